From an optimization exercise on the open Yosys and OpenROAD flow, aimed at small area; shortcuts taken in it are not production practice. RTL that was checked went through simulation tests only; none was proved equivalent to the original. Order is by start time. A run may have started before the one above it ended, and the first run may already hold edits. The series may have gaps, and a smaller design here may also do less where the tests do not look. The RTL of runs 1, 12 to 18, 21 and 24 was laid out without a check of its function. No activity file was given, so power comes from the tool's default toggle rates.

$ cat run.sh
#!/bin/bash
# synth_recipe.tcl (not shown) runs the flow's synth.tcl, then flattens the netlist and writes it again
# the make line also repeats each setting of config.mk as NAME=value (left out here)
make -C /OpenROAD-flow-scripts/flow DESIGN_CONFIG=/design/flow/config.mk WORK_HOME=/design/flow/orfs CLKGATE_MAP_FILE= SYNTH_SCRIPT=/design/flow/synth_recipe.tcl finish
$ cat constraint.sdc
create_clock -name core_clock -period 10.0 [get_ports {clk}]
set_input_delay 2.0000 -clock core_clock [delete_from_list [all_inputs] [get_ports {clk}]]
set_output_delay 2.0000 -clock core_clock [all_outputs]
set_load 0.01 [all_outputs]
$ cat design.v
module relaymux_debouncer #(
    parameter int unsigned W_DEB = 100
) (
    input  logic       clk,
    input  logic       rst,
    input  logic       tick,
    input  logic [1:0] btn_raw,
    input  logic       take,
    output logic       quiet,
    output logic [1:0] ev
);
    logic [31:0] now;
    logic [31:0] last;
    logic [1:0]  acc;
    logic [1:0]  acc_r;
    logic [31:0] elapsed;
    assign elapsed = now - last;
    assign quiet   = (acc != 2'b00) && (elapsed > W_DEB);
    assign ev      = (take && quiet) ? acc : 2'b00;
    assign acc_r   = (take && quiet) ? 2'b00 : acc;
    always_ff @(posedge clk) begin
        if (rst) begin
            now  <= 32'd0;
            last <= 32'd0;
            acc  <= 2'b00;
        end else if (tick) begin
            if (btn_raw != 2'b00) begin
                acc  <= acc_r | btn_raw;
                last <= now;
            end else begin
                acc <= acc_r;
            end
            now <= now + 32'd1;
        end else begin
            acc <= acc_r;
        end
    end
endmodule
module relaymux_relay_bank #(
    parameter int unsigned N     = 8,
    parameter int unsigned T_OP  = 10,
    parameter int unsigned T_REL = 10
) (
    input  logic         clk,
    input  logic         rst,
    input  logic         tick,
    input  logic         start,
    input  logic [1:0]   start_spec,    
    input  logic [N-1:0] start_mask,    
    output logic [N-1:0] relay,
    output logic         busy,
    output logic         seq_done
);
    localparam logic [1:0] SP_OPEN    = 2'd0;
    localparam logic [1:0] SP_CLOSE   = 2'd1;
    localparam logic [1:0] SP_SET_BBM = 2'd2;
    localparam logic [1:0] SP_SET_MBB = 2'd3;
    localparam logic K_OPEN  = 1'b0;
    localparam logic K_CLOSE = 1'b1;
    localparam logic [15:0] DLY_OP  = T_OP;
    localparam logic [15:0] DLY_REL = T_REL;
    logic         seq;         
    logic [15:0]  dly;
    logic         p2_valid;
    logic         p2_kind;
    logic [N-1:0] p2_mask;
    assign busy     = seq;
    assign seq_done = seq && tick && !(dly > 16'd1) && !p2_valid;
    always_ff @(posedge clk) begin
        if (rst) begin
            relay    <= '0;
            seq      <= 1'b0;
            dly      <= 16'd0;
            p2_valid <= 1'b0;
            p2_kind  <= K_OPEN;
            p2_mask  <= '0;
        end else if (seq) begin
            if (tick) begin
                if (dly > 16'd1) begin
                    dly <= dly - 16'd1;
                end else if (p2_valid) begin
                    if (p2_kind == K_OPEN) begin
                        relay <= relay & ~p2_mask;
                        dly   <= DLY_REL;
                    end else begin
                        relay <= relay | p2_mask;
                        dly   <= DLY_OP;
                    end
                    p2_valid <= 1'b0;
                end else begin
                    seq <= 1'b0;
                    dly <= 16'd0;
                end
            end
        end else if (start) begin
            seq <= 1'b1;
            case (start_spec)
                SP_OPEN: begin
                    relay    <= relay & ~start_mask;
                    dly      <= DLY_REL;
                    p2_valid <= 1'b0;
                end
                SP_CLOSE: begin
                    relay    <= relay | start_mask;
                    dly      <= DLY_OP;
                    p2_valid <= 1'b0;
                end
                SP_SET_BBM: begin
                    relay    <= relay & ~(relay & ~start_mask);
                    dly      <= DLY_REL;
                    p2_valid <= 1'b1;
                    p2_kind  <= K_CLOSE;
                    p2_mask  <= start_mask;
                end
                default: begin
                    relay    <= relay | start_mask;
                    dly      <= DLY_OP;
                    p2_valid <= 1'b1;
                    p2_kind  <= K_OPEN;
                    p2_mask  <= relay & ~start_mask;
                end
            endcase
        end
    end
endmodule
module relaymux_ctrl #(
    parameter int unsigned N           = 8,
    parameter int unsigned QMAX        = 32,
    parameter int unsigned IDENT_LEN   = 17,
    parameter logic [8*IDENT_LEN-1:0] IDENT_BYTES = "relaymux v7 #00A7"
) (
    input  logic         clk,
    input  logic         rst,
    input  logic         cmd_valid,
    input  logic [31:0]  cmd_data,
    input  logic         cmd_last,
    input  logic         cmd_err,
    output logic         cmd_ready,
    input  logic         rsp_ready,
    output logic         rsp_valid,
    output logic [31:0]  rsp_data,
    output logic         rsp_last,
    output logic [1:0]   man_evt,
    output logic         man_evt_stb,
    input  logic         quiet,
    input  logic [1:0]   ev,
    output logic         take,
    input  logic [N-1:0] relay,
    input  logic         seq_done,
    output logic         rb_start,
    output logic [1:0]   rb_spec,
    output logic [N-1:0] rb_mask
);
    function automatic integer str_max(input integer n);
        integer c;
        str_max = 3 + (n - 1);
        for (c = 1; c <= n; c = c + 1) str_max = str_max + ((c >= 10) ? 2 : 1);
    endfunction
    function automatic integer max4(input integer a, input integer b, input integer c,
                                    input integer d);
        max4 = a;
        if (b > max4) max4 = b;
        if (c > max4) max4 = c;
        if (d > max4) max4 = d;
    endfunction
    localparam int STRMAX   = str_max(N);
    localparam int RBUF_MAX = 1 + max4(QMAX, STRMAX, IDENT_LEN, 1);
    localparam int QW       = $clog2(QMAX + 1);
    localparam logic [15:0] IDENT_LEN16 = IDENT_LEN;
    localparam logic [N-1:0] VALID = {N{1'b1}};
    localparam logic [2:0] C_IDLE = 3'd0;
    localparam logic [2:0] C_ARGS = 3'd1;
    localparam logic [2:0] C_SEQ  = 3'd2;
    localparam logic [2:0] C_MAN  = 3'd3;
    localparam logic [2:0] C_RSP  = 3'd4;
    localparam logic [3:0] OP_OPEN     = 4'h1;
    localparam logic [3:0] OP_CLOSE    = 4'h2;
    localparam logic [3:0] OP_CLOSE_Q  = 4'h3;
    localparam logic [3:0] OP_OPEN_ALL = 4'h4;
    localparam logic [3:0] OP_STATE_Q  = 4'h5;
    localparam logic [3:0] OP_SET      = 4'h6;
    localparam logic [3:0] OP_SET_MBB  = 4'h7;
    localparam logic [3:0] OP_GET_Q    = 4'h8;
    localparam logic [3:0] OP_IDENT    = 4'h9;
    localparam logic [3:0] K_ACK   = 4'h0;
    localparam logic [3:0] K_FLAGS = 4'h1;
    localparam logic [3:0] K_INT   = 4'h2;
    localparam logic [3:0] K_STR   = 4'h3;
    localparam logic [3:0] K_IDENT = 4'h4;
    localparam logic [3:0] K_ERROR = 4'hF;
    localparam logic [7:0] E_NONE      = 8'h00;
    localparam logic [7:0] E_OPCODE    = 8'h01;
    localparam logic [7:0] E_MISSING   = 8'h02;
    localparam logic [7:0] E_MALFORMED = 8'h03;
    localparam logic [7:0] E_CHANNEL   = 8'h04;
    localparam logic [7:0] E_EXTRA     = 8'h05;
    localparam logic [7:0] E_ORDER     = 8'h06;
    localparam logic [7:0] E_TOO_LONG  = 8'h07;
    localparam logic [1:0] SP_OPEN    = 2'd0;
    localparam logic [1:0] SP_CLOSE   = 2'd1;
    localparam logic [1:0] SP_SET_BBM = 2'd2;
    localparam logic [1:0] SP_SET_MBB = 2'd3;
    localparam logic [1:0] CLS_NONE = 2'd0;
    localparam logic [1:0] CLS_LIST = 2'd1;
    localparam logic [1:0] CLS_NUM  = 2'd2;
    function automatic logic [1:0] arg_class(input logic [3:0] op);
        case (op)
            OP_OPEN, OP_CLOSE, OP_CLOSE_Q: arg_class = CLS_LIST;
            OP_SET, OP_SET_MBB:            arg_class = CLS_NUM;
            default:                       arg_class = CLS_NONE;
        endcase
    endfunction
    function automatic logic [31:0] hdr(input logic [3:0] kind, input logic [7:0] code,
                                        input logic [15:0] len);
        hdr = {kind, 4'b0000, code, len};
    endfunction
    function automatic logic [N-1:0] cycle_next(input logic [N-1:0] r);
        integer i;
        if (r == '0) begin
            cycle_next = {{(N-1){1'b0}}, 1'b1};
        end else begin
            cycle_next = '0;
            for (i = 0; i < N - 1; i = i + 1)
                if (r[i]) cycle_next = {{(N-1){1'b0}}, 1'b1} << (i + 1);
            if (r[N-1]) cycle_next = '0;
        end
    endfunction
    logic [2:0]              ctl;
    logic [3:0]              op;
    logic [7:0]              err;
    logic [15:0]             nargs;
    logic [N-1:0]            amask;
    logic [31:0]             aval;
    logic [QMAX-1:0]         qflags;
    logic [QW-1:0]           qcnt;
    logic [RBUF_MAX*32-1:0]  rbuf;
    logic [15:0]             rlen;
    logic [15:0]             ridx;
    logic [1:0]              mev;
    logic                    mev_stb;
    assign take        = (ctl == C_IDLE);
    assign cmd_ready   = (ctl == C_IDLE && !quiet) || (ctl == C_ARGS);
    assign rsp_valid   = (ctl == C_RSP);
    assign rsp_data    = rsp_valid ? rbuf[ridx*32 +: 32] : 32'h0;
    assign rsp_last    = rsp_valid && (ridx == rlen - 16'd1);
    assign man_evt     = mev;
    assign man_evt_stb = mev_stb;
    logic [2:0]      n_ctl;
    logic [3:0]      n_op;
    logic [7:0]      n_err;
    logic [15:0]     n_nargs;
    logic [N-1:0]    n_amask;
    logic [31:0]     n_aval;
    logic [QMAX-1:0] n_qflags;
    logic [QW-1:0]   n_qcnt;
    logic [15:0]     n_ridx;
    logic [1:0]      n_mev;
    logic            n_mev_stb;
    logic            finish;         
    logic            rsp_load;       
    logic [3:0]      rsp_kind;
    logic [7:0]      rsp_code;
    logic [1:0]      e_kind;
    logic [7:0]      e_from;
    logic [7:0]      e_ch;
    logic [7:0]      e_lo;
    logic [7:0]      e_hi;
    logic [7:0]      fin_err;
    logic [15:0]     q_sum;           
    always_comb begin
        n_ctl     = ctl;
        n_op      = op;
        n_err     = err;
        n_nargs   = nargs;
        n_amask   = amask;
        n_aval    = aval;
        n_qflags  = qflags;
        n_qcnt    = qcnt;
        n_ridx    = ridx;
        n_mev     = mev;
        n_mev_stb = 1'b0;
        finish    = 1'b0;
        rsp_load  = 1'b0;
        rsp_kind  = K_ACK;
        rsp_code  = E_NONE;
        rb_start  = 1'b0;
        rb_spec   = SP_OPEN;
        rb_mask   = '0;
        fin_err   = E_NONE;
        e_kind = cmd_data[31:30];
        e_from = cmd_data[15:8];
        e_ch   = cmd_data[7:0];
        e_lo   = (e_kind == 2'b00) ? e_ch : e_from;
        e_hi   = e_ch;
        q_sum  = {{(16-QW){1'b0}}, qcnt} + {8'd0, e_hi} - {8'd0, e_lo} + 16'd1;
        case (ctl)
            C_IDLE: begin
                if (ev != 2'b00) begin
                    rb_start = 1'b1;
                    if (ev[1]) begin
                        rb_spec = SP_OPEN;
                        rb_mask = VALID;
                    end else begin
                        rb_spec = SP_SET_BBM;
                        rb_mask = cycle_next(relay);
                    end
                    n_ctl     = C_MAN;
                    n_mev     = ev;
                    n_mev_stb = 1'b1;
                end else if (cmd_valid) begin
                    n_op     = cmd_data[3:0];
                    n_err    = (cmd_data[31:4] != 28'd0 || cmd_data[3:0] == 4'h0 ||
                                cmd_data[3:0] > 4'h9 || cmd_err) ? E_OPCODE : E_NONE;
                    n_nargs  = 16'd0;
                    n_amask  = '0;
                    n_aval   = 32'd0;
                    n_qflags = '0;
                    n_qcnt   = '0;
                    if (cmd_last) finish = 1'b1;
                    else          n_ctl  = C_ARGS;
                end
            end
            C_ARGS: begin
                if (cmd_valid) begin
                    if (err == E_NONE) begin
                        if (arg_class(op) == CLS_LIST) begin
                            if (cmd_err) begin
                                n_err = E_MALFORMED;
                            end else if (e_kind[1] || cmd_data[29:16] != 14'd0) begin
                                n_err = E_MALFORMED;
                            end else if (e_kind == 2'b00 && e_from != 8'd0) begin
                                n_err = E_MALFORMED;
                            end else if (e_lo < 8'd1 || e_lo > N || e_hi < 8'd1 || e_hi > N) begin
                                n_err = E_CHANNEL;
                            end else if (e_lo > e_hi) begin
                                n_err = E_ORDER;
                            end else if (op == OP_CLOSE_Q && q_sum > QMAX) begin
                                n_err = E_TOO_LONG;
                            end else begin
                                if (op == OP_CLOSE_Q) begin
                                    for (int j = 0; j < N; j++) begin
                                        if (j + 1 >= e_lo && j + 1 <= e_hi)
                                            n_qflags[qcnt + j + 1 - e_lo] = relay[j];
                                    end
                                    n_qcnt = q_sum[QW-1:0];
                                end
                                for (int j = 0; j < N; j++) begin
                                    if (j + 1 >= e_lo && j + 1 <= e_hi)
                                        n_amask[j] = 1'b1;
                                end
                            end
                        end else if (arg_class(op) == CLS_NUM) begin
                            if (nargs >= 16'd1)  n_err  = E_EXTRA;
                            else if (cmd_err)    n_err  = E_MALFORMED;
                            else                 n_aval = cmd_data;
                        end
                    end
                    if (nargs != 16'hFFFF) n_nargs = nargs + 16'd1;
                    if (cmd_last) finish = 1'b1;
                end
            end
            C_SEQ: begin
                if (seq_done) begin
                    rsp_load = 1'b1;
                    rsp_kind = K_ACK;
                    n_ctl    = C_RSP;
                end
            end
            C_MAN: begin
                if (seq_done) n_ctl = C_IDLE;
            end
            C_RSP: begin
                if (rsp_ready) begin
                    if (ridx == rlen - 16'd1) begin
                        n_ctl  = C_IDLE;
                        n_ridx = 16'd0;
                    end else begin
                        n_ridx = ridx + 16'd1;
                    end
                end
            end
            default: n_ctl = C_IDLE;
        endcase
        if (finish) begin
            fin_err = n_err;
            if (fin_err == E_NONE && arg_class(n_op) != CLS_NONE && n_nargs == 16'd0)
                fin_err = E_MISSING;
            if (fin_err != E_NONE) begin
                rsp_load = 1'b1;
                rsp_kind = K_ERROR;
                rsp_code = fin_err;
                n_ctl    = C_RSP;
            end else begin
                case (n_op)
                    OP_OPEN: begin
                        rb_start = 1'b1; rb_spec = SP_OPEN;    rb_mask = n_amask;
                        n_ctl = C_SEQ;
                    end
                    OP_CLOSE: begin
                        rb_start = 1'b1; rb_spec = SP_CLOSE;   rb_mask = n_amask;
                        n_ctl = C_SEQ;
                    end
                    OP_OPEN_ALL: begin
                        rb_start = 1'b1; rb_spec = SP_OPEN;    rb_mask = VALID;
                        n_ctl = C_SEQ;
                    end
                    OP_SET: begin
                        rb_start = 1'b1; rb_spec = SP_SET_BBM; rb_mask = n_aval[N-1:0];
                        n_ctl = C_SEQ;
                    end
                    OP_SET_MBB: begin
                        rb_start = 1'b1; rb_spec = SP_SET_MBB; rb_mask = n_aval[N-1:0];
                        n_ctl = C_SEQ;
                    end
                    OP_CLOSE_Q: begin
                        rsp_load = 1'b1; rsp_kind = K_FLAGS; n_ctl = C_RSP;
                    end
                    OP_STATE_Q: begin
                        rsp_load = 1'b1; rsp_kind = K_STR;   n_ctl = C_RSP;
                    end
                    OP_GET_Q: begin
                        rsp_load = 1'b1; rsp_kind = K_INT;   n_ctl = C_RSP;
                    end
                    default: begin   
                        rsp_load = 1'b1; rsp_kind = K_IDENT; n_ctl = C_RSP;
                    end
                endcase
            end
        end
    end
    logic [RBUF_MAX*32-1:0] nbuf;
    logic [15:0]            nlen;
    int                     pos;
    logic                   first;
    always_comb begin
        nbuf  = '0;
        nlen  = 16'd1;
        pos   = 0;
        first = 1'b1;
        case (rsp_kind)
            K_FLAGS: begin
                for (int i = 0; i < QMAX; i++)
                    nbuf[(i + 1)*32 +: 32] = {31'd0, n_qflags[i]};
                nbuf[31:0] = hdr(K_FLAGS, E_NONE, {{(16-QW){1'b0}}, n_qcnt});
                nlen       = {{(16-QW){1'b0}}, n_qcnt} + 16'd1;
            end
            K_INT: begin
                nbuf[63:32] = {{(32-N){1'b0}}, relay};
                nbuf[31:0]  = hdr(K_INT, E_NONE, 16'd1);
                nlen        = 16'd2;
            end
            K_STR: begin
                nbuf[1*32 +: 32] = 32'h28;    
                nbuf[2*32 +: 32] = 32'h40;    
                pos = 3;
                for (int c = 1; c <= N; c++) begin
                    if (relay[c-1]) begin
                        if (!first) begin
                            nbuf[pos*32 +: 32] = 32'h2C;    
                            pos = pos + 1;
                        end
                        if (c >= 10) begin
                            nbuf[pos*32 +: 32] = 32'h30 + c / 10;
                            pos = pos + 1;
                        end
                        nbuf[pos*32 +: 32] = 32'h30 + c % 10;
                        pos   = pos + 1;
                        first = 1'b0;
                    end
                end
                nbuf[pos*32 +: 32] = 32'h29;            
                nbuf[31:0] = hdr(K_STR, E_NONE, pos[15:0]);
                nlen       = pos[15:0] + 16'd1;
            end
            K_IDENT: begin
                for (int i = 0; i < IDENT_LEN; i++)
                    nbuf[(i + 1)*32 +: 32] = {24'd0, IDENT_BYTES[8*(IDENT_LEN-1-i) +: 8]};
                nbuf[31:0] = hdr(K_IDENT, E_NONE, IDENT_LEN16);
                nlen       = IDENT_LEN16 + 16'd1;
            end
            K_ERROR: begin
                nbuf[31:0] = hdr(K_ERROR, rsp_code, 16'd0);
            end
            default: begin   
                nbuf[31:0] = hdr(K_ACK, E_NONE, 16'd0);
            end
        endcase
    end
    always_ff @(posedge clk) begin
        if (rst) begin
            ctl     <= C_IDLE;
            op      <= 4'h0;
            err     <= E_NONE;
            nargs   <= 16'd0;
            amask   <= '0;
            aval    <= 32'd0;
            qflags  <= '0;
            qcnt    <= '0;
            rlen    <= 16'd0;
            ridx    <= 16'd0;
            mev     <= 2'b00;
            mev_stb <= 1'b0;
        end else begin
            ctl     <= n_ctl;
            op      <= n_op;
            err     <= n_err;
            nargs   <= n_nargs;
            amask   <= n_amask;
            aval    <= n_aval;
            qflags  <= n_qflags;
            qcnt    <= n_qcnt;
            ridx    <= n_ridx;
            mev     <= n_mev;
            mev_stb <= n_mev_stb;
            if (rsp_load) begin
                rlen <= nlen;
                ridx <= 16'd0;
            end
        end
    end
    always_ff @(posedge clk) begin
        if (rsp_load) rbuf <= nbuf;
    end
endmodule
module relaymux #(
    parameter int unsigned N         = 8,
    parameter int unsigned W_DEB     = 100,
    parameter int unsigned T_OP      = 10,
    parameter int unsigned T_REL     = 10,
    parameter int unsigned QMAX      = 32,
    parameter int unsigned IDENT_LEN = 17,
    parameter logic [8*IDENT_LEN-1:0] IDENT_BYTES = "relaymux v7 #00A7"
) (
    input  logic         clk,
    input  logic         rst,
    input  logic         tick,
    input  logic [1:0]   btn_raw,
    input  logic         cmd_valid,
    input  logic [31:0]  cmd_data,
    input  logic         cmd_last,
    input  logic         cmd_err,
    input  logic         rsp_ready,
    output logic [N-1:0] relay_out,
    output logic         cmd_ready,
    output logic         rsp_valid,
    output logic [31:0]  rsp_data,
    output logic         rsp_last,
    output logic         busy,
    output logic [1:0]   man_evt,
    output logic         man_evt_stb
);
    logic         quiet;
    logic [1:0]   ev;
    logic         take;
    logic [N-1:0] relay;
    logic         seq_busy;
    logic         seq_done;
    logic         rb_start;
    logic [1:0]   rb_spec;
    logic [N-1:0] rb_mask;
    logic         c_cmd_ready;
    logic         c_rsp_valid;
    logic [31:0]  c_rsp_data;
    logic         c_rsp_last;
    logic [1:0]   c_man_evt;
    logic         c_man_evt_stb;
    relaymux_debouncer #(
        .W_DEB (W_DEB)
    ) u_deb (
        .clk     (clk),
        .rst     (rst),
        .tick    (tick),
        .btn_raw (btn_raw),
        .take    (take),
        .quiet   (quiet),
        .ev      (ev)
    );
    relaymux_relay_bank #(
        .N     (N),
        .T_OP  (T_OP),
        .T_REL (T_REL)
    ) u_bank (
        .clk        (clk),
        .rst        (rst),
        .tick       (tick),
        .start      (rb_start),
        .start_spec (rb_spec),
        .start_mask (rb_mask),
        .relay      (relay),
        .busy       (seq_busy),
        .seq_done   (seq_done)
    );
    relaymux_ctrl #(
        .N           (N),
        .QMAX        (QMAX),
        .IDENT_LEN   (IDENT_LEN),
        .IDENT_BYTES (IDENT_BYTES)
    ) u_ctrl (
        .clk         (clk),
        .rst         (rst),
        .cmd_valid   (cmd_valid),
        .cmd_data    (cmd_data),
        .cmd_last    (cmd_last),
        .cmd_err     (cmd_err),
        .cmd_ready   (c_cmd_ready),
        .rsp_ready   (rsp_ready),
        .rsp_valid   (c_rsp_valid),
        .rsp_data    (c_rsp_data),
        .rsp_last    (c_rsp_last),
        .man_evt     (c_man_evt),
        .man_evt_stb (c_man_evt_stb),
        .quiet       (quiet),
        .ev          (ev),
        .take        (take),
        .relay       (relay),
        .seq_done    (seq_done),
        .rb_start    (rb_start),
        .rb_spec     (rb_spec),
        .rb_mask     (rb_mask)
    );
    assign relay_out   = rst ? '0    : relay;
    assign cmd_ready   = rst ? 1'b0  : c_cmd_ready;
    assign rsp_valid   = rst ? 1'b0  : c_rsp_valid;
    assign rsp_data    = rst ? 32'h0 : c_rsp_data;
    assign rsp_last    = rst ? 1'b0  : c_rsp_last;
    assign busy        = rst ? 1'b0  : seq_busy;
    assign man_evt     = rst ? 2'b00 : c_man_evt;
    assign man_evt_stb = rst ? 1'b0  : c_man_evt_stb;
endmodule
$ cat config.mk
export PLATFORM = sky130hd
export DESIGN_NAME = relaymux
export DESIGN_NICKNAME = relaymux
export VERILOG_FILES = /design/flow/design.v
export SDC_FILE = /design/flow/constraint.sdc
export NUM_CORES = 4
export LEC_CHECK = 0
export CAP_MARGIN = 20
export CORE_MARGIN = 2
export CORE_UTILIZATION = 40
export PLACE_DENSITY = 0.6
export SLEW_MARGIN = 20
==> flow_summary.toml, run 1 <==
[synthesis]
post_synthesis_instance_area_sq_um = 36800
synthSimpleGateAreaFrac = 0.263
synth_seq_area_share = 0.267
synthArstFlopShare = 0
synth_comb_area_leader = "simple AND/OR/NAND/NOR gates"
yosys-top-cells-area = "edfxtp_1 15%, dfxtp_1 12%, ha_1 7.1%"
synth_compound_area_frac = 0.223
postSynth.topFlopCell = "dfxtp_1"
synth_xor_xnor_area_share = 0.0614
ys_top_cells_by_count = "576 x nor2_1, 522 x nand2_1, 357 x a21oi_1"
synth_fa_ha_area_frac = 0.0836
yosysUniqueCellTypes = 107
most_frequent_cell_after_synthesis = "nor2_1"
synth_top_cell_area_share = 0.147
synthesized_area_per_cell_sq_um = 7.80
post_synthesis_cell_count = 4720
synth_enable_flop_cells = 180
yosys_register_bits = 401
synthDominantAreaCellType = "edfxtp_1"
yosys-mux-area-fraction = 0.0514
yosysWarnings = 3

[clock_network]
postCtsSetupBuffers = 0
numClockSinks = 401
number_of_h_tree_levels = 2
post_cts_hold_buffers = 0
cts.repair.resized = 0
cell_at_the_root_of_the_clock_tree = "clkbuf_16"
cts.clk_slew.worst_paths_ns = 0.06
clock_tree.buffer_depth = 3
cts_tree = "built"
insertion_delay_ns = 0.62
cts_buffers = 45

[setup_path]
crit_required_ns = 10.48
worst-r2r-cell-count = 38
r2r-end = "u_ctrl.rbuf[704]"
timing.critical_path.to = "u_ctrl.rbuf[640]"
critical_path.max_fanout = 11
worst-endpoint-arrival_ns = 9.39
setup.worst_path.start = "cmd_data[31]"
reg2reg_from = "u_bank.relay[0]"
ff2ff_setup_slack_ns = 1.44
cp-end-kind = "flip-flop"
critPathLaunchType = "input pin"
critPathKind = "in -> reg"

[layout]
drive_gt1_frac = 0.0707
syn_to_final_growth_pct = 9.72
finalCoreUtilization = 0.442
design.final.nets = 4992

[flow_run]
maxCapViolCount = 0

[timing]
timing.hold.ws_ns = 0.453
slew_headroom = 0.191
fmax_ghz = 0.112
grt_setup_unrepaired = "no"
worst_clock_skew_ns = 0.0270
timing.final.crit_share = 0.891
finalSetupViolCount = 0
tightest_slew_ns = 1.20
layout_setup_ws_ns = 1.09
finalWorstPathRequiredPeriod_ns = 8.91
timing.final.max_slew_violations = 0
hold_violation_count_in_the_final_report = 0
fin_setup_tns_ns = 0

[placed_design]
dpl.hpwl_mm = 113
place.port_buffers = 82
gp_congestion = 1.06
detailedPlace.worstSlack_ns = 0.824

[grt]
grt_start_max_net_pins = 107
grt_overflow_total = 0
antenna_found_initial = 2
grt_pass1_vias = 34660
grt_pass1_wl_mm = 220
grt_usage = 0.302

[detailed_routing]
wl_met3_mm = 15.1
wl_mm = 147
total_iterations_of_the_first_detailed_routing_run = 6
route.antenna.remaining_nets = 0
drt-vias-per-instance = 6.34
topRoutingLayerUsed = "met5"
post-route-drc-count = 0
drt_iter0_drc = 4696
detailroute.via_count = 37688
total_length_of_routed_met2_wires_mm = 62.3
met1Wirelength_mm = 63.5
avgRoutedWirePerCell_um = 24.8

[floorplan]
chipHeight_um = 307
start_util = 0.403
std_cell_rows = 111
design.core.area_sq_um = 91400
die_area_sq_um = 94400
boundaryPins = 88
die-width_um = 307

[power_and_ir_drop]
total_leakage_power_nw = 14.6
vdd_ir_drop_max_uv = 123
cellPowerDensity_nw_per_um2 = 127

[worst_hold_path]
worstHoldPathCells = 2
hold_path.class = "reg -> reg"

[outcome]
run_status = "timing/DRC/antenna clean"
[logic make-up after synthesis]
logic type               Yosys count
multiplexers                     141
XOR/XNOR                         249
adder cells (fa/ha/maj)          233
AO/OA/AOI/OAI                   1224
AND/OR/NAND/NOR                 2015
flip-flops                       401
other                              2
buffers and inverters            455
[metal layers]
layer | up-vias | global-route usage
met3 | 321 | 0.0604
met5 | - | 0
met4 | 2 | 0.123
li1 | 17319 | -
met2 | 2005 | 0.451
met1 | 18041 | 0.424
[worst min path at each step]
stage	startpoint	endpoint	slack (ns)
floorplan	u_ctrl.amask[4]	u_ctrl.amask[4]	0.42
detailed placement	u_ctrl.amask[6]	u_ctrl.amask[6]	0.44
finish	u_deb.last[22]	u_deb.last[22]	0.45
global placement	u_ctrl.amask[6]	u_ctrl.amask[6]	0.43
global route	u_deb.last[30]	u_deb.last[30]	0.47
CTS	u_deb.last[24]	u_deb.last[24]	0.46
[registers in the layout, summed over array words and instances (netlist names), 8 cells and up]
| name | cells |
|---|---|
| u_ctrl.rbuf | 180 |
| u_ctrl.qflags | 32 |
| u_deb.last | 32 |
| u_deb.now | 32 |
| u_bank.dly | 16 |
| u_ctrl.nargs | 16 |
| u_ctrl.ridx | 16 |
| u_ctrl.rlen | 16 |
| u_bank.p2_mask | 8 |
| u_bank.relay | 8 |
| u_ctrl.amask | 8 |
| u_ctrl.aval | 8 |
| u_ctrl.err | 8 |
[metrics by stage]
stage / power (mW) / cells / instance area [sq um]
floorplan: 3.04 / 4739 / 36900
global placement: 3.49 / 5858 / 39000
detailed placement: 3.49 / 5859 / 39000
CTS: 5.13 / 5939 / 40400
global route: 5.37 / 5939 / 40400
finish: 5.14 / 5941 / 40400
[worst max-delay path: stages]
cell and delay, ns:
clkdlybuf4s50_1 0.49, nor2_1 0.25, buf_4 0.27, mux2_2 0.43, inv_1 0.31, ha_1 0.34
fa_1 0.47, a21o_1 0.19, a21oi_1 0.23, o21bai_1 0.09, a21oi_1 0.25, fa_1 0.51
or3_1 0.39, o311a_1 0.28, mux2_2 0.29, nor4_1 0.28, buf_4 0.22, nand3_1 0.25
o311ai_0 1.09, nand3_1 0.38, nand3_1 0.21, mux2i_1 0.08, nor2_1 0.09
[cell usage in the layout (no fill, tap or decap), types with 160 or more instances in the layout]
cell type    n
o21ai_0    171
nand2_1    522
nor3_1     169
ha_1       209
nor2_1     576
edfxtp_1   180
dfxtp_1    218
nand3_1    160
a21oi_1    356
inv_1      187
[area by class of cell]
| class | instances | area [sq um] |
|---|---|---|
| clock buffer | 59 | 1220 |
| clock inverter | 21 | 164 |
| sequential | 401 | 9830 |
| inverter | 194 | 733 |
| antenna | 2 | 5.00 |
| timing repair buffer | 195 | 1680 |
| tap | 1186 | 1480 |
| multi-input combinational | 3883 | 25300 |
| fill | 9300 | 51000 |
[report_power, final]
part           total, mW  internal (mW)  leakage, nW  switching, mW
combinational       1.54          0.505         10.4           1.04
sequential          1.96           1.88         3.51         0.0781
clock               1.63          0.909        0.684          0.725
total               5.14           3.29         14.6           1.84
==> run 2: changes to the inputs <==
==> design.v (replaced) <==
module relaymux_debouncer (
    input  logic       clk,
    input  logic       rst,
    input  logic       tick,
    input  logic [1:0] btn_raw,
    input  logic       take,
    output logic       quiet,
    output logic [1:0] acc
);
    logic [6:0] left;
    assign quiet = (acc != 2'b00) && (left == 7'd0);
    always_ff @(posedge clk) begin
        if (rst)
            acc <= 2'b00;
        else
            acc <= ((take && quiet) ? 2'b00 : acc) | (tick ? btn_raw : 2'b00);
    end
    always_ff @(posedge clk) begin
        if (tick) begin
            if (btn_raw != 2'b00) left <= 7'd100;
            else if (left != 7'd0) left <= left - 7'd1;
        end
    end
endmodule
module relaymux_relay_bank (
    input  logic       clk,
    input  logic       rst,
    input  logic       tick,
    input  logic       start,
    input  logic [7:0] start_val,
    input  logic       start_p2,
    input  logic [7:0] tgt,
    output logic [7:0] relay,
    output logic       busy,
    output logic       seq_done
);
    logic [3:0] dly;     
    logic       p2;
    assign seq_done = busy && tick && (dly == 4'd0) && !p2;
    always_ff @(posedge clk) begin
        if (rst) begin
            relay <= 8'h00;
            busy  <= 1'b0;
        end else if (busy) begin
            if (tick && dly == 4'd0) begin
                if (p2) relay <= tgt;
                else    busy  <= 1'b0;
            end
        end else if (start) begin
            busy  <= 1'b1;
            relay <= start_val;
        end
    end
    always_ff @(posedge clk) begin
        if (busy) begin
            if (tick) begin
                if (dly != 4'd0) begin
                    dly <= dly - 4'd1;
                end else if (p2) begin
                    dly <= 4'd9;
                    p2  <= 1'b0;
                end
            end
        end else begin
            dly <= 4'd9;
            p2  <= start_p2;
        end
    end
endmodule
module relaymux_ctrl (
    input  logic        clk,
    input  logic        rst,
    input  logic        cmd_valid,
    input  logic [31:0] cmd_data,
    input  logic        cmd_last,
    input  logic        cmd_err,
    output logic        cmd_ready,
    input  logic        rsp_ready,
    output logic        rsp_valid,
    output logic [31:0] rsp_data,
    output logic        rsp_last,
    output logic [1:0]  man_evt,
    output logic        man_evt_stb,
    input  logic        quiet,
    input  logic [1:0]  acc,
    output logic        take,
    input  logic [7:0]  relay,
    input  logic        seq,
    input  logic        seq_done,
    output logic        rb_start,
    output logic [7:0]  rb_val,
    output logic        rb_p2,
    output logic [7:0]  rb_tgt
);
    localparam logic [1:0] PH_HDR  = 2'd0;
    localparam logic [1:0] PH_OPEN = 2'd1;    
    localparam logic [1:0] PH_AT   = 2'd2;    
    localparam logic [1:0] PH_BODY = 2'd3;
    function automatic logic [7:0] ident_char(input logic [4:0] left);
        case (left)
            5'd16: ident_char = 8'h72;   
            5'd15: ident_char = 8'h65;   
            5'd14: ident_char = 8'h6C;   
            5'd13: ident_char = 8'h61;   
            5'd12: ident_char = 8'h79;   
            5'd11: ident_char = 8'h6D;   
            5'd10: ident_char = 8'h75;   
            5'd9:  ident_char = 8'h78;   
            5'd8:  ident_char = 8'h20;  
            5'd7:  ident_char = 8'h76;   
            5'd6:  ident_char = 8'h37;   
            5'd5:  ident_char = 8'h20;  
            5'd4:  ident_char = 8'h23;   
            5'd3:  ident_char = 8'h30;   
            5'd2:  ident_char = 8'h30;   
            5'd1:  ident_char = 8'h41;   
            default: ident_char = 8'h37;  
        endcase
    endfunction
    function automatic logic [7:0] cycle_next(input logic [7:0] r);
        cycle_next = 8'h00;
        if (r == 8'h00) cycle_next = 8'h01;
        else for (int i = 0; i < 7; i++) if (r[i]) cycle_next = 8'h01 << (i + 1);
        if (r[7]) cycle_next = 8'h00;
    endfunction
    function automatic logic [2:0] low_index(input logic [7:0] m);
        low_index = 3'd0;
        for (int i = 7; i >= 0; i--) if (m[i]) low_index = i[2:0];
    endfunction
    logic        args;       
    logic        rsp;        
    logic        man;        
    logic [3:0]  op;
    logic [2:0]  err;
    logic        na;         
    logic [7:0]  mask;       
    logic [31:0] q;          
    logic [5:0]  cnt;        
    logic [1:0]  ph;
    logic [1:0]  mev;
    logic        mev_stb;
    logic idle;
    assign idle = !args && !rsp && !seq;
    assign take        = idle;
    assign cmd_ready   = (idle && !quiet) || args;
    assign rsp_valid   = rsp;
    assign man_evt     = mev;
    assign man_evt_stb = mev_stb;
    assign rb_tgt      = mask;
    logic [3:0] dop;
    logic       illegal;
    logic       d_list, d_num;       
    logic       o_list, o_num;       
    assign dop     = cmd_data[3:0];
    assign illegal = (cmd_data[31:4] != 28'd0) || dop == 4'h0 || dop > 4'h9 || cmd_err;
    assign d_list  = dop == 4'h1 || dop == 4'h2 || dop == 4'h3;
    assign d_num   = dop == 4'h6 || dop == 4'h7;
    assign o_list  = op == 4'h1 || op == 4'h2 || op == 4'h3;
    assign o_num   = op == 4'h6 || op == 4'h7;
    logic [1:0] e_kind;
    logic [7:0] e_from, e_ch, e_lo;
    logic       malf, chan_bad, ord_bad, long_bad;
    logic [3:0] lo, hi, len;
    logic [5:0] qsum;
    logic [7:0] rmask;
    logic [7:0] seg;
    logic [2:0] list_err, num_err, w_err, a_err;
    logic       list_ok, num_ok;
    always_comb begin
        e_kind   = cmd_data[31:30];
        e_from   = cmd_data[15:8];
        e_ch     = cmd_data[7:0];
        e_lo     = e_kind[0] ? e_from : e_ch;
        malf     = cmd_err || e_kind[1] || cmd_data[29:16] != 14'd0 ||
                   (!e_kind[0] && e_from != 8'd0);
        chan_bad = e_lo < 8'd1 || e_lo > 8'd8 || e_ch < 8'd1 || e_ch > 8'd8;
        lo       = e_lo[3:0];
        hi       = e_ch[3:0];
        ord_bad  = lo > hi;
        len      = hi - lo + 4'd1;
        qsum     = cnt + {2'b00, len};
        long_bad = (op == 4'h3) && qsum > 6'd32;
        for (int j = 0; j < 8; j++) rmask[j] = (j + 1 >= lo) && (j + 1 <= hi);
        seg = '0;
        for (int k = 0; k < 8; k++)
            for (int j = 0; j < 8; j++)
                if (j == hi - 1 - k && k < len) seg[k] = relay[j];
        list_err = malf ? 3'd3 : chan_bad ? 3'd4 : ord_bad ? 3'd6 : long_bad ? 3'd7 : 3'd0;
        num_err  = na ? 3'd5 : cmd_err ? 3'd3 : 3'd0;
        w_err    = o_list ? list_err : o_num ? num_err : 3'd0;
        a_err    = (err != 3'd0) ? err : w_err;
        list_ok  = err == 3'd0 && o_list && list_err == 3'd0;
        num_ok   = err == 3'd0 && o_num && num_err == 3'd0;
    end
    logic        n_args, n_rsp, n_man, n_na, n_mev_stb;
    logic [3:0]  n_op;
    logic [2:0]  n_err;
    logic [7:0]  n_mask;
    logic [31:0] n_q;
    logic [5:0]  n_cnt;
    logic [1:0]  n_ph, n_mev;
    logic        manual, hdr_acc, arg_acc, fin;
    logic [3:0]  f_op;
    logic [2:0]  f_err;
    logic [3:0]  pc;
    logic        k_str;
    always_comb begin
        n_args    = args;
        n_rsp     = rsp;
        n_man     = man;
        n_na      = na;
        n_op      = op;
        n_err     = err;
        n_mask    = mask;
        n_q       = q;
        n_cnt     = cnt;
        n_ph      = ph;
        n_mev     = mev;
        n_mev_stb = 1'b0;
        rb_start  = 1'b0;
        rb_val    = 8'h00;
        rb_p2     = 1'b0;
        manual  = idle && quiet;
        hdr_acc = idle && !quiet && cmd_valid;
        arg_acc = args && cmd_valid;
        fin     = (hdr_acc || arg_acc) && cmd_last;
        f_op    = hdr_acc ? dop : op;
        pc = 4'd0;
        for (int j = 0; j < 8; j++) pc = pc + {3'd0, relay[j]};
        k_str = err == 3'd0 && op == 4'h5;
        if (manual) begin
            rb_start  = 1'b1;
            rb_val    = 8'h00;
            rb_p2     = !acc[1];
            n_mask    = cycle_next(relay);
            n_man     = 1'b1;
            n_mev     = acc;
            n_mev_stb = 1'b1;
        end
        if (hdr_acc) begin
            n_op   = dop;
            n_na   = 1'b0;
            n_mask = 8'h00;
            n_cnt  = 6'd0;
            n_args = !cmd_last;
            n_err  = illegal ? 3'd1 : (cmd_last && (d_list || d_num)) ? 3'd2 : 3'd0;
        end
        if (arg_acc) begin
            n_na  = 1'b1;
            n_err = a_err;
            if (list_ok) begin
                n_mask = mask | rmask;
                if (op == 4'h3) begin
                    n_cnt = qsum;
                    n_q   = (q << len) | {24'd0, seg};
                end
            end
            if (num_ok) n_mask = cmd_data[7:0];
            if (cmd_last) n_args = 1'b0;
        end
        if (fin) begin
            f_err = n_err;
            n_man = 1'b0;
            if (f_err != 3'd0) begin
                n_rsp = 1'b1;
                n_cnt = 6'd0;
                n_ph  = PH_HDR;
            end else begin
                case (f_op)
                    4'h1: begin rb_start = 1'b1; rb_val = relay & ~n_mask; end
                    4'h2: begin rb_start = 1'b1; rb_val = relay | n_mask;  end
                    4'h4: begin rb_start = 1'b1; rb_val = 8'h00;           end
                    4'h6: begin rb_start = 1'b1; rb_val = relay & n_mask; rb_p2 = 1'b1; end
                    4'h7: begin rb_start = 1'b1; rb_val = relay | n_mask; rb_p2 = 1'b1; end
                    4'h3: begin n_rsp = 1'b1; n_ph = PH_HDR; end
                    4'h5: begin
                        n_rsp  = 1'b1; n_ph = PH_HDR;
                        n_mask = relay;
                        n_cnt  = (pc == 4'd0) ? 6'd3 : {1'b0, pc, 1'b0} + 6'd2;
                    end
                    4'h8: begin n_rsp = 1'b1; n_ph = PH_HDR; n_cnt = 6'd1;  end
                    default: begin n_rsp = 1'b1; n_ph = PH_HDR; n_cnt = 6'd17; end
                endcase
            end
        end else begin
            f_err = 3'd0;
        end
        if (seq_done && !man) begin
            n_rsp = 1'b1;
            n_cnt = 6'd0;
            n_ph  = PH_HDR;
        end
        if (rsp && rsp_ready) begin
            if (cnt == 6'd0) n_rsp = 1'b0;
            else             n_cnt = cnt - 6'd1;
            case (ph)
                PH_HDR:  n_ph = k_str ? PH_OPEN : PH_BODY;
                PH_OPEN: n_ph = PH_AT;
                default: n_ph = PH_BODY;
            endcase
            if (ph == PH_BODY && k_str && cnt[0]) n_mask = mask & (mask - 8'd1);
        end
    end
    logic [3:0] r_kind;
    logic [7:0] body;
    always_comb begin
        if (err != 3'd0) r_kind = 4'hF;
        else case (op)
            4'h3:    r_kind = 4'h1;
            4'h5:    r_kind = 4'h3;
            4'h8:    r_kind = 4'h2;
            4'h9:    r_kind = 4'h4;
            default: r_kind = 4'h0;
        endcase
        case (r_kind)
            4'h1:    body = {7'd0, q[cnt[4:0]]};
            4'h2:    body = relay;
            4'h3:    body = (cnt == 6'd0) ? 8'h29 :
                            cnt[0] ? 8'h31 + {5'd0, low_index(mask)} : 8'h2C;
            default: body = ident_char(cnt[4:0]);
        endcase
        if (!rsp)                 rsp_data = 32'h0;
        else if (ph == PH_HDR)    rsp_data = {r_kind, 4'h0, 5'd0, err, 10'd0, cnt};
        else if (ph == PH_OPEN)   rsp_data = 32'h28;
        else if (ph == PH_AT)     rsp_data = 32'h40;
        else                      rsp_data = {24'd0, body};
    end
    assign rsp_last = rsp && cnt == 6'd0;
    always_ff @(posedge clk) begin
        if (rst) begin
            args    <= 1'b0;
            rsp     <= 1'b0;
            mev     <= 2'b00;
            mev_stb <= 1'b0;
        end else begin
            args    <= n_args;
            rsp     <= n_rsp;
            mev     <= n_mev;
            mev_stb <= n_mev_stb;
        end
    end
    always_ff @(posedge clk) begin
        man  <= n_man;
        na   <= n_na;
        op   <= n_op;
        err  <= n_err;
        mask <= n_mask;
        q    <= n_q;
        cnt  <= n_cnt;
        ph   <= n_ph;
    end
endmodule
module relaymux (
    input  logic        clk,
    input  logic        rst,
    input  logic        tick,
    input  logic [1:0]  btn_raw,
    input  logic        cmd_valid,
    input  logic [31:0] cmd_data,
    input  logic        cmd_last,
    input  logic        cmd_err,
    input  logic        rsp_ready,
    output logic [7:0]  relay_out,
    output logic        cmd_ready,
    output logic        rsp_valid,
    output logic [31:0] rsp_data,
    output logic        rsp_last,
    output logic        busy,
    output logic [1:0]  man_evt,
    output logic        man_evt_stb
);
    logic       quiet;
    logic [1:0] acc;
    logic       take;
    logic [7:0] relay;
    logic       seq;
    logic       seq_done;
    logic       rb_start;
    logic [7:0] rb_val;
    logic       rb_p2;
    logic [7:0] rb_tgt;
    logic        c_cmd_ready;
    logic        c_rsp_valid;
    logic [31:0] c_rsp_data;
    logic        c_rsp_last;
    logic [1:0]  c_man_evt;
    logic        c_man_evt_stb;
    relaymux_debouncer u_deb (
        .clk     (clk),
        .rst     (rst),
        .tick    (tick),
        .btn_raw (btn_raw),
        .take    (take),
        .quiet   (quiet),
        .acc     (acc)
    );
    relaymux_relay_bank u_bank (
        .clk       (clk),
        .rst       (rst),
        .tick      (tick),
        .start     (rb_start),
        .start_val (rb_val),
        .start_p2  (rb_p2),
        .tgt       (rb_tgt),
        .relay     (relay),
        .busy      (seq),
        .seq_done  (seq_done)
    );
    relaymux_ctrl u_ctrl (
        .clk         (clk),
        .rst         (rst),
        .cmd_valid   (cmd_valid),
        .cmd_data    (cmd_data),
        .cmd_last    (cmd_last),
        .cmd_err     (cmd_err),
        .cmd_ready   (c_cmd_ready),
        .rsp_ready   (rsp_ready),
        .rsp_valid   (c_rsp_valid),
        .rsp_data    (c_rsp_data),
        .rsp_last    (c_rsp_last),
        .man_evt     (c_man_evt),
        .man_evt_stb (c_man_evt_stb),
        .quiet       (quiet),
        .acc         (acc),
        .take        (take),
        .relay       (relay),
        .seq         (seq),
        .seq_done    (seq_done),
        .rb_start    (rb_start),
        .rb_val      (rb_val),
        .rb_p2       (rb_p2),
        .rb_tgt      (rb_tgt)
    );
    assign relay_out   = rst ? 8'h00 : relay;
    assign cmd_ready   = rst ? 1'b0  : c_cmd_ready;
    assign rsp_valid   = rst ? 1'b0  : c_rsp_valid;
    assign rsp_data    = rst ? 32'h0 : c_rsp_data;
    assign rsp_last    = rst ? 1'b0  : c_rsp_last;
    assign busy        = rst ? 1'b0  : seq;
    assign man_evt     = rst ? 2'b00 : c_man_evt;
    assign man_evt_stb = rst ? 1'b0  : c_man_evt_stb;
endmodule
==> flow_summary.toml, run 2 <==
[outcome]
run_status = "timing/DRC/antenna clean"

[synthesis]
yosysUniqueCellTypes = 91
synthesized_area_per_cell_sq_um = 8.09
synth_seq_area_share = 0.226
synthDominantAreaCellType = "edfxtp_1"
ys_top_cells_by_count = "137 x nand2_1, 111 x a21oi_1, 104 x nor2_1"
yosys_register_bits = 92
synthArstFlopShare = 0
yosysWarnings = 3
synth_enable_flop_cells = 42
most_frequent_cell_after_synthesis = "nand2_1"
postSynth.topFlopCell = "dfxtp_1"
yosys-top-cells-area = "edfxtp_1 13%, dfxtp_1 10%, ha_1 9.5%"
post_synthesis_instance_area_sq_um = 9990
synth_top_cell_area_share = 0.126
post_synthesis_cell_count = 1235

[flow_run]
maxCapViolCount = 0

[floorplan]
design.core.area_sq_um = 24400
boundaryPins = 88
std_cell_rows = 57
chipHeight_um = 162
die_area_sq_um = 26300
start_util = 0.410
die-width_um = 162

[layout]
drive_gt1_frac = 0.0869
number_of_flip_flops_under_the_largest_register_name = 32
fillCellCount = 2461
area_of_the_multi_input_gates_sq_um = 7130
registers.top_by_ff_count = "u_ctrl.q"
final_common_cell = "nand2_1"
layout.cells.most_common_list = "137 x nand2_1, 111 x a21oi_1, 104 x nor2_1"
layout_top_registers = "u_ctrl.q x32, u_bank.relay x8, u_ctrl.mask x8"
design.final.nets = 1386
syn_to_final_growth_pct = 12.4
sequential_area_sq_um = 2260
antenna-diode-count = 0

[grt]
antenna_found_initial = 1
grt_pass1_vias = 9200
grt_usage = 0.246
grt_pass1_wl_mm = 51.0
grt_overflow_total = 0
grt_start_max_net_pins = 41

[detailed_routing]
topRoutingLayerUsed = "met5"
drt-vias-per-instance = 6.15
drt_iter0_drc = 905
avgRoutedWirePerCell_um = 20.5
wl_met3_mm = 2.28
total_iterations_of_the_first_detailed_routing_run = 5
wl_mm = 32.6
detailroute.via_count = 9772
route.antenna.remaining_nets = 0
post-route-drc-count = 0
total_length_of_routed_met2_wires_mm = 15.0
met1Wirelength_mm = 14.3

[timing]
finalSetupViolCount = 0
worst_clock_skew_ns = 0.0146
hold_violation_count_in_the_final_report = 0
fmax_ghz = 0.120
timing.final.crit_share = 0.835
slew_headroom = 0.304
fin_setup_tns_ns = 0
layout_setup_ws_ns = 1.65
grt_setup_unrepaired = "no"
tightest_slew_ns = 1.04
finalWorstPathRequiredPeriod_ns = 8.35
timing.final.max_slew_violations = 0

[power_and_ir_drop]
vdd_ir_drop_max_uv = 85.7
total_leakage_power_nw = 4.21
cellPowerDensity_nw_per_um2 = 155

[placed_design]
gp_congestion = 0.985
detailedPlace.worstSlack_ns = 1.47
dpl.hpwl_mm = 24.3
place.port_buffers = 70

[setup_path]
worst_path_max_delay_cell = "o311ai_2"
critPathLaunchType = "input pin"
cp-end-kind = "flip-flop"
critical_path.max_fanout = 25
worst-endpoint-arrival_ns = 8.60
crit_required_ns = 10.25
cpPeakStageDelay_ns = 0.58
critical_path.n_buffers_inverters = 7
critPathTopFamily = "compound AO/OA/AOI/OAI gates"
critPathKind = "in -> reg"

[clock_network]
cts.clk_slew.worst_paths_ns = 0.07
cell_at_the_root_of_the_clock_tree = "clkbuf_16"
cts_tree = "built"
number_of_h_tree_levels = 3
numClockSinks = 92
postCtsSetupBuffers = 0
insertion_delay_ns = 0.36
post_cts_hold_buffers = 0
cts_buffers = 9
clock_tree.buffer_depth = 2
cts.repair.resized = 0

[worst_hold_path]
hold_path.class = "reg -> reg"
[run 2: stage by stage]
stage / hold slack [ns] / cell area (sq um) / utilization / total power, mW / cells
after floorplan: 0.432 / 10000 / - / 1.10 / 1251
after global placement: 0.444 / 10900 / 0.446 / 1.33 / 1574
after detailed placement: 0.448 / 10900 / 0.446 / 1.33 / 1574
after CTS: 0.460 / 11200 / 0.460 / 1.74 / 1589
after global routing: 0.483 / 11200 / 0.460 / 1.85 / 1590
final: 0.455 / 11200 / 0.460 / 1.74 / 1590
[run 2: logic make-up after synthesis]
kind of cell,synth area share
compound gates,0.217
simple gates,0.233
mux,0.122
other cells,0.000375
flops,0.226
fa+ha+maj,0.109
xor+xnor,0.0245
buf+inv,0.0670
[run 2: per-layer routing]
metal | vias to the layer above | global-route usage
li1 | 4613 | -
met1 | 4658 | 0.334
met2 | 425 | 0.395
met3 | 74 | 0.0383
met4 | 2 | 0.0949
met5 | - | 0
[run 2: cell type report]
type,count,area share
multi-input combinational,1007,0.635
inverter,58,0.0194
sequential,92,0.202
timing repair buffer,94,0.0782
tap,324,0.0361
clock buffer,11,0.0207
clock inverter,4,0.00881
[run 2: power breakdown]
part           total, mW  switching (mW)  internal, mW
registers          0.496          0.0568         0.439
clock network      0.409           0.164         0.245
logic              0.837           0.507         0.330
total               1.74           0.728          1.01
[run 2: worst reg2reg max path, cell delays in order, from the launching register on]
cell,delay (ns)
dfxtp_1,0.73
inv_1,0.17
ha_1,0.32
inv_1,0.04
fa_1,0.54
fa_1,0.45
fa_1,0.42
fa_1,0.55
nor2_1,0.12
or4bb_1,0.47
a21boi_0,0.17
o211ai_1,0.12
a211oi_1,0.39
a211oi_2,0.09
o41ai_2,0.88
nand2b_1,0.25
a21oi_1,0.05
or3_1,0.37
[run 2: final timing paths]
check | startpoint | to | slack [ns] | cells after the start
worst max-delay path | cmd_data[0] | flip-flop | 1.65 | 25
worst min-delay path | u_ctrl.mev[0] | u_ctrl.mev[0] | 0.45 | 2
worst min register to register | u_ctrl.mev[0] | u_ctrl.mev[0] | 0.45 | 2
worst max register to register | u_bank.relay[0] | flip-flop | 3.76 | 17
==> run 3: changes to the inputs <==
--- a/design.v
+++ b/design.v
@@ -98,23 +98,3 @@
     localparam logic [1:0] PH_BODY = 2'd3;
-    function automatic logic [7:0] ident_char(input logic [4:0] left);
-        case (left)
-            5'd16: ident_char = 8'h72;   
-            5'd15: ident_char = 8'h65;   
-            5'd14: ident_char = 8'h6C;   
-            5'd13: ident_char = 8'h61;   
-            5'd12: ident_char = 8'h79;   
-            5'd11: ident_char = 8'h6D;   
-            5'd10: ident_char = 8'h75;   
-            5'd9:  ident_char = 8'h78;   
-            5'd8:  ident_char = 8'h20;  
-            5'd7:  ident_char = 8'h76;   
-            5'd6:  ident_char = 8'h37;   
-            5'd5:  ident_char = 8'h20;  
-            5'd4:  ident_char = 8'h23;   
-            5'd3:  ident_char = 8'h30;   
-            5'd2:  ident_char = 8'h30;   
-            5'd1:  ident_char = 8'h41;   
-            default: ident_char = 8'h37;  
-        endcase
-    endfunction
+    localparam logic [135:0] IDENT = "relaymux v7 #00A7";
     function automatic logic [7:0] cycle_next(input logic [7:0] r);
@@ -125,5 +105,5 @@
     endfunction
-    function automatic logic [2:0] low_index(input logic [7:0] m);
-        low_index = 3'd0;
-        for (int i = 7; i >= 0; i--) if (m[i]) low_index = i[2:0];
+    function automatic logic [3:0] low_chan(input logic [7:0] m);
+        low_chan = 4'd8;
+        for (int i = 6; i >= 0; i--) if (m[i]) low_chan = 4'(i + 1);
     endfunction
@@ -168,2 +148,8 @@
     logic       list_ok, num_ok;
+    logic [4:0] diff;    
+    logic [6:0] qsum1;   
+    logic [2:0]  rot;
+    logic [7:0]  r8;        
+    logic [31:0] ge;        
+    logic [3:0]  pc1;       
     always_comb begin
@@ -175,14 +161,17 @@
                    (!e_kind[0] && e_from != 8'd0);
-        chan_bad = e_lo < 8'd1 || e_lo > 8'd8 || e_ch < 8'd1 || e_ch > 8'd8;
+        chan_bad = !(e_lo[7:4] == 4'd0 && (e_lo[3] ? e_lo[2:0] == 3'd0 : e_lo[2:0] != 3'd0)) ||
+                   !(e_ch[7:4] == 4'd0 && (e_ch[3] ? e_ch[2:0] == 3'd0 : e_ch[2:0] != 3'd0));
         lo       = e_lo[3:0];
         hi       = e_ch[3:0];
-        ord_bad  = lo > hi;
-        len      = hi - lo + 4'd1;
-        qsum     = cnt + {2'b00, len};
-        long_bad = (op == 4'h3) && qsum > 6'd32;
-        for (int j = 0; j < 8; j++) rmask[j] = (j + 1 >= lo) && (j + 1 <= hi);
-        seg = '0;
-        for (int k = 0; k < 8; k++)
-            for (int j = 0; j < 8; j++)
-                if (j == hi - 1 - k && k < len) seg[k] = relay[j];
+        diff     = {1'b0, hi} - {1'b0, lo};
+        ord_bad  = diff[4];
+        len      = {1'b0, diff[2:0]} + 4'd1;
+        qsum1    = {1'b0, cnt} + {4'd0, diff[2:0]};
+        qsum     = qsum1[5:0] + 6'd1;
+        long_bad = (op == 4'h3) && qsum1[5];
+        for (int j = 0; j < 8; j++)
+            rmask[j] = (lo <= 4'(j + 1)) && (4'(j + 1) <= hi);
+        rot = lo[2:0] - 3'd1 - cnt[2:0];
+        for (int i = 0; i < 8; i++) r8[i] = relay[3'(i + rot)];
+        for (int p = 0; p < 32; p++) ge[p] = 5'(p) >= cnt[4:0];
         list_err = malf ? 3'd3 : chan_bad ? 3'd4 : ord_bad ? 3'd6 : long_bad ? 3'd7 : 3'd0;
@@ -194,2 +183,16 @@
     end
+    logic s1, c1, s2, c2, s3, c3, k0, s5, c5, k1;
+    always_comb begin
+        s1  = relay[0] ^ relay[1] ^ relay[2];
+        c1  = (relay[0] & relay[1]) | (relay[2] & (relay[0] ^ relay[1]));
+        s2  = relay[3] ^ relay[4] ^ relay[5];
+        c2  = (relay[3] & relay[4]) | (relay[5] & (relay[3] ^ relay[4]));
+        s3  = !(relay[6] ^ relay[7]);
+        c3  = relay[6] | relay[7];
+        k0  = (s1 & s2) | (s3 & (s1 ^ s2));
+        s5  = c1 ^ c2 ^ c3;
+        c5  = (c1 & c2) | (c3 & (c1 ^ c2));
+        k1  = s5 & k0;
+        pc1 = {c5 & k1, c5 ^ k1, s5 ^ k0, s1 ^ s2 ^ s3};
+    end
     logic        n_args, n_rsp, n_man, n_na, n_mev_stb;
@@ -204,3 +207,2 @@
     logic [2:0]  f_err;
-    logic [3:0]  pc;
     logic        k_str;
@@ -227,4 +229,2 @@
         f_op    = hdr_acc ? dop : op;
-        pc = 4'd0;
-        for (int j = 0; j < 8; j++) pc = pc + {3'd0, relay[j]};
         k_str = err == 3'd0 && op == 4'h5;
@@ -254,3 +254,3 @@
                     n_cnt = qsum;
-                    n_q   = (q << len) | {24'd0, seg};
+                    for (int p = 0; p < 32; p++) if (ge[p]) n_q[p] = r8[p % 8];
                 end
@@ -278,3 +278,3 @@
                         n_mask = relay;
-                        n_cnt  = (pc == 4'd0) ? 6'd3 : {1'b0, pc, 1'b0} + 6'd2;
+                        n_cnt  = {1'b0, pc1, relay == 8'h00};
                     end
@@ -301,2 +301,3 @@
             if (ph == PH_BODY && k_str && cnt[0]) n_mask = mask & (mask - 8'd1);
+            if (ph == PH_BODY) n_q = {1'b0, q[31:1]};
         end
@@ -315,7 +316,7 @@
         case (r_kind)
-            4'h1:    body = {7'd0, q[cnt[4:0]]};
+            4'h1:    body = {7'd0, q[0]};
             4'h2:    body = relay;
             4'h3:    body = (cnt == 6'd0) ? 8'h29 :
-                            cnt[0] ? 8'h31 + {5'd0, low_index(mask)} : 8'h2C;
-            default: body = ident_char(cnt[4:0]);
+                            cnt[0] ? {4'h3, low_chan(mask)} : 8'h2C;
+            default: body = IDENT[8 * cnt[4:0] +: 8];
         endcase
==> flow_summary.toml, run 3 <==
[setup_path]
cpPeakStageDelay_ns = 0.78
cp-end-kind = "flip-flop"
worst_path_max_delay_cell = "clkdlybuf4s50_1"
critPathLaunchType = "input pin"
critPathKind = "in -> reg"
reg2reg_from = "u_ctrl.cnt[3]"
critPathTopFamily = "simple AND/OR/NAND/NOR gates"
worst-endpoint-arrival_ns = 7.25
crit_required_ns = 10.21
worstPathCellList = "clkdlybuf4s50_1 > inv_1 > o21ai_0 > ha_1 > inv_1 > fa_1 > xor2_1 > ha_1 > a21oi_1 > a21oi_1 > mux2i_1 > nor4_1 > and2_1 > nand2b_1 > a31oi_1 > mux2i_1 > o21ai_0"
critical_path.n_buffers_inverters = 3
critical_path.max_fanout = 17
setup.worst_path.start = "cmd_data[0]"

[power_and_ir_drop]
netSwitchingFraction = 0.357
total_leakage_power_nw = 3.24
internal_power_uw = 714
power.switching_uw = 397
combinational_fraction_of_design_power = 0.302
vdd_ir_drop_max_uv = 80.8
cellPowerDensity_nw_per_um2 = 134
p_seq_frac = 0.359
share_clk_of_total_power = 0.339
fin_total_pwr_mw = 1.11

[layout]
final_common_cell = "nand2_1"
layout_top_registers = "u_ctrl.q x32, u_bank.relay x8, u_ctrl.mask x8"
number_of_flip_flops_under_the_largest_register_name = 32
finalCoreUtilization = 0.467
finish.instance_area_sq_um = 8300
design.final.nets = 1055
syn_to_final_growth_pct = 15.3
layout.cells.most_common_list = "110 x nand2_1, 93 x nor2_1, 81 x o21ai_0"
drive_gt1_frac = 0.0548
antenna-diode-count = 0
final_cell_count_no_fill = 1214
registers.top_by_ff_count = "u_ctrl.q"

[synthesis]
yosysWarnings = 3
synth_seq_area_share = 0.250
synthArstFlopShare = 0
synth_enable_flop_cells = 10
post_synthesis_cell_count = 947
post_synthesis_instance_area_sq_um = 7200
yosys-top-cells-area = "dfxtp_1 21%, mux2i_1 9.9%, nand2_1 5.7%"
synthesized_area_per_cell_sq_um = 7.60
ys_top_cells_by_count = "110 x nand2_1, 94 x nor2_1, 81 x o21ai_0"
yosys_register_bits = 85
postSynth.topFlopCell = "dfxtp_1"
yosysUniqueCellTypes = 82
most_frequent_cell_after_synthesis = "nand2_1"
synthDominantAreaCellType = "dfxtp_1"
synth_top_cell_area_share = 0.209

[clock_network]
cts_buffers = 9
numClockSinks = 85
postCtsSetupBuffers = 0
cts.repair.resized = 0
cell_at_the_root_of_the_clock_tree = "clkbuf_16"
cts_tree = "built"
number_of_h_tree_levels = 3
post_cts_hold_buffers = 0
clock_tree.buffer_depth = 2
insertion_delay_ns = 0.35
cts.clk_slew.worst_paths_ns = 0.07

[detailed_routing]
drt-vias-per-instance = 5.82
wl_mm = 22.9
avgRoutedWirePerCell_um = 18.8
route.antenna.remaining_nets = 0
detailroute.via_count = 7060
drt_iter0_drc = 661
post-route-drc-count = 0
total_iterations_of_the_first_detailed_routing_run = 7

[placed_design]
gp_congestion = 0.946
dpl.hpwl_mm = 17.0
placed_cells = 1198
placed_area_sq_um = 7970
place.port_buffers = 70
detailedPlace.worstSlack_ns = 2.67

[timing]
fmax_ghz = 0.142
layout_setup_ws_ns = 2.95
timing.final.max_slew_violations = 0
timing.hold.ws_ns = 0.454
tightest_slew_ns = 1.06
worst_clock_skew_ns = 0.00666
grt_setup_unrepaired = "no"
finalWorstPathRequiredPeriod_ns = 7.05
finalSetupViolCount = 0
fin_setup_tns_ns = 0
slew_headroom = 0.288
hold_violation_count_in_the_final_report = 0
timing.final.crit_share = 0.705

[floorplan]
start_util = 0.405
chipHeight_um = 138
design.core.area_sq_um = 17800
die_area_sq_um = 19100
std_cell_rows = 49
boundaryPins = 88
die-width_um = 138

[grt]
grt_pass1_vias = 6429
grt_overflow_total = 0
grt_usage = 0.235
antenna_found_initial = 0
grt_pass1_wl_mm = 36.1
grt_start_max_net_pins = 36

[outcome]
run_status = "timing/DRC/antenna clean"

[flow_run]
maxCapViolCount = 0

[worst_hold_path]
hold_path.class = "reg -> reg"
worst_hold_launch = "u_ctrl.q[31]"
==> run 3: power groups by stage <==
stage	clock, mW	combinational, mW	sequential, mW
after floorplan	0	0.269	0.373
after global placement	0	0.327	0.405
after detailed placement	0	0.329	0.405
after CTS	0.383	0.331	0.397
after global routing	0.392	0.370	0.401
final	0.377	0.336	0.399
==> run 3: cells by family (layout without fill, tap and decap cells) <==
group                    after synthesis  after routing  share of synthesized area
flip-flops                            85             85                      0.250
AND/OR/NAND/NOR                      361            361                      0.248
multiplexers                          84             84                      0.125
other                                  1             17                   0.000521
buffers and inverters                113            135                     0.0709
XOR/XNOR                              26             26                     0.0316
AO/OA/AOI/OAI                        243            243                      0.207
adder cells (fa/ha/maj)               34             34                     0.0664
==> run 3: layout make-up <==
class	instances	area, sq um
clock buffer	9	225
multi-input combinational	765	4960
timing repair buffer	76	766
inverter	43	161
fill	1797	9480
tap	229	287
clock inverter	7	97.6
sequential	85	1800
==> run 3: worst min-delay path, delay by kind of cell (launching register included) <==
family | cells | cell delay, ns
AOI/OAI and AO/OA | 1 | 0.05
DFF | 1 | 0.31
and+or+nand+nor | 1 | 0.05
==> run 3: path summary, 6_finish.rpt <==
kind                                endpoint  slack, ns  depth (start not counted)
worst max-delay path            u_ctrl.q[14]       2.95                         17
worst min-delay path            u_ctrl.q[31]       0.45                          2
worst max register to register  u_ctrl.q[14]       5.93                          9
worst min register to register  u_ctrl.q[31]       0.45                          2
==> run 3: per-layer routing <==
layer / wire length, um / GRT usage
met1: 11000 / 0.353
met3: 1990 / 0.0530
met4: 448 / 0.0655
met2: 9440 / 0.336
met5: 0 / 0
==> run 4: changes to the inputs <==
==> flow/run.sh (new file) <==
#!/bin/bash
# Standard layout, run whole; each tool's output is in the ORFS logs and in std.log.
cp standard.sh synth_recipe.tcl config.mk out/ 2>/dev/null
bash standard.sh > std.log 2>&1
==> standard.sh (new file) <==
#!/bin/bash
# synth_recipe.tcl (not shown) runs the flow's synth.tcl, then flattens the netlist and writes it again
# the make line also repeats each setting of config.mk as NAME=value (left out here)
make -C /OpenROAD-flow-scripts/flow DESIGN_CONFIG=/design/flow/config.mk WORK_HOME=/design/flow/orfs CLKGATE_MAP_FILE= SYNTH_SCRIPT=/design/flow/synth_recipe.tcl "${@:-finish}"
removed: run.sh
==> flow_summary.toml, run 4 <==
[detailed_routing]
detailroute.via_count = 7060
wl_met3_mm = 1.99
total_length_of_routed_met2_wires_mm = 9.44
avgRoutedWirePerCell_um = 18.8
drt-vias-per-instance = 5.82
route.antenna.remaining_nets = 0
topRoutingLayerUsed = "met4"
wl_mm = 22.9
drt_iter0_drc = 661
total_iterations_of_the_first_detailed_routing_run = 7
met1Wirelength_mm = 11.0
post-route-drc-count = 0

[floorplan]
die_area_sq_um = 19100
chipHeight_um = 138
std_cell_rows = 49
die-width_um = 138
design.core.area_sq_um = 17800
boundaryPins = 88
start_util = 0.405

[layout]
final_common_cell = "nand2_1"
finish.instance_area_sq_um = 8300
final_cell_count_no_fill = 1214
registers.top_by_ff_count = "u_ctrl.q"
drive_gt1_frac = 0.0548
layout_top_registers = "u_ctrl.q x32, u_bank.relay x8, u_ctrl.mask x8"
number_of_flip_flops_under_the_largest_register_name = 32
finalCoreUtilization = 0.467
syn_to_final_growth_pct = 15.3
antenna-diode-count = 0
design.final.nets = 1055
layout.cells.most_common_list = "110 x nand2_1, 93 x nor2_1, 81 x o21ai_0"

[setup_path]
critPathKind = "in -> reg"
worst-endpoint-arrival_ns = 7.25
cp-end-kind = "flip-flop"
critical_path.max_fanout = 17
critPathLaunchType = "input pin"
crit_required_ns = 10.21

[grt]
grt_start_max_net_pins = 36
grt_usage = 0.235
grt_pass1_wl_mm = 36.1
antenna_found_initial = 0
grt_overflow_total = 0
grt_pass1_vias = 6429

[clock_network]
cts_buffers = 9
cts.clk_slew.worst_paths_ns = 0.07
post_cts_hold_buffers = 0
numClockSinks = 85
insertion_delay_ns = 0.35
cell_at_the_root_of_the_clock_tree = "clkbuf_16"
postCtsSetupBuffers = 0
cts_tree = "built"
cts.repair.resized = 0
number_of_h_tree_levels = 3
clock_tree.buffer_depth = 2

[synthesis]
post_synthesis_instance_area_sq_um = 7200
synth_comb_area_leader = "simple AND/OR/NAND/NOR gates"
ys_top_cells_by_count = "110 x nand2_1, 94 x nor2_1, 81 x o21ai_0"
post_synthesis_cell_count = 947
postSynth.topFlopCell = "dfxtp_1"
synth_xor_xnor_area_share = 0.0316
synth_enable_flop_cells = 10
synthSimpleGateAreaFrac = 0.248
yosys_register_bits = 85
yosys-mux-area-fraction = 0.125
synthArstFlopShare = 0
synth_seq_area_share = 0.250
yosysWarnings = 3
synth_fa_ha_area_frac = 0.0664
yosys-top-cells-area = "dfxtp_1 21%, mux2i_1 9.9%, nand2_1 5.7%"
synth_compound_area_frac = 0.207
yosysUniqueCellTypes = 82
synth_top_cell_area_share = 0.209
synthDominantAreaCellType = "dfxtp_1"
synthesized_area_per_cell_sq_um = 7.60
most_frequent_cell_after_synthesis = "nand2_1"

[power_and_ir_drop]
vdd_ir_drop_max_uv = 80.8
combinational_fraction_of_design_power = 0.302
share_clk_of_total_power = 0.339
total_leakage_power_nw = 3.24
power.switching_uw = 397
cellPowerDensity_nw_per_um2 = 134
netSwitchingFraction = 0.357
internal_power_uw = 714
p_seq_frac = 0.359

[placed_design]
placed_cells = 1198
place.port_buffers = 70
dpl.hpwl_mm = 17.0
gp_congestion = 0.946
detailedPlace.worstSlack_ns = 2.67
placed_area_sq_um = 7970

[timing]
timing.final.crit_share = 0.705
fin_setup_tns_ns = 0
layout_setup_ws_ns = 2.95
fmax_ghz = 0.142
worst_clock_skew_ns = 0.00666
slew_headroom = 0.288
timing.final.max_slew_violations = 0
finalSetupViolCount = 0
grt_setup_unrepaired = "no"
tightest_slew_ns = 1.06
finalWorstPathRequiredPeriod_ns = 7.05
hold_violation_count_in_the_final_report = 0

[outcome]
run_status = "timing/DRC/antenna clean"

[flow_run]
maxCapViolCount = 0

[worst_hold_path]
hold_path.class = "reg -> reg"
## run 4: per-layer routing
metal  track usage  up-vias
met3        0.0530       33
met1         0.353     3293
met4        0.0655        0
met2         0.336      314
li1              -     3420
met5             0        -
## run 4: through the flow
stage	power, mW	hold slack [ns]
6_report	1.11	0.454
5_1_grt	1.16	0.466
4_1_cts	1.11	0.453
3_5_place_dp	0.734	0.440
3_3_place_gp	0.732	0.432
2_1_floorplan	0.642	0.424
## run 4: path summary, 6_finish.rpt
path                      start            to  slack [ns]  depth (start not counted)
setup / recovery    cmd_data[0]  u_ctrl.q[14]        2.95                         17
hold / removal     u_ctrl.q[31]  u_ctrl.q[31]        0.45                          2
setup reg to reg  u_ctrl.cnt[3]  u_ctrl.q[14]        5.93                          9
hold reg to reg    u_ctrl.q[31]  u_ctrl.q[31]        0.45                          2
## run 4: kinds of logic (layout without fill, tap and decap cells)
| kind of cell | after synthesis | after routing |
|---|---|---|
| fa+ha+maj | 34 | 34 |
| simple gates | 361 | 361 |
| xor+xnor | 26 | 26 |
| other cells | 1 | 17 |
| flops | 85 | 85 |
| buf+inv | 113 | 135 |
| mux | 84 | 84 |
| compound gates | 243 | 243 |
## run 4: power by group through the flow
stage,Sequential (mW),Clock [mW],Combinational [mW]
final,0.399,0.377,0.336
after global routing,0.401,0.392,0.370
after CTS,0.397,0.383,0.331
after detailed placement,0.405,0,0.329
after global placement,0.405,0,0.327
after floorplan,0.373,0,0.269
## run 4: worst max-delay path: stages
cell and delay (ns):
clkdlybuf4s50_1 0.78, inv_1 0.18, o21ai_0 0.42, ha_1 0.23
inv_1 0.05, fa_1 0.39, xor2_1 0.20, ha_1 0.29
a21oi_1 0.17, a21oi_1 0.10, mux2i_1 0.22, nor4_1 0.70
and2_1 0.66, nand2b_1 0.30, a31oi_1 0.25, mux2i_1 0.20
o21ai_0 0.09
## run 4: layout make-up
class / count / area [sq um]
Timing Repair Buffer: 76 / 766
Clock inverter: 7 / 97.6
Tap cell: 229 / 287
Multi-Input combinational cell: 765 / 4960
Sequential cell: 85 / 1800
Clock buffer: 9 / 225
Inverter: 43 / 161
Fill cell: 1797 / 9480
==> run 5: changes to the inputs <==
--- a/design.v
+++ b/design.v
@@ -9,4 +9,6 @@
 );
+    localparam logic [6:0] L_START = 7'h47;    
+    localparam logic [6:0] L_END   = 7'h7F;
     logic [6:0] left;
-    assign quiet = (acc != 2'b00) && (left == 7'd0);
+    assign quiet = (acc != 2'b00) && (left == L_END);
     always_ff @(posedge clk) begin
@@ -19,4 +21,4 @@
         if (tick) begin
-            if (btn_raw != 2'b00) left <= 7'd100;
-            else if (left != 7'd0) left <= left - 7'd1;
+            if (btn_raw != 2'b00) left <= L_START;
+            else if (left != L_END) left <= {left[5:0], left[6] ^ left[5]};
         end
@@ -27,42 +29,9 @@
     input  logic       rst,
-    input  logic       tick,
-    input  logic       start,
-    input  logic [7:0] start_val,
-    input  logic       start_p2,
-    input  logic [7:0] tgt,
-    output logic [7:0] relay,
-    output logic       busy,
-    output logic       seq_done
+    input  logic       wr,
+    input  logic [7:0] wdata,
+    output logic [7:0] relay
 );
-    logic [3:0] dly;     
-    logic       p2;
-    assign seq_done = busy && tick && (dly == 4'd0) && !p2;
     always_ff @(posedge clk) begin
-        if (rst) begin
-            relay <= 8'h00;
-            busy  <= 1'b0;
-        end else if (busy) begin
-            if (tick && dly == 4'd0) begin
-                if (p2) relay <= tgt;
-                else    busy  <= 1'b0;
-            end
-        end else if (start) begin
-            busy  <= 1'b1;
-            relay <= start_val;
-        end
-    end
-    always_ff @(posedge clk) begin
-        if (busy) begin
-            if (tick) begin
-                if (dly != 4'd0) begin
-                    dly <= dly - 4'd1;
-                end else if (p2) begin
-                    dly <= 4'd9;
-                    p2  <= 1'b0;
-                end
-            end
-        end else begin
-            dly <= 4'd9;
-            p2  <= start_p2;
-        end
+        if (rst)     relay <= 8'h00;
+        else if (wr) relay <= wdata;
     end
@@ -86,9 +55,7 @@
     output logic        take,
+    input  logic        tick,
     input  logic [7:0]  relay,
-    input  logic        seq,
-    input  logic        seq_done,
-    output logic        rb_start,
-    output logic [7:0]  rb_val,
-    output logic        rb_p2,
-    output logic [7:0]  rb_tgt
+    output logic        seq,
+    output logic        rb_wr,
+    output logic [7:0]  rb_val
 );
@@ -98,2 +65,3 @@
     localparam logic [1:0] PH_BODY = 2'd3;
+    localparam logic [5:0] SETTLE = 6'd9;     
     localparam logic [135:0] IDENT = "relaymux v7 #00A7";
@@ -111,9 +79,7 @@
     logic        rsp;        
-    logic        man;        
     logic [3:0]  op;
     logic [2:0]  err;
-    logic        na;         
     logic [7:0]  mask;       
     logic [31:0] q;          
-    logic [5:0]  cnt;        
+    logic [5:0]  cnt;
     logic [1:0]  ph;
@@ -128,3 +94,2 @@
     assign man_evt_stb = mev_stb;
-    assign rb_tgt      = mask;
     logic [3:0] dop;
@@ -139,13 +104,10 @@
     assign o_num   = op == 4'h6 || op == 4'h7;
-    logic [1:0] e_kind;
-    logic [7:0] e_from, e_ch, e_lo;
-    logic       malf, chan_bad, ord_bad, long_bad;
-    logic [3:0] lo, hi, len;
-    logic [5:0] qsum;
-    logic [7:0] rmask;
-    logic [7:0] seg;
-    logic [2:0] list_err, num_err, w_err, a_err;
-    logic       list_ok, num_ok;
-    logic [4:0] diff;    
-    logic [6:0] qsum1;   
+    logic [1:0]  e_kind;
+    logic [7:0]  e_from, e_ch, e_lo;
+    logic        malf, chan_bad, ord_bad, long_bad;
+    logic [3:0]  lo, hi;
+    logic [4:0]  diff;      
+    logic [6:0]  qsum1;     
+    logic [5:0]  qsum;      
+    logic [7:0]  rmask;
     logic [2:0]  rot;
@@ -153,3 +115,4 @@
     logic [31:0] ge;        
-    logic [3:0]  pc1;       
+    logic [2:0]  list_err, num_err, w_err, a_err;
+    logic        list_ok, num_ok;
     always_comb begin
@@ -167,3 +130,2 @@
         ord_bad  = diff[4];
-        len      = {1'b0, diff[2:0]} + 4'd1;
         qsum1    = {1'b0, cnt} + {4'd0, diff[2:0]};
@@ -177,3 +139,3 @@
         list_err = malf ? 3'd3 : chan_bad ? 3'd4 : ord_bad ? 3'd6 : long_bad ? 3'd7 : 3'd0;
-        num_err  = na ? 3'd5 : cmd_err ? 3'd3 : 3'd0;
+        num_err  = ph[0] ? 3'd5 : cmd_err ? 3'd3 : 3'd0;
         w_err    = o_list ? list_err : o_num ? num_err : 3'd0;
@@ -183,2 +145,3 @@
     end
+    logic [3:0] pc1;
     logic s1, c1, s2, c2, s3, c3, k0, s5, c5, k1;
@@ -197,3 +160,3 @@
     end
-    logic        n_args, n_rsp, n_man, n_na, n_mev_stb;
+    logic        n_args, n_rsp, n_seq, n_mev_stb;
     logic [3:0]  n_op;
@@ -201,8 +164,6 @@
     logic [7:0]  n_mask;
-    logic [31:0] n_q;
     logic [5:0]  n_cnt;
     logic [1:0]  n_ph, n_mev;
-    logic        manual, hdr_acc, arg_acc, fin;
+    logic        manual, hdr_acc, arg_acc, fin, r_acc;
     logic [3:0]  f_op;
-    logic [2:0]  f_err;
     logic        k_str;
@@ -211,4 +172,3 @@
         n_rsp     = rsp;
-        n_man     = man;
-        n_na      = na;
+        n_seq     = seq;
         n_op      = op;
@@ -216,3 +176,2 @@
         n_mask    = mask;
-        n_q       = q;
         n_cnt     = cnt;
@@ -221,5 +180,4 @@
         n_mev_stb = 1'b0;
-        rb_start  = 1'b0;
+        rb_wr     = 1'b0;
         rb_val    = 8'h00;
-        rb_p2     = 1'b0;
         manual  = idle && quiet;
@@ -229,9 +187,11 @@
         f_op    = hdr_acc ? dop : op;
+        r_acc   = rsp && rsp_ready;
         k_str = err == 3'd0 && op == 4'h5;
         if (manual) begin
-            rb_start  = 1'b1;
+            rb_wr     = 1'b1;
             rb_val    = 8'h00;
-            rb_p2     = !acc[1];
+            n_seq     = 1'b1;
+            n_cnt     = SETTLE;
+            n_ph      = {!acc[1], 1'b1};
             n_mask    = cycle_next(relay);
-            n_man     = 1'b1;
             n_mev     = acc;
@@ -240,18 +200,15 @@
         if (hdr_acc) begin
-            n_op   = dop;
-            n_na   = 1'b0;
-            n_mask = 8'h00;
-            n_cnt  = 6'd0;
-            n_args = !cmd_last;
-            n_err  = illegal ? 3'd1 : (cmd_last && (d_list || d_num)) ? 3'd2 : 3'd0;
+            n_op    = dop;
+            n_mask  = 8'h00;
+            n_cnt   = 6'd0;
+            n_ph[0] = 1'b0;
+            n_args  = !cmd_last;
+            n_err   = illegal ? 3'd1 : (cmd_last && (d_list || d_num)) ? 3'd2 : 3'd0;
         end
         if (arg_acc) begin
-            n_na  = 1'b1;
-            n_err = a_err;
+            n_ph[0] = 1'b1;
+            n_err   = a_err;
             if (list_ok) begin
                 n_mask = mask | rmask;
-                if (op == 4'h3) begin
-                    n_cnt = qsum;
-                    for (int p = 0; p < 32; p++) if (ge[p]) n_q[p] = r8[p % 8];
-                end
+                if (op == 4'h3) n_cnt = qsum;
             end
@@ -261,5 +218,3 @@
         if (fin) begin
-            f_err = n_err;
-            n_man = 1'b0;
-            if (f_err != 3'd0) begin
+            if (n_err != 3'd0) begin
                 n_rsp = 1'b1;
@@ -269,10 +224,19 @@
                 case (f_op)
-                    4'h1: begin rb_start = 1'b1; rb_val = relay & ~n_mask; end
-                    4'h2: begin rb_start = 1'b1; rb_val = relay | n_mask;  end
-                    4'h4: begin rb_start = 1'b1; rb_val = 8'h00;           end
-                    4'h6: begin rb_start = 1'b1; rb_val = relay & n_mask; rb_p2 = 1'b1; end
-                    4'h7: begin rb_start = 1'b1; rb_val = relay | n_mask; rb_p2 = 1'b1; end
+                    4'h1, 4'h2, 4'h4, 4'h6, 4'h7: begin
+                        rb_wr = 1'b1;
+                        n_seq = 1'b1;
+                        n_cnt = SETTLE;
+                        n_ph  = {f_op[2] & f_op[1], 1'b0};
+                        case (f_op)
+                            4'h1:    rb_val = relay & ~n_mask;
+                            4'h2:    rb_val = relay | n_mask;
+                            4'h4:    rb_val = 8'h00;
+                            4'h6:    rb_val = relay & n_mask;
+                            default: rb_val = relay | n_mask;
+                        endcase
+                    end
                     4'h3: begin n_rsp = 1'b1; n_ph = PH_HDR; end
                     4'h5: begin
-                        n_rsp  = 1'b1; n_ph = PH_HDR;
+                        n_rsp  = 1'b1;
+                        n_ph   = PH_HDR;
                         n_mask = relay;
@@ -280,3 +244,3 @@
                     end
-                    4'h8: begin n_rsp = 1'b1; n_ph = PH_HDR; n_cnt = 6'd1;  end
+                    4'h8:    begin n_rsp = 1'b1; n_ph = PH_HDR; n_cnt = 6'd1;  end
                     default: begin n_rsp = 1'b1; n_ph = PH_HDR; n_cnt = 6'd17; end
@@ -284,11 +248,20 @@
             end
-        end else begin
-            f_err = 3'd0;
         end
-        if (seq_done && !man) begin
-            n_rsp = 1'b1;
-            n_cnt = 6'd0;
-            n_ph  = PH_HDR;
+        if (seq && tick) begin
+            if (cnt != 6'd0) begin
+                n_cnt = cnt - 6'd1;
+            end else if (ph[1]) begin
+                rb_wr   = 1'b1;
+                rb_val  = mask;
+                n_cnt   = SETTLE;
+                n_ph[1] = 1'b0;
+            end else begin
+                n_seq = 1'b0;
+                if (!ph[0]) begin
+                    n_rsp = 1'b1;
+                    n_ph  = PH_HDR;
+                end
+            end
         end
-        if (rsp && rsp_ready) begin
+        if (r_acc) begin
             if (cnt == 6'd0) n_rsp = 1'b0;
@@ -300,4 +273,16 @@
             endcase
-            if (ph == PH_BODY && k_str && cnt[0]) n_mask = mask & (mask - 8'd1);
-            if (ph == PH_BODY) n_q = {1'b0, q[31:1]};
+            if (ph == PH_BODY && k_str && cnt[0])
+                for (int i = 0; i < 8; i++)
+                    n_mask[i] = mask[i] && ((mask & ((8'd1 << i) - 8'd1)) != 8'd0);
+        end
+    end
+    logic q_sh;
+    assign q_sh = r_acc && ph == PH_BODY;
+    always_ff @(posedge clk) begin
+        for (int p = 0; p < 32; p++) begin
+            if (rsp) begin
+                if (q_sh) q[p] <= (p == 31) ? 1'b0 : q[(p + 1) % 32];
+            end else if (ge[p]) begin
+                q[p] <= r8[p % 8];
+            end
         end
@@ -333,2 +318,3 @@
             rsp     <= 1'b0;
+            seq     <= 1'b0;
             mev     <= 2'b00;
@@ -338,2 +324,3 @@
             rsp     <= n_rsp;
+            seq     <= n_seq;
             mev     <= n_mev;
@@ -343,4 +330,2 @@
     always_ff @(posedge clk) begin
-        man  <= n_man;
-        na   <= n_na;
         op   <= n_op;
@@ -348,3 +333,2 @@
         mask <= n_mask;
-        q    <= n_q;
         cnt  <= n_cnt;
@@ -377,7 +361,4 @@
     logic       seq;
-    logic       seq_done;
-    logic       rb_start;
+    logic       rb_wr;
     logic [7:0] rb_val;
-    logic       rb_p2;
-    logic [7:0] rb_tgt;
     logic        c_cmd_ready;
@@ -398,12 +379,7 @@
     relaymux_relay_bank u_bank (
-        .clk       (clk),
-        .rst       (rst),
-        .tick      (tick),
-        .start     (rb_start),
-        .start_val (rb_val),
-        .start_p2  (rb_p2),
-        .tgt       (rb_tgt),
-        .relay     (relay),
-        .busy      (seq),
-        .seq_done  (seq_done)
+        .clk   (clk),
+        .rst   (rst),
+        .wr    (rb_wr),
+        .wdata (rb_val),
+        .relay (relay)
     );
@@ -426,9 +402,7 @@
         .take        (take),
+        .tick        (tick),
         .relay       (relay),
         .seq         (seq),
-        .seq_done    (seq_done),
-        .rb_start    (rb_start),
-        .rb_val      (rb_val),
-        .rb_p2       (rb_p2),
-        .rb_tgt      (rb_tgt)
+        .rb_wr       (rb_wr),
+        .rb_val      (rb_val)
     );
==> run.sh (new file) <==
#!/bin/bash
# synth_recipe.tcl (not shown) runs the flow's synth.tcl, then flattens the netlist and writes it again
# the make line also repeats each setting of config.mk as NAME=value (left out here)
make -C /OpenROAD-flow-scripts/flow DESIGN_CONFIG=/design/flow/config.mk WORK_HOME=/design/flow/orfs CLKGATE_MAP_FILE= SYNTH_SCRIPT=/design/flow/synth_recipe.tcl finish
removed: flow/run.sh
removed: standard.sh
==> flow_summary.toml, run 5 <==
[outcome]
run_status = "timing/DRC/antenna clean"

[clock_network]
cts_tree = "built"
cell_at_the_root_of_the_clock_tree = "clkbuf_16"
number_of_h_tree_levels = 3
postCtsSetupBuffers = 0
clock_tree.buffer_depth = 2
post_cts_hold_buffers = 0
numClockSinks = 78
insertion_delay_ns = 0.36
cts.repair.resized = 0
cts_buffers = 9
cts.clk_slew.worst_paths_ns = 0.06

[setup_path]
worst-endpoint-arrival_ns = 7.31
critical_path.n_buffers_inverters = 3
worst-r2r-cell-count = 9
critical_path.max_fanout = 10
worst_path_max_delay_cell = "or4b_1"
reg2reg_from = "u_ctrl.cnt[2]"
ff2ff_setup_slack_ns = 5.86
worstPathCellList = "clkdlybuf4s50_1 > inv_1 > o21ai_0 > ha_1 > inv_1 > fa_1 > xor2_1 > ha_1 > a21oi_1 > a2111oi_0 > a21oi_1 > o21ai_0 > o221a_2 > or4b_1 > and3_1 > a211o_1"
cpPeakStageDelay_ns = 0.74
r2r-end = "u_bank.relay[5]"
crit_required_ns = 10.24
critPathLaunchType = "input pin"
critPathKind = "in -> reg"
critPathTopFamily = "compound AO/OA/AOI/OAI gates"
critical_path_depth = 16
cp-end-kind = "flip-flop"

[layout]
final_common_cell = "nor2_1"
drive_gt1_frac = 0.0772
syn_to_final_growth_pct = 14.4
antenna-diode-count = 0
final_cell_count_no_fill = 1145
registers.top_by_ff_count = "u_ctrl.q"
layout.cells.most_common_list = "77 x nor2_1, 75 x nand2_1, 70 x clkdlybuf4s50_1"
finish.instance_area_sq_um = 8140
design.final.nets = 989
number_of_flip_flops_under_the_largest_register_name = 32
layout_top_registers = "u_ctrl.q x32, u_bank.relay x8, u_ctrl.mask x8"

[synthesis]
synth_enable_flop_cells = 39
postSynth.topFlopCell = "edfxtp_1"
yosys-top-cells-area = "edfxtp_1 16%, dfxtp_1 11%, a21o_1 5.0%"
synthArstFlopShare = 0
synth_comb_area_leader = "compound AO/OA/AOI/OAI gates"
synthDominantAreaCellType = "edfxtp_1"
synth_xor_xnor_area_share = 0.0209
yosysWarnings = 3
post_synthesis_cell_count = 887
most_frequent_cell_after_synthesis = "nor2_1"
yosys-mux-area-fraction = 0.0619
synthSimpleGateAreaFrac = 0.245
yosys_register_bits = 78
synth_fa_ha_area_frac = 0.0654
ys_top_cells_by_count = "78 x nor2_1, 75 x nand2_1, 64 x a21oi_1"
post_synthesis_instance_area_sq_um = 7120
synthesized_area_per_cell_sq_um = 8.02
synth_top_cell_area_share = 0.165
synth_compound_area_frac = 0.258
yosysUniqueCellTypes = 87
synth_seq_area_share = 0.274

[detailed_routing]
drt_iter0_drc = 829
route.antenna.remaining_nets = 0
avgRoutedWirePerCell_um = 21.1
post-route-drc-count = 0
total_iterations_of_the_first_detailed_routing_run = 7
wl_mm = 24.1
detailroute.via_count = 7126
drt-vias-per-instance = 6.22

[worst_hold_path]
worstHoldPathCells = 2
hold_path.class = "reg -> reg"
worst_hold_launch = "u_ctrl.mev[0]"
worstHoldEndpoint = "u_ctrl.mev[0]"

[floorplan]
boundaryPins = 88
std_cell_rows = 48
start_util = 0.410
design.core.area_sq_um = 17400
die_area_sq_um = 18900
die-width_um = 137
chipHeight_um = 137

[grt]
grt_overflow_total = 0
grt_usage = 0.260
grt_start_max_net_pins = 63
groute.layer.met3.usage = 0.0449
global_route.usage.met1 = 0.368
grt_pass1_wl_mm = 37.5
grt_busiest_layer = "met2"
grt_pass1_vias = 6518
grt.met2_usage = 0.406
antenna_found_initial = 0

[timing]
timing.final.crit_share = 0.707
grt_setup_unrepaired = "no"
layout_setup_ws_ns = 2.93
fin_setup_tns_ns = 0
timing.final.max_slew_violations = 0
fmax_ghz = 0.141
worst_clock_skew_ns = 0.00948
hold_violation_count_in_the_final_report = 0
tightest_slew_ns = 1.17
finalWorstPathRequiredPeriod_ns = 7.07
slew_headroom = 0.213
finalSetupViolCount = 0

[placed_design]
placed_area_sq_um = 7830
dpl.hpwl_mm = 17.9
placed_cells = 1128
gp_congestion = 0.958
detailedPlace.worstSlack_ns = 2.69
place.port_buffers = 70

[power_and_ir_drop]
cellPowerDensity_nw_per_um2 = 158
total_leakage_power_nw = 3.28
vdd_ir_drop_max_uv = 90.3
fin_total_pwr_mw = 1.29

[flow_run]
maxCapViolCount = 0
## run 5: cell count changes in the layout (fill, tap and decap cells not counted), sizes merged, moves of 14 or more
| cell | delta |
|---|---|
| dfxtp | -36 |
| o21ai | -25 |
| mux2i | -57 |
| a21o | +44 |
| edfxtp | +29 |
| nand2 | -35 |
| nor2 | -14 |
| a21oi | -14 |
## run 5: per-layer routing
layer | up-vias | wire length, um
li1 | 3312 | -
met4 | 0 | 522
met3 | 41 | 2030
met2 | 335 | 10900
met5 | - | 0
met1 | 3438 | 10600
## run 5: worst max path at each step
| stage | start | end |
|---|---|---|
| finish | cmd_data[0] | u_bank.relay[5] |
| global route | cmd_data[0] | u_bank.relay[5] |
| CTS | cmd_data[0] | u_bank.relay[5] |
| detailed placement | cmd_data[0] | u_bank.relay[5] |
| global placement | cmd_data[0] | u_bank.relay[5] |
| floorplan | cmd_data[0] | u_bank.relay[5] |
## run 5: through the flow
stage                      util  hold slack, ns
final                     0.469           0.454
after global routing      0.469           0.487
after CTS                 0.468           0.459
after detailed placement  0.451           0.448
after global placement    0.451           0.444
after floorplan               -           0.427
## run 5: cells by family after synthesis
family	after synthesis
xor gates and xnor gates	17
other	1
muxes	31
AOI/OAI and AO/OA	277
and+or+nand+nor	336
DFF	78
adders and majority gates	33
buffers and inverters	114
## run 5: power breakdown
group	total, mW	internal, mW	switching (mW)
combinational	0.490	0.197	0.293
sequential	0.461	0.392	0.0685
clock	0.334	0.173	0.161
## run 5: area by class of cell
class / count / area, sq um
Clock buffer: 9 / 225
Clock inverter: 7 / 61.3
Fill cell: 1742 / 9220
Inverter: 36 / 135
Multi-Input combinational cell: 711 / 4720
Sequential cell: 78 / 1950
Tap cell: 225 / 282
Timing Repair Buffer: 79 / 766
## run 5: worst reg2reg max path, cell delays in order, from the launching register on
cell and delay [ns]:
dfxtp_1 0.93, ha_1 0.40, a21oi_1 0.23, a2111oi_0 0.17
a21oi_1 0.53, o21ai_0 0.19, o221a_2 0.31, or4b_1 0.74
and3_1 0.28, a211o_1 0.23
==> run 6: changes to the inputs <==
==> flow/run.sh (new file) <==
#!/bin/bash
# The standard synthesis, then the standard layout with the ports
# buffered by the smallest buffer. ORFS writes each step's log under
# orfs/logs; the make output of each part goes to its own log here.
set -euo pipefail
bash standard.sh synth > synth.log 2>&1
BUFFER_PORTS_ARGS="-buffer_cell sky130_fd_sc_hd__buf_1" bash standard.sh finish > layout.log 2>&1
==> standard.sh (new file) <==
#!/bin/bash
# synth_recipe.tcl (not shown) runs the flow's synth.tcl, then flattens the netlist and writes it again
# the make line also repeats each setting of config.mk as NAME=value (left out here)
make -C /OpenROAD-flow-scripts/flow DESIGN_CONFIG=/design/flow/config.mk WORK_HOME=/design/flow/orfs CLKGATE_MAP_FILE= SYNTH_SCRIPT=/design/flow/synth_recipe.tcl "${@:-finish}"
removed: run.sh
==> flow_summary.toml, run 6 <==
[layout]
finalCoreUtilization = 0.444
drive_gt1_frac = 0.0761
layout_top_registers = "u_ctrl.q x32, u_bank.relay x8, u_ctrl.mask x8"
number_of_flip_flops_under_the_largest_register_name = 32
fillCellCount = 1780
registers.top_by_ff_count = "u_ctrl.q"
final_common_cell = "nor2_1"
layout.cells.most_common_list = "78 x nor2_1, 75 x nand2_1, 70 x buf_1"
finish.instance_area_sq_um = 7710
syn_to_final_growth_pct = 8.32
antenna-diode-count = 0
design.final.nets = 989

[synthesis]
synth_seq_area_share = 0.274
yosysWarnings = 3
postSynth.topFlopCell = "edfxtp_1"
ys_top_cells_by_count = "78 x nor2_1, 75 x nand2_1, 64 x a21oi_1"
synth_top_cell_area_share = 0.165
synthSimpleGateAreaFrac = 0.245
yosys_register_bits = 78
synthDominantAreaCellType = "edfxtp_1"
synth_fa_ha_area_frac = 0.0654
yosys-mux-area-fraction = 0.0619
post_synthesis_instance_area_sq_um = 7120
post_synthesis_cell_count = 887
synth_xor_xnor_area_share = 0.0209
synth_comb_area_leader = "compound AO/OA/AOI/OAI gates"
synthArstFlopShare = 0
synth_enable_flop_cells = 39
synthesized_area_per_cell_sq_um = 8.02
yosys-top-cells-area = "edfxtp_1 16%, dfxtp_1 11%, a21o_1 5.0%"
yosysUniqueCellTypes = 87
most_frequent_cell_after_synthesis = "nor2_1"
synth_compound_area_frac = 0.258

[floorplan]
chipHeight_um = 137
start_util = 0.410
design.core.area_sq_um = 17400
die_area_sq_um = 18900
die-width_um = 137
boundaryPins = 88
std_cell_rows = 48

[detailed_routing]
detailroute.via_count = 7121
drt-vias-per-instance = 6.22
route.antenna.remaining_nets = 0
avgRoutedWirePerCell_um = 20.9
total_iterations_of_the_first_detailed_routing_run = 6
wl_mm = 23.9
drt_iter0_drc = 964
post-route-drc-count = 0

[clock_network]
clock_tree.buffer_depth = 2
insertion_delay_ns = 0.36
cell_at_the_root_of_the_clock_tree = "clkbuf_16"
post_cts_hold_buffers = 0
cts_tree = "built"
cts.clk_slew.worst_paths_ns = 0.07
postCtsSetupBuffers = 0
number_of_h_tree_levels = 3
cts.repair.resized = 0
cts_buffers = 9
numClockSinks = 78

[placed_design]
dpl.hpwl_mm = 17.9
placed_area_sq_um = 7400
detailedPlace.worstSlack_ns = 3.03
place.port_buffers = 70
gp_congestion = 0.960

[power_and_ir_drop]
total_leakage_power_nw = 3.11
vdd_ir_drop_max_uv = 105
fin_total_pwr_mw = 1.27
cellPowerDensity_nw_per_um2 = 165

[timing]
finalWorstPathRequiredPeriod_ns = 6.72
tightest_slew_ns = 1.13
timing.final.crit_share = 0.672
layout_setup_ws_ns = 3.28
worst_clock_skew_ns = 0.00991
finalSetupViolCount = 0
grt_setup_unrepaired = "no"
fmax_ghz = 0.149
hold_violation_count_in_the_final_report = 0
timing.final.max_slew_violations = 0
fin_setup_tns_ns = 0
slew_headroom = 0.237

[grt]
grt_pass1_wl_mm = 37.1
antenna_found_initial = 0
grt_usage = 0.257
grt_overflow_total = 0
grt_start_max_net_pins = 64
grt_pass1_vias = 6540

[worst_hold_path]
hold_path.class = "reg -> reg"

[setup_path]
critPathLaunchType = "input pin"
cp-end-kind = "flip-flop"
critical_path.max_fanout = 10
crit_required_ns = 10.25
critPathKind = "in -> reg"
worst-endpoint-arrival_ns = 6.97

[flow_run]
maxCapViolCount = 0

[outcome]
run_status = "timing/DRC/antenna clean"
==> run 6: cell count changes in the layout (fill, tap and decap cells not counted), sizes merged <==
cell | previous run | this run
buf | 8 | 79
clkbuf | 10 | 9
clkdlybuf4s50 | 70 | 0
clkinv | 4 | 7
clkinvlp | 2 | 1
inv | 37 | 35
==> run 6: logic make-up (layout without fill, tap and decap cells) <==
group                      after synthesis  in the layout
muxes                                   31             31
DFF                                     78             78
other                                    1             17
xor gates and xnor gates                17             17
AOI/OAI and AO/OA                      277            277
buffers and inverters                  114            131
adders and majority gates               33             33
and+or+nand+nor                        336            336
==> run 6: routing by layer <==
metal	vias up	GRT usage	wire length [um]
met4	0	0.0934	737
met2	347	0.396	10700
met5	-	0	0
met1	3423	0.357	10500
met3	51	0.0522	2030
li1	3300	-	-
==> run 6: worst max-delay path, cell delays in order <==
cell	delay, ns
buf_1	0.33
inv_1	0.20
o21ai_0	0.42
ha_1	0.23
inv_1	0.05
fa_1	0.40
xor2_1	0.32
ha_1	0.34
a21oi_1	0.24
a2111oi_0	0.17
a21oi_1	0.54
o21ai_0	0.19
o221a_2	0.31
or4b_1	0.74
and3_1	0.28
a211o_1	0.21
==> run 6: path summary, 6_finish.rpt <==
check | startpoint | end | slack (ns) | depth (start not counted)
max | cmd_data[0] | u_bank.relay[5] | 3.28 | 16
min reg2reg | u_ctrl.mev[0] | u_ctrl.mev[0] | 0.46 | 2
max reg2reg | u_ctrl.cnt[2] | u_bank.relay[5] | 5.87 | 9
min | u_ctrl.mev[0] | u_ctrl.mev[0] | 0.46 | 2
==> run 6: metrics by stage <==
step,cells,hold slack (ns)
floorplan,903,0.427
global placement,1129,0.442
detailed placement,1129,0.445
CTS,1145,0.456
global route,1145,0.491
finish,1145,0.459
==> run 6: cell type report <==
type	instances	area, sq um	area share
clock inverter	7	67.6	0.00877
timing repair buffer	79	330	0.0429
tap	225	282	0.0365
inverter	36	135	0.0175
multi-input combinational	711	4710	0.612
sequential	78	1950	0.253
clock buffer	9	225	0.0292
==> run 6: where the power goes <==
group | leakage (nW) | switching (mW) | internal (mW)
clock network | 0.139 | 0.161 | 0.174
registers | 0.741 | 0.0682 | 0.392
logic | 2.23 | 0.292 | 0.182
total | 3.11 | 0.521 | 0.748
==> run 7: changes to the inputs <==
==> flow/run.sh (replaced) <==
#!/bin/bash
# The standard synthesis, then the standard layout with the ports
# buffered by the smallest buffer and non-critical gates sized down after
# global routing. ORFS writes each step's log under orfs/logs; the make
# output of each part goes to its own log here.
set -euo pipefail
bash standard.sh synth > synth.log 2>&1
export BUFFER_PORTS_ARGS="-buffer_cell sky130_fd_sc_hd__buf_1"
export RECOVER_POWER=100
bash standard.sh finish > layout.log 2>&1
--- a/config.mk
+++ b/config.mk
@@ -10,2 +10,3 @@
 export CORE_UTILIZATION = 40
+export CTS_BUF_LIST = sky130_fd_sc_hd__clkbuf_8
 export PLACE_DENSITY = 0.6
==> flow_summary.toml, run 7 <==
[setup_path]
critPathLaunchType = "input pin"
critical_path_depth = 17
critical_path.n_buffers_inverters = 4
cp-end-kind = "flip-flop"
cpPeakStageDelay_ns = 0.75
worst_path_max_delay_cell = "clkbuf_1"
worst-r2r-cell-count = 10
worstPathCellList = "clkbuf_1 > inv_1 > o21ai_0 > ha_1 > inv_1 > fa_1 > xor2_1 > ha_1 > a21oi_1 > a2111oi_0 > a21oi_1 > o21ai_0 > o221a_2 > nor3_1 > clkbuf_1 > nand4_1 > o211ai_1"
worst-endpoint-arrival_ns = 7.45
crit_required_ns = 10.30
critPathTopFamily = "compound AO/OA/AOI/OAI gates"
critical_path.max_fanout = 24
critPathKind = "in -> reg"

[layout]
antenna-diode-count = 0
final_common_cell = "nor2_1"
syn_to_final_growth_pct = 6.22
finish.instance_area_sq_um = 7560
drive_gt1_frac = 0.0663
design.final.nets = 989
registers.top_by_ff_count = "u_ctrl.q"
layout_top_registers = "u_ctrl.q x32, u_bank.relay x8, u_ctrl.mask x8"
layout.cells.most_common_list = "78 x nor2_1, 75 x nand2_1, 69 x buf_1"
final_cell_count_no_fill = 1145
number_of_flip_flops_under_the_largest_register_name = 32

[timing]
fmax_ghz = 0.140
worst_clock_skew_ns = 0.0152
timing.final.crit_share = 0.715
grt_setup_unrepaired = "no"
hold_violation_count_in_the_final_report = 0
timing.final.max_slew_violations = 0
finalSetupViolCount = 0
fin_setup_tns_ns = 0
slew_headroom = 0.140
tightest_slew_ns = 1.29
finalWorstPathRequiredPeriod_ns = 7.15

[floorplan]
std_cell_rows = 48
chipHeight_um = 137
boundaryPins = 88
design.core.area_sq_um = 17400
die_area_sq_um = 18900
die-width_um = 137
start_util = 0.410

[detailed_routing]
post-route-drc-count = 0
avgRoutedWirePerCell_um = 20.8
drt_iter0_drc = 950
route.antenna.remaining_nets = 0
drt-vias-per-instance = 6.22
total_iterations_of_the_first_detailed_routing_run = 6
detailroute.via_count = 7118
wl_mm = 23.9

[grt]
grt_usage = 0.257
grt_start_max_net_pins = 64
grt_pass1_wl_mm = 37.1
grt_pass1_vias = 6543
grt_overflow_total = 0
antenna_found_initial = 0

[power_and_ir_drop]
vdd_ir_drop_max_uv = 76.5
total_leakage_power_nw = 3.04
cellPowerDensity_nw_per_um2 = 156

[synthesis]
ys_top_cells_by_count = "78 x nor2_1, 75 x nand2_1, 64 x a21oi_1"
yosysWarnings = 3
yosys_register_bits = 78
synth_seq_area_share = 0.274
synthArstFlopShare = 0
synthDominantAreaCellType = "edfxtp_1"
synth_enable_flop_cells = 39
yosysUniqueCellTypes = 87
yosys-top-cells-area = "edfxtp_1 16%, dfxtp_1 11%, a21o_1 5.0%"
most_frequent_cell_after_synthesis = "nor2_1"
post_synthesis_cell_count = 887
synthesized_area_per_cell_sq_um = 8.02
post_synthesis_instance_area_sq_um = 7120
postSynth.topFlopCell = "edfxtp_1"
synth_top_cell_area_share = 0.165

[placed_design]
placed_area_sq_um = 7400
gp_congestion = 0.960
placed_cells = 1129
place.port_buffers = 70
dpl.hpwl_mm = 17.9

[outcome]
run_status = "timing/DRC/antenna clean"

[clock_network]
numClockSinks = 78
cts.repair.resized = 0
cts_buffers = 9
insertion_delay_ns = 0.39
post_cts_hold_buffers = 0
clock_tree.buffer_depth = 2
number_of_h_tree_levels = 3
cts_tree = "built"
cell_at_the_root_of_the_clock_tree = "clkbuf_8"
cts.clk_slew.worst_paths_ns = 0.09
postCtsSetupBuffers = 0

[flow_run]
maxCapViolCount = 0

[worst_hold_path]
hold_path.class = "reg -> reg"
worstHoldPathCells = 2
[run 7: area by class of cell]
class	count	area [sq um]
Clock buffer	9	124
Inverter	36	135
Multi-Input combinational cell	711	4680
Tap cell	225	282
Sequential cell	78	1950
Timing Repair Buffer	79	315
Fill cell	1799	9800
Clock inverter	7	67.6
[run 7: routing by layer]
metal	routed length, um	track usage	up-vias	share of wire
li1	-	-	3304	-
met1	10500	0.360	3390	0.44
met2	10500	0.394	353	0.44
met3	2050	0.0497	71	0.086
met4	844	0.0865	0	0.035
met5	0	0	-	0
[run 7: final timing paths]
check / from / end / slack (ns)
min reg2reg: u_ctrl.mev[0] / u_ctrl.mev[0] / 0.46
max reg2reg: u_ctrl.cnt[2] / u_bank.relay[4] / 5.38
min: u_ctrl.mev[0] / u_ctrl.mev[0] / 0.46
max: cmd_data[0] / u_bank.relay[4] / 2.85
[run 7: power breakdown]
group          leakage [nW]  switching, mW  total, mW  internal (mW)
clock                0.0932          0.150      0.245         0.0954
sequential            0.741         0.0684      0.460          0.392
combinational          2.20          0.293      0.473          0.180
total                  3.04          0.511       1.18          0.667
[run 7: cell families (layout without fill, tap and decap cells)]
family	after synthesis	in the layout	synth area share
AO/OA/AOI/OAI	277	277	0.258
XOR/XNOR	17	17	0.0209
adder cells (fa/ha/maj)	33	33	0.0654
buffers and inverters	114	131	0.0740
flip-flops	78	78	0.274
multiplexers	31	31	0.0619
other	1	17	0.000527
AND/OR/NAND/NOR	336	336	0.245
[run 7: metrics by stage]
step,utilization,hold slack [ns],worst slack (ns),power [mW]
floorplan,-,0.427,3.96,0.806
global placement,0.426,0.442,3.22,0.931
detailed placement,0.426,0.445,3.03,0.931
CTS,0.438,0.459,3.45,1.17
global route,0.435,0.494,2.45,1.25
finish,0.435,0.462,2.85,1.18
[run 7: tightest hold or removal path: stages (launching register included)]
cell,delay (ns)
dfxtp_1,0.32
nand2_1,0.05
a21oi_1,0.05
==> run 8: changes to the inputs <==
==> flow/run.sh (replaced) <==
#!/bin/bash
# The standard synthesis, then the standard layout with: the ports
# buffered by the smallest buffer, one tie cell per constant kept as
# synthesis made it, and non-critical gates sized down after global
# routing. ORFS writes each step's log under orfs/logs; the make output of
# each part goes to its own log here.
set -euo pipefail
bash standard.sh synth > synth.log 2>&1
export BUFFER_PORTS_ARGS="-buffer_cell sky130_fd_sc_hd__buf_1"
export SKIP_REPAIR_TIE_FANOUT=1
export RECOVER_POWER=100
bash standard.sh finish > layout.log 2>&1
--- a/config.mk
+++ b/config.mk
@@ -11,2 +11,4 @@
 export CTS_BUF_LIST = sky130_fd_sc_hd__clkbuf_8
+export CTS_CLUSTER_DIAMETER = 200
+export CTS_CLUSTER_SIZE = 40
 export PLACE_DENSITY = 0.6
==> flow_summary.toml, run 8 <==
[setup_path]
critPathTopFamily = "compound AO/OA/AOI/OAI gates"
worstPathCellList = "clkbuf_1 > inv_1 > o21ai_0 > ha_1 > inv_1 > fa_1 > xor2_1 > ha_1 > a21oi_1 > a2111oi_0 > a21oi_1 > o21ai_0 > o221a_2 > nor3_1 > clkbuf_1 > nand4_1 > o211ai_1"
critPathLaunchType = "input pin"
critPathKind = "in -> reg"
worst-endpoint-arrival_ns = 7.47
critical_path.n_buffers_inverters = 4
worst_path_max_delay_cell = "clkbuf_1"
cp-end-kind = "flip-flop"
crit_required_ns = 10.30
cpPeakStageDelay_ns = 0.80
critical_path.max_fanout = 24

[clock_network]
numClockSinks = 78
insertion_delay_ns = 0.39
cts_tree = "built"
post_cts_hold_buffers = 0
cts_buffers = 9
postCtsSetupBuffers = 0
number_of_h_tree_levels = 3
cell_at_the_root_of_the_clock_tree = "clkbuf_8"
cts.repair.resized = 0
clock_tree.buffer_depth = 2
cts.clk_slew.worst_paths_ns = 0.09

[timing]
fin_setup_tns_ns = 0
timing.final.crit_share = 0.717
finalSetupViolCount = 0
tightest_slew_ns = 1.30
worst_clock_skew_ns = 0.0178
layout_setup_ws_ns = 2.83
slew_headroom = 0.134
grt_setup_unrepaired = "no"
finalWorstPathRequiredPeriod_ns = 7.17
fmax_ghz = 0.139
hold_violation_count_in_the_final_report = 0
timing.final.max_slew_violations = 0

[synthesis]
ys_top_cells_by_count = "78 x nor2_1, 75 x nand2_1, 64 x a21oi_1"
yosysUniqueCellTypes = 87
yosysWarnings = 3
synthesized_area_per_cell_sq_um = 8.02
postSynth.topFlopCell = "edfxtp_1"
yosys-top-cells-area = "edfxtp_1 16%, dfxtp_1 11%, a21o_1 5.0%"
synth_enable_flop_cells = 39
post_synthesis_cell_count = 887
synth_seq_area_share = 0.274
yosys_register_bits = 78
post_synthesis_instance_area_sq_um = 7120
synthDominantAreaCellType = "edfxtp_1"
synthArstFlopShare = 0
most_frequent_cell_after_synthesis = "nor2_1"
synth_top_cell_area_share = 0.165

[flow_run]
maxCapViolCount = 0

[detailed_routing]
wl_mm = 23.8
detailroute.via_count = 7078
post-route-drc-count = 0
route.antenna.remaining_nets = 0
avgRoutedWirePerCell_um = 21.0
total_iterations_of_the_first_detailed_routing_run = 6
drt-vias-per-instance = 6.25
drt_iter0_drc = 849

[grt]
grt_pass1_wl_mm = 37.2
grt_usage = 0.259
grt_start_max_net_pins = 64
grt_overflow_total = 0
grt_pass1_vias = 6575
antenna_found_initial = 0

[layout]
syn_to_final_growth_pct = 6.03
drive_gt1_frac = 0.0738
layout_top_registers = "u_ctrl.q x32, u_bank.relay x8, u_ctrl.mask x8"
number_of_flip_flops_under_the_largest_register_name = 32
registers.top_by_ff_count = "u_ctrl.q"
design.final.nets = 977
final_cell_count_no_fill = 1133
layout.cells.most_common_list = "77 x nor2_1, 75 x nand2_1, 68 x buf_1"
final_common_cell = "nor2_1"
antenna-diode-count = 0
finish.instance_area_sq_um = 7540

[floorplan]
boundaryPins = 88
start_util = 0.410
die_area_sq_um = 18900
chipHeight_um = 137
die-width_um = 137
design.core.area_sq_um = 17400
std_cell_rows = 48

[placed_design]
detailedPlace.worstSlack_ns = 3.05
gp_congestion = 0.951
placed_cells = 1117
placed_area_sq_um = 7370
place.port_buffers = 70
dpl.hpwl_mm = 17.9

[power_and_ir_drop]
fin_total_pwr_mw = 1.20
p_seq_frac = 0.377
share_clk_of_total_power = 0.223
netSwitchingFraction = 0.423
cellPowerDensity_nw_per_um2 = 159
power.switching_uw = 508
total_leakage_power_nw = 3.03
vdd_ir_drop_max_uv = 77.7
internal_power_uw = 693
combinational_fraction_of_design_power = 0.400

[worst_hold_path]
hold_path.class = "reg -> reg"

[outcome]
run_status = "timing/DRC/antenna clean"
-- run 8: changes by cell type in the layout (fill, tap and decap cells not counted), moves of 2 or more --
cell	delta
buf_4	+4
conb_1	-16
inv_6	+2
clkinv_4	-2
-- run 8: metrics by stage --
step                      hold WS [ns]   util
after floorplan                  0.427      -
after global routing             0.498  0.435
after CTS                        0.461  0.436
after global placement           0.441  0.424
final                            0.456  0.435
after detailed placement         0.448  0.425
-- run 8: final cells by class --
cell class                      count  area (sq um)
Fill cell                        1771          9810
Multi-Input combinational cell    695          4630
Sequential cell                    78          1950
Timing Repair Buffer               83           347
Tap cell                          225           282
Inverter                           36           135
Clock buffer                        9           124
Clock inverter                      7          78.8
-- run 8: final timing paths --
path | endpoint | slack, ns | startpoint | cells past startpoint
setup / recovery | u_bank.relay[3] | 2.83 | cmd_data[0] | 17
hold / removal | u_ctrl.mev[1] | 0.46 | u_ctrl.mev[1] | 2
setup reg to reg | u_bank.relay[3] | 5.41 | u_ctrl.cnt[2] | 10
hold reg to reg | u_ctrl.mev[1] | 0.46 | u_ctrl.mev[1] | 2
-- run 8: cells by family after synthesis --
family,after synthesis,synth area share
simple gates,336,0.245
compound gates,277,0.258
buf+inv,114,0.0740
flops,78,0.274
fa+ha+maj,33,0.0654
mux,31,0.0619
xor+xnor,17,0.0209
other cells,1,0.000527
-- run 8: per-layer routing --
metal | share of wire | GRT usage
met2 | 0.44 | 0.399
met3 | 0.087 | 0.0563
met4 | 0.028 | 0.0830
met5 | 0 | 0
met1 | 0.44 | 0.361
-- run 8: worst register-to-register path, stage by stage, from the launching register on --
cell and delay, ns:
dfxtp_1 0.91, ha_1 0.40, a21oi_1 0.22, a2111oi_0 0.16, a21oi_1 0.51, o21ai_0 0.18
o221a_2 0.31, nor3_1 0.20, clkbuf_1 0.80, nand4_1 0.51, o211ai_1 0.30
-- run 8: power by group through the flow --
stage	sequential [mW]	combinational, mW	clock (mW)
after floorplan	0.415	0.391	0
after global placement	0.458	0.472	0
after detailed placement	0.458	0.474	0
after CTS	0.451	0.477	0.272
after global routing	0.459	0.529	0.282
final	0.453	0.481	0.267
==> run 9: changes to the inputs <==
--- a/config.mk
+++ b/config.mk
@@ -10,5 +10,5 @@
 export CORE_UTILIZATION = 40
-export CTS_BUF_LIST = sky130_fd_sc_hd__clkbuf_8
-export CTS_CLUSTER_DIAMETER = 200
-export CTS_CLUSTER_SIZE = 40
+export CTS_BUF_LIST = sky130_fd_sc_hd__clkbuf_16
+export CTS_CLUSTER_DIAMETER = 500
+export CTS_CLUSTER_SIZE = 80
 export PLACE_DENSITY = 0.6
==> flow_summary.toml, run 9 <==
[synthesis]
synth_enable_flop_cells = 39
synth_comb_area_leader = "compound AO/OA/AOI/OAI gates"
synth_compound_area_frac = 0.258
post_synthesis_cell_count = 887
yosys-top-cells-area = "edfxtp_1 16%, dfxtp_1 11%, a21o_1 5.0%"
synthesized_area_per_cell_sq_um = 8.02
ys_top_cells_by_count = "78 x nor2_1, 75 x nand2_1, 64 x a21oi_1"
synthSimpleGateAreaFrac = 0.245
synthDominantAreaCellType = "edfxtp_1"
yosysWarnings = 3
synthArstFlopShare = 0
synth_top_cell_area_share = 0.165
most_frequent_cell_after_synthesis = "nor2_1"
synth_seq_area_share = 0.274
post_synthesis_instance_area_sq_um = 7120
yosysUniqueCellTypes = 87
yosys-mux-area-fraction = 0.0619
synth_fa_ha_area_frac = 0.0654
postSynth.topFlopCell = "edfxtp_1"
synth_xor_xnor_area_share = 0.0209
yosys_register_bits = 78

[power_and_ir_drop]
netSwitchingFraction = 0.402
combinational_fraction_of_design_power = 0.372
cellPowerDensity_nw_per_um2 = 169
total_leakage_power_nw = 3.07
power.switching_uw = 518
share_clk_of_total_power = 0.277
vdd_ir_drop_max_uv = 93.6
internal_power_uw = 772
p_seq_frac = 0.351

[clock_network]
number_of_h_tree_levels = 3
clock_tree.buffer_depth = 2
post_cts_hold_buffers = 0
insertion_delay_ns = 0.35
cts_tree = "built"
postCtsSetupBuffers = 0
cts.clk_slew.worst_paths_ns = 0.06
cts.repair.resized = 0
cell_at_the_root_of_the_clock_tree = "clkbuf_16"
cts_buffers = 9
numClockSinks = 78

[layout]
finish.instance_area_sq_um = 7650
layout.cells.most_common_list = "77 x nor2_1, 75 x nand2_1, 68 x buf_1"
fillCellCount = 1756
drive_gt1_frac = 0.0738
antenna-diode-count = 0
design.final.nets = 977
registers.top_by_ff_count = "u_ctrl.q"
number_of_flip_flops_under_the_largest_register_name = 32
layout_top_registers = "u_ctrl.q x32, u_bank.relay x8, u_ctrl.mask x8"
syn_to_final_growth_pct = 7.46
final_common_cell = "nor2_1"

[timing]
fin_setup_tns_ns = 0
slew_headroom = 0.124
tightest_slew_ns = 1.31
timing.final.max_slew_violations = 0
fmax_ghz = 0.138
layout_setup_ws_ns = 2.78
hold_violation_count_in_the_final_report = 0
timing.final.crit_share = 0.722
grt_setup_unrepaired = "no"
finalSetupViolCount = 0
finalWorstPathRequiredPeriod_ns = 7.22
worst_clock_skew_ns = 0.0142

[grt]
grt_pass1_vias = 6574
antenna_found_initial = 0
grt_usage = 0.259
grt_start_max_net_pins = 64
grt_overflow_total = 0
grt_pass1_wl_mm = 37.2

[placed_design]
placed_area_sq_um = 7370
detailedPlace.worstSlack_ns = 3.05
dpl.hpwl_mm = 17.9
gp_congestion = 0.951
place.port_buffers = 70

[floorplan]
std_cell_rows = 48
chipHeight_um = 137
die_area_sq_um = 18900
die-width_um = 137
boundaryPins = 88
start_util = 0.410
design.core.area_sq_um = 17400

[setup_path]
critical_path.n_buffers_inverters = 4
worst_path_max_delay_cell = "clkbuf_1"
cpPeakStageDelay_ns = 0.81
critPathTopFamily = "compound AO/OA/AOI/OAI gates"
worst-endpoint-arrival_ns = 7.48
worstPathCellList = "clkbuf_1 > inv_1 > o21ai_0 > ha_1 > inv_1 > fa_1 > xor2_1 > ha_1 > a21oi_1 > a2111oi_0 > a21oi_1 > o21ai_0 > o221a_2 > nor3_1 > clkbuf_1 > nand4_1 > o211ai_1"
critPathLaunchType = "input pin"
cp-end-kind = "flip-flop"
critPathKind = "in -> reg"
crit_required_ns = 10.26
critical_path.max_fanout = 24

[detailed_routing]
route.antenna.remaining_nets = 0
avgRoutedWirePerCell_um = 21.0
detailroute.via_count = 7038
total_iterations_of_the_first_detailed_routing_run = 6
post-route-drc-count = 0
drt-vias-per-instance = 6.21
wl_mm = 23.8
drt_iter0_drc = 976

[flow_run]
maxCapViolCount = 0

[outcome]
run_status = "timing/DRC/antenna clean"

[worst_hold_path]
hold_path.class = "reg -> reg"
==> run 9: final timing paths <==
kind                                        end  slack, ns  cells after the start           from
worst max-delay path            u_bank.relay[3]       2.78                     17    cmd_data[0]
worst min-delay path              u_ctrl.mev[1]       0.45                      2  u_ctrl.mev[1]
worst max register to register  u_bank.relay[3]       5.40                     10  u_ctrl.cnt[2]
worst min register to register    u_ctrl.mev[1]       0.45                      2  u_ctrl.mev[1]
==> run 9: per-layer routing <==
metal	vias to the layer above	track usage	routed length [um]
met4	0	0.0819	641
met3	48	0.0493	2060
met5	-	0	0
met2	341	0.399	10700
met1	3338	0.365	10400
li1	3311	-	-
==> run 9: final cells by class <==
| cell class | instances | area, sq um | area share |
|---|---|---|---|
| Sequential cell | 78 | 1950 | 0.255 |
| Clock buffer | 9 | 225 | 0.0295 |
| Inverter | 36 | 135 | 0.0177 |
| Clock inverter | 7 | 78.8 | 0.0103 |
| Multi-Input combinational cell | 695 | 4630 | 0.605 |
| Timing Repair Buffer | 83 | 347 | 0.0453 |
| Tap cell | 225 | 282 | 0.0368 |
==> run 9: power groups by stage <==
stage	logic (mW)	clock network (mW)	registers, mW
floorplan	0.391	0	0.415
global placement	0.472	0	0.458
detailed placement	0.474	0	0.458
CTS	0.476	0.359	0.451
global route	0.529	0.371	0.459
finish	0.480	0.357	0.453
==> run 9: cells by family after synthesis <==
kind of cell	count (synthesis)
flops	78
fa+ha+maj	33
mux	31
other cells	1
buf+inv	114
xor+xnor	17
simple gates	336
compound gates	277
==> run 9: metrics by stage <==
stage	hold WS (ns)	power, mW	instances	utilization
2_1_floorplan	0.427	0.806	887	-
3_3_place_gp	0.441	0.930	1116	0.424
3_5_place_dp	0.448	0.933	1117	0.425
4_1_cts	0.457	1.29	1133	0.442
5_1_grt	0.494	1.36	1133	0.441
6_report	0.454	1.29	1133	0.441
==> run 9: worst reg2reg max path, cell delays in order, from the launching register on <==
cell and delay, ns:
dfxtp_1 0.90, ha_1 0.40, a21oi_1 0.22, a2111oi_0 0.16, a21oi_1 0.51, o21ai_0 0.18
o221a_2 0.31, nor3_1 0.20, clkbuf_1 0.81, nand4_1 0.51, o211ai_1 0.30
==> run 10: changes to the inputs <==
==> flow/run.sh (replaced) <==
#!/bin/bash
# The standard synthesis, then the standard layout with: the ports
# buffered by the smallest buffer, one tie cell per constant kept as
# synthesis made it, a clock tree of clkbuf_8 without dummy loads, and
# non-critical gates sized down after global routing. ORFS writes each
# step's log under orfs/logs; the make output of each part goes to its own
# log here.
set -euo pipefail
bash standard.sh synth > synth.log 2>&1
export BUFFER_PORTS_ARGS="-buffer_cell sky130_fd_sc_hd__buf_1"
export SKIP_REPAIR_TIE_FANOUT=1
export RECOVER_POWER=100
export CTS_ARGS="-sink_clustering_enable -repair_clock_nets -buf_list sky130_fd_sc_hd__clkbuf_8 -dont_use_dummy_load"
bash standard.sh finish > layout.log 2>&1
--- a/config.mk
+++ b/config.mk
@@ -10,5 +10,2 @@
 export CORE_UTILIZATION = 40
-export CTS_BUF_LIST = sky130_fd_sc_hd__clkbuf_16
-export CTS_CLUSTER_DIAMETER = 500
-export CTS_CLUSTER_SIZE = 80
 export PLACE_DENSITY = 0.6
==> flow_summary.toml, run 10 <==
[outcome]
run_status = "timing/DRC/antenna clean"

[placed_design]
placed_cells = 1117
place.port_buffers = 70
gp_congestion = 0.951
placed_area_sq_um = 7370
dpl.hpwl_mm = 17.9

[flow_run]
maxCapViolCount = 0

[floorplan]
die-width_um = 137
boundaryPins = 88
std_cell_rows = 48
design.core.area_sq_um = 17400
chipHeight_um = 137
die_area_sq_um = 18900
start_util = 0.410

[timing]
finalSetupViolCount = 0
timing.final.crit_share = 0.718
hold_violation_count_in_the_final_report = 0
fin_setup_tns_ns = 0
tightest_slew_ns = 1.30
slew_headroom = 0.136
timing.final.max_slew_violations = 0
fmax_ghz = 0.139
grt_setup_unrepaired = "no"
finalWorstPathRequiredPeriod_ns = 7.18
worst_clock_skew_ns = 0.0369

[detailed_routing]
post-route-drc-count = 0
avgRoutedWirePerCell_um = 21.1
total_iterations_of_the_first_detailed_routing_run = 7
route.antenna.remaining_nets = 0
drt-vias-per-instance = 6.24
drt_iter0_drc = 884
wl_mm = 23.8
detailroute.via_count = 7025

[power_and_ir_drop]
power.switching_uw = 481
netSwitchingFraction = 0.424
vdd_ir_drop_max_uv = 79.7
internal_power_uw = 655
cellPowerDensity_nw_per_um2 = 152
share_clk_of_total_power = 0.177
fin_total_pwr_mw = 1.14
combinational_fraction_of_design_power = 0.424
total_leakage_power_nw = 2.99
p_seq_frac = 0.399

[synthesis]
yosys-top-cells-area = "edfxtp_1 16%, dfxtp_1 11%, a21o_1 5.0%"
most_frequent_cell_after_synthesis = "nor2_1"
synthArstFlopShare = 0
synthesized_area_per_cell_sq_um = 8.02
post_synthesis_instance_area_sq_um = 7120
synthDominantAreaCellType = "edfxtp_1"
postSynth.topFlopCell = "edfxtp_1"
yosysWarnings = 3
yosysUniqueCellTypes = 87
synth_top_cell_area_share = 0.165
synth_seq_area_share = 0.274
post_synthesis_cell_count = 887
ys_top_cells_by_count = "78 x nor2_1, 75 x nand2_1, 64 x a21oi_1"
yosys_register_bits = 78
synth_enable_flop_cells = 39

[clock_network]
cts.repair.resized = 0
numClockSinks = 78
cell_at_the_root_of_the_clock_tree = "clkbuf_8"
number_of_h_tree_levels = 3
cts_buffers = 9
cts.clk_slew.worst_paths_ns = 0.07
post_cts_hold_buffers = 0
insertion_delay_ns = 0.39
postCtsSetupBuffers = 0
cts_tree = "built"
clock_tree.buffer_depth = 2

[setup_path]
cpPeakStageDelay_ns = 0.79
critical_path.n_buffers_inverters = 4
crit_required_ns = 10.27
critical_path.max_fanout = 24
critPathLaunchType = "input pin"
worst-endpoint-arrival_ns = 7.45
worstPathCellList = "clkbuf_1 > inv_1 > o21ai_0 > ha_1 > inv_1 > fa_1 > xor2_1 > ha_1 > a21oi_1 > a2111oi_0 > a21oi_1 > o21ai_0 > o221a_2 > nor3_1 > clkbuf_1 > nand4_1 > o211ai_1"
cp-end-kind = "flip-flop"
critPathTopFamily = "compound AO/OA/AOI/OAI gates"
worst_path_max_delay_cell = "clkbuf_1"
critPathKind = "in -> reg"

[layout]
antenna-diode-count = 0
layout_top_registers = "u_ctrl.q x32, u_bank.relay x8, u_ctrl.mask x8"
final_common_cell = "nor2_1"
drive_gt1_frac = 0.0666
design.final.nets = 977
final_cell_count_no_fill = 1126
registers.top_by_ff_count = "u_ctrl.q"
finish.instance_area_sq_um = 7470
number_of_flip_flops_under_the_largest_register_name = 32
finalCoreUtilization = 0.430
syn_to_final_growth_pct = 4.92
layout.cells.most_common_list = "77 x nor2_1, 75 x nand2_1, 68 x buf_1"
fillCellCount = 1777

[grt]
grt_start_max_net_pins = 64
grt_pass1_vias = 6567
grt_overflow_total = 0
grt_pass1_wl_mm = 37.1
antenna_found_initial = 0
grt_usage = 0.259

[worst_hold_path]
hold_path.class = "reg -> reg"
==> run 10: cell count changes in the layout (fill, tap and decap cells not counted) <==
cell	change
clkbuf_16	-9
clkbuf_8	+9
inv_6	-4
bufinv_16	-1
clkinv_2	-1
clkinv_4	-1
==> run 10: per-stage QoR <==
stage	hold WS, ns	worst slack (ns)
after floorplan	0.427	3.96
after global placement	0.441	3.26
after detailed placement	0.448	3.05
after CTS	0.458	3.43
after global routing	0.495	2.10
final	0.454	2.82
==> run 10: layout make-up <==
cell class | instances | area, sq um | area share
clock buffer | 9 | 124 | 0.0166
sequential | 78 | 1950 | 0.262
multi-input combinational | 695 | 4630 | 0.620
timing repair buffer | 83 | 347 | 0.0464
tap | 225 | 282 | 0.0377
inverter | 36 | 135 | 0.0181
==> run 10: routing by layer <==
layer / vias up / routed length [um] / global-route usage
li1: 3309 / - / -
met1: 3331 / 10500 / 0.364
met2: 343 / 10700 / 0.398
met3: 42 / 1980 / 0.0508
met4: 0 / 592 / 0.0836
met5: - / 0 / 0
==> run 10: cells by family after synthesis <==
group / synth area share
fa+ha+maj: 0.0654
xor+xnor: 0.0209
flops: 0.274
buf+inv: 0.0740
other cells: 0.000527
mux: 0.0619
compound gates: 0.258
simple gates: 0.245
==> run 10: tightest hold or removal path: cells and delay by family, from the launching register on <==
family / cells / cell delay (ns)
AND/OR/NAND/NOR: 1 / 0.05
AO/OA/AOI/OAI: 1 / 0.05
flip-flops: 1 / 0.31
==> run 10: power groups by stage <==
stage	clock, mW	sequential [mW]	combinational [mW]
floorplan	0	0.415	0.391
finish	0.202	0.453	0.481
CTS	0.205	0.451	0.477
global route	0.215	0.459	0.528
detailed placement	0	0.458	0.474
global placement	0	0.458	0.472
==> run 10: path summary, 6_finish.rpt <==
| kind | start | slack (ns) | depth (start not counted) | end |
|---|---|---|---|---|
| setup / recovery | cmd_data[0] | 2.82 | 17 | u_bank.relay[3] |
| hold / removal | u_ctrl.mev[1] | 0.45 | 2 | u_ctrl.mev[1] |
| setup reg to reg | u_ctrl.cnt[2] | 5.45 | 10 | u_bank.relay[3] |
| hold reg to reg | u_ctrl.mev[1] | 0.45 | 2 | u_ctrl.mev[1] |
==> run 11: changes to the inputs <==
--- a/design.v
+++ b/design.v
@@ -73,2 +73,20 @@
     endfunction
+    function automatic logic ge_const(input int v, input logic [4:0] c);
+        ge_const = 1'b1;
+        for (int b = 0; b < 5; b++)
+            ge_const = v[b] ? (!c[b] || ge_const) : (!c[b] && ge_const);
+    endfunction
+    function automatic logic gt4(input logic [3:0] a, input logic [3:0] b);
+        gt4 = 1'b0;
+        for (int i = 0; i < 4; i++)
+            gt4 = (a[i] && !b[i]) || ((a[i] || !b[i]) && gt4);
+    endfunction
+    function automatic logic [5:0] dec6(input logic [5:0] c);
+        logic borrow;
+        borrow = 1'b1;
+        for (int i = 0; i < 6; i++) begin
+            dec6[i] = c[i] ^ borrow;
+            borrow  = borrow && !c[i];
+        end
+    endfunction
     function automatic logic [3:0] low_chan(input logic [7:0] m);
@@ -82,3 +100,3 @@
     logic [7:0]  mask;       
-    logic [31:0] q;          
+    logic [31:0] nq;         
     logic [5:0]  cnt;
@@ -99,3 +117,3 @@
     assign dop     = cmd_data[3:0];
-    assign illegal = (cmd_data[31:4] != 28'd0) || dop == 4'h0 || dop > 4'h9 || cmd_err;
+    assign illegal = (cmd_data[31:4] != 28'd0) || dop == 4'h0 || (dop[3] && (dop[2] || dop[1])) || cmd_err;
     assign d_list  = dop == 4'h1 || dop == 4'h2 || dop == 4'h3;
@@ -108,4 +126,4 @@
     logic [3:0]  lo, hi;
-    logic [4:0]  diff;      
-    logic [6:0]  qsum1;     
+    logic [2:0]  diff;      
+    logic [5:0]  qsum1;     
     logic [5:0]  qsum;      
@@ -128,12 +146,12 @@
         hi       = e_ch[3:0];
-        diff     = {1'b0, hi} - {1'b0, lo};
-        ord_bad  = diff[4];
-        qsum1    = {1'b0, cnt} + {4'd0, diff[2:0]};
-        qsum     = qsum1[5:0] + 6'd1;
+        diff     = hi[2:0] - lo[2:0];
+        ord_bad  = gt4(lo, hi);
+        qsum1    = cnt + {3'd0, diff};
+        qsum     = cnt + {3'd0, diff} + 6'd1;
         long_bad = (op == 4'h3) && qsum1[5];
         for (int j = 0; j < 8; j++)
-            rmask[j] = (lo <= 4'(j + 1)) && (4'(j + 1) <= hi);
+            rmask[j] = !gt4(lo, 4'(j + 1)) && !gt4(4'(j + 1), hi);
         rot = lo[2:0] - 3'd1 - cnt[2:0];
         for (int i = 0; i < 8; i++) r8[i] = relay[3'(i + rot)];
-        for (int p = 0; p < 32; p++) ge[p] = 5'(p) >= cnt[4:0];
+        for (int p = 0; p < 32; p++) ge[p] = ge_const(p, cnt[4:0]);
         list_err = malf ? 3'd3 : chan_bad ? 3'd4 : ord_bad ? 3'd6 : long_bad ? 3'd7 : 3'd0;
@@ -251,3 +269,3 @@
             if (cnt != 6'd0) begin
-                n_cnt = cnt - 6'd1;
+                n_cnt = dec6(cnt);
             end else if (ph[1]) begin
@@ -267,3 +285,3 @@
             if (cnt == 6'd0) n_rsp = 1'b0;
-            else             n_cnt = cnt - 6'd1;
+            else             n_cnt = dec6(cnt);
             case (ph)
@@ -283,5 +301,5 @@
             if (rsp) begin
-                if (q_sh) q[p] <= (p == 31) ? 1'b0 : q[(p + 1) % 32];
+                if (q_sh) nq[p] <= (p == 31) ? 1'b1 : nq[(p + 1) % 32];
             end else if (ge[p]) begin
-                q[p] <= r8[p % 8];
+                nq[p] <= !r8[p % 8];
             end
@@ -301,3 +319,3 @@
         case (r_kind)
-            4'h1:    body = {7'd0, q[0]};
+            4'h1:    body = {7'd0, !nq[0]};
             4'h2:    body = relay;
==> flow_summary.toml, run 11 <==
[outcome]
run_status = "timing/DRC/antenna clean"

[power_and_ir_drop]
total_leakage_power_nw = 2.78
vdd_ir_drop_max_uv = 77.2
cellPowerDensity_nw_per_um2 = 172
fin_total_pwr_mw = 1.25

[floorplan]
die_area_sq_um = 18300
die-width_um = 135
design.core.area_sq_um = 17100
std_cell_rows = 48
chipHeight_um = 135
start_util = 0.404
boundaryPins = 88

[clock_network]
cell_at_the_root_of_the_clock_tree = "clkbuf_8"
cts.repair.resized = 0
post_cts_hold_buffers = 0
number_of_h_tree_levels = 3
cts.clk_slew.worst_paths_ns = 0.08
postCtsSetupBuffers = 0
cts_tree = "built"
cts_buffers = 9
insertion_delay_ns = 0.37
numClockSinks = 78
clock_tree.buffer_depth = 2

[synthesis]
ys_top_cells_by_count = "99 x nand2_1, 66 x nor2_1, 62 x o21ai_0"
yosysWarnings = 3
synth_enable_flop_cells = 39
post_synthesis_instance_area_sq_um = 6890
synthDominantAreaCellType = "edfxtp_1"
synth_seq_area_share = 0.283
yosys_register_bits = 78
synthArstFlopShare = 0
synthesized_area_per_cell_sq_um = 7.97
post_synthesis_cell_count = 865
yosys-top-cells-area = "edfxtp_1 17%, dfxtp_1 11%, ha_1 6.2%"
postSynth.topFlopCell = "edfxtp_1"
most_frequent_cell_after_synthesis = "nand2_1"
synth_top_cell_area_share = 0.170
yosysUniqueCellTypes = 77

[grt]
grt_overflow_total = 0
grt_pass1_vias = 6338
grt_pass1_wl_mm = 35.6
grt_start_max_net_pins = 62
antenna_found_initial = 0
grt_usage = 0.253

[detailed_routing]
post-route-drc-count = 0
total_iterations_of_the_first_detailed_routing_run = 5
drt_iter0_drc = 701
wl_met3_mm = 1.54
met1Wirelength_mm = 10.1
wl_mm = 22.8
drt-vias-per-instance = 6.08
route.antenna.remaining_nets = 0
avgRoutedWirePerCell_um = 20.5
total_length_of_routed_met2_wires_mm = 10.3
detailroute.via_count = 6759
topRoutingLayerUsed = "met4"

[setup_path]
worst-endpoint-arrival_ns = 7.34
worst_path_max_delay_cell = "a2111oi_0"
cp-end-kind = "flip-flop"
cpPeakStageDelay_ns = 0.97
critPathLaunchType = "input pin"
worst_path_most_repeated_cell = "a2111oi_0"
critical_path.max_fanout = 15
critical_path.n_buffers_inverters = 1
critPathKind = "in -> reg"
crit_required_ns = 10.30
critPathTopFamily = "compound AO/OA/AOI/OAI gates"
worstPathCellList = "clkbuf_1 > mux2i_1 > fa_1 > xor2_1 > ha_1 > a21oi_1 > a2111oi_0 > a211oi_1 > o21ai_0 > a2111oi_0 > nand3_1 > or4_1 > o211ai_1"

[timing]
timing.final.max_slew_violations = 0
tightest_slew_ns = 1.31
grt_setup_unrepaired = "no"
finalSetupViolCount = 0
hold_violation_count_in_the_final_report = 0
layout_setup_ws_ns = 2.95
finalWorstPathRequiredPeriod_ns = 7.05
fmax_ghz = 0.142
timing.hold.ws_ns = 0.458
fin_setup_tns_ns = 0
timing.final.crit_share = 0.705
worst_clock_skew_ns = 0.0141
slew_headroom = 0.126

[placed_design]
gp_congestion = 0.951
detailedPlace.worstSlack_ns = 3.39
place.port_buffers = 70
dpl.hpwl_mm = 17.5

[layout]
number_of_flip_flops_under_the_largest_register_name = 32
design.final.nets = 970
registers.top_by_ff_count = "u_ctrl.nq"
antenna-diode-count = 0
layout.cells.most_common_list = "99 x nand2_1, 67 x buf_1, 66 x nor2_1"
syn_to_final_growth_pct = 5.34
layout_top_registers = "u_ctrl.nq x32, u_bank.relay x8, u_ctrl.mask x8"
final_common_cell = "nand2_1"
drive_gt1_frac = 0.0418

[flow_run]
maxCapViolCount = 0

[worst_hold_path]
hold_path.class = "reg -> reg"
## run 11: changes by cell type in the layout (fill, tap and decap cells not counted), moves of 5 or more
cell      previous run  this run
mux2i_1             14        28
inv_1               33        48
a21o_1              47        21
a211oi_1             4         9
ha_1                26        34
nand2_1             75        99
mux4_2               9         4
nor2_1              77        66
a31oi_1             20        15
a21oi_1             64        46
## run 11: layer usage
metal,vias up,track usage
li1,3201,-
met1,3216,0.341
met2,285,0.403
met3,57,0.0453
met4,0,0.103
met5,-,0
## run 11: cell type report
type                       count  area [sq um]
fill                        1796          9790
inverter                      50           188
tap                          225           282
timing repair buffer          76           304
multi-input combinational    673          4410
clock buffer                   9           124
sequential                    78          1950
## run 11: path summary, 6_finish.rpt
path / from / endpoint / slack [ns] / cells past startpoint
worst min-delay path: u_ctrl.mev[1] / u_ctrl.mev[1] / 0.46 / 2
worst max register to register: u_ctrl.cnt[2] / u_ctrl.cnt[1] / 5.40 / 9
worst min register to register: u_ctrl.mev[1] / u_ctrl.mev[1] / 0.46 / 2
worst max-delay path: cmd_data[1] / u_ctrl.cnt[1] / 2.95 / 13
## run 11: worst register-to-register path, delay by kind of cell (launching register included)
kind | cells | cell delay, ns
adder cells (fa/ha/maj) | 1 | 0.38
AND/OR/NAND/NOR | 2 | 1.37
flip-flops | 1 | 0.83
AO/OA/AOI/OAI | 6 | 1.93
## run 11: stage by stage
step	std cells	utilization	area (sq um)
after floorplan	865	-	6890
after global placement	1102	0.420	7170
after detailed placement	1102	0.420	7170
after CTS	1111	0.427	7290
after global routing	1111	0.426	7260
final	1111	0.426	7260
## run 11: power by group
part           internal (mW)  leakage, nW  switching [mW]
Clock                 0.0805       0.0647           0.111
Sequential             0.419        0.668          0.0680
Combinational          0.221         2.05           0.352
## run 11: cell families after synthesis
family                   count (synthesis)  share of synthesized area
buffers and inverters                  114                     0.0742
AO/OA/AOI/OAI                          250                      0.246
XOR/XNOR                                14                     0.0178
flip-flops                              78                      0.283
multiplexers                            35                     0.0586
adder cells (fa/ha/maj)                 41                     0.0820
other                                    1                   0.000544
AND/OR/NAND/NOR                        332                      0.238
==> run 12: changes to the inputs <==
--- a/design.v
+++ b/design.v
@@ -127,3 +127,2 @@
     logic [2:0]  diff;      
-    logic [5:0]  qsum1;     
     logic [5:0]  qsum;      
@@ -148,5 +147,4 @@
         ord_bad  = gt4(lo, hi);
-        qsum1    = cnt + {3'd0, diff};
         qsum     = cnt + {3'd0, diff} + 6'd1;
-        long_bad = (op == 4'h3) && qsum1[5];
+        long_bad = (op == 4'h3) && qsum[5] && (qsum[4:0] != 5'd0);
         for (int j = 0; j < 8; j++)
==> flow_summary.toml, run 12 <==
[power_and_ir_drop]
total_leakage_power_nw = 2.63
vdd_ir_drop_max_uv = 75.7
cellPowerDensity_nw_per_um2 = 157
fin_total_pwr_mw = 1.13

[setup_path]
cp-end-kind = "flip-flop"
critPathLaunchType = "input pin"
critical_path.max_fanout = 9
crit_required_ns = 10.27
critPathKind = "in -> reg"
ff2ff_setup_slack_ns = 4.27
worst-endpoint-arrival_ns = 8.41

[timing]
worst_clock_skew_ns = 0.0103
timing.final.max_slew_violations = 18
slew_headroom = -0.626
finalSetupViolCount = 0
fin_setup_tns_ns = 0
tightest_slew_ns = 2.42
hold_violation_count_in_the_final_report = 0
timing.final.crit_share = 0.813
grt_setup_unrepaired = "no"
finalWorstPathRequiredPeriod_ns = 8.13
fmax_ghz = 0.123

[synthesis]
yosys_register_bits = 78
synthesized_area_per_cell_sq_um = 7.90
synth_enable_flop_cells = 39
synth_top_cell_area_share = 0.171
post_synthesis_instance_area_sq_um = 6850
synthSimpleGateAreaFrac = 0.255
postSynth.topFlopCell = "edfxtp_1"
post_synthesis_cell_count = 867
synthArstFlopShare = 0
yosysUniqueCellTypes = 77
synth_comb_area_leader = "simple AND/OR/NAND/NOR gates"
synth_compound_area_frac = 0.232
synth_fa_ha_area_frac = 0.0790
most_frequent_cell_after_synthesis = "nand2_1"
synthDominantAreaCellType = "edfxtp_1"
synth_seq_area_share = 0.285
ys_top_cells_by_count = "139 x nand2_1, 73 x nor2_1, 55 x a21oi_1"
synth_xor_xnor_area_share = 0.0179
yosys-mux-area-fraction = 0.0578
yosys-top-cells-area = "edfxtp_1 17%, dfxtp_1 11%, nand2_1 7.6%"
yosysWarnings = 3

[detailed_routing]
avgRoutedWirePerCell_um = 19.5
detailroute.via_count = 6588
drt-vias-per-instance = 5.96
drt_iter0_drc = 542
total_iterations_of_the_first_detailed_routing_run = 5
wl_mm = 21.6
post-route-drc-count = 0
route.antenna.remaining_nets = 0

[worst_hold_path]
hold_path.class = "reg -> reg"

[placed_design]
placed_cells = 1097
dpl.hpwl_mm = 16.3
place.port_buffers = 70
gp_congestion = 0.956

[floorplan]
die-width_um = 135
std_cell_rows = 47
start_util = 0.411
boundaryPins = 88
die_area_sq_um = 18200
design.core.area_sq_um = 16600
chipHeight_um = 135

[grt]
grt_usage = 0.242
grt_overflow_total = 0
grt_pass1_vias = 6074
grt_start_max_net_pins = 61
grt_pass1_wl_mm = 34.2
antenna_found_initial = 0

[layout]
drive_gt1_frac = 0.0519
design.final.nets = 968
registers.top_by_ff_count = "u_ctrl.nq"
sequential_area_sq_um = 1950
number_of_flip_flops_under_the_largest_register_name = 32
syn_to_final_growth_pct = 4.94
final_common_cell = "nand2_1"
fillCellCount = 1746
layout.cells.most_common_list = "139 x nand2_1, 73 x nor2_1, 67 x buf_1"
finalCoreUtilization = 0.432
final_cell_count_no_fill = 1106
layout_top_registers = "u_ctrl.nq x32, u_bank.relay x8, u_ctrl.mask x8"
antenna-diode-count = 0
area_of_the_multi_input_gates_sq_um = 4350

[clock_network]
cts_tree = "built"
number_of_h_tree_levels = 3
cell_at_the_root_of_the_clock_tree = "clkbuf_8"
insertion_delay_ns = 0.38
cts.clk_slew.worst_paths_ns = 0.08
clock_tree.buffer_depth = 2
post_cts_hold_buffers = 0
postCtsSetupBuffers = 0
cts.repair.resized = 0
cts_buffers = 9
numClockSinks = 78

[outcome]
run_status = "complete, but fails checks"
violations = "max-capacitance violations, max-slew violations"

[flow_run]
maxCapViolCount = 2
==> run 12: cell types whose count changed after synthesis, moves of 6 or more <==
cell      change
or4_1         -6
nor2_1        +7
o21ai_1       +8
a21o_1       -16
nand2_1      +40
a21oi_1       +9
o21ai_0      -18
a31oi_1       -9
nand3_1      -10
a22oi_1       +6
nor2b_1       +6
a211oi_1      +6
mux2i_1      -11
==> run 12: cells by family after synthesis <==
kind of cell / after synthesis
adder cells (fa/ha/maj): 39
XOR/XNOR: 14
other: 1
flip-flops: 78
AO/OA/AOI/OAI: 231
multiplexers: 29
buffers and inverters: 113
AND/OR/NAND/NOR: 362
==> run 12: area by class of cell <==
class | instances | area share
sequential | 78 | 0.272
clock buffer | 9 | 0.0172
timing repair buffer | 77 | 0.0423
inverter | 46 | 0.0240
multi-input combinational | 676 | 0.606
tap | 220 | 0.0383
==> run 12: per-stage QoR <==
| stage | setup WS (ns) | hold WS, ns | instance area (sq um) |
|---|---|---|---|
| floorplan | 3.51 | 0.432 | 6850 |
| global placement | 2.93 | 0.443 | 7130 |
| detailed placement | 2.84 | 0.452 | 7130 |
| CTS | 3.19 | 0.465 | 7250 |
| global route | 1.49 | 0.478 | 7180 |
| finish | 1.87 | 0.460 | 7180 |
==> run 12: path summary, 6_finish.rpt <==
| kind | endpoint | cells after the start | start |
|---|---|---|---|
| worst max-delay path | u_bank.relay[0] | 18 | cmd_data[0] |
| worst min-delay path | u_ctrl.mev[1] | 2 | u_ctrl.mev[1] |
| worst max register to register | u_bank.relay[0] | 12 | u_ctrl.cnt[0] |
| worst min register to register | u_ctrl.mev[1] | 2 | u_ctrl.mev[1] |
==> run 12: power breakdown <==
group,switching [mW],leakage (nW),total [mW],internal (mW)
clock network,0.116,0.0647,0.197,0.0806
registers,0.0599,0.652,0.445,0.385
logic,0.312,1.91,0.490,0.178
==> run 12: critical path: stages <==
cell and delay (ns):
clkbuf_1 0.28, inv_1 0.15, o21ai_0 0.62, ha_1 0.26
inv_1 0.05, fa_1 0.37, xor2_1 0.16, ha_1 0.33
nor2_1 0.08, a211oi_1 0.36, xnor2_1 0.21, a311oi_1 0.08
clkbuf_1 0.20, a211o_1 0.33, a2111oi_0 1.58, a311oi_1 0.77
a22o_1 0.43, a21o_1 0.15
==> run 12: metal layers <==
layer  vias to the layer above  wire, um  GRT usage
li1                       3155         -          -
met1                      3183     10000      0.339
met4                         0       577     0.0877
met5                         -         0          0
met2                       211      9800      0.373
met3                        39      1230     0.0432
==> run 13: changes to the inputs <==
--- a/design.v
+++ b/design.v
@@ -184,2 +184,4 @@
     logic [3:0]  f_op;
+    logic [7:0]  w_mask;     
+    assign w_mask = o_list ? (mask | rmask) : o_num ? cmd_data[7:0] : mask;
     logic        k_str;
@@ -226,7 +228,4 @@
             n_err   = a_err;
-            if (list_ok) begin
-                n_mask = mask | rmask;
-                if (op == 4'h3) n_cnt = qsum;
-            end
-            if (num_ok) n_mask = cmd_data[7:0];
+            n_mask  = w_mask;
+            if (op == 4'h3) n_cnt = qsum;
             if (cmd_last) n_args = 1'b0;
@@ -245,9 +244,10 @@
                         n_ph  = {f_op[2] & f_op[1], 1'b0};
-                        case (f_op)
-                            4'h1:    rb_val = relay & ~n_mask;
-                            4'h2:    rb_val = relay | n_mask;
-                            4'h4:    rb_val = 8'h00;
-                            4'h6:    rb_val = relay & n_mask;
-                            default: rb_val = relay | n_mask;
+                        case (op)
+                            4'h1:    rb_val = relay & ~w_mask;
+                            4'h2:    rb_val = relay | w_mask;
+                            4'h6:    rb_val = relay & w_mask;
+                            4'h7:    rb_val = relay | w_mask;
+                            default: rb_val = 8'h00;
                         endcase
+                        if (hdr_acc) rb_val = 8'h00;
                     end
==> flow_summary.toml, run 13 <==
[outcome]
run_status = "timing/DRC/antenna clean"

[timing]
grt_setup_unrepaired = "no"
timing.final.max_slew_violations = 0
tightest_slew_ns = 1.38
timing.hold.ws_ns = 0.464
fmax_ghz = 0.140
slew_headroom = 0.0783
finalSetupViolCount = 0
timing.final.crit_share = 0.714
worst_clock_skew_ns = 0.0217
finalWorstPathRequiredPeriod_ns = 7.14
fin_setup_tns_ns = 0
hold_violation_count_in_the_final_report = 0

[setup_path]
cp-end-kind = "flip-flop"
timing.critical_path.to = "u_bank.relay[3]"
worst_path_max_delay_cell = "nor2_1"
critical_path_depth = 15
critPathLaunchType = "input pin"
worstPathCellList = "clkbuf_1 > mux2_2 > ha_1 > inv_1 > fa_1 > fa_1 > a21o_1 > a32oi_1 > and4b_1 > a2111oi_0 > o31ai_1 > o211ai_1 > nor2_1 > a31oi_1 > a221o_1"
setup.worst_path.start = "cmd_data[30]"
cpPeakStageDelay_ns = 1.03
critPathKind = "in -> reg"
crit_required_ns = 10.26
critPathTopFamily = "compound AO/OA/AOI/OAI gates"
worst-r2r-cell-count = 13
ff2ff_setup_slack_ns = 4.95
worst-endpoint-arrival_ns = 7.40
reg2reg_from = "u_ctrl.cnt[0]"
critical_path.n_buffers_inverters = 2
critical_path.max_fanout = 18
r2r-end = "u_bank.relay[3]"
worst_path_most_repeated_cell = "fa_1"

[layout]
finish.instance_area_sq_um = 7230
final_common_cell = "nand2_1"
antenna-diode-count = 0
layout_top_registers = "u_ctrl.nq x32, u_bank.relay x8, u_ctrl.mask x8"
syn_to_final_growth_pct = 4.16
fillCellCount = 1849
finalCoreUtilization = 0.423
number_of_flip_flops_under_the_largest_register_name = 32
final_cell_count_no_fill = 1115
layout.cells.most_common_list = "131 x nand2_1, 84 x nor2_1, 67 x buf_1"
registers.top_by_ff_count = "u_ctrl.nq"
design.final.nets = 972
drive_gt1_frac = 0.0494

[synthesis]
synthesized_area_per_cell_sq_um = 7.88
post_synthesis_instance_area_sq_um = 6940
yosys_register_bits = 78
synth_enable_flop_cells = 39
yosysWarnings = 3
postSynth.topFlopCell = "edfxtp_1"
most_frequent_cell_after_synthesis = "nand2_1"
synth_seq_area_share = 0.281
post_synthesis_cell_count = 881
yosys-top-cells-area = "edfxtp_1 17%, dfxtp_1 11%, nand2_1 7.1%"
synthDominantAreaCellType = "edfxtp_1"
synthArstFlopShare = 0
yosysUniqueCellTypes = 85
ys_top_cells_by_count = "131 x nand2_1, 83 x nor2_1, 53 x a21oi_1"
synth_top_cell_area_share = 0.169

[floorplan]
design.core.area_sq_um = 17100
die-width_um = 136
boundaryPins = 88
std_cell_rows = 48
start_util = 0.406
chipHeight_um = 136
die_area_sq_um = 18400

[power_and_ir_drop]
power.switching_uw = 614
p_seq_frac = 0.363
internal_power_uw = 723
share_clk_of_total_power = 0.142
total_leakage_power_nw = 2.64
vdd_ir_drop_max_uv = 76.4
netSwitchingFraction = 0.459
cellPowerDensity_nw_per_um2 = 185
combinational_fraction_of_design_power = 0.495

[grt]
grt_pass1_vias = 6298
grt_pass1_wl_mm = 35.0
grt_start_max_net_pins = 60
grt_overflow_total = 0
grt_usage = 0.248
antenna_found_initial = 0

[detailed_routing]
route.antenna.remaining_nets = 0
detailroute.via_count = 6770
post-route-drc-count = 0
drt-vias-per-instance = 6.07
total_iterations_of_the_first_detailed_routing_run = 6
avgRoutedWirePerCell_um = 20.2
wl_mm = 22.5
drt_iter0_drc = 762

[placed_design]
place.port_buffers = 70
placed_area_sq_um = 7170
gp_congestion = 0.948
placed_cells = 1106
dpl.hpwl_mm = 16.8

[clock_network]
cts.clk_slew.worst_paths_ns = 0.09
postCtsSetupBuffers = 0
clock_tree.buffer_depth = 2
insertion_delay_ns = 0.37
post_cts_hold_buffers = 0
cts.repair.resized = 0
numClockSinks = 78
cts_tree = "built"
number_of_h_tree_levels = 3
cts_buffers = 9
cell_at_the_root_of_the_clock_tree = "clkbuf_8"

[worst_hold_path]
hold_path.class = "reg -> reg"
worst_hold_launch = "u_ctrl.mev[1]"

[flow_run]
maxCapViolCount = 0
## run 13: changes by cell type after synthesis, moves of 8 or more
cell,before,now
clkbuf_1,40,49
and2_1,8,17
nor2_1,73,83
o31ai_1,4,16
a22oi_1,13,2
nand2_1,139,131
## run 13: kinds of logic after synthesis
logic type                 Yosys count  synth area share
and+or+nand+nor                    375             0.267
AOI/OAI and AO/OA                  231             0.233
buffers and inverters              122            0.0777
DFF                                 78             0.281
adders and majority gates           39            0.0779
muxes                               21            0.0452
xor gates and xnor gates            14            0.0177
other                                1          0.000540
## run 13: how the worst min path moves through the flow
stage                          endpoint  depth (start not counted)  slack (ns)
final                     u_ctrl.mev[1]                          2        0.46
after global routing      u_ctrl.mev[0]                          2        0.50
after CTS                 u_ctrl.mev[1]                          2        0.47
after detailed placement  u_ctrl.mev[1]                          2        0.45
after global placement    u_ctrl.mev[0]                          2        0.44
after floorplan           u_ctrl.mev[0]                          2        0.43
## run 13: power by group through the flow
stage / clock (mW) / combinational [mW] / sequential, mW
floorplan: 0 / 0.543 / 0.429
global placement: 0 / 0.650 / 0.488
detailed placement: 0 / 0.657 / 0.489
CTS: 0.193 / 0.660 / 0.482
global route: 0.202 / 0.735 / 0.493
finish: 0.189 / 0.662 / 0.485
## run 13: area by class of cell
cell class | count | area [sq um] | area share
Clock buffer | 9 | 124 | 0.0171
Multi-Input combinational cell | 681 | 4400 | 0.608
Tap cell | 225 | 282 | 0.0389
Timing Repair Buffer | 76 | 304 | 0.0420
Sequential cell | 78 | 1950 | 0.270
Inverter | 46 | 173 | 0.0239
## run 13: layer usage
metal  GRT usage  routed length [um]  vias up
met5           0                   0        -
met4      0.0897                 593        0
met3      0.0284                1440       37
met2       0.399               10400      320
met1       0.343               10000     3208
li1            -                   -     3205
## run 13: through the flow
step	power [mW]	setup WS, ns
floorplan	0.973	4.23
global placement	1.14	3.61
detailed placement	1.15	3.51
CTS	1.34	3.89
global route	1.43	2.55
finish	1.34	2.86
## run 13: worst register-to-register path, cell delays in order, from the launching register on
cell       delay, ns
dfxtp_1         0.44
inv_1           0.36
ha_1            0.24
inv_1           0.06
fa_1            0.44
a21o_1          0.21
a32oi_1         0.20
and4b_1         0.28
a2111oi_0       0.12
o31ai_1         0.37
o211ai_1        0.19
nor2_1          1.03
a31oi_1         0.53
a221o_1         0.47
==> run 14: changes to the inputs <==
--- a/design.v
+++ b/design.v
@@ -184,4 +184,2 @@
     logic [3:0]  f_op;
-    logic [7:0]  w_mask;     
-    assign w_mask = o_list ? (mask | rmask) : o_num ? cmd_data[7:0] : mask;
     logic        k_str;
@@ -228,4 +226,7 @@
             n_err   = a_err;
-            n_mask  = w_mask;
-            if (op == 4'h3) n_cnt = qsum;
+            if (list_ok) begin
+                n_mask = mask | rmask;
+                if (op == 4'h3) n_cnt = qsum;
+            end
+            if (num_ok) n_mask = cmd_data[7:0];
             if (cmd_last) n_args = 1'b0;
@@ -244,10 +245,9 @@
                         n_ph  = {f_op[2] & f_op[1], 1'b0};
-                        case (op)
-                            4'h1:    rb_val = relay & ~w_mask;
-                            4'h2:    rb_val = relay | w_mask;
-                            4'h6:    rb_val = relay & w_mask;
-                            4'h7:    rb_val = relay | w_mask;
-                            default: rb_val = 8'h00;
+                        case (f_op)
+                            4'h1:    rb_val = relay & ~n_mask;
+                            4'h2:    rb_val = relay | n_mask;
+                            4'h4:    rb_val = 8'h00;
+                            4'h6:    rb_val = relay & n_mask;
+                            default: rb_val = relay | n_mask;
                         endcase
-                        if (hdr_acc) rb_val = 8'h00;
                     end
==> flow/run.sh (replaced) <==
#!/bin/bash
# The standard synthesis, then the standard layout with: the ports
# buffered by the smallest buffer, one tie cell per constant kept as
# synthesis made it, and a clock tree of clkbuf_8 without dummy loads.
# ORFS writes each step's log under orfs/logs; the make output of each part
# goes to its own log here.
set -euo pipefail
bash standard.sh synth > synth.log 2>&1
export BUFFER_PORTS_ARGS="-buffer_cell sky130_fd_sc_hd__buf_1"
export SKIP_REPAIR_TIE_FANOUT=1
export CTS_ARGS="-sink_clustering_enable -repair_clock_nets -buf_list sky130_fd_sc_hd__clkbuf_8 -dont_use_dummy_load"
bash standard.sh finish > layout.log 2>&1
==> flow_summary.toml, run 14 <==
[outcome]
run_status = "timing/DRC/antenna clean"

[timing]
slew_headroom = 0.351
hold_violation_count_in_the_final_report = 0
layout_setup_ws_ns = 3.14
fin_setup_tns_ns = 0
finalSetupViolCount = 0
timing.final.max_slew_violations = 0
timing.final.crit_share = 0.686
fmax_ghz = 0.146
tightest_slew_ns = 0.964
finalWorstPathRequiredPeriod_ns = 6.86
grt_setup_unrepaired = "no"
worst_clock_skew_ns = 0.0115

[synthesis]
synthArstFlopShare = 0
postSynth.topFlopCell = "edfxtp_1"
yosys_register_bits = 78
synthesized_area_per_cell_sq_um = 7.90
most_frequent_cell_after_synthesis = "nand2_1"
yosys-mux-area-fraction = 0.0578
synthSimpleGateAreaFrac = 0.255
synth_fa_ha_area_frac = 0.0790
synth_compound_area_frac = 0.232
post_synthesis_instance_area_sq_um = 6850
yosysWarnings = 3
synth_top_cell_area_share = 0.171
synthDominantAreaCellType = "edfxtp_1"
yosys-top-cells-area = "edfxtp_1 17%, dfxtp_1 11%, nand2_1 7.6%"
ys_top_cells_by_count = "139 x nand2_1, 73 x nor2_1, 55 x a21oi_1"
synth_enable_flop_cells = 39
synth_xor_xnor_area_share = 0.0179
synth_comb_area_leader = "simple AND/OR/NAND/NOR gates"
yosysUniqueCellTypes = 77
synth_seq_area_share = 0.285
post_synthesis_cell_count = 867

[floorplan]
std_cell_rows = 47
boundaryPins = 88
chipHeight_um = 135
start_util = 0.411
die-width_um = 135
die_area_sq_um = 18200
design.core.area_sq_um = 16600

[clock_network]
number_of_h_tree_levels = 3
numClockSinks = 78
cts.repair.resized = 0
insertion_delay_ns = 0.38
cts_buffers = 9
clock_tree.buffer_depth = 2
cts_tree = "built"
postCtsSetupBuffers = 0
post_cts_hold_buffers = 0
cts.clk_slew.worst_paths_ns = 0.08
cell_at_the_root_of_the_clock_tree = "clkbuf_8"

[detailed_routing]
avgRoutedWirePerCell_um = 19.5
drt_iter0_drc = 547
wl_mm = 21.5
post-route-drc-count = 0
route.antenna.remaining_nets = 0
drt-vias-per-instance = 5.98
detailroute.via_count = 6611
total_iterations_of_the_first_detailed_routing_run = 5

[setup_path]
critical_path.max_fanout = 9
critPathLaunchType = "input pin"
cp-end-kind = "flip-flop"
worstPathCellList = "buf_1 > inv_1 > o21ai_0 > ha_1 > inv_1 > fa_1 > xor2_1 > ha_1 > nor2_1 > a211oi_1 > xnor2_1 > a311oi_1 > buf_4 > a211o_1 > a2111o_1 > nor4_4 > mux2_2 > o21ai_1"
worst-endpoint-arrival_ns = 7.16
worst-r2r-cell-count = 12
critPathKind = "in -> reg"
crit_required_ns = 10.31
cpPeakStageDelay_ns = 0.72
worst_path_max_delay_cell = "nor4_4"

[layout]
antenna-diode-count = 0
layout_top_registers = "u_ctrl.nq x32, u_bank.relay x8, u_ctrl.mask x8"
number_of_flip_flops_under_the_largest_register_name = 32
final_common_cell = "nand2_1"
drive_gt1_frac = 0.0609
syn_to_final_growth_pct = 5.96
design.final.nets = 968
layout.cells.most_common_list = "139 x nand2_1, 73 x nor2_1, 70 x buf_1"
finish.instance_area_sq_um = 7250
registers.top_by_ff_count = "u_ctrl.nq"
final_cell_count_no_fill = 1106

[placed_design]
dpl.hpwl_mm = 16.3
detailedPlace.worstSlack_ns = 2.84
place.port_buffers = 70
placed_area_sq_um = 7130
gp_congestion = 0.956
placed_cells = 1097

[grt]
grt_start_max_net_pins = 61
grt_pass1_vias = 6074
grt_overflow_total = 0
antenna_found_initial = 0
grt_pass1_wl_mm = 34.2
grt_usage = 0.242

[worst_hold_path]
worstHoldPathCells = 2
hold_path.class = "reg -> reg"

[power_and_ir_drop]
vdd_ir_drop_max_uv = 76.4
fin_total_pwr_mw = 1.13
cellPowerDensity_nw_per_um2 = 156
total_leakage_power_nw = 2.65

[flow_run]
maxCapViolCount = 0
[run 14: final cells by class]
cell class	count	area, sq um
Timing Repair Buffer	77	315
Tap cell	220	275
Clock buffer	9	124
Fill cell	1730	9390
Inverter	46	173
Multi-Input combinational cell	676	4410
Sequential cell	78	1950
[run 14: through the flow]
step,hold WS (ns),util
3_5_place_dp,0.452,0.428
3_3_place_gp,0.443,0.428
5_1_grt,0.478,0.436
6_report,0.460,0.436
4_1_cts,0.465,0.436
2_1_floorplan,0.432,-
[run 14: worst max-delay path, delay by kind of cell]
family / cells / cell delay (ns)
xor+xnor: 2 / 0.37
compound gates: 6 / 1.96
fa+ha+maj: 3 / 0.96
mux: 1 / 0.41
simple gates: 2 / 0.80
buf+inv: 4 / 0.66
[run 14: cell families after synthesis]
family,count (synthesis)
buffers and inverters,113
XOR/XNOR,14
multiplexers,29
AND/OR/NAND/NOR,362
adder cells (fa/ha/maj),39
other,1
flip-flops,78
AO/OA/AOI/OAI,231
[run 14: path summary, 6_finish.rpt]
| check | start | end | slack [ns] |
|---|---|---|---|
| worst min-delay path | u_ctrl.mev[1] | u_ctrl.mev[1] | 0.46 |
| worst max-delay path | cmd_data[0] | u_ctrl.mask[7] | 3.14 |
| worst min register to register | u_ctrl.mev[1] | u_ctrl.mev[1] | 0.46 |
| worst max register to register | u_ctrl.cnt[0] | u_ctrl.mask[7] | 5.54 |
[run 14: power breakdown]
part           internal, mW  leakage [nW]  switching (mW)
sequential            0.385         0.652          0.0596
clock                0.0805        0.0647           0.114
combinational         0.180          1.94           0.313
[run 14: routing by layer]
| layer | GRT usage | vias to the layer above | share of wire |
|---|---|---|---|
| met3 | 0.0432 | 39 | 0.067 |
| li1 | - | 3163 | - |
| met2 | 0.373 | 263 | 0.45 |
| met5 | 0 | - | 0 |
| met1 | 0.339 | 3146 | 0.45 |
| met4 | 0.0877 | 0 | 0.026 |
==> run 15: changes to the inputs <==
--- a/design.v
+++ b/design.v
@@ -184,2 +184,4 @@
     logic [3:0]  f_op;
+    logic [7:0]  w_mask;     
+    assign w_mask = o_list ? (mask | rmask) : o_num ? cmd_data[7:0] : mask;
     logic        k_str;
@@ -226,7 +228,4 @@
             n_err   = a_err;
-            if (list_ok) begin
-                n_mask = mask | rmask;
-                if (op == 4'h3) n_cnt = qsum;
-            end
-            if (num_ok) n_mask = cmd_data[7:0];
+            n_mask  = w_mask;
+            if (op == 4'h3) n_cnt = qsum;
             if (cmd_last) n_args = 1'b0;
@@ -245,9 +244,10 @@
                         n_ph  = {f_op[2] & f_op[1], 1'b0};
-                        case (f_op)
-                            4'h1:    rb_val = relay & ~n_mask;
-                            4'h2:    rb_val = relay | n_mask;
-                            4'h4:    rb_val = 8'h00;
-                            4'h6:    rb_val = relay & n_mask;
-                            default: rb_val = relay | n_mask;
+                        case (op)
+                            4'h1:    rb_val = relay & ~w_mask;
+                            4'h2:    rb_val = relay | w_mask;
+                            4'h6:    rb_val = relay & w_mask;
+                            4'h7:    rb_val = relay | w_mask;
+                            default: rb_val = 8'h00;
                         endcase
+                        if (hdr_acc) rb_val = 8'h00;
                     end
==> flow_summary.toml, run 15 <==
[worst_hold_path]
hold_path.class = "reg -> reg"
worstHoldPathCells = 2
worst_hold_launch = "u_ctrl.mev[1]"
worstHoldEndpoint = "u_ctrl.mev[1]"

[clock_network]
post_cts_hold_buffers = 0
number_of_h_tree_levels = 3
postCtsSetupBuffers = 0
clock_tree.buffer_depth = 2
insertion_delay_ns = 0.38
cts.clk_slew.worst_paths_ns = 0.10
cts_tree = "built"
cts_buffers = 9
cts.repair.resized = 0
numClockSinks = 78
cell_at_the_root_of_the_clock_tree = "clkbuf_8"

[timing]
timing.hold.ws_ns = 0.465
slew_headroom = 0.235
finalSetupViolCount = 0
fmax_ghz = 0.161
timing.final.max_slew_violations = 0
tightest_slew_ns = 1.14
grt_setup_unrepaired = "no"
timing.final.crit_share = 0.619
finalWorstPathRequiredPeriod_ns = 6.19
layout_setup_ws_ns = 3.81
hold_violation_count_in_the_final_report = 0
worst_clock_skew_ns = 0.0222
fin_setup_tns_ns = 0

[placed_design]
detailedPlace.worstSlack_ns = 3.51
place.port_buffers = 70
gp_congestion = 0.948
dpl.hpwl_mm = 16.8

[synthesis]
synthesized_area_per_cell_sq_um = 7.88
synthArstFlopShare = 0
synth_seq_area_share = 0.281
yosysWarnings = 3
ys_top_cells_by_count = "131 x nand2_1, 83 x nor2_1, 53 x a21oi_1"
post_synthesis_instance_area_sq_um = 6940
post_synthesis_cell_count = 881
yosysUniqueCellTypes = 85
synth_top_cell_area_share = 0.169
most_frequent_cell_after_synthesis = "nand2_1"
postSynth.topFlopCell = "edfxtp_1"
yosys_register_bits = 78
synthDominantAreaCellType = "edfxtp_1"
yosys-top-cells-area = "edfxtp_1 17%, dfxtp_1 11%, nand2_1 7.1%"
synth_enable_flop_cells = 39

[setup_path]
crit_required_ns = 10.26
critPathLaunchType = "input pin"
reg2reg_from = "u_ctrl.cnt[0]"
critical_path.max_fanout = 18
r2r-end = "u_bank.relay[3]"
cp-end-kind = "flip-flop"
critPathKind = "in -> reg"
worst-r2r-cell-count = 13
worst-endpoint-arrival_ns = 6.45
ff2ff_setup_slack_ns = 5.90

[layout]
sequential_area_sq_um = 1950
fillCellCount = 1837
final_common_cell = "nand2_1"
registers.top_by_ff_count = "u_ctrl.nq"
number_of_flip_flops_under_the_largest_register_name = 32
antenna-diode-count = 0
area_of_the_multi_input_gates_sq_um = 4460
drive_gt1_frac = 0.0596
design.final.nets = 972
syn_to_final_growth_pct = 5.10
layout.cells.most_common_list = "131 x nand2_1, 83 x nor2_1, 70 x buf_1"
layout_top_registers = "u_ctrl.nq x32, u_bank.relay x8, u_ctrl.mask x8"

[floorplan]
std_cell_rows = 48
start_util = 0.406
chipHeight_um = 136
die_area_sq_um = 18400
die-width_um = 136
boundaryPins = 88
design.core.area_sq_um = 17100

[power_and_ir_drop]
total_leakage_power_nw = 2.65
vdd_ir_drop_max_uv = 77.0
cellPowerDensity_nw_per_um2 = 184

[detailed_routing]
avgRoutedWirePerCell_um = 20.2
drt-vias-per-instance = 6.07
total_iterations_of_the_first_detailed_routing_run = 6
post-route-drc-count = 0
route.antenna.remaining_nets = 0
drt_iter0_drc = 728
wl_mm = 22.5
detailroute.via_count = 6771

[grt]
grt_start_max_net_pins = 60
grt_usage = 0.248
antenna_found_initial = 0
grt_pass1_wl_mm = 35.0
grt_overflow_total = 0
grt_pass1_vias = 6298

[outcome]
run_status = "timing/DRC/antenna clean"

[flow_run]
maxCapViolCount = 0
-- run 15: worst max-delay path: stages --
cell	delay (ns)
buf_1	0.33
mux2i_1	0.59
fa_1	0.58
fa_1	0.50
a21o_1	0.21
a32oi_1	0.20
and4b_1	0.30
o221ai_2	0.17
o31ai_2	0.32
o211ai_2	0.19
nor2_4	0.45
a31oi_4	0.22
a221o_1	0.39
-- run 15: worst max-delay path by stage --
stage                             from               to  cells past startpoint
final                     cmd_data[30]  u_bank.relay[3]                     13
after global routing      cmd_data[30]  u_bank.relay[3]                     13
after CTS                 cmd_data[30]  u_bank.relay[3]                     15
after detailed placement  cmd_data[30]  u_bank.relay[3]                     15
after global placement    cmd_data[30]  u_bank.relay[4]                     15
after floorplan           cmd_data[30]  u_bank.relay[4]                     15
-- run 15: logic make-up after synthesis --
kind of cell	after synthesis	synth area share
simple gates	375	0.267
mux	21	0.0452
buf+inv	122	0.0777
xor+xnor	14	0.0177
compound gates	231	0.233
fa+ha+maj	39	0.0779
flops	78	0.281
other cells	1	0.000540
-- run 15: metrics by stage --
stage	cell area (sq um)	power (mW)	utilization	std cells
floorplan	6940	0.973	-	881
global placement	7170	1.14	0.419	1106
detailed placement	7170	1.15	0.419	1106
CTS	7300	1.34	0.426	1115
global route	7300	1.44	0.426	1115
finish	7300	1.34	0.426	1115
-- run 15: cell type report --
class                      instances  area share
inverter                          46      0.0237
timing repair buffer              76      0.0422
tap                              225      0.0386
sequential                        78       0.268
multi-input combinational        681       0.611
clock buffer                       9      0.0170
-- run 15: per-layer routing --
layer	vias up	routed length (um)	track usage
met5	-	0	0
met2	300	10400	0.399
met4	0	632	0.0897
met1	3236	10100	0.343
met3	42	1390	0.0284
li1	3193	-	-
-- run 15: power by group --
part,switching (mW),internal (mW),total (mW)
logic,0.423,0.245,0.668
registers,0.0854,0.400,0.486
clock network,0.110,0.0805,0.190
total,0.618,0.725,1.34
==> run 16: changes to the inputs <==
--- a/design.v
+++ b/design.v
@@ -184,4 +184,2 @@
     logic [3:0]  f_op;
-    logic [7:0]  w_mask;     
-    assign w_mask = o_list ? (mask | rmask) : o_num ? cmd_data[7:0] : mask;
     logic        k_str;
@@ -228,4 +226,7 @@
             n_err   = a_err;
-            n_mask  = w_mask;
-            if (op == 4'h3) n_cnt = qsum;
+            if (list_ok) begin
+                n_mask = mask | rmask;
+                if (op == 4'h3) n_cnt = qsum;
+            end
+            if (num_ok) n_mask = cmd_data[7:0];
             if (cmd_last) n_args = 1'b0;
@@ -244,10 +245,9 @@
                         n_ph  = {f_op[2] & f_op[1], 1'b0};
-                        case (op)
-                            4'h1:    rb_val = relay & ~w_mask;
-                            4'h2:    rb_val = relay | w_mask;
-                            4'h6:    rb_val = relay & w_mask;
-                            4'h7:    rb_val = relay | w_mask;
-                            default: rb_val = 8'h00;
+                        case (f_op)
+                            4'h1:    rb_val = relay & ~n_mask;
+                            4'h2:    rb_val = relay | n_mask;
+                            4'h4:    rb_val = 8'h00;
+                            4'h6:    rb_val = relay & n_mask;
+                            default: rb_val = relay | n_mask;
                         endcase
-                        if (hdr_acc) rb_val = 8'h00;
                     end
--- a/flow/run.sh
+++ b/flow/run.sh
@@ -2,3 +2,4 @@
 # The standard synthesis, then the standard layout with: the ports
-# buffered by the smallest buffer, one tie cell per constant kept as
+# buffered by the smallest buffer, synthesis buffers removed at floorplan,
+# one tie cell per constant kept as
 # synthesis made it, and a clock tree of clkbuf_8 without dummy loads.
@@ -10,2 +11,3 @@
 export SKIP_REPAIR_TIE_FANOUT=1
+export REMOVE_ABC_BUFFERS=1
 export CTS_ARGS="-sink_clustering_enable -repair_clock_nets -buf_list sky130_fd_sc_hd__clkbuf_8 -dont_use_dummy_load"
--- a/config.mk
+++ b/config.mk
@@ -10,2 +10,3 @@
 export CORE_UTILIZATION = 40
+export GPL_TIMING_DRIVEN = 0
 export PLACE_DENSITY = 0.6
==> flow_summary.toml, run 16 <==
[outcome]
run_status = "timing/DRC/antenna clean"

[floorplan]
die-width_um = 135
start_util = 0.411
chipHeight_um = 135
die_area_sq_um = 18200
boundaryPins = 88
std_cell_rows = 47
design.core.area_sq_um = 16600

[synthesis]
synthesized_area_per_cell_sq_um = 7.90
yosys_register_bits = 78
post_synthesis_cell_count = 867
most_frequent_cell_after_synthesis = "nand2_1"
post_synthesis_instance_area_sq_um = 6850
synth_seq_area_share = 0.285
yosys-top-cells-area = "edfxtp_1 17%, dfxtp_1 11%, nand2_1 7.6%"
postSynth.topFlopCell = "edfxtp_1"
synth_top_cell_area_share = 0.171
yosysUniqueCellTypes = 77
synth_enable_flop_cells = 39
synthDominantAreaCellType = "edfxtp_1"
synthArstFlopShare = 0
ys_top_cells_by_count = "139 x nand2_1, 73 x nor2_1, 55 x a21oi_1"
yosysWarnings = 3

[grt]
grt_pass1_vias = 5922
antenna_found_initial = 0
grt_usage = 0.230
grt_pass1_wl_mm = 32.7
grt_start_max_net_pins = 43
grt_overflow_total = 0

[detailed_routing]
route.antenna.remaining_nets = 0
total_iterations_of_the_first_detailed_routing_run = 6
drt-vias-per-instance = 5.94
avgRoutedWirePerCell_um = 18.9
post-route-drc-count = 0
wl_mm = 20.8
detailroute.via_count = 6550
drt_iter0_drc = 709

[timing]
tightest_slew_ns = 1.03
fin_setup_tns_ns = 0
slew_headroom = 0.312
worst_clock_skew_ns = 0.0201
timing.hold.ws_ns = 0.462
finalWorstPathRequiredPeriod_ns = 7.38
timing.final.crit_share = 0.738
finalSetupViolCount = 0
timing.final.max_slew_violations = 0
hold_violation_count_in_the_final_report = 0
grt_setup_unrepaired = "no"
fmax_ghz = 0.135

[setup_path]
critPathLaunchType = "input pin"
crit_required_ns = 10.29
worst-endpoint-arrival_ns = 7.68
critical_path.max_fanout = 9
critPathKind = "in -> reg"
cp-end-kind = "flip-flop"

[layout]
number_of_flip_flops_under_the_largest_register_name = 32
final_common_cell = "nand2_1"
layout_top_registers = "u_ctrl.nq x32, u_bank.relay x8, u_ctrl.mask x8"
design.final.nets = 964
fillCellCount = 1733
registers.top_by_ff_count = "u_ctrl.nq"
drive_gt1_frac = 0.0612
syn_to_final_growth_pct = 6.16
layout.cells.most_common_list = "139 x nand2_1, 73 x nor2_1, 69 x buf_1"
antenna-diode-count = 0
sequential_area_sq_um = 1950
area_of_the_multi_input_gates_sq_um = 4440

[clock_network]
cts.repair.resized = 0
cts.clk_slew.worst_paths_ns = 0.07
cell_at_the_root_of_the_clock_tree = "clkbuf_8"
numClockSinks = 78
post_cts_hold_buffers = 0
number_of_h_tree_levels = 3
insertion_delay_ns = 0.38
postCtsSetupBuffers = 0
cts_tree = "built"
clock_tree.buffer_depth = 2
cts_buffers = 9

[power_and_ir_drop]
power.switching_uw = 480
vdd_ir_drop_max_uv = 65.0
cellPowerDensity_nw_per_um2 = 155
combinational_fraction_of_design_power = 0.435
netSwitchingFraction = 0.426
internal_power_uw = 645
p_seq_frac = 0.395
total_leakage_power_nw = 2.65
share_clk_of_total_power = 0.170

[worst_hold_path]
hold_path.class = "reg -> reg"

[placed_design]
gp_congestion = 0.920
dpl.hpwl_mm = 15.6
place.port_buffers = 70

[flow_run]
maxCapViolCount = 0
==> run 16: path summary, 6_finish.rpt <==
path / endpoint / slack [ns] / startpoint / cells after the start
worst max-delay path: u_ctrl.mask[7] / 2.62 / cmd_data[0] / 16
worst min-delay path: u_ctrl.mev[0] / 0.46 / u_ctrl.mev[0] / 2
worst max register to register: u_ctrl.mask[7] / 5.32 / u_ctrl.cnt[0] / 11
worst min register to register: u_ctrl.mev[0] / 0.46 / u_ctrl.mev[0] / 2
==> run 16: layout make-up <==
| class | count | area share |
|---|---|---|
| Tap cell | 220 | 0.0379 |
| Multi-Input combinational cell | 676 | 0.611 |
| Inverter | 46 | 0.0238 |
| Sequential cell | 78 | 0.269 |
| Timing Repair Buffer | 73 | 0.0413 |
| Clock buffer | 9 | 0.0170 |
==> run 16: critical path: stages <==
cell,delay [ns]
buf_1,0.32
inv_1,0.16
o21ai_0,0.81
ha_1,0.28
inv_1,0.05
fa_1,0.52
fa_1,0.49
a21oi_1,0.17
nor2_1,0.06
xnor2_1,0.30
a311oi_2,0.30
a211o_1,0.41
a2111o_1,0.51
nor4_4,0.75
mux2_2,0.41
o21ai_1,0.12
==> run 16: power by group through the flow <==
stage / Clock, mW / Sequential, mW / Combinational [mW]
after floorplan: 0 / 0.431 / 0.356
after global placement: 0 / 0.454 / 0.468
after detailed placement: 0 / 0.450 / 0.481
after CTS: 0.196 / 0.443 / 0.483
after global routing: 0.206 / 0.450 / 0.541
final: 0.191 / 0.444 / 0.489
==> run 16: kinds of logic after synthesis <==
logic type               after synthesis  share of synthesized area
other                                  1                   0.000548
flip-flops                            78                      0.285
multiplexers                          29                     0.0578
AO/OA/AOI/OAI                        231                      0.233
buffers and inverters                113                     0.0722
adder cells (fa/ha/maj)               39                     0.0790
XOR/XNOR                              14                     0.0179
AND/OR/NAND/NOR                      362                      0.255
==> run 16: through the flow <==
stage               cells  setup slack (ns)   util  power (mW)  area, sq um
floorplan             800              3.82      -       0.786         6520
global placement     1090              2.19  0.424       0.922         7060
detailed placement   1093              2.24  0.429       0.931         7140
CTS                  1102              2.58  0.436        1.12         7260
global route         1102              2.26  0.437        1.20         7270
finish               1102              2.62  0.437        1.12         7270
==> run 16: routing by layer <==
metal,GRT usage,vias to the layer above,part of all wire
li1,-,3157,-
met1,0.330,3131,0.48
met2,0.352,228,0.45
met3,0.0330,34,0.052
met4,0.0865,0,0.025
met5,0,-,0
==> run 17: changes to the inputs <==
--- a/design.v
+++ b/design.v
@@ -131,3 +131,6 @@
     logic [7:0]  r8;        
-    logic [31:0] ge;        
+    logic [7:0]  t3;
+    logic [3:0]  a_gt, a_eq;
+    logic [31:0] q_en;
+    logic        q_sh;
     logic [2:0]  list_err, num_err, w_err, a_err;
@@ -153,3 +156,8 @@
         for (int i = 0; i < 8; i++) r8[i] = relay[3'(i + rot)];
-        for (int p = 0; p < 32; p++) ge[p] = ge_const(p, cnt[4:0]);
+        for (int b = 0; b < 8; b++) t3[b] = ge_const(b, {2'b00, cnt[2:0]});
+        for (int a = 0; a < 4; a++) begin
+            a_gt[a] = rsp ? q_sh : (2'(a) > cnt[4:3]);
+            a_eq[a] = !rsp && (2'(a) == cnt[4:3]);
+        end
+        for (int p = 0; p < 32; p++) q_en[p] = a_gt[p / 8] || (a_eq[p / 8] && t3[p % 8]);
         list_err = malf ? 3'd3 : chan_bad ? 3'd4 : ord_bad ? 3'd6 : long_bad ? 3'd7 : 3'd0;
@@ -294,13 +302,6 @@
     end
-    logic q_sh;
-    assign q_sh = r_acc && ph == PH_BODY;
-    always_ff @(posedge clk) begin
-        for (int p = 0; p < 32; p++) begin
-            if (rsp) begin
-                if (q_sh) nq[p] <= (p == 31) ? 1'b1 : nq[(p + 1) % 32];
-            end else if (ge[p]) begin
-                nq[p] <= !r8[p % 8];
-            end
-        end
-    end
+    assign q_sh = rsp && rsp_ready && ph == PH_BODY;
+    always_ff @(posedge clk)
+        for (int p = 0; p < 32; p++)
+            if (q_en[p]) nq[p] <= rsp ? ((p == 31) ? 1'b1 : nq[(p + 1) % 32]) : !r8[p % 8];
     logic [3:0] r_kind;
--- a/flow/run.sh
+++ b/flow/run.sh
@@ -2,4 +2,3 @@
 # The standard synthesis, then the standard layout with: the ports
-# buffered by the smallest buffer, synthesis buffers removed at floorplan,
-# one tie cell per constant kept as
+# buffered by the smallest buffer, one tie cell per constant kept as
 # synthesis made it, and a clock tree of clkbuf_8 without dummy loads.
@@ -11,3 +10,2 @@
 export SKIP_REPAIR_TIE_FANOUT=1
-export REMOVE_ABC_BUFFERS=1
 export CTS_ARGS="-sink_clustering_enable -repair_clock_nets -buf_list sky130_fd_sc_hd__clkbuf_8 -dont_use_dummy_load"
--- a/config.mk
+++ b/config.mk
@@ -10,3 +10,2 @@
 export CORE_UTILIZATION = 40
-export GPL_TIMING_DRIVEN = 0
 export PLACE_DENSITY = 0.6
==> flow_summary.toml, run 17 <==
[placed_design]
gp_congestion = 0.966
place.port_buffers = 70
dpl.hpwl_mm = 16.2

[timing]
tightest_slew_ns = 1.00
worst_clock_skew_ns = 0.0235
finalSetupViolCount = 0
timing.hold.ws_ns = 0.451
hold_violation_count_in_the_final_report = 0
fmax_ghz = 0.155
fin_setup_tns_ns = 0
finalWorstPathRequiredPeriod_ns = 6.44
timing.final.crit_share = 0.644
grt_setup_unrepaired = "no"
slew_headroom = 0.326
timing.final.max_slew_violations = 0

[floorplan]
start_util = 0.404
die_area_sq_um = 18400
boundaryPins = 88
chipHeight_um = 135
die-width_um = 135
std_cell_rows = 48
design.core.area_sq_um = 17100

[power_and_ir_drop]
combinational_fraction_of_design_power = 0.476
internal_power_uw = 748
fin_total_pwr_mw = 1.34
netSwitchingFraction = 0.444
power.switching_uw = 597
vdd_ir_drop_max_uv = 89.0
share_clk_of_total_power = 0.144
total_leakage_power_nw = 2.73
cellPowerDensity_nw_per_um2 = 184
p_seq_frac = 0.379

[detailed_routing]
wl_mm = 21.4
avgRoutedWirePerCell_um = 19.4
post-route-drc-count = 0
total_iterations_of_the_first_detailed_routing_run = 5
detailroute.via_count = 6533
drt-vias-per-instance = 5.92
route.antenna.remaining_nets = 0
drt_iter0_drc = 559

[synthesis]
yosysWarnings = 3
post_synthesis_cell_count = 853
yosysUniqueCellTypes = 94
post_synthesis_instance_area_sq_um = 6920
yosys-top-cells-area = "edfxtp_1 17%, dfxtp_1 11%, nand2_1 5.8%"
synthesized_area_per_cell_sq_um = 8.11
most_frequent_cell_after_synthesis = "nand2_1"
ys_top_cells_by_count = "106 x nand2_1, 87 x nor2_1, 48 x a21oi_1"
synthDominantAreaCellType = "edfxtp_1"
yosys_register_bits = 78
synthArstFlopShare = 0
synth_seq_area_share = 0.282
synth_enable_flop_cells = 39
synth_top_cell_area_share = 0.169
postSynth.topFlopCell = "edfxtp_1"

[clock_network]
cts.repair.resized = 0
cell_at_the_root_of_the_clock_tree = "clkbuf_8"
number_of_h_tree_levels = 3
cts_tree = "built"
cts.clk_slew.worst_paths_ns = 0.08
insertion_delay_ns = 0.38
numClockSinks = 78
clock_tree.buffer_depth = 2
post_cts_hold_buffers = 0
postCtsSetupBuffers = 0
cts_buffers = 9

[setup_path]
worstPathCellList = "buf_1 > inv_1 > o21ai_0 > ha_1 > inv_1 > fa_1 > fa_1 > a21oi_1 > o2bb2ai_2 > nor4b_4 > a211o_1 > nand4_1 > a32oi_1 > and3_4 > nand4_4 > a211o_1 > o21ai_1"
cpPeakStageDelay_ns = 0.55
critical_path.n_buffers_inverters = 3
critPathTopFamily = "compound AO/OA/AOI/OAI gates"
critPathLaunchType = "input pin"
ff2ff_setup_slack_ns = 5.88
worst-endpoint-arrival_ns = 6.75
cp-end-kind = "flip-flop"
critical_path.max_fanout = 11
crit_required_ns = 10.31
worst_path_max_delay_cell = "o21ai_0"
critPathKind = "in -> reg"

[layout]
drive_gt1_frac = 0.0739
syn_to_final_growth_pct = 5.72
layout_top_registers = "u_ctrl.nq x32, u_bank.relay x8, u_ctrl.mask x8"
registers.top_by_ff_count = "u_ctrl.nq"
antenna-diode-count = 0
layout.cells.most_common_list = "106 x nand2_1, 87 x nor2_1, 70 x buf_1"
design.final.nets = 959
number_of_flip_flops_under_the_largest_register_name = 32
final_common_cell = "nand2_1"

[outcome]
run_status = "timing/DRC/antenna clean"

[grt]
grt_pass1_vias = 6067
antenna_found_initial = 0
grt_overflow_total = 0
grt_usage = 0.238
grt_start_max_net_pins = 57
grt_pass1_wl_mm = 33.9

[flow_run]
maxCapViolCount = 0

[worst_hold_path]
hold_path.class = "reg -> reg"
-- run 17: changes by cell type after synthesis, moves of 5 or more --
cell      change
clkbuf_1     -10
a21o_1       +12
a211oi_1      -9
nand3_1       +5
o21ai_1       +6
nor2_1       +14
nor2b_1       -9
mux2i_1       +7
nand2_1      -33
a21oi_1       -7
-- run 17: worst reg2reg max path: stages (launching register included) --
cell	delay, ns
dfxtp_1	0.46
inv_1	0.39
ha_1	0.24
inv_1	0.06
fa_1	0.45
a21oi_1	0.20
o2bb2ai_2	0.10
nor4b_4	0.37
a211o_1	0.22
nand4_1	0.08
a32oi_1	0.41
and3_4	0.32
nand4_4	0.28
a211o_1	0.35
o21ai_1	0.11
-- run 17: power groups by stage --
stage	Sequential [mW]	Clock (mW)	Combinational [mW]
after floorplan	0.460	0	0.520
after global placement	0.513	0	0.628
after detailed placement	0.513	0	0.632
after CTS	0.507	0.198	0.635
after global routing	0.518	0.211	0.709
final	0.510	0.194	0.641
-- run 17: worst paths after layout --
| path | startpoint | end | depth (start not counted) |
|---|---|---|---|
| max | cmd_data[0] | u_ctrl.cnt[1] | 17 |
| min | u_ctrl.mev[1] | u_ctrl.mev[1] | 2 |
| max reg2reg | u_ctrl.cnt[0] | u_ctrl.cnt[1] | 14 |
| min reg2reg | u_ctrl.mev[1] | u_ctrl.mev[1] | 2 |
-- run 17: metal layers --
metal / share of wire / GRT usage / vias to the layer above
li1: - / - / 3140
met1: 0.46 / 0.336 / 3112
met2: 0.46 / 0.379 / 241
met3: 0.059 / 0.0348 / 40
met4: 0.019 / 0.0683 / 0
met5: 0 / 0 / -
-- run 17: layout make-up --
class	count	area, sq um
clock buffers	9	124
repair buffers	77	315
fillers	1787	9810
well taps	225	282
multi-input cells	667	4460
flip-flops and latches	78	1950
inverters	48	183
-- run 17: through the flow --
step                      utilization  instances  setup slack (ns)  area (sq um)
after detailed placement        0.420       1095              3.24          7190
after global routing            0.427       1104              3.18          7310
final                           0.427       1104              3.56          7310
after global placement          0.420       1095              3.38          7190
after CTS                       0.427       1104              3.62          7310
after floorplan                     -        853              3.98          6920
-- run 17: kinds of logic after synthesis --
group / Yosys count / synth area share
adder cells (fa/ha/maj): 37 / 0.0745
flip-flops: 78 / 0.282
other: 1 / 0.000542
AO/OA/AOI/OAI: 231 / 0.235
XOR/XNOR: 13 / 0.0165
buffers and inverters: 108 / 0.0744
multiplexers: 36 / 0.0619
AND/OR/NAND/NOR: 349 / 0.255
==> run 18: changes to the inputs <==
--- a/design.v
+++ b/design.v
@@ -99,4 +99,4 @@
     logic [2:0]  err;
-    logic [7:0]  mask;       
     logic [31:0] nq;         
+    logic [7:0]  mask;       
     logic [5:0]  cnt;
@@ -131,6 +131,3 @@
     logic [7:0]  r8;        
-    logic [7:0]  t3;
-    logic [3:0]  a_gt, a_eq;
-    logic [31:0] q_en;
-    logic        q_sh;
+    logic [31:0] ge;        
     logic [2:0]  list_err, num_err, w_err, a_err;
@@ -156,8 +153,3 @@
         for (int i = 0; i < 8; i++) r8[i] = relay[3'(i + rot)];
-        for (int b = 0; b < 8; b++) t3[b] = ge_const(b, {2'b00, cnt[2:0]});
-        for (int a = 0; a < 4; a++) begin
-            a_gt[a] = rsp ? q_sh : (2'(a) > cnt[4:3]);
-            a_eq[a] = !rsp && (2'(a) == cnt[4:3]);
-        end
-        for (int p = 0; p < 32; p++) q_en[p] = a_gt[p / 8] || (a_eq[p / 8] && t3[p % 8]);
+        for (int p = 0; p < 32; p++) ge[p] = ge_const(p, cnt[4:0]);
         list_err = malf ? 3'd3 : chan_bad ? 3'd4 : ord_bad ? 3'd6 : long_bad ? 3'd7 : 3'd0;
@@ -192,2 +184,5 @@
     logic [3:0]  f_op;
+    logic [7:0]  rem;        
+    assign rem  = relay & ~mask;
+    assign mask = ~nq[7:0];
     logic        k_str;
@@ -265,3 +260,2 @@
                         n_ph   = PH_HDR;
-                        n_mask = relay;
                         n_cnt  = {1'b0, pc1, relay == 8'h00};
@@ -299,9 +293,18 @@
                 for (int i = 0; i < 8; i++)
-                    n_mask[i] = mask[i] && ((mask & ((8'd1 << i) - 8'd1)) != 8'd0);
+                    n_mask[i] = mask[i] || (rem[i] && ((rem & ((8'd1 << i) - 8'd1)) == 8'd0));
+        end
+    end
+    logic q_sh;
+    assign q_sh = r_acc && ph == PH_BODY;
+    always_ff @(posedge clk) begin
+        for (int p = 0; p < 32; p++) begin
+            if (rsp && !(p < 8 && k_str)) begin
+                if (q_sh) nq[p] <= (p == 31) ? 1'b1 : nq[(p + 1) % 32];
+            end else if (args && op == 4'h3) begin
+                if (ge[p]) nq[p] <= !r8[p % 8];
+            end else if (p < 8) begin
+                nq[p] <= !n_mask[p % 8];
+            end
         end
     end
-    assign q_sh = rsp && rsp_ready && ph == PH_BODY;
-    always_ff @(posedge clk)
-        for (int p = 0; p < 32; p++)
-            if (q_en[p]) nq[p] <= rsp ? ((p == 31) ? 1'b1 : nq[(p + 1) % 32]) : !r8[p % 8];
     logic [3:0] r_kind;
@@ -321,3 +324,3 @@
             4'h3:    body = (cnt == 6'd0) ? 8'h29 :
-                            cnt[0] ? {4'h3, low_chan(mask)} : 8'h2C;
+                            cnt[0] ? {4'h3, low_chan(rem)} : 8'h2C;
             default: body = IDENT[8 * cnt[4:0] +: 8];
@@ -349,3 +352,2 @@
         err  <= n_err;
-        mask <= n_mask;
         cnt  <= n_cnt;
==> flow_summary.toml, run 18 <==
[setup_path]
crit_required_ns = 10.23
critPathKind = "in -> reg"
cp-end-kind = "flip-flop"
critPathLaunchType = "input pin"
critical_path.max_fanout = 12
worst_path_max_delay_cell = "a311oi_4"
worst-endpoint-arrival_ns = 7.00
critPathTopFamily = "compound AO/OA/AOI/OAI gates"
ff2ff_setup_slack_ns = 5.85
worstPathCellList = "buf_1 > clkinv_1 > o21ai_0 > ha_1 > inv_1 > fa_1 > xor2_1 > ha_1 > nor2_1 > a2111o_1 > xor2_1 > a311oi_4 > a21oi_2 > a211oi_4 > nand4b_4 > or2_0 > o21ai_1"
cpPeakStageDelay_ns = 0.72
critical_path.n_buffers_inverters = 3

[grt]
grt_pass1_vias = 6250
antenna_found_initial = 0
grt_overflow_total = 0
grt_busiest_layer = "met2"
grt_start_max_net_pins = 41
groute.layer.met3.usage = 0.0423
grt_usage = 0.257
grt.met2_usage = 0.382
grt_pass1_wl_mm = 36.0
global_route.usage.met1 = 0.375

[synthesis]
ys_top_cells_by_count = "122 x nand2_1, 105 x nor2_1, 57 x a21oi_1"
yosysWarnings = 3
yosysUniqueCellTypes = 91
synth_compound_area_frac = 0.241
synth_enable_flop_cells = 39
synthArstFlopShare = 0
synthDominantAreaCellType = "edfxtp_1"
synth_top_cell_area_share = 0.170
yosys-top-cells-area = "edfxtp_1 17%, dfxtp_1 9.0%, nand2_1 6.6%"
postSynth.topFlopCell = "edfxtp_1"
synth_fa_ha_area_frac = 0.0783
post_synthesis_instance_area_sq_um = 6900
synth_comb_area_leader = "simple AND/OR/NAND/NOR gates"
synthSimpleGateAreaFrac = 0.276
post_synthesis_cell_count = 885
yosys_register_bits = 70
synth_seq_area_share = 0.260
synth_xor_xnor_area_share = 0.0165
most_frequent_cell_after_synthesis = "nand2_1"
yosys-mux-area-fraction = 0.0529
synthesized_area_per_cell_sq_um = 7.80

[floorplan]
std_cell_rows = 48
boundaryPins = 88
start_util = 0.405
die-width_um = 135
chipHeight_um = 135
design.core.area_sq_um = 17100
die_area_sq_um = 18300

[timing]
tightest_slew_ns = 0.977
slew_headroom = 0.344
timing.final.crit_share = 0.677
hold_violation_count_in_the_final_report = 0
worst_clock_skew_ns = 0.0186
fin_setup_tns_ns = 0
fmax_ghz = 0.148
finalWorstPathRequiredPeriod_ns = 6.77
finalSetupViolCount = 0
timing.final.max_slew_violations = 0
grt_setup_unrepaired = "no"

[clock_network]
clock_tree.buffer_depth = 2
cell_at_the_root_of_the_clock_tree = "clkbuf_8"
postCtsSetupBuffers = 0
number_of_h_tree_levels = 3
cts_buffers = 9
cts.repair.resized = 0
numClockSinks = 70
post_cts_hold_buffers = 0
insertion_delay_ns = 0.37
cts.clk_slew.worst_paths_ns = 0.07
cts_tree = "built"

[power_and_ir_drop]
fin_total_pwr_mw = 1.22
p_seq_frac = 0.349
share_clk_of_total_power = 0.152
total_leakage_power_nw = 2.71
cellPowerDensity_nw_per_um2 = 168
vdd_ir_drop_max_uv = 65.5
netSwitchingFraction = 0.464
combinational_fraction_of_design_power = 0.500
internal_power_uw = 656
power.switching_uw = 567

[detailed_routing]
post-route-drc-count = 0
detailroute.via_count = 6866
drt_iter0_drc = 921
drt-vias-per-instance = 6.08
total_iterations_of_the_first_detailed_routing_run = 5
route.antenna.remaining_nets = 0
avgRoutedWirePerCell_um = 20.8
wl_mm = 23.5

[layout]
layout.cells.most_common_list = "122 x nand2_1, 105 x nor2_1, 70 x buf_1"
drive_gt1_frac = 0.0586
registers.top_by_ff_count = "u_ctrl.nq"
fillCellCount = 1772
antenna-diode-count = 0
syn_to_final_growth_pct = 5.20
final_common_cell = "nand2_1"
design.final.nets = 986
number_of_flip_flops_under_the_largest_register_name = 32
layout_top_registers = "u_ctrl.nq x32, u_bank.relay x8, u_deb.left x7"

[outcome]
run_status = "timing/DRC/antenna clean"

[placed_design]
gp_congestion = 0.968
dpl.hpwl_mm = 17.9
place.port_buffers = 70

[worst_hold_path]
hold_path.class = "reg -> reg"

[flow_run]
maxCapViolCount = 0
run 18: cell types whose count changed after synthesis, sizes merged, moves of 10 or more:
cell and delta:
inv -10, nand2 +17, o21ai -10, a31oi +14, nor2 +18
run 18: through the flow:
step                cells  utilization  hold slack (ns)  area [sq um]  worst slack, ns
floorplan             885            -            0.432          6900             4.06
global placement     1120        0.419            0.442          7140             3.12
detailed placement   1120        0.419            0.468          7140             2.94
CTS                  1129        0.426            0.480          7260             3.29
global route         1129        0.426            0.508          7260             2.95
finish               1129        0.426            0.480          7260             3.23
run 18: cells by family (layout without fill, tap and decap cells):
kind of cell,Yosys count,in the layout
compound gates,243,243
xor+xnor,13,13
fa+ha+maj,39,39
buf+inv,109,128
flops,70,70
mux,30,30
other cells,1,1
simple gates,380,380
run 18: path summary, 6_finish.rpt:
kind / start / end / depth (start not counted)
worst max register to register: u_ctrl.cnt[0] / u_bank.relay[3] / 13
worst max-delay path: cmd_data[0] / u_bank.relay[3] / 17
worst min register to register: u_ctrl.mev[1] / u_ctrl.mev[1] / 2
worst min-delay path: u_ctrl.mev[1] / u_ctrl.mev[1] / 2
run 18: layout make-up:
class | count | area (sq um) | area share
Clock buffer | 9 | 124 | 0.0171
Inverter | 42 | 158 | 0.0217
Multi-Input combinational cell | 706 | 4590 | 0.632
Sequential cell | 70 | 1790 | 0.247
Tap cell | 225 | 282 | 0.0388
Timing Repair Buffer | 77 | 315 | 0.0434
run 18: power by group through the flow:
stage	combinational [mW]	clock [mW]	sequential, mW
finish	0.611	0.185	0.426
global route	0.668	0.196	0.428
CTS	0.599	0.188	0.421
detailed placement	0.595	0	0.428
global placement	0.598	0	0.428
floorplan	0.489	0	0.374
run 18: worst register-to-register path, cell delays in order (launching register included):
cell and delay (ns):
dfxtp_1 0.45, inv_1 0.39, ha_1 0.24, inv_1 0.06, fa_1 0.42, a21oi_1 0.17
nor2_1 0.06, xnor2_1 0.21, a311oi_4 0.73, a21oi_2 0.16, a211oi_4 0.33, nand4b_4 0.27
or2_0 0.39, o21ai_1 0.14
run 18: layer usage:
layer / vias to the layer above / wire length [um]
li1: 3236 / -
met2: 293 / 10300
met3: 64 / 1520
met4: 0 / 782
met5: - / 0
met1: 3273 / 11000
==> run 19: changes to the inputs <==
--- a/design.v
+++ b/design.v
@@ -133,3 +133,2 @@
     logic [2:0]  list_err, num_err, w_err, a_err;
-    logic        list_ok, num_ok;
     always_comb begin
@@ -158,4 +157,2 @@
         a_err    = (err != 3'd0) ? err : w_err;
-        list_ok  = err == 3'd0 && o_list && list_err == 3'd0;
-        num_ok   = err == 3'd0 && o_num && num_err == 3'd0;
     end
@@ -187,2 +184,4 @@
     assign mask = ~nq[7:0];
+    logic [7:0]  w_mask;     
+    assign w_mask = o_list ? (mask | rmask) : o_num ? cmd_data[7:0] : mask;
     logic        k_str;
@@ -229,7 +228,4 @@
             n_err   = a_err;
-            if (list_ok) begin
-                n_mask = mask | rmask;
-                if (op == 4'h3) n_cnt = qsum;
-            end
-            if (num_ok) n_mask = cmd_data[7:0];
+            n_mask  = w_mask;
+            if (op == 4'h3) n_cnt = qsum;
             if (cmd_last) n_args = 1'b0;
@@ -248,9 +244,10 @@
                         n_ph  = {f_op[2] & f_op[1], 1'b0};
-                        case (f_op)
-                            4'h1:    rb_val = relay & ~n_mask;
-                            4'h2:    rb_val = relay | n_mask;
-                            4'h4:    rb_val = 8'h00;
-                            4'h6:    rb_val = relay & n_mask;
-                            default: rb_val = relay | n_mask;
+                        case (op)
+                            4'h1:    rb_val = relay & ~w_mask;
+                            4'h2:    rb_val = relay | w_mask;
+                            4'h6:    rb_val = relay & w_mask;
+                            4'h7:    rb_val = relay | w_mask;
+                            default: rb_val = 8'h00;
                         endcase
+                        if (hdr_acc) rb_val = 8'h00;
                     end
==> flow_summary.toml, run 19 <==
[clock_network]
cts_buffers = 9
number_of_h_tree_levels = 3
numClockSinks = 70
cts.repair.resized = 0
post_cts_hold_buffers = 0
cts_tree = "built"
cts.clk_slew.worst_paths_ns = 0.07
postCtsSetupBuffers = 0
clock_tree.buffer_depth = 2
cell_at_the_root_of_the_clock_tree = "clkbuf_8"
insertion_delay_ns = 0.38

[setup_path]
crit_required_ns = 10.28
cpPeakStageDelay_ns = 0.67
critical_path.max_fanout = 7
worst_path_max_delay_cell = "o21ai_0"
critical_path.n_buffers_inverters = 4
critPathLaunchType = "input pin"
worst-endpoint-arrival_ns = 6.77
cp-end-kind = "flip-flop"
critPathKind = "in -> reg"
critPathTopFamily = "compound AO/OA/AOI/OAI gates"
worstPathCellList = "buf_1 > inv_1 > o21ai_0 > ha_1 > inv_1 > fa_1 > fa_1 > a21oi_1 > nor2_1 > xnor2_1 > a22oi_1 > or3_4 > o211ai_1 > inv_2 > nor3_4 > nand3_2 > o211ai_1"

[timing]
finalSetupViolCount = 0
timing.hold.ws_ns = 0.458
tightest_slew_ns = 0.941
timing.final.crit_share = 0.649
worst_clock_skew_ns = 0.0376
hold_violation_count_in_the_final_report = 0
layout_setup_ws_ns = 3.51
timing.final.max_slew_violations = 0
fin_setup_tns_ns = 0
slew_headroom = 0.371
fmax_ghz = 0.154
finalWorstPathRequiredPeriod_ns = 6.49
grt_setup_unrepaired = "no"

[power_and_ir_drop]
vdd_ir_drop_max_uv = 107
total_leakage_power_nw = 2.58
cellPowerDensity_nw_per_um2 = 205

[synthesis]
post_synthesis_instance_area_sq_um = 6710
ys_top_cells_by_count = "117 x nand2_1, 109 x nor2_1, 63 x o21ai_0"
yosys-top-cells-area = "edfxtp_1 17%, dfxtp_1 9.3%, nand2_1 6.5%"
yosysUniqueCellTypes = 76
synthArstFlopShare = 0
synth_top_cell_area_share = 0.175
postSynth.topFlopCell = "edfxtp_1"
synth_seq_area_share = 0.267
yosysWarnings = 3
synthDominantAreaCellType = "edfxtp_1"
most_frequent_cell_after_synthesis = "nand2_1"
synth_enable_flop_cells = 39
synthesized_area_per_cell_sq_um = 7.67
post_synthesis_cell_count = 875
yosys_register_bits = 70

[floorplan]
chipHeight_um = 133
boundaryPins = 88
design.core.area_sq_um = 16500
std_cell_rows = 47
die-width_um = 133
die_area_sq_um = 17800
start_util = 0.407

[layout]
finish.instance_area_sq_um = 7090
drive_gt1_frac = 0.0527
registers.top_by_ff_count = "u_ctrl.nq"
syn_to_final_growth_pct = 5.67
antenna-diode-count = 0
design.final.nets = 974
layout.cells.most_common_list = "117 x nand2_1, 109 x nor2_1, 70 x buf_1"
final_common_cell = "nand2_1"
number_of_flip_flops_under_the_largest_register_name = 32
finalCoreUtilization = 0.430
layout_top_registers = "u_ctrl.nq x32, u_bank.relay x8, u_deb.left x7"

[grt]
grt_overflow_total = 0
grt_pass1_vias = 6318
grt_usage = 0.256
grt_pass1_wl_mm = 35.5
grt_start_max_net_pins = 46
antenna_found_initial = 0

[detailed_routing]
drt-vias-per-instance = 6.17
post-route-drc-count = 0
total_iterations_of_the_first_detailed_routing_run = 5
route.antenna.remaining_nets = 0
drt_iter0_drc = 877
wl_mm = 22.6
detailroute.via_count = 6863
avgRoutedWirePerCell_um = 20.3

[placed_design]
place.port_buffers = 70
gp_congestion = 0.919
placed_area_sq_um = 6960
detailedPlace.worstSlack_ns = 3.21
dpl.hpwl_mm = 17.2

[outcome]
run_status = "timing/DRC/antenna clean"

[worst_hold_path]
hold_path.class = "reg -> reg"

[flow_run]
maxCapViolCount = 0
## run 19: metal layers
layer | track usage | wire length, um
met5 | 0 | 0
met4 | 0.0928 | 701
met3 | 0.0381 | 1990
met2 | 0.395 | 10000
met1 | 0.366 | 9910
## run 19: stage by stage
step	total power, mW	std cells
2_1_floorplan	1.02	875
4_1_cts	1.44	1112
5_1_grt	1.55	1112
6_report	1.45	1112
3_5_place_dp	1.25	1103
3_3_place_gp	1.26	1103
## run 19: path summary, 6_finish.rpt
path                      start              end  slack [ns]  cells after the start
setup / recovery    cmd_data[0]  u_bank.relay[0]        3.51                     17
hold / removal    u_ctrl.mev[0]    u_ctrl.mev[0]        0.46                      2
setup reg to reg  u_ctrl.cnt[0]  u_bank.relay[0]        6.02                     12
hold reg to reg   u_ctrl.mev[0]    u_ctrl.mev[0]        0.46                      2
## run 19: final cells by class
type                            count  area [sq um]
Sequential cell                    70          1790
Inverter                           46           173
Timing Repair Buffer               78           323
Tap cell                          220           275
Fill cell                        1738          9380
Clock buffer                        9           124
Multi-Input combinational cell    689          4400
## run 19: tightest hold or removal path: stages, from the launching register on
cell and delay (ns):
dfxtp_1 0.31, nand2_1 0.05, a21oi_1 0.05
## run 19: logic make-up after synthesis
family | Yosys count | synth area share
compound gates | 251 | 0.254
xor+xnor | 15 | 0.0196
fa+ha+maj | 39 | 0.0806
buf+inv | 116 | 0.0774
flops | 70 | 0.267
mux | 18 | 0.0422
other cells | 1 | 0.000559
simple gates | 365 | 0.258
## run 19: report_power, final
group / internal [mW] / total [mW] / switching, mW
sequential: 0.359 / 0.478 / 0.118
clock: 0.0802 / 0.184 / 0.103
combinational: 0.294 / 0.791 / 0.497
==> run 20: changes to the inputs <==
--- a/design.v
+++ b/design.v
@@ -206,3 +206,3 @@
         r_acc   = rsp && rsp_ready;
-        k_str = err == 3'd0 && op == 4'h5;
+        k_str = op == 4'h5;
         if (manual) begin
@@ -317,8 +317,8 @@
         endcase
-        case (r_kind)
-            4'h1:    body = {7'd0, !nq[0]};
-            4'h2:    body = relay;
-            4'h3:    body = (cnt == 6'd0) ? 8'h29 :
+        case (op)
+            4'h3:    body = {7'd0, !nq[0]};
+            4'h8:    body = relay;
+            4'h5:    body = (cnt == 6'd0) ? 8'h29 :
                             cnt[0] ? {4'h3, low_chan(rem)} : 8'h2C;
-            default: body = IDENT[8 * cnt[4:0] +: 8];
+            default: body = cnt[4] ? IDENT[135:128] : IDENT[8 * cnt[3:0] +: 8];
         endcase
==> flow_summary.toml, run 20 <==
[layout]
final_common_cell = "nand2_1"
syn_to_final_growth_pct = 5.01
layout_top_registers = "u_ctrl.nq x32, u_bank.relay x8, u_deb.left x7"
layout.cells.most_common_list = "96 x nand2_1, 91 x nor2_1, 70 x buf_1"
finish.instance_area_sq_um = 7050
registers.top_by_ff_count = "u_ctrl.nq"
design.final.nets = 939
drive_gt1_frac = 0.0724
number_of_flip_flops_under_the_largest_register_name = 32
antenna-diode-count = 0

[clock_network]
cts_tree = "built"
numClockSinks = 70
cts.repair.resized = 0
post_cts_hold_buffers = 0
postCtsSetupBuffers = 0
clock_tree.buffer_depth = 2
cts_buffers = 9
cell_at_the_root_of_the_clock_tree = "clkbuf_8"
insertion_delay_ns = 0.38
number_of_h_tree_levels = 3
cts.clk_slew.worst_paths_ns = 0.08

[power_and_ir_drop]
netSwitchingFraction = 0.466
fin_total_pwr_mw = 1.21
share_clk_of_total_power = 0.154
power.switching_uw = 561
vdd_ir_drop_max_uv = 66.9
internal_power_uw = 644
cellPowerDensity_nw_per_um2 = 171
combinational_fraction_of_design_power = 0.498
total_leakage_power_nw = 2.59
p_seq_frac = 0.348

[grt]
grt_usage = 0.255
grt_pass1_wl_mm = 35.0
grt_overflow_total = 0
grt_pass1_vias = 6139
antenna_found_initial = 0
grt_start_max_net_pins = 41

[setup_path]
critPathTopFamily = "compound AO/OA/AOI/OAI gates"
worst-endpoint-arrival_ns = 5.97
worst_path_most_repeated_cell = "fa_1"
critPathLaunchType = "input pin"
critPathKind = "in -> reg"
ff2ff_setup_slack_ns = 6.25
worstPathCellList = "buf_1 > mux2_2 > inv_1 > fa_1 > fa_1 > a21o_2 > a32oi_1 > and4b_2 > a21oi_2 > a211oi_4 > nand3_4 > o211a_4 > a211o_1"
critical_path.n_buffers_inverters = 2
crit_required_ns = 10.26
worst_path_max_delay_cell = "fa_1"
cp-end-kind = "flip-flop"
cpPeakStageDelay_ns = 0.55
critical_path.max_fanout = 13

[placed_design]
dpl.hpwl_mm = 17.3
gp_congestion = 0.972
place.port_buffers = 70
placed_area_sq_um = 6930

[detailed_routing]
drt-vias-per-instance = 6.11
detailroute.via_count = 6579
avgRoutedWirePerCell_um = 21.1
post-route-drc-count = 0
route.antenna.remaining_nets = 0
drt_iter0_drc = 912
wl_mm = 22.7
total_iterations_of_the_first_detailed_routing_run = 5

[floorplan]
die-width_um = 134
design.core.area_sq_um = 16500
std_cell_rows = 47
start_util = 0.407
chipHeight_um = 134
boundaryPins = 88
die_area_sq_um = 17800

[timing]
tightest_slew_ns = 1.11
hold_violation_count_in_the_final_report = 0
finalSetupViolCount = 0
grt_setup_unrepaired = "no"
timing.final.max_slew_violations = 0
fin_setup_tns_ns = 0
slew_headroom = 0.253
fmax_ghz = 0.175
finalWorstPathRequiredPeriod_ns = 5.71
timing.final.crit_share = 0.571
worst_clock_skew_ns = 0.0192

[synthesis]
synthDominantAreaCellType = "edfxtp_1"
synth_enable_flop_cells = 39
synth_top_cell_area_share = 0.174
most_frequent_cell_after_synthesis = "nand2_1"
synthArstFlopShare = 0
synthesized_area_per_cell_sq_um = 8.00
yosysWarnings = 3
synth_seq_area_share = 0.267
ys_top_cells_by_count = "96 x nand2_1, 91 x nor2_1, 58 x a21oi_1"
yosys-top-cells-area = "edfxtp_1 17%, dfxtp_1 9.2%, ha_1 6.1%"
post_synthesis_instance_area_sq_um = 6720
yosysUniqueCellTypes = 88
yosys_register_bits = 70
post_synthesis_cell_count = 840
postSynth.topFlopCell = "edfxtp_1"

[outcome]
run_status = "timing/DRC/antenna clean"

[flow_run]
maxCapViolCount = 0

[worst_hold_path]
hold_path.class = "reg -> reg"
## run 20: cell types whose count changed after synthesis, sizes merged, moves of 10 or more
cell,delta
nand2,-20
o21ai,-18
nand4,-10
clkbuf,-12
nor2,-18
buf,+10
a21oi,+11
## run 20: metal layers
layer,up-vias,GRT usage,part of all wire
met5,-,0,0
met4,0,0.0757,0.024
met3,46,0.0514,0.083
met2,328,0.384,0.43
met1,3115,0.368,0.46
li1,3090,-,-
## run 20: path summary, 6_finish.rpt
kind | cells after the start | from | endpoint
min | 2 | u_ctrl.mev[1] | u_ctrl.mev[1]
max reg2reg | 11 | u_ctrl.cnt[0] | u_ctrl.nq[5]
min reg2reg | 2 | u_ctrl.mev[1] | u_ctrl.mev[1]
max | 13 | cmd_data[1] | u_bank.relay[2]
## run 20: metrics by stage
step	std cells	hold slack, ns	setup WS (ns)	utilization
5_1_grt	1076	0.482	4.03	0.427
6_report	1076	0.453	4.29	0.427
2_1_floorplan	840	0.427	4.46	-
3_5_place_dp	1067	0.443	3.95	0.419
4_1_cts	1076	0.456	4.32	0.427
3_3_place_gp	1067	0.439	4.00	0.419
## run 20: cells by family after synthesis
logic type	count (synthesis)	share of synthesized area
simple gates	313	0.224
compound gates	255	0.263
buf+inv	122	0.0862
flops	70	0.267
fa+ha+maj	40	0.0823
mux	26	0.0574
xor+xnor	13	0.0192
other cells	1	0.000558
## run 20: worst min-delay path: stages (launching register included)
cell and delay [ns]:
dfxtp_1 0.31, nand2_1 0.05, a21oi_1 0.05
## run 20: power groups by stage
stage | clock network [mW] | logic, mW | registers (mW)
final | 0.186 | 0.600 | 0.419
after detailed placement | 0 | 0.590 | 0.422
after global routing | 0.198 | 0.653 | 0.423
after floorplan | 0 | 0.477 | 0.367
after global placement | 0 | 0.588 | 0.424
after CTS | 0.188 | 0.593 | 0.416
## run 20: area by class of cell
class,count,area (sq um)
fill,1685,9470
multi-input combinational,648,4350
sequential,70,1790
timing repair buffer,77,315
tap,220,275
inverter,52,195
clock buffer,9,124
==> run 21: changes to the inputs <==
--- a/design.v
+++ b/design.v
@@ -299,5 +299,5 @@
                 if (q_sh) nq[p] <= (p == 31) ? 1'b1 : nq[(p + 1) % 32];
-            end else if (args && op == 4'h3) begin
+            end else if (p >= 8 || (args && op == 4'h3)) begin
                 if (ge[p]) nq[p] <= !r8[p % 8];
-            end else if (p < 8) begin
+            end else begin
                 nq[p] <= !n_mask[p % 8];
==> flow_summary.toml, run 21 <==
[layout]
syn_to_final_growth_pct = 5.19
finish.instance_area_sq_um = 7180
layout.cells.most_common_list = "114 x nand2_1, 109 x nor2_1, 70 x buf_1"
antenna-diode-count = 0
final_common_cell = "nand2_1"
fillCellCount = 1737
design.final.nets = 981
drive_gt1_frac = 0.0624
layout_top_registers = "u_ctrl.nq x32, u_bank.relay x8, u_deb.left x7"
registers.top_by_ff_count = "u_ctrl.nq"
number_of_flip_flops_under_the_largest_register_name = 32

[timing]
fmax_ghz = 0.170
fin_setup_tns_ns = 0
worst_clock_skew_ns = 0.0207
timing.final.max_slew_violations = 0
slew_headroom = 0.349
hold_violation_count_in_the_final_report = 0
finalWorstPathRequiredPeriod_ns = 5.89
tightest_slew_ns = 0.967
timing.final.crit_share = 0.589
finalSetupViolCount = 0
grt_setup_unrepaired = "no"

[power_and_ir_drop]
power.switching_uw = 549
share_clk_of_total_power = 0.154
cellPowerDensity_nw_per_um2 = 165
netSwitchingFraction = 0.462
internal_power_uw = 639
p_seq_frac = 0.359
fin_total_pwr_mw = 1.19
total_leakage_power_nw = 2.64
combinational_fraction_of_design_power = 0.486
vdd_ir_drop_max_uv = 69.5

[grt]
grt_pass1_vias = 6394
grt_usage = 0.269
grt_overflow_total = 0
antenna_found_initial = 0
grt_start_max_net_pins = 41
grt_pass1_wl_mm = 37.0

[clock_network]
number_of_h_tree_levels = 3
post_cts_hold_buffers = 0
cts.clk_slew.worst_paths_ns = 0.08
numClockSinks = 70
cts_buffers = 9
cts.repair.resized = 0
cell_at_the_root_of_the_clock_tree = "clkbuf_8"
insertion_delay_ns = 0.38
clock_tree.buffer_depth = 2
postCtsSetupBuffers = 0
cts_tree = "built"

[floorplan]
boundaryPins = 88
die-width_um = 135
design.core.area_sq_um = 16600
die_area_sq_um = 18100
start_util = 0.410
chipHeight_um = 135
std_cell_rows = 47

[detailed_routing]
route.antenna.remaining_nets = 0
drt_iter0_drc = 715
detailroute.via_count = 7001
total_iterations_of_the_first_detailed_routing_run = 5
post-route-drc-count = 0
avgRoutedWirePerCell_um = 21.7
wl_mm = 24.2
drt-vias-per-instance = 6.26

[synthesis]
synthesized_area_per_cell_sq_um = 7.72
synth_top_cell_area_share = 0.172
yosysUniqueCellTypes = 80
synthArstFlopShare = 0
yosys-top-cells-area = "edfxtp_1 17%, dfxtp_1 9.1%, nand2_1 6.3%"
post_synthesis_cell_count = 885
yosysWarnings = 3
synth_enable_flop_cells = 39
most_frequent_cell_after_synthesis = "nand2_1"
synth_seq_area_share = 0.262
yosys_register_bits = 70
post_synthesis_instance_area_sq_um = 6830
synthDominantAreaCellType = "edfxtp_1"
postSynth.topFlopCell = "edfxtp_1"
ys_top_cells_by_count = "114 x nand2_1, 109 x nor2_1, 66 x a21oi_1"

[setup_path]
worst-r2r-cell-count = 13
worst-endpoint-arrival_ns = 6.22
ff2ff_setup_slack_ns = 6.16
critPathKind = "in -> reg"
cp-end-kind = "flip-flop"
critical_path.max_fanout = 21
r2r-end = "u_bank.relay[7]"
crit_required_ns = 10.33
timing.critical_path.to = "u_bank.relay[7]"
critPathLaunchType = "input pin"
reg2reg_from = "u_ctrl.cnt[0]"
setup.worst_path.start = "cmd_data[30]"

[flow_run]
maxCapViolCount = 0

[placed_design]
gp_congestion = 0.963
placed_area_sq_um = 7050
dpl.hpwl_mm = 18.6
place.port_buffers = 70

[worst_hold_path]
hold_path.class = "reg -> reg"

[outcome]
run_status = "timing/DRC/antenna clean"
[run 21: cell types whose count changed after synthesis, sizes merged, moves of 7 or more]
cell    change
a21o        -8
nand2      +17
clkbuf     +10
a32oi       -9
nor2       +18
a21oi       +7
[run 21: critical path, stage by stage]
cell and delay (ns):
buf_1 0.31, mux2i_1 0.33, inv_1 0.14, ha_1 0.20
inv_1 0.07, fa_1 0.47, fa_1 0.47, a21oi_1 0.16
nor2_1 0.06, xnor2_1 0.16, o41ai_1 0.65, a31oi_1 0.23
a211oi_2 0.26, buf_4 0.28, and4_4 0.30, a211o_1 0.13
[run 21: through the flow]
| step | instances | utilization | setup WS [ns] | hold slack [ns] |
|---|---|---|---|---|
| floorplan | 885 | - | 4.44 | 0.427 |
| global placement | 1109 | 0.424 | 3.94 | 0.442 |
| detailed placement | 1109 | 0.424 | 3.81 | 0.438 |
| CTS | 1118 | 0.431 | 4.19 | 0.447 |
| global route | 1118 | 0.432 | 3.85 | 0.472 |
| finish | 1118 | 0.432 | 4.11 | 0.447 |
[run 21: how the worst min path moves through the flow]
stage | from | endpoint | slack [ns] | depth (start not counted)
5_1_grt | u_ctrl.mev[1] | u_ctrl.mev[1] | 0.47 | 2
6_report | u_ctrl.mev[1] | u_ctrl.mev[1] | 0.45 | 2
3_3_place_gp | u_ctrl.mev[0] | u_ctrl.mev[0] | 0.44 | 2
2_1_floorplan | u_ctrl.mev[0] | u_ctrl.mev[0] | 0.43 | 2
4_1_cts | u_ctrl.mev[1] | u_ctrl.mev[1] | 0.45 | 2
3_5_place_dp | u_ctrl.mev[1] | u_ctrl.mev[1] | 0.44 | 2
[run 21: power by group through the flow]
stage / Combinational (mW) / Sequential (mW) / Clock, mW
floorplan: 0.455 / 0.369 / 0
global placement: 0.562 / 0.427 / 0
detailed placement: 0.560 / 0.427 / 0
CTS: 0.564 / 0.421 / 0.186
global route: 0.631 / 0.429 / 0.197
finish: 0.577 / 0.427 / 0.183
[run 21: metal layers]
layer	part of all wire	routed length [um]	vias up	GRT usage
li1	-	-	3218	-
met1	0.41	9990	3270	0.357
met2	0.44	10700	424	0.409
met3	0.087	2100	89	0.0492
met4	0.061	1470	0	0.160
met5	0	0	-	0
[run 21: logic make-up (layout without fill, tap and decap cells)]
| family | after synthesis | in the layout | share of synthesized area |
|---|---|---|---|
| fa+ha+maj | 40 | 40 | 0.0810 |
| mux | 31 | 31 | 0.0669 |
| flops | 70 | 70 | 0.262 |
| xor+xnor | 14 | 14 | 0.0180 |
| simple gates | 360 | 360 | 0.250 |
| other cells | 1 | 1 | 0.000549 |
| compound gates | 250 | 250 | 0.242 |
| buf+inv | 119 | 132 | 0.0790 |
[run 21: cell type report]
| type | count | area (sq um) | share of cell area |
|---|---|---|---|
| Clock buffer | 9 | 124 | 0.0172 |
| Tap cell | 220 | 275 | 0.0383 |
| Sequential cell | 70 | 1790 | 0.249 |
| Multi-Input combinational cell | 696 | 4510 | 0.628 |
| Inverter | 47 | 176 | 0.0246 |
| Timing Repair Buffer | 76 | 308 | 0.0429 |
==> run 22: changes to the inputs <==
--- a/design.v
+++ b/design.v
@@ -244,3 +244,3 @@
                         n_ph  = {f_op[2] & f_op[1], 1'b0};
-                        case (op)
+                        case (f_op)
                             4'h1:    rb_val = relay & ~w_mask;
@@ -251,3 +251,2 @@
                         endcase
-                        if (hdr_acc) rb_val = 8'h00;
                     end
@@ -299,5 +298,5 @@
                 if (q_sh) nq[p] <= (p == 31) ? 1'b1 : nq[(p + 1) % 32];
-            end else if (p >= 8 || (args && op == 4'h3)) begin
+            end else if (args && op == 4'h3) begin
                 if (ge[p]) nq[p] <= !r8[p % 8];
-            end else begin
+            end else if (p < 8) begin
                 nq[p] <= !n_mask[p % 8];
==> flow_summary.toml, run 22 <==
[outcome]
run_status = "timing/DRC/antenna clean"

[timing]
tightest_slew_ns = 1.04
timing.hold.ws_ns = 0.452
fin_setup_tns_ns = 0
slew_headroom = 0.302
hold_violation_count_in_the_final_report = 0
finalWorstPathRequiredPeriod_ns = 6.56
fmax_ghz = 0.152
grt_setup_unrepaired = "no"
timing.final.max_slew_violations = 0
timing.final.crit_share = 0.656
finalSetupViolCount = 0
worst_clock_skew_ns = 0.0216
layout_setup_ws_ns = 3.44

[floorplan]
std_cell_rows = 47
chipHeight_um = 133
design.core.area_sq_um = 16300
start_util = 0.405
die_area_sq_um = 17600
boundaryPins = 88
die-width_um = 133

[clock_network]
numClockSinks = 70
cell_at_the_root_of_the_clock_tree = "clkbuf_8"
cts.repair.resized = 0
post_cts_hold_buffers = 0
cts.clk_slew.worst_paths_ns = 0.07
cts_tree = "built"
clock_tree.buffer_depth = 2
insertion_delay_ns = 0.36
number_of_h_tree_levels = 3
postCtsSetupBuffers = 0
cts_buffers = 9

[detailed_routing]
wl_mm = 22.7
avgRoutedWirePerCell_um = 20.7
drt_iter0_drc = 815
total_iterations_of_the_first_detailed_routing_run = 6
route.antenna.remaining_nets = 0
detailroute.via_count = 6694
drt-vias-per-instance = 6.11
post-route-drc-count = 0

[synthesis]
yosysUniqueCellTypes = 79
yosys-top-cells-area = "edfxtp_1 18%, dfxtp_1 9.4%, ha_1 6.2%"
synthArstFlopShare = 0
synth_top_cell_area_share = 0.177
synth_compound_area_frac = 0.261
yosys_register_bits = 70
synthDominantAreaCellType = "edfxtp_1"
post_synthesis_instance_area_sq_um = 6620
yosysWarnings = 3
synth_xor_xnor_area_share = 0.0185
yosys-mux-area-fraction = 0.0416
post_synthesis_cell_count = 863
synthSimpleGateAreaFrac = 0.245
synth_enable_flop_cells = 39
synth_seq_area_share = 0.271
ys_top_cells_by_count = "107 x nor2_1, 96 x nand2_1, 64 x a21oi_1"
synthesized_area_per_cell_sq_um = 7.67
synth_comb_area_leader = "compound AO/OA/AOI/OAI gates"
postSynth.topFlopCell = "edfxtp_1"
most_frequent_cell_after_synthesis = "nor2_1"
synth_fa_ha_area_frac = 0.0836

[setup_path]
setup.worst_path.start = "cmd_data[1]"
worst_path_max_delay_cell = "nor3_2"
worst_path_most_repeated_cell = "fa_1"
crit_required_ns = 10.26
critPathKind = "in -> reg"
critical_path.n_buffers_inverters = 2
cp-end-kind = "flip-flop"
cpPeakStageDelay_ns = 0.66
reg2reg_from = "u_ctrl.cnt[0]"
critPathLaunchType = "input pin"
critical_path.max_fanout = 10
worstPathCellList = "buf_1 > clkinv_1 > o21a_1 > fa_1 > fa_1 > a21o_1 > a32oi_1 > and4b_1 > a2111oi_0 > or2_0 > a311o_1 > nor3_2 > a31oi_1 > o31ai_1"
worst-endpoint-arrival_ns = 6.83
critPathTopFamily = "compound AO/OA/AOI/OAI gates"

[layout]
design.final.nets = 959
number_of_flip_flops_under_the_largest_register_name = 32
antenna-diode-count = 0
final_common_cell = "nor2_1"
finalCoreUtilization = 0.427
syn_to_final_growth_pct = 5.60
finish.instance_area_sq_um = 6990
layout_top_registers = "u_ctrl.nq x32, u_bank.relay x8, u_deb.left x7"
registers.top_by_ff_count = "u_ctrl.nq"
layout.cells.most_common_list = "107 x nor2_1, 96 x nand2_1, 70 x buf_1"
drive_gt1_frac = 0.0457

[flow_run]
maxCapViolCount = 0

[placed_design]
placed_area_sq_um = 6860
detailedPlace.worstSlack_ns = 3.19
place.port_buffers = 70
gp_congestion = 0.927
dpl.hpwl_mm = 17.4

[grt]
grt_start_max_net_pins = 42
grt_pass1_wl_mm = 35.2
grt_overflow_total = 0
grt_pass1_vias = 6158
grt_usage = 0.255
antenna_found_initial = 0

[power_and_ir_drop]
internal_power_uw = 764
share_clk_of_total_power = 0.120
total_leakage_power_nw = 2.57
cellPowerDensity_nw_per_um2 = 219
power.switching_uw = 764
combinational_fraction_of_design_power = 0.560
netSwitchingFraction = 0.500
vdd_ir_drop_max_uv = 90.8
p_seq_frac = 0.320

[worst_hold_path]
hold_path.class = "reg -> reg"
worst_hold_launch = "u_ctrl.mev[1]"
[run 22: power by group through the flow]
stage	logic (mW)	registers, mW	clock network, mW
after floorplan	0.673	0.399	0
after detailed placement	0.836	0.488	0
final	0.856	0.488	0.184
after global routing	0.937	0.495	0.196
after global placement	0.828	0.488	0
after CTS	0.840	0.482	0.184
[run 22: per-layer routing]
metal	up-vias	track usage	wire length (um)
met2	317	0.406	10300
met1	3174	0.346	9750
met5	-	0	0
li1	3149	-	-
met4	0	0.110	998
met3	54	0.0383	1670
[run 22: through the flow]
stage | power, mW | instances
2_1_floorplan | 1.07 | 863
3_3_place_gp | 1.32 | 1086
3_5_place_dp | 1.32 | 1086
4_1_cts | 1.51 | 1095
5_1_grt | 1.63 | 1096
6_report | 1.53 | 1096
[run 22: path summary, 6_finish.rpt]
| kind | slack, ns | endpoint | depth (start not counted) |
|---|---|---|---|
| hold reg to reg | 0.45 | u_ctrl.mev[1] | 2 |
| setup reg to reg | 5.77 | u_ctrl.cnt[1] | 13 |
| hold / removal | 0.45 | u_ctrl.mev[1] | 2 |
| setup / recovery | 3.44 | u_ctrl.cnt[1] | 14 |
[run 22: final cells by class]
type,count,area [sq um]
well taps,220,275
clock buffers,9,124
inverters,46,173
multi-input cells,674,4310
flip-flops and latches,70,1790
repair buffers,77,315
fillers,1749,9360
[run 22: cell families after synthesis]
group,after synthesis
AOI/OAI and AO/OA,262
other,1
adders and majority gates,40
DFF,70
muxes,16
and+or+nand+nor,341
buffers and inverters,119
xor gates and xnor gates,14
[run 22: worst register-to-register path, stage by stage, from the launching register on]
cell and delay, ns:
dfxtp_1 0.68, inv_1 0.27, ha_1 0.27, inv_1 0.08, fa_1 0.24, nand3_1 0.10
a32oi_1 0.31, and4b_1 0.27, a2111oi_0 0.11, or2_0 0.28, a311o_1 0.31, nor3_2 0.66
a31oi_1 0.27, o31ai_1 0.30
==> run 23: changes to the inputs <==
--- a/config.mk
+++ b/config.mk
@@ -9,4 +9,4 @@
 export CORE_MARGIN = 2
-export CORE_UTILIZATION = 40
-export PLACE_DENSITY = 0.6
+export CORE_UTILIZATION = 55
+export PLACE_DENSITY = 0.7
 export SLEW_MARGIN = 20
==> flow_summary.toml, run 23 <==
[outcome]
run_status = "timing/DRC/antenna clean"

[detailed_routing]
avgRoutedWirePerCell_um = 22.0
drt_iter0_drc = 806
total_iterations_of_the_first_detailed_routing_run = 8
route.antenna.remaining_nets = 0
wl_mm = 22.4
drt-vias-per-instance = 6.63
post-route-drc-count = 0
detailroute.via_count = 6774

[layout]
number_of_flip_flops_under_the_largest_register_name = 32
area_of_the_multi_input_gates_sq_um = 4310
sequential_area_sq_um = 1790
fillCellCount = 1131
final_common_cell = "nor2_1"
antenna-diode-count = 0
layout_top_registers = "u_ctrl.nq x32, u_bank.relay x8, u_deb.left x7"
drive_gt1_frac = 0.0435
layout.cells.most_common_list = "107 x nor2_1, 96 x nand2_1, 70 x buf_1"
finish.instance_area_sq_um = 6880
design.final.nets = 957
finalCoreUtilization = 0.580
syn_to_final_growth_pct = 3.99
registers.top_by_ff_count = "u_ctrl.nq"

[setup_path]
critPathKind = "in -> reg"
worst-r2r-cell-count = 13
critPathTopFamily = "compound AO/OA/AOI/OAI gates"
worst_path_most_repeated_cell = "fa_1"
r2r-end = "u_bank.relay[6]"
critPathLaunchType = "input pin"
cpPeakStageDelay_ns = 0.93
reg2reg_from = "u_ctrl.cnt[0]"
crit_required_ns = 10.24
worstPathCellList = "buf_1 > clkinv_1 > o21a_1 > fa_1 > fa_1 > nand3_1 > a32oi_1 > and4b_1 > a2111oi_0 > nor2_1 > a221oi_1 > or4_4 > nand2_1 > o211a_1"
worst-endpoint-arrival_ns = 7.02
cp-end-kind = "flip-flop"
critical_path.max_fanout = 10
critical_path.n_buffers_inverters = 2
ff2ff_setup_slack_ns = 5.55
worst_path_max_delay_cell = "a2111oi_0"

[flow_run]
maxCapViolCount = 0

[synthesis]
post_synthesis_cell_count = 863
yosys-top-cells-area = "edfxtp_1 18%, dfxtp_1 9.4%, ha_1 6.2%"
postSynth.topFlopCell = "edfxtp_1"
synth_top_cell_area_share = 0.177
yosysUniqueCellTypes = 79
most_frequent_cell_after_synthesis = "nor2_1"
yosys_register_bits = 70
synthesized_area_per_cell_sq_um = 7.67
synth_enable_flop_cells = 39
synthDominantAreaCellType = "edfxtp_1"
synthArstFlopShare = 0
post_synthesis_instance_area_sq_um = 6620
yosysWarnings = 3
ys_top_cells_by_count = "107 x nor2_1, 96 x nand2_1, 64 x a21oi_1"
synth_seq_area_share = 0.271

[timing]
finalWorstPathRequiredPeriod_ns = 6.78
finalSetupViolCount = 0
worst_clock_skew_ns = 0.0222
tightest_slew_ns = 1.18
fin_setup_tns_ns = 0
fmax_ghz = 0.148
hold_violation_count_in_the_final_report = 0
slew_headroom = 0.191
timing.final.crit_share = 0.678
timing.final.max_slew_violations = 0
grt_setup_unrepaired = "no"

[clock_network]
number_of_h_tree_levels = 3
insertion_delay_ns = 0.37
cell_at_the_root_of_the_clock_tree = "clkbuf_8"
clock_tree.buffer_depth = 2
post_cts_hold_buffers = 0
postCtsSetupBuffers = 0
cts_buffers = 9
cts.repair.resized = 0
numClockSinks = 70
cts_tree = "built"
cts.clk_slew.worst_paths_ns = 0.07

[floorplan]
start_util = 0.558
boundaryPins = 88
std_cell_rows = 40
chipHeight_um = 114
die-width_um = 114
design.core.area_sq_um = 11900
die_area_sq_um = 12900

[grt]
grt_overflow_total = 0
grt_pass1_vias = 6226
antenna_found_initial = 0
grt_start_max_net_pins = 42
grt_usage = 0.349
grt_pass1_wl_mm = 34.7

[placed_design]
placed_area_sq_um = 6760
gp_congestion = 0.956
dpl.hpwl_mm = 17.0
place.port_buffers = 70

[power_and_ir_drop]
cellPowerDensity_nw_per_um2 = 222
vdd_ir_drop_max_uv = 148
total_leakage_power_nw = 2.56

[worst_hold_path]
worstHoldPathCells = 2
hold_path.class = "reg -> reg"
worstHoldEndpoint = "u_ctrl.mev[0]"
worst_hold_launch = "u_ctrl.mev[0]"
## run 23: kinds of logic (layout without fill, tap and decap cells)
family	count (synthesis)	after routing	share of synthesized area
simple gates	341	341	0.245
compound gates	262	262	0.261
buf+inv	119	130	0.0792
flops	70	70	0.271
fa+ha+maj	40	40	0.0836
mux	16	16	0.0416
xor+xnor	14	14	0.0185
other cells	1	1	0.000567
## run 23: metal layers
layer / vias to the layer above / wire, um / track usage / share of wire
met5: - / 0 / 0 / 0
met4: 0 / 909 / 0.149 / 0.041
met3: 65 / 2120 / 0.0510 / 0.094
met2: 378 / 10200 / 0.555 / 0.46
met1: 3174 / 9200 / 0.478 / 0.41
li1: 3157 / - / - / -
## run 23: how the worst max path moves through the flow
stage,to,cells past startpoint,startpoint,slack [ns]
finish,u_bank.relay[6],14,cmd_data[1],3.22
global placement,u_bank.relay[3],14,cmd_data[1],3.22
detailed placement,u_bank.relay[6],14,cmd_data[1],2.93
CTS,u_bank.relay[6],14,cmd_data[1],3.28
floorplan,u_bank.relay[1],18,cmd_data[0],3.81
global route,u_bank.relay[6],14,cmd_data[1],2.98
## run 23: metrics by stage
step	cells	total power, mW	setup WS [ns]	hold WS (ns)
final	1021	1.53	3.22	0.451
after global routing	1021	1.62	2.98	0.477
after CTS	1021	1.50	3.28	0.454
after detailed placement	1012	1.31	2.93	0.444
after global placement	1012	1.30	3.22	0.438
after floorplan	863	1.07	3.81	0.432
## run 23: cell type report
class / count / share of cell area
multi-input cells: 674 / 0.626
flip-flops and latches: 70 / 0.260
repair buffers: 75 / 0.0436
clock buffers: 9 / 0.0180
inverters: 46 / 0.0251
well taps: 147 / 0.0267
## run 23: power by group
part	switching (mW)	internal, mW
logic	0.534	0.321
clock network	0.105	0.0804
registers	0.126	0.363
## run 23: worst register-to-register path, stage by stage, from the launching register on
cell	delay (ns)
dfxtp_1	0.48
inv_1	0.28
ha_1	0.22
inv_1	0.06
fa_1	0.44
nand3_1	0.11
a32oi_1	0.14
and4b_1	0.25
a2111oi_0	0.93
nor2_1	0.08
a221oi_1	0.54
or4_4	0.29
nand2_1	0.21
o211a_1	0.28
==> run 24: changes to the inputs <==
--- a/design.v
+++ b/design.v
@@ -83,10 +83,2 @@
     endfunction
-    function automatic logic [5:0] dec6(input logic [5:0] c);
-        logic borrow;
-        borrow = 1'b1;
-        for (int i = 0; i < 6; i++) begin
-            dec6[i] = c[i] ^ borrow;
-            borrow  = borrow && !c[i];
-        end
-    endfunction
     function automatic logic [3:0] low_chan(input logic [7:0] m);
@@ -187,2 +179,4 @@
     logic        k_str;
+    logic        cnt_dn;
+    logic [5:0]  cnt_tgl;
     always_comb begin
@@ -265,3 +259,2 @@
             if (cnt != 6'd0) begin
-                n_cnt = dec6(cnt);
             end else if (ph[1]) begin
@@ -281,3 +274,2 @@
             if (cnt == 6'd0) n_rsp = 1'b0;
-            else             n_cnt = dec6(cnt);
             case (ph)
@@ -291,2 +283,5 @@
         end
+        cnt_dn = ((seq && tick) || r_acc) && cnt != 6'd0;
+        for (int i = 0; i < 6; i++) cnt_tgl[i] = cnt_dn && (cnt & ((6'd1 << i) - 6'd1)) == 6'd0;
+        if (cnt_dn) n_cnt = cnt ^ cnt_tgl;
     end
--- a/config.mk
+++ b/config.mk
@@ -9,4 +9,4 @@
 export CORE_MARGIN = 2
-export CORE_UTILIZATION = 55
-export PLACE_DENSITY = 0.7
+export CORE_UTILIZATION = 40
+export PLACE_DENSITY = 0.6
 export SLEW_MARGIN = 20
==> flow_summary.toml, run 24 <==
[timing]
timing.final.crit_share = 0.660
finalSetupViolCount = 0
timing.final.max_slew_violations = 0
finalWorstPathRequiredPeriod_ns = 6.60
fmax_ghz = 0.151
fin_setup_tns_ns = 0
worst_clock_skew_ns = 0.0314
hold_violation_count_in_the_final_report = 0
slew_headroom = 0.364
tightest_slew_ns = 0.951
grt_setup_unrepaired = "no"

[synthesis]
synthDominantAreaCellType = "edfxtp_1"
yosysUniqueCellTypes = 78
most_frequent_cell_after_synthesis = "nand2_1"
synthesized_area_per_cell_sq_um = 7.65
yosys-mux-area-fraction = 0.0601
synthSimpleGateAreaFrac = 0.262
synth_top_cell_area_share = 0.175
ys_top_cells_by_count = "120 x nand2_1, 96 x nor2_1, 71 x a21oi_1"
synth_compound_area_frac = 0.243
postSynth.topFlopCell = "edfxtp_1"
synth_xor_xnor_area_share = 0.0157
synthArstFlopShare = 0
post_synthesis_instance_area_sq_um = 6710
yosysWarnings = 3
post_synthesis_cell_count = 877
yosys_register_bits = 70
synth_seq_area_share = 0.267
synth_fa_ha_area_frac = 0.0713
synth_comb_area_leader = "simple AND/OR/NAND/NOR gates"
yosys-top-cells-area = "edfxtp_1 17%, dfxtp_1 9.3%, nand2_1 6.7%"
synth_enable_flop_cells = 39

[layout]
registers.top_by_ff_count = "u_ctrl.nq"
sequential_area_sq_um = 1790
drive_gt1_frac = 0.0507
number_of_flip_flops_under_the_largest_register_name = 32
area_of_the_multi_input_gates_sq_um = 4380
antenna-diode-count = 0
layout.cells.most_common_list = "120 x nand2_1, 95 x nor2_1, 71 x a21oi_1"
fillCellCount = 1744
final_common_cell = "nand2_1"
design.final.nets = 964
syn_to_final_growth_pct = 5.28
finalCoreUtilization = 0.429
layout_top_registers = "u_ctrl.nq x32, u_bank.relay x8, u_deb.left x7"

[outcome]
run_status = "timing/DRC/antenna clean"

[clock_network]
clock_tree.buffer_depth = 2
postCtsSetupBuffers = 0
post_cts_hold_buffers = 0
cts_buffers = 9
cts.clk_slew.worst_paths_ns = 0.07
cell_at_the_root_of_the_clock_tree = "clkbuf_8"
number_of_h_tree_levels = 3
cts_tree = "built"
insertion_delay_ns = 0.38
numClockSinks = 70
cts.repair.resized = 0

[grt]
grt_pass1_wl_mm = 35.8
grt_usage = 0.259
antenna_found_initial = 0
grt_pass1_vias = 6221
grt_overflow_total = 0
grt_start_max_net_pins = 44

[placed_design]
place.port_buffers = 70
gp_congestion = 0.959
dpl.hpwl_mm = 17.5

[floorplan]
std_cell_rows = 47
design.core.area_sq_um = 16500
boundaryPins = 88
start_util = 0.407
die_area_sq_um = 17800
die-width_um = 133
chipHeight_um = 133

[setup_path]
crit_required_ns = 10.26
cp-end-kind = "flip-flop"
critPathKind = "in -> reg"
critPathLaunchType = "input pin"
critical_path.max_fanout = 12
worst-endpoint-arrival_ns = 6.87
setup.worst_path.start = "cmd_data[30]"
reg2reg_from = "u_ctrl.cnt[0]"

[detailed_routing]
total_iterations_of_the_first_detailed_routing_run = 7
route.antenna.remaining_nets = 0
drt_iter0_drc = 826
avgRoutedWirePerCell_um = 20.9
post-route-drc-count = 0
wl_mm = 23.1
drt-vias-per-instance = 6.08
detailroute.via_count = 6733

[worst_hold_path]
worst_hold_launch = "u_ctrl.mev[0]"
hold_path.class = "reg -> reg"

[power_and_ir_drop]
cellPowerDensity_nw_per_um2 = 204
fin_total_pwr_mw = 1.44
total_leakage_power_nw = 2.63
vdd_ir_drop_max_uv = 111

[flow_run]
maxCapViolCount = 0
==> run 24: metal layers <==
layer  up-vias  track usage  share of wire
li1       3179            -              -
met1      3200        0.362           0.43
met2       316        0.404           0.46
met3        38       0.0476          0.078
met4         0       0.0898          0.028
met5         -            0              0
==> run 24: worst max-delay path, cell delays in order <==
cell and delay, ns:
buf_1 0.37, mux2i_1 0.68, fa_1 0.59, fa_1 0.50, xor2_1 0.18, nor3b_1 0.36
a41oi_1 0.17, o21ai_1 0.18, a21oi_2 0.14, o31ai_2 0.41, nand4_1 0.56, and2_1 0.46
a211oi_1 0.26
==> run 24: logic make-up after synthesis <==
kind of cell,Yosys count
AND/OR/NAND/NOR,368
flip-flops,70
AO/OA/AOI/OAI,239
XOR/XNOR,12
multiplexers,30
other,1
buffers and inverters,123
adder cells (fa/ha/maj),34
==> run 24: final timing paths <==
kind	end	slack, ns	cells after the start
worst min-delay path	u_ctrl.mev[0]	0.47	2
worst max register to register	u_bank.relay[4]	5.57	12
worst min register to register	u_ctrl.mev[0]	0.47	2
worst max-delay path	u_bank.relay[4]	3.40	13
==> run 24: metrics by stage <==
step / std cells / setup WS, ns / hold slack, ns / area (sq um)
final: 1107 / 3.40 / 0.468 / 7060
after global routing: 1107 / 3.07 / 0.499 / 7060
after CTS: 1107 / 3.48 / 0.468 / 7060
after detailed placement: 1098 / 3.12 / 0.456 / 6940
after global placement: 1098 / 3.28 / 0.448 / 6940
after floorplan: 877 / 3.99 / 0.432 / 6710
==> run 24: cell type report <==
cell class,instances,area share
Clock buffer,9,0.0175
Sequential cell,70,0.254
Timing Repair Buffer,77,0.0446
Tap cell,220,0.0390
Inverter,47,0.0250
Multi-Input combinational cell,684,0.620
==> run 24: power by group <==
part / leakage, nW / internal [mW] / total [mW] / switching [mW]
clock network: 0.0647 / 0.0803 / 0.185 / 0.104
logic: 1.97 / 0.288 / 0.805 / 0.517
registers: 0.591 / 0.354 / 0.454 / 0.100
total: 2.63 / 0.722 / 1.44 / 0.721

[static timing again, ports no longer ideal]
How much do the figures lean on ideal ports? The routed layouts below were timed once more, with nothing changed but the port constraints. Step 1 sets driving cells, clkbuf_16 on the clock port and buf_2 on the other inputs (assumed; they add their load-dependent delay and slew). Step 2, shift: input delay + t, output delay - t, t = (earliest + latest rising clock arrival at the registers) / 2. This alone moves slack from input paths to output paths. Slacks: ideal / step 1 / step 2; pairs: ideal / step 1.
| run | shift t [ns] | slack for setup (ns) | clock arrival spread, ns |
|---|---|---|---|
| run 1 | 0.667 | 1.093 / 1.135 / 0.467 | 0.030 / 0.031 |
| run 2 | 0.403 | 1.651 / 1.675 / 1.272 | 0.015 / 0.014 |
| run 3 | 0.389 | 2.955 / 2.969 / 2.580 | 0.006 / 0.006 |
| run 4 | 0.389 | 2.955 / 2.969 / 2.580 | 0.006 / 0.006 |
| run 5 | 0.393 | 2.925 / 2.941 / 2.549 | 0.010 / 0.009 |
| run 6 | 0.396 | 3.277 / 3.290 / 2.894 | 0.010 / 0.010 |
| run 7 | 0.416 | 2.849 / 2.860 / 2.443 | 0.016 / 0.015 |
| run 8 | 0.420 | 2.825 / 2.839 / 2.419 | 0.018 / 0.018 |
| run 9 | 0.390 | 2.777 / 2.798 / 2.408 | 0.015 / 0.014 |
| run 10 | 0.408 | 2.823 / 2.839 / 2.431 | 0.037 / 0.037 |
| run 11 | 0.403 | 2.953 / 2.967 / 2.564 | 0.015 / 0.014 |
| run 12 | 0.412 | 1.867 / 1.880 / 1.468 | 0.011 / 0.011 |
| run 13 | 0.401 | 2.865 / 2.881 / 2.479 | 0.031 / 0.031 |
| run 14 | 0.414 | 3.141 / 3.155 / 2.741 | 0.012 / 0.012 |
| run 15 | 0.404 | 3.808 / 3.825 / 3.420 | 0.031 / 0.031 |
| run 16 | 0.406 | 2.616 / 2.629 / 2.223 | 0.021 / 0.021 |
| run 17 | 0.401 | 3.560 / 3.574 / 3.172 | 0.023 / 0.023 |
| run 18 | 0.401 | 3.230 / 3.247 / 2.845 | 0.019 / 0.019 |
| run 19 | 0.398 | 3.507 / 3.520 / 3.121 | 0.038 / 0.037 |
| run 20 | 0.403 | 4.285 / 4.296 / 3.893 | 0.020 / 0.020 |
| run 21 | 0.409 | 4.108 / 4.124 / 3.714 | 0.023 / 0.023 |
| run 22 | 0.388 | 3.436 / 3.444 / 3.056 | 0.021 / 0.022 |
| run 23 | 0.400 | 3.222 / 3.234 / 2.833 | 0.022 / 0.023 |
| run 24 | 0.399 | 3.396 / 3.400 / 3.001 | 0.031 / 0.031 |
For run 1, which loses most, drivers alone change the setup slack by +0.042 ns; drivers and shift together by -0.626 ns.
